This design comes from an exercise in tuning for small area, a short achievable clock period and few clock cycles on the open sky130 flow, not from production work. At most, simulation tests tie the RTL to the original design; equivalence was not proved. Order is by start time. A run may have started before the one above it ended, and the first run may already hold edits. The series may have gaps, and a smaller design here may also do less where the tests do not look. No functional check of the RTL was part of runs 2 to 10, 18, 21 and 23. No activity file was given, so power comes from the tool's default toggle rates.

$ cat run.sh
#!/bin/bash
# synth_recipe.tcl (not shown) runs the flow's synth.tcl, then flattens the netlist and writes it again
# the make line also repeats each setting of config.mk as NAME=value (left out here)
make -C /OpenROAD-flow-scripts/flow DESIGN_CONFIG=/design/flow/config.mk WORK_HOME=/design/flow/orfs CLKGATE_MAP_FILE= SYNTH_SCRIPT=/design/flow/synth_recipe.tcl finish
$ cat config.mk
export PLATFORM = sky130hd
export DESIGN_NAME = dem_encoder
export DESIGN_NICKNAME = dem_encoder
export VERILOG_FILES = /design/flow/design.v
export SDC_FILE = /design/flow/constraint.sdc
export NUM_CORES = 4
export LEC_CHECK = 0
export CAP_MARGIN = 20
export CORE_MARGIN = 2
export CORE_UTILIZATION = 40
export SLEW_MARGIN = 20
$ cat constraint.sdc
create_clock -name core_clock -period 10.0 [get_ports {clk}]
set_input_delay 2.0000 -clock core_clock [delete_from_list [all_inputs] [get_ports {clk}]]
set_output_delay 2.0000 -clock core_clock [all_outputs]
set_load 0.01 [all_outputs]
$ cat design.v
module dem_encoder (
    input  wire        clk,
    input  wire        rst,         
    input  wire        start,
    input  wire [15:0] in_len,      
    input  wire [15:0] out_cap,     
    output wire        busy,
    output reg         done,
    output reg         fail,
    output reg  [3:0]  cause,       
    output reg  [15:0] out_len,     
    output wire        rd_en,
    output wire [13:0] rd_addr,     
    input  wire [31:0] rd_data,
    output wire        out_valid,
    output wire [7:0]  out_data,
    input  wire        out_ready
);
    localparam [3:0] C_OUT = 4'd0, C_ZERO = 4'd1, C_UNENC = 4'd8;
    localparam [3:0] CAUSE_OUT_TOO_SMALL = 4'd4, CAUSE_UNENCODABLE = 4'd8,
                     CAUSE_BAD_LENGTH    = 4'd9;
    localparam [3:0] S_IDLE  = 4'd0,  S_REC   = 4'd1,  S_REC_W = 4'd2,  S_SCAN  = 4'd3,
                     S_SCAN_W = 4'd4, S_HDR   = 4'd5,  S_HDR2  = 4'd6,  S_PAY   = 4'd7,
                     S_PAY_W = 4'd8,  S_PUT   = 4'd9,  S_FLUSH = 4'd10, S_NEXT  = 4'd11,
                     S_END   = 4'd12;
    reg  [3:0]  state;
    reg  [13:0] n_w;         
    reg  [15:0] cap_r;
    reg  [15:0] out_pos;
    reg  [31:0] prev;        
    reg  [31:0] p;           
    reg  [31:0] p2;          
    reg  [13:0] i;           
    reg  [13:0] j;           
    reg  [13:0] k;           
    reg  [8:0]  c;           
    reg  [2:0]  t;           
    reg  [39:0] acc;         
    reg  [5:0]  accn;
    reg         bad;
    reg  [3:0]  bad_cause;
    function [3:0] classify(input [31:0] v, input [31:0] pv);
        reg signed [31:0] d;
        begin
            d = v - pv;
            if (v == 32'h8000_0000)                       classify = C_OUT;
            else if (d == 32'sd0)                         classify = C_ZERO;
            else if (d == 32'sh8000_0000)                 classify = C_UNENC;
            else if (d >= -32'sd7 && d <= 32'sd7)         classify = 4'd2;
            else if (d >= -32'sd127 && d <= 32'sd127)     classify = 4'd3;
            else if (d >= -32'sd2047 && d <= 32'sd2047)   classify = 4'd4;
            else if (d >= -32'sd32767 && d <= 32'sd32767) classify = 4'd5;
            else if (d >= -32'sd8388607 && d <= 32'sd8388607) classify = 4'd6;
            else                                          classify = 4'd7;
        end
    endfunction
    wire [3:0] cls_rec  = classify(rd_data, prev);
    wire [3:0] cls_scan = classify(rd_data, p);
    reg [5:0] w;
    always @(*) begin
        case (t)
            3'd2:    w = 6'd4;
            3'd3:    w = 6'd8;
            3'd4:    w = 6'd12;
            3'd5:    w = 6'd16;
            3'd6:    w = 6'd24;
            3'd7:    w = 6'd32;
            default: w = 6'd0;
        endcase
    end
    wire [31:0] dpay  = rd_data - p2;
    wire [31:0] dmask = (w == 6'd32) ? 32'hFFFF_FFFF : ((32'd1 << w) - 32'd1);
    wire [39:0] field = {8'd0, dpay & dmask} << accn;
    reg [7:0] obyte;
    reg       want_put;
    always @(*) begin
        obyte    = 8'd0;
        want_put = 1'b0;
        case (state)
            S_HDR: begin
                want_put = 1'b1;
                obyte    = (c <= 9'd31) ? {t, c[4:0]} : {t, 5'd0};
            end
            S_HDR2: begin
                want_put = 1'b1;
                obyte    = c - 9'd32;
            end
            S_PUT: begin
                want_put = (accn >= 6'd8);
                obyte    = acc[7:0];
            end
            S_FLUSH: begin
                want_put = 1'b1;
                obyte    = acc[7:0];
            end
            default: ;
        endcase
    end
    wire room = (out_pos < cap_r);
    assign busy      = (state != S_IDLE);
    assign out_valid = want_put && room;
    assign out_data  = obyte;
    assign rd_en     = (state == S_REC && i != n_w) || (state == S_SCAN && j != n_w && c != 9'd287) ||
                       (state == S_PAY && k != j);
    assign rd_addr   = (state == S_REC) ? i : (state == S_SCAN) ? j : k;
    always @(posedge clk) begin
        if (rst) begin
            state   <= S_IDLE;
            done    <= 1'b0;
            fail    <= 1'b0;
            cause   <= 4'd0;
            out_len <= 16'd0;
            bad     <= 1'b0;
        end else begin
            done <= 1'b0;
            if (want_put && !room) begin
                bad       <= 1'b1;
                bad_cause <= CAUSE_OUT_TOO_SMALL;
                state     <= S_END;
            end else begin
                case (state)
                    S_IDLE: begin
                        if (start) begin
                            n_w     <= in_len[15:2];
                            cap_r   <= out_cap;
                            out_pos <= 16'd0;
                            prev    <= 32'd0;
                            i       <= 14'd0;
                            if (in_len[1:0] != 2'd0) begin
                                bad       <= 1'b1;
                                bad_cause <= CAUSE_BAD_LENGTH;
                                state     <= S_END;
                            end else begin
                                bad   <= 1'b0;
                                state <= S_REC;
                            end
                        end
                    end
                    S_REC: begin
                        if (i == n_w) state <= S_END;
                        else          state <= S_REC_W;
                    end
                    S_REC_W: begin
                        if (cls_rec == C_UNENC) begin
                            bad       <= 1'b1;
                            bad_cause <= CAUSE_UNENCODABLE;
                            state     <= S_END;
                        end else begin
                            t     <= cls_rec[2:0];
                            c     <= 9'd1;
                            p     <= (cls_rec == C_OUT || cls_rec == C_ZERO) ? prev : rd_data;
                            j     <= i + 14'd1;
                            state <= S_SCAN;
                        end
                    end
                    S_SCAN: begin
                        if (j == n_w || c == 9'd287) state <= S_HDR;
                        else                         state <= S_SCAN_W;
                    end
                    S_SCAN_W: begin
                        if (cls_scan == {1'b0, t}) begin
                            c <= c + 9'd1;
                            j <= j + 14'd1;
                            if (t != 3'd0 && t != 3'd1)
                                p <= rd_data;
                            state <= S_SCAN;
                        end else begin
                            state <= S_HDR;
                        end
                    end
                    S_HDR: begin
                        if (out_ready) begin
                            out_pos <= out_pos + 16'd1;
                            if (c > 9'd31) begin
                                state <= S_HDR2;
                            end else if (t == 3'd0 || t == 3'd1) begin
                                state <= S_NEXT;
                            end else begin
                                k     <= i;
                                p2    <= prev;
                                acc   <= 40'd0;
                                accn  <= 6'd0;
                                state <= S_PAY;
                            end
                        end
                    end
                    S_HDR2: begin
                        if (out_ready) begin
                            out_pos <= out_pos + 16'd1;
                            if (t == 3'd0 || t == 3'd1) begin
                                state <= S_NEXT;
                            end else begin
                                k     <= i;
                                p2    <= prev;
                                acc   <= 40'd0;
                                accn  <= 6'd0;
                                state <= S_PAY;
                            end
                        end
                    end
                    S_PAY: begin
                        if (k == j) state <= (accn != 6'd0) ? S_FLUSH : S_NEXT;
                        else        state <= S_PAY_W;
                    end
                    S_PAY_W: begin
                        acc   <= acc | field;
                        accn  <= accn + w;
                        p2    <= rd_data;
                        k     <= k + 14'd1;
                        state <= S_PUT;
                    end
                    S_PUT: begin
                        if (accn < 6'd8) begin
                            state <= S_PAY;
                        end else if (out_ready) begin
                            out_pos <= out_pos + 16'd1;
                            acc     <= acc >> 8;
                            accn    <= accn - 6'd8;
                        end
                    end
                    S_FLUSH: begin
                        if (out_ready) begin
                            out_pos <= out_pos + 16'd1;
                            state   <= S_NEXT;
                        end
                    end
                    S_NEXT: begin
                        prev  <= p;
                        i     <= j;
                        state <= S_REC;
                    end
                    S_END: begin
                        done    <= 1'b1;
                        fail    <= bad;
                        cause   <= bad ? bad_cause : 4'd0;
                        out_len <= bad ? 16'd0 : out_pos;
                        state   <= S_IDLE;
                    end
                    default: state <= S_IDLE;
                endcase
            end
        end
    end
endmodule
==> impl_metrics.ini, run 1 <==
[status]
outcome = timing/DRC/antenna clean

[yosys]
synth_top_area_share_pct = 34.2
synth_top_cells_by_area = edfxtp_1 34%, ha_1 7.0%, nor2_1 4.4%
synth_compound_area_share_pct = 19.2
synth_edf_count = 243
yosys_warnings = 1
yosys.area_share.xor_xnor_pct = 6.61
synthMuxAreaShare_pct = 5.05
synth-async-reset-ratio_pct = 0
syn-num-nets = 2600
ys.flop_type = edfxtp_1
synth_adder_area_share_pct = 7.36
synthSimpleGateAreaFrac_pct = 19.7
synthDistinctLibCells = 110
synth_top_area_cell = edfxtp_1
ys_seq_elements = 269
yosysSeqAreaShare_pct = 36.7
syn_area_per_cell_um2 = 8.85
synth_comb_area_leader = simple AND/OR/NAND/NOR gates
postSynthCellCount = 2409
syn_area_um2 = 21300

[clock_tree]
ctsLongestPathBuffers = 3
cts-resized-gates = 0
cts_tree = built
clock-root-buffer = clkbuf_16
post_cts_buffers = 0
cts-htree-levels = 2
ctsHoldBuffers = 0
cts_made_buffers = 35
clkTransAtPathRegs_ns = 0.05
clk_latency_ns = 0.56
clock_sinks = 269

[setup_path]
crit_required_ns = 10.16
path_max_fanout = 23
rr_endpoint = j[5]
cp-start-kind = input pin
endpoint = j[5]
worstPathArrival_ns = 8.34
r2r-start = p[0]
endpoint_kind = flop
crit_start = rd_data[0]
reg2reg_depth = 16
regToRegSetupSlack_ns = 3.54
crit_type = input pin to flop

[sta]
final.period_utilization_pct = 81.8
max_freq_mhz = 122
clock_skew_ns = 0.0234
worst_pin_slew_ns = 1.13
setup_viol = 0
timing.final.max_slew_violations = 0
min_period_ns = 8.18
relSlewSlack_pct = 24.6
rsz0062_at_grt = false
setup_tns_ns = 0
finalHoldViolations = 0

[grt]
grt_max_degree = 66
grt_antenna_before_repair = 0
grt_first_pass_wirelength_um = 101000
first_global_vias = 17800
globalRoute.totalOverflow = 0
gr-usage-all-layers_pct = 22.7

[detailed_routing]
totalWireLength_um = 64800
drt-initial-drc-count = 1408
viasPerCell = 5.81
antenna_left = 0
post-route-drc-count = 0
avgRoutedWirePerCell_um = 20.4
vias = 18400
drt_first_pass_iters = 6

[die]
core_area_um2 = 52700
io-pin-count = 115
fp-row-count = 84
die_x_um = 235
dieArea_um2 = 55200
start_util_pct = 40.5
die_h_um = 235

[final_layout]
register_area_um2 = 7820
antenna_cells = 0
area_growth_pct = 13.0
nFillCells = 5047
nNetsFinal = 2653
final_core_util_pct = 45.7
drive_gt1_share_pct = 7.16
multi_input_area_um2 = 12400
post-route-cell-area_um2 = 24100

[hold_path]
worstHoldPathType = flop to flop

[placement]
dp_hpwl_um = 48400
placed_cell_area_um2 = 23000
port_buffers = 113
gp_congestion = 0.916

[job]
max_cap_viol_count = 0

[power]
ir_worst_vdd_uv = 104
powerDensity_nw_per_um2 = 219
p_leak_nw = 9.10
-- state kept, by name, indices dropped and copies added (netlist names), 3 cells and up --
register and flops:
acc 40, p2 32, p 32, prev 32, cap_r 16, out_len 16, out_pos 16, i 14
j 14, k 14, n_w 14, c 9, accn 4, state 4, bad_cause 3, cause 3
t 3
-- cell families (layout without fill, tap and decap cells) --
logic type | after synthesis | in the layout
simple gates | 855 | 855
compound gates | 623 | 623
buf+inv | 276 | 353
flops | 269 | 269
xor+xnor | 160 | 160
fa+ha+maj | 123 | 123
mux | 102 | 102
other cells | 1 | 1
-- stage by stage --
step	worst slack, ns	cells	total power, W	hold WS, ns
3_5_place_dp	1.44	3113	0.00399	0.481
4_1_cts	1.99	3174	0.00528	0.495
5_1_grt	1.47	3174	0.00558	0.519
2_1_floorplan	3.31	2409	0.00330	0.524
3_3_place_gp	1.64	3113	0.00396	0.469
6_report	1.82	3174	0.00527	0.489
-- metal layers --
layer | share of wire, % | track usage, %
met5 | 0 | 0
met4 | 3.8 | 8.92
met3 | 6.0 | 3.16
met2 | 46 | 37.0
met1 | 45 | 30.6
-- layout by cell type (no fill, tap or decap), types with 20 or more instances in the layout --
| cell | instances |
|---|---|
| nand4_1 | 32 |
| edfxtp_1 | 243 |
| nand3_1 | 72 |
| nand2b_1 | 20 |
| a31oi_1 | 33 |
| nor4_1 | 24 |
| nand2_1 | 214 |
| a21o_1 | 62 |
| nor2b_1 | 23 |
| xnor2_1 | 88 |
| and2_1 | 33 |
| clkdlybuf4s50_1 | 113 |
| and3_1 | 32 |
| nor3b_1 | 22 |
| buf_4 | 21 |
| mux2i_1 | 58 |
| clkbuf_16 | 35 |
| xor2_1 | 71 |
| a211oi_1 | 29 |
| a21oi_1 | 151 |
| o21ai_0 | 149 |
| inv_1 | 156 |
| nor3_1 | 57 |
| ha_1 | 119 |
| mux2_2 | 34 |
| dfxtp_1 | 25 |
| nor2_1 | 248 |
-- where the power goes --
| group | internal, W | switching (W) |
|---|---|---|
| sequential | 0.00153 | 0.000194 |
| clock | 0.000748 | 0.000517 |
| combinational | 0.000846 | 0.00143 |
-- critical path, cell delays in order --
cell and delay (ns):
clkdlybuf4s50_1 0.45, inv_1 0.17, ha_1 0.21, inv_1 0.06, fa_1 0.43, a211oi_2 0.24, nor2_1 0.13, a211oi_2 0.78
nor3_1 0.14, nor4_1 0.57, nand4_1 0.19, nor3_1 0.38, nor4b_1 0.34, a32o_1 0.28, mux2i_1 0.26, a21oi_1 0.12
a2111oi_2 0.65, o21a_1 0.92
-- synthesized netlist by cell type, types with 10 or more instances --
| library cell | n |
|---|---|
| inv_1 | 156 |
| o21ai_0 | 149 |
| and3_1 | 33 |
| xor2_1 | 71 |
| nor2_1 | 250 |
| edfxtp_1 | 243 |
| o211ai_1 | 11 |
| nand4_1 | 32 |
| mux2_2 | 34 |
| o21a_1 | 13 |
| ha_1 | 119 |
| and2_1 | 33 |
| nand2b_1 | 20 |
| or3_1 | 14 |
| a211oi_1 | 31 |
| nor3b_1 | 22 |
| o21bai_1 | 19 |
| mux2i_1 | 58 |
| a21o_1 | 62 |
| a21oi_1 | 152 |
| xnor2_1 | 88 |
| a31oi_1 | 33 |
| mux2_1 | 10 |
| nand2_1 | 215 |
| dfxtp_1 | 26 |
| nand3_1 | 72 |
| nor4_1 | 24 |
| a22oi_1 | 10 |
| o22ai_1 | 15 |
| clkbuf_1 | 92 |
| nor2b_1 | 23 |
| o31ai_1 | 11 |
| nor3_1 | 59 |
-- area by class of cell --
cell class | count | area share, %
timing repair buffer | 134 | 5.35
sequential | 269 | 32.5
clock buffer | 46 | 3.93
clock inverter | 15 | 0.706
tap | 688 | 3.57
multi-input combinational | 1864 | 51.5
inverter | 158 | 2.46
-- worst min-delay path by stage --
| stage | from | to | slack (ns) | cells past startpoint |
|---|---|---|---|---|
| final | cause[3] | cause[3] | 0.49 | 2 |
| after global routing | out_len[1] | out_len[1] | 0.52 | 2 |
| after CTS | out_len[15] | out_len[15] | 0.49 | 2 |
| after detailed placement | out_len[15] | out_len[15] | 0.48 | 2 |
| after global placement | out_len[15] | out_len[15] | 0.47 | 2 |
| after floorplan | cause[0] | cause[0] | 0.52 | 2 |
Testbench counts, summed over its fixed seeds: cycles 144,746.
==> run 2: changes to the inputs <==
==> design.v (replaced) <==
module dem_encoder (
    input  wire        clk,
    input  wire        rst,         
    input  wire        start,
    input  wire [15:0] in_len,      
    input  wire [15:0] out_cap,     
    output wire        busy,
    output reg         done,
    output reg         fail,
    output reg  [3:0]  cause,       
    output reg  [15:0] out_len,     
    output wire        rd_en,
    output wire [13:0] rd_addr,     
    input  wire [31:0] rd_data,
    output wire        out_valid,
    output wire [7:0]  out_data,
    input  wire        out_ready
);
    localparam [31:0] OUTW = 32'h8000_0000;
    localparam [2:0] S_SCAN = 3'd0,    
                     S_PAY  = 3'd1,    
                     S_CEND = 3'd2,    
                     S_LAST = 3'd3,    
                     S_F8   = 3'd4,    
                     S_DONE = 3'd5,    
                     S_BAD  = 3'd6;    
    localparam [1:0] K_REC = 2'd0, K_CHUNK = 2'd1, K_F8 = 2'd2;
    reg         run;
    reg  [2:0]  st;
    reg  [13:0] n_w;
    reg  [13:0] ra;           
    reg         iv;           
    reg         ilast;        
    reg         rq_v;
    reg         rq_last;
    reg  [31:0] rq;           
    reg  [31:0] p;            
    reg         eoi;          
    reg         rec_v;
    reg  [2:0]  t;
    reg  [8:0]  c;            
    reg  [31:0] pb;           
    reg  [3:0]  n4;           
    reg         ovf;          
    reg         first;        
    reg  [13:0] ri;           
    reg         pv;
    reg  [1:0]  pk;
    reg  [2:0]  pt;
    reg  [8:0]  pc;
    reg  [31:0] ppb;
    reg  [2:0]  pnb;
    reg         ov;
    reg  [1:0]  oph;          
    reg  [2:0]  ot;
    reg  [8:0]  oc;
    reg  [31:0] ob;
    reg  [2:0]  onb;          
    reg  [15:0] rem;          
    reg         room;
    wire [31:0] d     = rq - p;
    wire        isout = (rq == OUTW);
    wire        dz    = (d == 32'd0);
    function fits(input [31:0] dv, input integer w);
        reg same;
        reg lowz;
        integer b;
        begin
            same = 1'b1;
            for (b = w - 1; b < 32; b = b + 1) same = same & (dv[b] == dv[31]);
            lowz = 1'b1;
            for (b = 0; b < w - 1; b = b + 1) lowz = lowz & ~dv[b];
            fits = same & ~(dv[31] & lowz);
        end
    endfunction
    wire f4  = fits(d, 4);
    wire f8  = fits(d, 8);
    wire f12 = fits(d, 12);
    wire f16 = fits(d, 16);
    wire f24 = fits(d, 24);
    wire unenc = ~isout & (d == 32'h8000_0000);
    reg  [2:0] cls;
    always @(*) begin
        if (isout)     cls = 3'd0;
        else if (dz)   cls = 3'd1;
        else if (f4)   cls = 3'd2;
        else if (f8)   cls = 3'd3;
        else if (f12)  cls = 3'd4;
        else if (f16)  cls = 3'd5;
        else if (f24)  cls = 3'd6;
        else           cls = 3'd7;
    end
    function [3:0] wn(input [2:0] ty);
        case (ty)
            3'd2: wn = 4'd1;  3'd3: wn = 4'd2;  3'd4: wn = 4'd3;
            3'd5: wn = 4'd4;  3'd6: wn = 4'd6;  3'd7: wn = 4'd8;
            default: wn = 4'd0;
        endcase
    endfunction
    function [31:0] wmask(input [2:0] ty);
        case (ty)
            3'd2: wmask = 32'h0000_000F;  3'd3: wmask = 32'h0000_00FF;
            3'd4: wmask = 32'h0000_0FFF;  3'd5: wmask = 32'h0000_FFFF;
            3'd6: wmask = 32'h00FF_FFFF;  3'd7: wmask = 32'hFFFF_FFFF;
            default: wmask = 32'd0;
        endcase
    endfunction
    wire [31:0] dm_t   = d & wmask(t);
    wire [31:0] dm_c   = d & wmask(cls);
    wire [31:0] pb_add = pb | (dm_t << {n4[2:0], 2'b00});
    wire [4:0]  n4_add = {1'b0, n4} + {1'b0, wn(t)};
    wire        fit    = (n4_add <= 5'd8);
    wire ph_last  = (oph == 2'd2) ? (onb == 3'd1)
                  : (oph == 2'd1) ? (onb == 3'd0)
                  : (oc <= 9'd31 && onb == 3'd0);
    wire move     = ov && room && out_ready;
    wire ofree    = !ov || (move && ph_last);
    wire take     = pv && (pk != K_F8) && ofree;
    wire slot     = !pv || take;           
    wire brk      = !rec_v || unenc || (cls != t) || (c == 9'd287);
    reg  consume;       
    reg  push;          
    reg  [1:0] push_k;
    reg  rewind;        
    always @(*) begin
        consume = 1'b0;
        push    = 1'b0;
        push_k  = K_REC;
        rewind  = 1'b0;
        case (st)
            S_SCAN: if (rq_v) begin
                if (!brk) consume = 1'b1;
                else if (!rec_v) consume = 1'b1;
                else if (slot) begin
                    push = 1'b1;
                    if (ovf) rewind = 1'b1;
                    else     consume = 1'b1;
                end
            end
            S_PAY: if (rq_v) begin
                if (first || fit) consume = 1'b1;
                else if (slot) begin
                    push = 1'b1; push_k = K_CHUNK; consume = 1'b1;
                end
            end
            S_CEND: if (slot) begin push = 1'b1; push_k = K_CHUNK; end
            S_LAST: if (slot) begin push = 1'b1; if (ovf) rewind = 1'b1; end
            S_F8:   if (slot) begin push = 1'b1; push_k = K_F8; end
            default: ;
        endcase
    end
    wire        issue    = run && (st == S_SCAN || st == S_PAY || st == S_CEND) && (ra != n_w);
    wire [13:0] ra_inc   = ra + 14'd1;
    wire        land     = iv && (!rq_v || consume);
    wire        drop     = iv && rq_v && !consume;
    assign busy      = run;
    assign rd_en     = issue;
    assign rd_addr   = ra;
    reg [7:0] obyte;
    always @(*) begin
        case (oph)
            2'd0:    obyte = (oc <= 9'd31) ? {ot, oc[4:0]} : {ot, 5'd0};
            2'd1:    obyte = oc[7:0] - 8'd32;
            default: obyte = ob[7:0];
        endcase
    end
    assign out_valid = ov && room;
    assign out_data  = obyte;
    wire fin_ok = run && (st == S_DONE) && !pv && !ov;
    wire fin_f8 = run && pv && (pk == K_F8) && !ov;
    wire fin_f4 = run && ov && !room;
    wire fin_bl = run && (st == S_BAD);
    always @(posedge clk) begin
        if (rst) begin
            run  <= 1'b0;
            done <= 1'b0;
            fail <= 1'b0;
            cause <= 4'd0;
            out_len <= 16'd0;
            st   <= S_DONE;
            iv   <= 1'b0;
            rq_v <= 1'b0;
            pv   <= 1'b0;
            ov   <= 1'b0;
        end else begin
            done <= 1'b0;
            if (!run) begin
                if (start) begin
                    run     <= 1'b1;
                    n_w     <= in_len[15:2];
                    ra      <= 14'd0;
                    iv      <= 1'b0;
                    rq_v    <= 1'b0;
                    p       <= 32'd0;
                    eoi     <= 1'b0;
                    rec_v   <= 1'b0;
                    pv      <= 1'b0;
                    ov      <= 1'b0;
                    rem     <= out_cap;
                    room    <= (out_cap != 16'd0);
                    out_len <= 16'd0;
                    if (in_len[1:0] != 2'd0)      st <= S_BAD;
                    else if (in_len[15:2] == 14'd0) st <= S_DONE;
                    else                          st <= S_SCAN;
                end
            end else if (fin_ok || fin_f8 || fin_f4 || fin_bl) begin
                run   <= 1'b0;
                done  <= 1'b1;
                fail  <= !fin_ok;
                cause <= fin_bl ? 4'd9 : fin_f8 ? 4'd8 : fin_f4 ? 4'd4 : 4'd0;
                if (!fin_ok) out_len <= 16'd0;
                iv    <= 1'b0;
                rq_v  <= 1'b0;
                pv    <= 1'b0;
                ov    <= 1'b0;
            end else begin
                if (rewind) begin
                    ra   <= ri;
                    iv   <= 1'b0;
                    rq_v <= 1'b0;
                end else begin
                    if (drop)       ra <= ra - 14'd1;
                    else if (issue) ra <= ra_inc;
                    iv    <= issue && !drop;
                    ilast <= (ra_inc == n_w);
                    if (land) begin
                        rq      <= rd_data;
                        rq_last <= ilast;
                        rq_v    <= 1'b1;
                    end else if (consume) begin
                        rq_v    <= 1'b0;
                    end
                end
                if (consume && !isout) p <= rq;
                case (st)
                    S_SCAN: if (consume) begin
                        if (!brk) begin
                            c <= c + 9'd1;
                            if (t >= 3'd2) begin
                                if (fit && !ovf) begin
                                    pb <= pb_add;
                                    n4 <= n4_add[3:0];
                                end else begin
                                    ovf <= 1'b1;
                                end
                            end
                        end else begin
                            t     <= cls;
                            c     <= 9'd1;
                            pb    <= dm_c;
                            n4    <= wn(cls);
                            ovf   <= 1'b0;
                            rec_v <= 1'b1;
                            ri    <= ra - (iv ? 14'd2 : 14'd1);
                            if (unenc) st <= S_F8;
                        end
                        if (rq_last) begin
                            eoi <= 1'b1;
                            if (!(brk && unenc)) st <= S_LAST;
                        end
                    end else if (rewind) begin
                        st    <= S_PAY;
                        first <= 1'b1;
                        n4    <= 4'd0;
                    end
                    S_PAY: if (consume) begin
                        c <= c - 9'd1;
                        if (fit) begin
                            pb <= pb_add;
                            n4 <= n4_add[3:0];
                        end else begin
                            pb    <= dm_t;
                            n4    <= wn(t);
                            first <= 1'b0;
                        end
                        if (c == 9'd1) st <= S_CEND;
                        if (rq_last) eoi <= 1'b1;
                    end
                    S_CEND: if (push) begin
                        rec_v <= 1'b0;
                        st    <= eoi ? S_DONE : S_SCAN;
                    end
                    S_LAST: if (push) begin
                        if (ovf) begin
                            st    <= S_PAY;
                            first <= 1'b1;
                            n4    <= 4'd0;
                        end else begin
                            st    <= S_DONE;
                        end
                    end
                    S_F8: if (push) st <= S_DONE;
                    default: ;
                endcase
                if (push) begin
                    pv  <= 1'b1;
                    pk  <= push_k;
                    pt  <= t;
                    pc  <= c;
                    ppb <= pb;
                    pnb <= (n4[3:1] + {2'b00, n4[0]});
                end else if (take) begin
                    pv  <= 1'b0;
                end
                if (take) begin
                    ov  <= 1'b1;
                    oph <= (pk == K_CHUNK) ? 2'd2 : 2'd0;
                    ot  <= pt;
                    oc  <= pc;
                    ob  <= ppb;
                    onb <= pnb;
                end else if (move) begin
                    if (ph_last) ov <= 1'b0;
                    case (oph)
                        2'd0: oph <= (oc > 9'd31) ? 2'd1 : 2'd2;
                        2'd1: oph <= 2'd2;
                        default: begin
                            ob  <= {8'd0, ob[31:8]};
                            onb <= onb - 3'd1;
                        end
                    endcase
                end
                if (move) begin
                    out_len <= out_len + 16'd1;
                    rem     <= rem - 16'd1;
                    room    <= (rem != 16'd1);
                end
            end
        end
    end
endmodule
==> run 2 against run 1 <==
Compared with the run above:
- highest routed layer unchanged
- wire length decreased by 25%
- still clean on timing, DRC and antenna
- non-clock buffer count decreased by 4
- worst setup slack improved by 1.0 ns
- total power decreased by 37%
==> impl_metrics.ini, run 2 <==
[status]
outcome = timing/DRC/antenna clean

[sta]
timing.final.max_slew_violations = 0
worst_pin_slew_ns = 1.07
setup_ws_ns = 2.83
finalHoldViolations = 0
max_freq_mhz = 139
clock_skew_ns = 0.0307
setup_viol = 0
min_period_ns = 7.17
rsz0062_at_grt = false
relSlewSlack_pct = 28.8
final.period_utilization_pct = 71.7
setup_tns_ns = 0

[final_layout]
drive_gt1_share_pct = 7.58
register_area_um2 = 8840
antenna_cells = 0
multi_input_area_um2 = 8670
nFillCells = 4245
nNetsFinal = 2026
final_common_cell = edfxtp_1
most-common-layout-cells = 275 x edfxtp_1, 190 x nor2_1, 152 x nand2_1, 113 x clkdlybuf4s50_1, 107 x a21oi_1
area_growth_pct = 15.1

[yosys]
syn_area_um2 = 18200
yosys_warnings = 1
ys_seq_elements = 304
synthDistinctLibCells = 103
syn-num-nets = 1952
synth_top_cells_by_area = edfxtp_1 45%, nor2_1 4.0%, ha_1 3.6%
ys.flop_type = edfxtp_1
synth-async-reset-ratio_pct = 0
synth_common_cells = 275 x edfxtp_1, 192 x nor2_1, 152 x nand2_1
yosysMostFrequentCell = edfxtp_1
synth_top_area_cell = edfxtp_1
yosysSeqAreaShare_pct = 48.6
postSynthCellCount = 1828
syn_area_per_cell_um2 = 9.95
synth_edf_count = 275
synth_top_area_share_pct = 45.4

[clock_tree]
cts-resized-gates = 0
ctsHoldBuffers = 0
post_cts_buffers = 0
clk_latency_ns = 0.56
cts-htree-levels = 2
clkTransAtPathRegs_ns = 0.06
cts_tree = built
ctsLongestPathBuffers = 3
clock-root-buffer = clkbuf_16
clock_sinks = 304
cts_made_buffers = 34

[die]
die_h_um = 217
start_util_pct = 40.3
io-pin-count = 115
die_x_um = 217
fp-row-count = 78
core_area_um2 = 45100
dieArea_um2 = 47200

[power]
p_leak_nw = 7.27
ir_worst_vdd_uv = 114
powerDensity_nw_per_um2 = 159

[setup_path]
reg2reg_depth = 21
rr_endpoint = pb[10]
crit_required_ns = 10.19
cp-start-kind = flop
endpoint_kind = flop
r2r-start = rq[13]
crit_type = flop to flop
crit_start = rq[13]
worstPathArrival_ns = 7.36
path_max_fanout = 32
regToRegSetupSlack_ns = 2.83

[detailed_routing]
avgRoutedWirePerCell_um = 19.1
vias = 14700
viasPerCell = 5.82
post-route-drc-count = 0
drt_first_pass_iters = 6
drt-initial-drc-count = 1237
totalWireLength_um = 48300
antenna_left = 0

[hold_path]
holdPathStages = 0
holdPathEnd = oc[8]
min_from = pc[8]
worstHoldPathType = flop to flop

[grt]
grt_first_pass_wirelength_um = 76700
first_global_vias = 13900
grt_antenna_before_repair = 0
grt_max_degree = 60
gr-usage-all-layers_pct = 20.2
globalRoute.totalOverflow = 0

[placement]
port_buffers = 113
gp_congestion = 0.935
pre_cts_ws_ns = 2.93
dp_hpwl_um = 34800

[job]
max_cap_viol_count = 0
run 2: cell count changes in the layout (fill, tap and decap cells not counted), moves of 44 or more:
cell / before / now
ha_1: 119 / 53
nor2_1: 248 / 190
a21oi_1: 151 / 107
nand2_1: 214 / 152
o21ai_0: 149 / 86
inv_1: 156 / 77
run 2: critical path, cell delays in order, from the launching register on:
cell,delay [ns]
edfxtp_1,0.42
ha_1,0.51
a21o_1,0.30
a311oi_1,0.29
o31a_1,0.16
nand3_1,0.29
o21ai_1,0.31
o21ai_0,0.11
o31a_1,0.25
a21o_1,0.17
a21oi_1,0.16
xor2_1,0.43
ha_1,0.34
o221ai_2,0.16
o21ai_0,0.23
a22oi_1,0.32
nand4_4,0.32
inv_4,0.34
o311ai_4,0.21
nor2_1,0.85
and2_1,0.24
buf_4,0.37
run 2: metrics by stage:
stage	instances	hold WS (ns)	utilization (%)	total power, W	instance area (um2)
after floorplan	1828	0.400	-	0.00191	18200
after global placement	2466	0.406	44.0	0.00210	19800
after detailed placement	2466	0.405	44.0	0.00210	19800
after CTS	2527	0.419	46.4	0.00336	20900
after global routing	2527	0.428	46.4	0.00348	20900
final	2527	0.419	46.4	0.00333	20900
run 2: worst max path at each step:
stage               endpoint  cells past startpoint
floorplan              pc[0]                     21
global placement      pb[18]                     21
detailed placement    pb[18]                     21
CTS                   pb[21]                     21
global route          pb[21]                     21
finish                pb[10]                     21
run 2: final cells by class:
type | count | share of cell area (%)
multi-input cells | 1350 | 41.4
repair buffers | 130 | 6.01
flip-flops and latches | 304 | 42.2
well taps | 600 | 3.59
clock buffers | 39 | 4.26
inverters | 82 | 1.48
clock inverters | 22 | 1.02
run 2: power by group:
group          internal [W]  total, W  leakage (nW)  switching (W)
clock network      0.000725   0.00125         0.533       0.000522
registers           0.00145   0.00151          2.75      0.0000552
logic              0.000221  0.000581          3.99       0.000361
total               0.00240   0.00333          7.27       0.000938
run 2: logic make-up after synthesis:
kind of cell | Yosys count | share of synthesized area, %
simple gates | 686 | 18.8
compound gates | 463 | 17.1
flops | 304 | 48.6
buf+inv | 174 | 3.94
xor+xnor | 88 | 4.24
fa+ha+maj | 56 | 3.98
mux | 56 | 3.30
other cells | 1 | 0.0206
run 2: per-layer routing:
metal / global-route usage (%) / share of wire [%] / routed length [um]
met5: 0 / 0 / 0
met2: 31.5 / 45 / 21800
met4: 5.48 / 2.0 / 969
met3: 3.45 / 6.8 / 3270
met1: 29.1 / 46 / 22200
==> run 3: changes to the inputs <==
--- a/design.v
+++ b/design.v
@@ -37,2 +37,6 @@
     reg  [31:0] p;            
+    reg         bq_v;
+    reg         bq_last;
+    reg  [31:0] bq;           
+    reg         bo;           
     reg         eoi;          
@@ -60,4 +64,5 @@
     reg         room;
-    wire [31:0] d     = rq - p;
+    wire [31:0] d_b   = rq - p;
     wire        isout = (rq == OUTW);
+    wire [31:0] d     = bq;
     wire        dz    = (d == 32'd0);
@@ -80,6 +85,6 @@
     wire f24 = fits(d, 24);
-    wire unenc = ~isout & (d == 32'h8000_0000);
+    wire unenc = ~bo & (d == 32'h8000_0000);
     reg  [2:0] cls;
     always @(*) begin
-        if (isout)     cls = 3'd0;
+        if (bo)        cls = 3'd0;
         else if (dz)   cls = 3'd1;
@@ -107,4 +112,4 @@
     endfunction
-    wire [31:0] dm_t   = d & wmask(t);
     wire [31:0] dm_c   = d & wmask(cls);
+    wire [31:0] dm_t   = d & wmask(t);
     wire [31:0] pb_add = pb | (dm_t << {n4[2:0], 2'b00});
@@ -130,3 +135,3 @@
         case (st)
-            S_SCAN: if (rq_v) begin
+            S_SCAN: if (bq_v) begin
                 if (!brk) consume = 1'b1;
@@ -139,3 +144,3 @@
             end
-            S_PAY: if (rq_v) begin
+            S_PAY: if (bq_v) begin
                 if (first || fit) consume = 1'b1;
@@ -153,4 +158,5 @@
     wire [13:0] ra_inc   = ra + 14'd1;
-    wire        land     = iv && (!rq_v || consume);
-    wire        drop     = iv && rq_v && !consume;
+    wire        mab      = rq_v && (!bq_v || consume);
+    wire        land     = iv && (!rq_v || mab);
+    wire        drop     = iv && rq_v && !mab;
     assign busy      = run;
@@ -193,2 +199,3 @@
                     rq_v    <= 1'b0;
+                    bq_v    <= 1'b0;
                     p       <= 32'd0;
@@ -213,2 +220,3 @@
                 rq_v  <= 1'b0;
+                bq_v  <= 1'b0;
                 pv    <= 1'b0;
@@ -220,2 +228,3 @@
                     rq_v <= 1'b0;
+                    bq_v <= 1'b0;
                 end else begin
@@ -229,7 +238,15 @@
                         rq_v    <= 1'b1;
-                    end else if (consume) begin
+                    end else if (mab) begin
                         rq_v    <= 1'b0;
                     end
+                    if (mab) begin
+                        bq      <= d_b;
+                        bo      <= isout;
+                        bq_last <= rq_last;
+                        bq_v    <= 1'b1;
+                        if (!isout) p <= rq;
+                    end else if (consume) begin
+                        bq_v    <= 1'b0;
+                    end
                 end
-                if (consume && !isout) p <= rq;
                 case (st)
@@ -253,8 +270,8 @@
                             rec_v <= 1'b1;
-                            ri    <= ra - (iv ? 14'd2 : 14'd1);
+                            ri    <= ra - {12'd0, 2'd1 + {1'b0, iv} + {1'b0, rq_v}};
                             if (unenc) st <= S_F8;
                         end
-                        if (rq_last) begin
+                        if (bq_last) begin
                             eoi <= 1'b1;
-                            if (!(brk && unenc)) st <= S_LAST;
+                            if (!unenc) st <= S_LAST;
                         end
@@ -276,3 +293,3 @@
                         if (c == 9'd1) st <= S_CEND;
-                        if (rq_last) eoi <= 1'b1;
+                        if (bq_last) eoi <= 1'b1;
                     end
==> run 3 against run 2 <==
Compared with the run above:
- count of clock-buffer cells in the layout rose by 11
- maximum frequency rose by 11%
- critical path depth fell by 8
- critical path type unchanged
- register-to-register slack improved by 0.74 ns
- cell area rose by 4.9%
- wire length rose by 3.1%
- sequential power rose by 13%
==> impl_metrics.ini, run 3 <==
[clock_tree]
clk_latency_ns = 0.55
clock_sinks = 339
clkTransAtPathRegs_ns = 0.06
clock-root-buffer = clkbuf_16
ctsLongestPathBuffers = 3
post_cts_buffers = 0
cts-htree-levels = 2
cts_made_buffers = 39
cts_tree = built
ctsHoldBuffers = 0
cts-resized-gates = 0

[die]
io-pin-count = 115
die_x_um = 222
dieArea_um2 = 49200
fp-row-count = 79
core_area_um2 = 46700
start_util_pct = 40.7
die_h_um = 222

[grt]
grt_first_pass_wirelength_um = 78300
grt_max_degree = 64
grt_antenna_before_repair = 0
gr-usage-all-layers_pct = 19.8
first_global_vias = 14000
globalRoute.totalOverflow = 0

[final_layout]
most-common-layout-cells = 310 x edfxtp_1, 198 x nor2_1, 122 x a21oi_1, 121 x nand2_1, 113 x clkdlybuf4s50_1
final_cells = 2556
area_growth_pct = 15.7
drive_gt1_share_pct = 7.03
antenna_cells = 0
nNetsFinal = 2046
nFillCells = 4392
final_core_util_pct = 47.1
final_common_cell = edfxtp_1

[status]
outcome = timing/DRC/antenna clean

[yosys]
syn_area_um2 = 19000
postSynthCellCount = 1847
ys.flop_type = edfxtp_1
synth_top_area_cell = edfxtp_1
yosysMostFrequentCell = edfxtp_1
synthDistinctLibCells = 87
synth_top_cells_by_area = edfxtp_1 49%, nor2_1 3.9%, ha_1 3.6%
yosys_warnings = 1
synth-async-reset-ratio_pct = 0
syn-num-nets = 1972
synth_edf_count = 310
syn_area_per_cell_um2 = 10.3
yosysSeqAreaShare_pct = 52.1
ys_seq_elements = 339
synth_common_cells = 310 x edfxtp_1, 199 x nor2_1, 124 x a21oi_1
synth_top_area_share_pct = 49.0

[detailed_routing]
antenna_left = 0
avgRoutedWirePerCell_um = 19.5
drt-initial-drc-count = 1225
vias = 14700
viasPerCell = 5.77
totalWireLength_um = 49800
post-route-drc-count = 0
drt_first_pass_iters = 17

[setup_path]
cp-start-kind = flop
r2r-start = t[2]
cpPeakStageDelay_ns = 0.81
cpMaxStageDelayCell = nor2_1
rr_endpoint = p[23]
critPathTopFamily = compound AO/OA/AOI/OAI gates
reg2reg_depth = 13
crit_required_ns = 10.17
regToRegSetupSlack_ns = 3.57
endpoint = p[23]
cp_cell_sequence = clkinv_1 > nor2_1 > nand2_1 > inv_1 > ha_1 > xor2_1 > o21ba_2 > o41a_1 > o211a_1 > a21o_1 > o21ai_1 > or3_1 > a21oi_4
crit_type = flop to flop
crit_start = t[2]
cp.buffers_inverters = 2
cp.depth = 13
path_max_fanout = 32
endpoint_kind = flop
worstPathArrival_ns = 6.60

[sta]
min_period_ns = 6.43
clock_skew_ns = 0.0264
relSlewSlack_pct = 28.7
timing.final.max_slew_violations = 0
setup_viol = 0
final.period_utilization_pct = 64.3
worst_pin_slew_ns = 1.06
setup_tns_ns = 0
holdWs_ns = 0.423
max_freq_mhz = 155
finalHoldViolations = 0
rsz0062_at_grt = false

[job]
max_cap_viol_count = 0

[placement]
gp_congestion = 0.898
dpl.cell_count = 2486
port_buffers = 113
dp_hpwl_um = 35400

[power]
powerDensity_nw_per_um2 = 163
ir_worst_vdd_uv = 130
p_leak_nw = 7.50

[hold_path]
worstHoldPathType = flop to flop
holdPathStages = 0
min_from = pc[3]
[run 3: cell count changes in the layout (fill, tap and decap cells not counted), sizes merged, moves of 26 or more]
| cell | change |
|---|---|
| edfxtp | +35 |
| nand2 | -33 |
| nand3 | +26 |
| o22ai | -38 |
[run 3: metrics by stage]
stage	setup slack, ns	cell area (um2)	total power [W]
floorplan	3.46	19000	0.00204
global placement	3.52	20700	0.00219
detailed placement	3.38	20700	0.00220
finish	3.57	22000	0.00358
CTS	3.68	21900	0.00361
global route	3.19	22000	0.00373
[run 3: area by class of cell]
cell class	instances	area, um2	area share [%]
clock buffer	50	1060	4.82
clock inverter	19	194	0.883
inverter	93	349	1.59
multi-input combinational	1317	8430	38.4
sequential	339	9890	45.0
tap	607	759	3.46
timing repair buffer	131	1290	5.86
[run 3: how the worst min path moves through the flow]
stage	end	slack, ns
after floorplan	bq_last	0.40
after global placement	bq_last	0.41
after detailed placement	oc[3]	0.41
after CTS	oc[3]	0.42
after global routing	oc[5]	0.44
final	oc[3]	0.42
[run 3: kinds of logic (layout without fill, tap and decap cells)]
group           count (synthesis)  after routing  synth area share [%]
compound gates                459            459                  16.0
xor+xnor                       90             90                  4.15
fa+ha+maj                      57             57                  3.88
buf+inv                       191            293                  3.92
flops                         339            339                  52.1
mux                            47             47                  2.64
other cells                     1              1                0.0198
simple gates                  663            663                  17.3
[run 3: power breakdown]
group	leakage, nW	internal [W]	switching, W
logic	3.84	0.000197	0.000270
clock network	0.603	0.000849	0.000563
registers	3.06	0.00163	0.0000751
total	7.50	0.00267	0.000908
[run 3: metal layers]
layer  global-route usage [%]  up-vias  share of wire (%)
li1                         -     7110                  -
met1                     27.7     7036                 45
met2                     31.7      504                 46
met3                     3.05       86                6.4
met4                     6.41        0                2.4
met5                        0        -                  0
==> run 4: changes to the inputs <==
--- a/design.v
+++ b/design.v
@@ -40,3 +40,4 @@
     reg  [31:0] bq;           
-    reg         bo;           
+    reg  [2:0]  bc;           
+    reg         bu;           
     reg         eoi;          
@@ -64,5 +65,4 @@
     reg         room;
-    wire [31:0] d_b   = rq - p;
+    wire [31:0] d     = rq - p;
     wire        isout = (rq == OUTW);
-    wire [31:0] d     = bq;
     wire        dz    = (d == 32'd0);
@@ -85,6 +85,6 @@
     wire f24 = fits(d, 24);
-    wire unenc = ~bo & (d == 32'h8000_0000);
+    wire unenc = ~isout & (d == 32'h8000_0000);
     reg  [2:0] cls;
     always @(*) begin
-        if (bo)        cls = 3'd0;
+        if (isout)     cls = 3'd0;
         else if (dz)   cls = 3'd1;
@@ -113,4 +113,3 @@
     wire [31:0] dm_c   = d & wmask(cls);
-    wire [31:0] dm_t   = d & wmask(t);
-    wire [31:0] pb_add = pb | (dm_t << {n4[2:0], 2'b00});
+    wire [31:0] pb_add = pb | (bq << {n4[2:0], 2'b00});
     wire [4:0]  n4_add = {1'b0, n4} + {1'b0, wn(t)};
@@ -124,3 +123,3 @@
     wire slot     = !pv || take;           
-    wire brk      = !rec_v || unenc || (cls != t) || (c == 9'd287);
+    wire brk      = !rec_v || bu || (bc != t) || (c == 9'd287);
     reg  consume;       
@@ -242,4 +241,5 @@
                     if (mab) begin
-                        bq      <= d_b;
-                        bo      <= isout;
+                        bq      <= dm_c;
+                        bc      <= cls;
+                        bu      <= unenc;
                         bq_last <= rq_last;
@@ -264,6 +264,6 @@
                         end else begin
-                            t     <= cls;
+                            t     <= bc;
                             c     <= 9'd1;
-                            pb    <= dm_c;
-                            n4    <= wn(cls);
+                            pb    <= bq;
+                            n4    <= wn(bc);
                             ovf   <= 1'b0;
@@ -271,3 +271,3 @@
                             ri    <= ra - {12'd0, 2'd1 + {1'b0, iv} + {1'b0, rq_v}};
-                            if (unenc) st <= S_F8;
+                            if (bu) st <= S_F8;
                         end
@@ -275,3 +275,3 @@
                             eoi <= 1'b1;
-                            if (!unenc) st <= S_LAST;
+                            if (!bu) st <= S_LAST;
                         end
@@ -288,3 +288,3 @@
                         end else begin
-                            pb    <= dm_t;
+                            pb    <= bq;
                             n4    <= wn(t);
==> run 4 against run 3 <==
Compared with the run above:
- synthesized cell count decreased by 0.60%
- largest cell class unchanged
- cell count down 0.16%
- global-route usage is 1.8 points lower
- core utilization grew 0.080 points
- wire length is 10% lower
- via count decreased by 4.9%
- critical path depth decreased by 6
- cell area is 0.17% higher
==> impl_metrics.ini, run 4 <==
[status]
outcome = timing/DRC/antenna clean

[final_layout]
most-common-layout-cells = 313 x edfxtp_1, 230 x nand2_1, 182 x nor2_1, 113 x clkdlybuf4s50_1, 109 x a21oi_1
final_core_util_pct = 47.2
nNetsFinal = 2042
multi_input_area_um2 = 8410
drive_gt1_share_pct = 7.35
nFillCells = 4311
register_area_um2 = 9980
final_common_cell = edfxtp_1
area_growth_pct = 16.0
antenna_cells = 0

[detailed_routing]
vias = 14000
antenna_left = 0
totalWireLength_um = 44600
avgRoutedWirePerCell_um = 17.5
drt-initial-drc-count = 893
post-route-drc-count = 0
viasPerCell = 5.49
drt_first_pass_iters = 16

[power]
seq_power_share_pct = 46.4
switching_power_w = 0.000970
p_leak_nw = 7.79
p_int_w = 0.00270
ir_worst_vdd_uv = 101
sw_frac_of_total_pct = 26.4
power_frac_comb_pct = 14.6
clockPowerShare_pct = 39.0
powerDensity_nw_per_um2 = 167

[setup_path]
worstPathArrival_ns = 5.46
cp-start-kind = input pin
path_max_fanout = 30
crit_type = input pin to flop
endpoint_kind = flop
crit_required_ns = 10.18

[sta]
min_period_ns = 5.27
finalHoldViolations = 0
max_freq_mhz = 190
holdWs_ns = 0.421
worst_pin_slew_ns = 1.03
setup_tns_ns = 0
clock_skew_ns = 0.0176
final.period_utilization_pct = 52.7
setup_viol = 0
timing.final.max_slew_violations = 0
relSlewSlack_pct = 31.3
rsz0062_at_grt = false

[yosys]
synthSimpleGateAreaFrac_pct = 18.7
synth_compound_area_share_pct = 13.6
synthDistinctLibCells = 96
yosys.area_share.xor_xnor_pct = 5.03
synth_adder_area_share_pct = 3.88
synthMuxAreaShare_pct = 2.72
syn-num-nets = 1961
synth_edf_count = 313
yosysSeqAreaShare_pct = 52.6
synth-async-reset-ratio_pct = 0
synth_comb_area_leader = simple AND/OR/NAND/NOR gates
synth_common_cells = 313 x edfxtp_1, 230 x nand2_1, 185 x nor2_1
yosysMostFrequentCell = edfxtp_1
synth_top_cells_by_area = edfxtp_1 50%, nand2_1 4.6%, nor2_1 3.7%
synth_top_area_share_pct = 49.6
syn_area_per_cell_um2 = 10.3
synth_top_area_cell = edfxtp_1
postSynthCellCount = 1836
ys_seq_elements = 342
ys.flop_type = edfxtp_1
yosys_warnings = 1
syn_area_um2 = 19000

[die]
die_x_um = 222
die_h_um = 222
start_util_pct = 40.7
fp-row-count = 79
io-pin-count = 115
core_area_um2 = 46700
dieArea_um2 = 49200

[grt]
grt_first_pass_wirelength_um = 72500
gr-usage-all-layers_pct = 18.0
grt_antenna_before_repair = 0
globalRoute.totalOverflow = 0
first_global_vias = 13800
grt_max_degree = 65

[clock_tree]
clk_latency_ns = 0.56
clkTransAtPathRegs_ns = 0.06
post_cts_buffers = 0
clock_sinks = 342
cts-htree-levels = 2
ctsHoldBuffers = 0
cts_tree = built
ctsLongestPathBuffers = 3
cts-resized-gates = 0
cts_made_buffers = 39
clock-root-buffer = clkbuf_16

[placement]
dp_hpwl_um = 31800
port_buffers = 113
gp_congestion = 0.873

[job]
max_cap_viol_count = 0

[hold_path]
worstHoldPathType = flop to flop
[run 4: cell count changes after synthesis, sizes merged, moves of 16 or more]
cell    previous run  this run
a311oi            25         8
a31oi             44        12
clkbuf            84        68
mux2              25         8
nand2            121       233
nand3             64        30
xor2              35        54
[run 4: kinds of logic after synthesis]
| group | after synthesis |
|---|---|
| buffers and inverters | 165 |
| adder cells (fa/ha/maj) | 57 |
| multiplexers | 43 |
| other | 1 |
| flip-flops | 342 |
| AO/OA/AOI/OAI | 382 |
| XOR/XNOR | 109 |
| AND/OR/NAND/NOR | 737 |
[run 4: power by group through the flow]
| stage | registers, W | logic [W] | clock network, W |
|---|---|---|---|
| 6_report | 0.00170 | 0.000535 | 0.00143 |
| 3_3_place_gp | 0.00173 | 0.000520 | 0 |
| 2_1_floorplan | 0.00169 | 0.000397 | 0 |
| 4_1_cts | 0.00170 | 0.000531 | 0.00146 |
| 5_1_grt | 0.00171 | 0.000596 | 0.00152 |
| 3_5_place_dp | 0.00173 | 0.000528 | 0 |
[run 4: through the flow]
| step | instances | instance area [um2] | setup WS (ns) | total power [W] |
|---|---|---|---|---|
| global placement | 2481 | 20700 | 4.03 | 0.00225 |
| floorplan | 1836 | 19000 | 3.72 | 0.00209 |
| global route | 2552 | 22000 | 4.45 | 0.00382 |
| CTS | 2550 | 21900 | 4.50 | 0.00370 |
| detailed placement | 2481 | 20700 | 3.93 | 0.00226 |
| finish | 2552 | 22000 | 4.73 | 0.00367 |
[run 4: worst paths after layout]
kind	startpoint	end	slack, ns	depth (start not counted)
setup / recovery	out_ready	oc[1]	4.73	7
hold / removal	pc[6]	oc[6]	0.42	0
setup reg to reg	t[1]	p[17]	5.02	16
hold reg to reg	pc[6]	oc[6]	0.42	0
[run 4: critical path: stages]
cell             delay (ns)
clkdlybuf4s50_1        0.52
nand2_1                0.17
nor3_1                 0.15
o21ai_1                0.14
a21oi_1                0.67
nand2_1                0.81
nor2_1                 0.98
[run 4: final cells by class]
| cell class | instances | area share [%] |
|---|---|---|
| Clock inverter | 26 | 1.27 |
| Tap cell | 607 | 3.45 |
| Multi-Input combinational cell | 1329 | 38.2 |
| Inverter | 75 | 1.28 |
| Clock buffer | 43 | 4.50 |
| Sequential cell | 342 | 45.4 |
| Timing Repair Buffer | 130 | 5.90 |
[run 4: layer usage]
metal,vias up,track usage [%],share of wire (%)
li1,6874,-,-
met4,0,6.50,2.5
met3,74,2.31,4.7
met5,-,0,0
met2,367,29.2,46
met1,6693,24.8,47
==> run 5: changes to the inputs <==
==> design.v: back to that of run 3 <==
--- a/config.mk
+++ b/config.mk
@@ -10,2 +10,4 @@
 export CORE_UTILIZATION = 40
+export SETUP_SLACK_MARGIN = 5
 export SLEW_MARGIN = 20
+export TNS_END_PERCENT = 100
==> run 5 against run 4 <==
Compared with the run above:
- cell count up 1.1%
- core utilization up 0.56 points
- non-clock buffer count up 24
- wire length up 11%
- cell area up 1.2%
- sequential cell count down 3
- synthesized cell count up 0.60%
- largest cell class unchanged
- largest power group unchanged
==> impl_metrics.ini, run 5 <==
[yosys]
synth_top_area_cell = edfxtp_1
synth-async-reset-ratio_pct = 0
ys.flop_type = edfxtp_1
synth_edf_count = 310
syn_area_um2 = 19000
yosys_warnings = 1
yosysMostFrequentCell = edfxtp_1
synth_top_area_share_pct = 49.0
synth_common_cells = 310 x edfxtp_1, 199 x nor2_1, 124 x a21oi_1
synth_top_cells_by_area = edfxtp_1 49%, nor2_1 3.9%, ha_1 3.6%
syn_area_per_cell_um2 = 10.3
synthDistinctLibCells = 87
ys_seq_elements = 339
syn-num-nets = 1972
postSynthCellCount = 1847
yosysSeqAreaShare_pct = 52.1

[sta]
final.period_utilization_pct = 49.2
rsz0062_at_grt = true
clock_skew_ns = 0.0197
setup_viol = 0
setup_tns_ns = 0
worst_pin_slew_ns = 1.05
relSlewSlack_pct = 30.1
min_period_ns = 4.92
setup_ws_ns = 5.08
holdWs_ns = 0.418
timing.final.max_slew_violations = 0
finalHoldViolations = 0
max_freq_mhz = 203

[grt]
first_global_vias = 14000
grt-busiest-layer = met2
grt_antenna_before_repair = 0
grt_use_met1_pct = 28.4
gr-usage-all-layers_pct = 19.8
globalRoute.totalOverflow = 0
grt_first_pass_wirelength_um = 78300
globalRouteMet3Util_pct = 2.81
grt_max_degree = 84
use_met2_pct = 31.0

[setup_path]
cp_cell_sequence = clkdlybuf4s50_1 > nand3_2 > o31ai_4 > nor4_1 > o31ai_1 > buf_4 > o41a_1 > and3_1 > a21o_4 > buf_4 > or3_4 > a21o_1 > a32o_1
regToRegSetupSlack_ns = 5.27
r2r-start = t[2]
cpPeakStageDelay_ns = 0.48
cpMaxStageDelayCell = o41a_1
rr_endpoint = p[21]
critPathTopFamily = compound AO/OA/AOI/OAI gates
crit_top_cell = buf_4
cp.buffers_inverters = 3
path_max_fanout = 9
crit_required_ns = 10.32
endpoint_kind = flop
reg2reg_depth = 17
crit_type = input pin to flop
worstPathArrival_ns = 5.24
cp-start-kind = input pin

[detailed_routing]
post-route-drc-count = 0
antenna_left = 0
viasPerCell = 5.76
drt_first_pass_iters = 17
vias = 14800
totalWireLength_um = 49500
drt-initial-drc-count = 1420
avgRoutedWirePerCell_um = 19.2

[final_layout]
drive_gt1_share_pct = 8.87
antenna_cells = 0
final_cells = 2579
final_common_cell = edfxtp_1
final_core_util_pct = 47.7
area_growth_pct = 17.3
nNetsFinal = 2068
most-common-layout-cells = 310 x edfxtp_1, 194 x nor2_1, 122 x a21oi_1, 121 x nand2_1, 113 x clkdlybuf4s50_1

[power]
switching_power_w = 0.000922
ir_worst_vdd_uv = 142
sw_frac_of_total_pct = 25.8
p_leak_nw = 7.66
p_int_w = 0.00265
seq_power_share_pct = 47.3
clockPowerShare_pct = 38.7
powerDensity_nw_per_um2 = 161
power_frac_comb_pct = 14.0

[placement]
dp_hpwl_um = 34600
pre_cts_ws_ns = 3.55
gp_congestion = 0.907
dpl.cell_count = 2489
port_buffers = 113

[status]
outcome = timing/DRC/antenna clean

[clock_tree]
cts_made_buffers = 37
cts_tree = built
clk_latency_ns = 0.56
ctsLongestPathBuffers = 3
clock_sinks = 339
cts-htree-levels = 2
clkTransAtPathRegs_ns = 0.06
ctsHoldBuffers = 0
clock-root-buffer = clkbuf_16

[die]
core_area_um2 = 46700
fp-row-count = 79
die_x_um = 222
dieArea_um2 = 49200
io-pin-count = 115
die_h_um = 222
start_util_pct = 40.7

[hold_path]
worstHoldPathType = flop to flop
min_from = pc[0]
holdPathStages = 0
holdPathEnd = oc[0]

[job]
max_cap_viol_count = 0
[run 5: cell families after synthesis]
logic type      after synthesis  share of synthesized area (%)
buf+inv                     191                           3.92
other cells                   1                         0.0198
xor+xnor                     90                           4.15
mux                          47                           2.64
fa+ha+maj                    57                           3.88
flops                       339                           52.1
simple gates                663                           17.3
compound gates              459                           16.0
[run 5: stage by stage]
step / area (um2) / power [W]
after floorplan: 19000 / 0.00204
after global placement: 20700 / 0.00218
after detailed placement: 20700 / 0.00219
after CTS: 22100 / 0.00359
after global routing: 22300 / 0.00372
final: 22300 / 0.00358
[run 5: worst register-to-register path, cell delays in order, from the launching register on]
cell      delay (ns)
edfxtp_1        0.37
clkinv_1        0.24
nor2_1          0.20
nor2_1          0.07
nor2_1          0.13
ha_1            0.19
inv_1           0.06
fa_1            0.40
xnor2_1         0.19
nor3b_1         0.37
o21ba_2         0.51
o41a_1          0.28
o211a_1         0.25
a21o_4          0.20
o21ai_1         0.14
or3_4           0.46
a21oi_4         0.18
buf_12          0.18
[run 5: how the worst max path moves through the flow]
stage / startpoint / to / slack [ns] / cells past startpoint
6_report: out_ready / ra[5] / 5.08 / 13
5_1_grt: out_ready / ra[5] / 4.90 / 13
4_1_cts: out_ready / p[13] / 4.99 / 13
3_5_place_dp: out_ready / p[28] / 3.55 / 12
3_3_place_gp: out_ready / p[29] / 3.67 / 12
2_1_floorplan: out_ready / p[0] / 5.04 / 12
[run 5: layout make-up]
class,instances,area (um2)
clock buffer,44,952
inverter,93,350
timing repair buffer,154,1520
clock inverter,24,260
multi-input combinational,1318,8530
tap,607,759
fill,4323,24400
sequential,339,9890
[run 5: timing repair]
| item | 4_1_cts | 5_1_grt |
|---|---|---|
| resized for setup | 12 | 9 |
| pin swaps | 2 | 5 |
| setup buffers | 4 | 16 |
| endpoints found under the setup margin | 207 | 211 |
| cloned | 1 | 0 |
[run 5: power by group through the flow]
stage | clock network (W) | registers, W | logic, W
after floorplan | 0 | 0.00168 | 0.000353
after global placement | 0 | 0.00172 | 0.000461
after detailed placement | 0 | 0.00172 | 0.000469
after CTS | 0.00142 | 0.00169 | 0.000486
after global routing | 0.00147 | 0.00170 | 0.000553
final | 0.00138 | 0.00169 | 0.000500
[run 5: layer usage]
metal,up-vias,share of wire (%)
li1,7159,-
met1,7135,46
met2,478,45
met3,75,6.0
met4,0,2.3
met5,-,0
==> run 6: changes to the inputs <==
==> design.v: back to that of run 4 <==
==> run 6 against run 5 <==
Compared with the run above:
- maximum frequency is 1.1% higher
- clock power hardly changed
- total power is 0.68% higher
- highest routed layer unchanged
- largest power group unchanged
- count of clock-buffer cells in the layout is 7 higher
- clock skew is 0.0080 ns higher
==> impl_metrics.ini, run 6 <==
[status]
outcome = timing/DRC/antenna clean

[detailed_routing]
totalWireLength_um = 45200
avgRoutedWirePerCell_um = 17.6
drt-initial-drc-count = 963
viasPerCell = 5.48
drt_first_pass_iters = 17
vias = 14100
antenna_left = 0
post-route-drc-count = 0

[sta]
relSlewSlack_pct = 34.4
final.period_utilization_pct = 48.7
max_freq_mhz = 205
rsz0062_at_grt = false
worst_pin_slew_ns = 0.984
setup_viol = 0
min_period_ns = 4.87
clock_skew_ns = 0.0278
finalHoldViolations = 0
setup_tns_ns = 0
timing.final.max_slew_violations = 0

[final_layout]
nFillCells = 4338
most-common-layout-cells = 313 x edfxtp_1, 229 x nand2_1, 180 x nor2_1, 112 x clkdlybuf4s50_1, 109 x a21oi_1
final_core_util_pct = 47.3
final_common_cell = edfxtp_1
multi_input_area_um2 = 8500
area_growth_pct = 16.3
drive_gt1_share_pct = 7.87
nNetsFinal = 2054
register_area_um2 = 9980
post-route-cell-area_um2 = 22100
antenna_cells = 0

[die]
die_h_um = 222
io-pin-count = 115
die_x_um = 222
core_area_um2 = 46700
start_util_pct = 40.7
fp-row-count = 79
dieArea_um2 = 49200

[yosys]
synth_top_cells_by_area = edfxtp_1 50%, nand2_1 4.6%, nor2_1 3.7%
yosysSeqAreaShare_pct = 52.6
syn_area_um2 = 19000
synth_top_area_share_pct = 49.6
synth_common_cells = 313 x edfxtp_1, 230 x nand2_1, 185 x nor2_1
synthDistinctLibCells = 96
synth_compound_area_share_pct = 13.6
yosys_warnings = 1
syn_area_per_cell_um2 = 10.3
synthSimpleGateAreaFrac_pct = 18.7
synth-async-reset-ratio_pct = 0
postSynthCellCount = 1836
ys.flop_type = edfxtp_1
yosysMostFrequentCell = edfxtp_1
syn-num-nets = 1961
synth_comb_area_leader = simple AND/OR/NAND/NOR gates
synthMuxAreaShare_pct = 2.72
synth_top_area_cell = edfxtp_1
ys_seq_elements = 342
synth_edf_count = 313
synth_adder_area_share_pct = 3.88
yosys.area_share.xor_xnor_pct = 5.03

[grt]
grt_first_pass_wirelength_um = 72900
grt_max_degree = 64
globalRoute.totalOverflow = 0
grt_antenna_before_repair = 1
first_global_vias = 13600
gr-usage-all-layers_pct = 18.3

[placement]
placed_cell_area_um2 = 20700
dp_hpwl_um = 31500
gp_congestion = 0.874
port_buffers = 113

[power]
clockPowerShare_pct = 37.5
sw_frac_of_total_pct = 26.9
power_frac_comb_pct = 15.3
ir_worst_vdd_uv = 98.2
p_leak_nw = 7.80
switching_power_w = 0.000970
powerDensity_nw_per_um2 = 163
seq_power_share_pct = 47.2
p_int_w = 0.00263

[setup_path]
cpMaxStageDelayCell = or4_1
path_max_fanout = 5
critPathTopFamily = simple AND/OR/NAND/NOR gates
crit_type = flop to output pin
worstPathArrival_ns = 2.87
cp-start-kind = flop
crit_required_ns = 8.00
cpPeakStageDelay_ns = 0.53
cp_cell_sequence = nand2_1 > or4_1 > a211oi_4 > nor2_1 > nor2_2 > a22o_1 > clkdlybuf4s50_1
cp.buffers_inverters = 1
endpoint_kind = output pin

[clock_tree]
cts-htree-levels = 2
clk_latency_ns = 0.57
clock_sinks = 342
ctsHoldBuffers = 0
cts_made_buffers = 38
cts_tree = built
clock-root-buffer = clkbuf_16
clkTransAtPathRegs_ns = 0.06
ctsLongestPathBuffers = 3

[hold_path]
worstHoldPathType = flop to flop

[job]
max_cap_viol_count = 0
[run 6: changes by cell type after synthesis, moves of 19 or more]
cell and delta:
a311oi_1 -19, a31oi_1 -32, nand2_1 +109, nand3_1 -35, o21ai_0 -28, xor2_1 +19
[run 6: per-stage QoR]
stage          hold slack [ns]  setup slack, ns  power, W  cells
6_report                 0.421             5.13   0.00360   2565
5_1_grt                  0.429             5.00   0.00376   2565
4_1_cts                  0.420             5.07   0.00363   2560
3_5_place_dp             0.406             4.00   0.00226   2481
3_3_place_gp             0.401             4.05   0.00225   2480
2_1_floorplan            0.400             5.00   0.00209   1836
[run 6: repair_timing]
item	in CTS	in global routing
gates cloned	3	0
resized for setup	9	3
setup buffers	7	5
pin swaps	5	3
setup endpoints to repair	114	90
[run 6: cell families after synthesis]
kind of cell / count (synthesis)
simple gates: 737
buf+inv: 165
mux: 43
other cells: 1
flops: 342
fa+ha+maj: 57
compound gates: 382
xor+xnor: 109
[run 6: power by group through the flow]
stage / Sequential, W / Combinational (W) / Clock (W)
2_1_floorplan: 0.00169 / 0.000398 / 0
3_3_place_gp: 0.00173 / 0.000520 / 0
3_5_place_dp: 0.00173 / 0.000529 / 0
4_1_cts: 0.00170 / 0.000548 / 0.00138
5_1_grt: 0.00171 / 0.000612 / 0.00144
6_report: 0.00170 / 0.000550 / 0.00135
[run 6: worst paths after layout]
kind / from / end / slack [ns] / cells after the start
worst max-delay path: oc[0] / out_data[0] / 5.13 / 7
worst min-delay path: ilast / rq_last / 0.42 / 0
worst max register to register: rq[17] / bq[29] / 5.39 / 15
worst min register to register: ilast / rq_last / 0.42 / 0
[run 6: worst reg2reg max path, stage by stage (launching register included)]
cell and delay [ns]:
edfxtp_1 0.47, ha_1 0.48, nand2_1 0.22, o21ai_1 0.13, or3_1 0.42, or2_1 0.24
a221oi_2 0.33, o21bai_1 0.11, a21oi_1 0.18, xor2_1 0.35, ha_1 0.27, nand3_1 0.12
nor4_2 0.33, a32oi_4 0.17, nor3_4 0.38, nor3_1 0.15
[run 6: layout make-up]
class	instances	share of cell area, %
tap	607	3.44
timing repair buffer	140	6.15
inverter	75	1.28
clock buffer	51	4.63
clock inverter	18	0.720
sequential	342	45.3
multi-input combinational	1332	38.5
[run 6: per-layer routing]
layer  vias to the layer above  share of wire [%]  GRT usage, %
met5                         -                  0             0
li1                       6901                  -             -
met1                      6728                 46          25.5
met2                       359                 47          29.4
met4                         0                2.6          6.67
met3                        69                4.8          2.17
==> run 7: changes to the inputs <==
--- a/design.v
+++ b/design.v
@@ -31,2 +31,3 @@
     reg  [13:0] ra;           
+    reg         rae;          
     reg         iv;           
@@ -48,2 +49,3 @@
     reg  [3:0]  n4;           
+    reg  [3:0]  kl;           
     reg         ovf;          
@@ -59,3 +61,2 @@
     reg  [1:0]  oph;          
-    reg  [2:0]  ot;
     reg  [8:0]  oc;
@@ -63,2 +64,3 @@
     reg  [2:0]  onb;          
+    reg  [7:0]  od;           
     reg  [15:0] rem;          
@@ -104,2 +106,8 @@
     endfunction
+    function [2:0] km1(input [2:0] ty);
+        case (ty)
+            3'd2: km1 = 3'd7;  3'd3: km1 = 3'd3;  3'd4: km1 = 3'd1;
+            3'd5: km1 = 3'd1;  default: km1 = 3'd0;
+        endcase
+    endfunction
     function [31:0] wmask(input [2:0] ty);
@@ -112,7 +120,8 @@
     endfunction
-    wire [31:0] dm_c   = d & wmask(cls);
-    wire [31:0] pb_add = pb | (bq << {n4[2:0], 2'b00});
-    wire [4:0]  n4_add = {1'b0, n4} + {1'b0, wn(t)};
-    wire        fit    = (n4_add <= 5'd8);
-    wire ph_last  = (oph == 2'd2) ? (onb == 3'd1)
+    wire [31:0] dm_t   = bq & wmask(t);
+    wire [31:0] dm_c   = bq & wmask(bc);
+    wire [31:0] pb_add = pb | (dm_t << {n4[2:0], 2'b00});
+    wire [3:0]  n4_add = n4 + wn(t);
+    wire        fit    = (kl != 4'd0);
+    wire ph_last  = (oph == 2'd2) ? (onb == 3'd0)
                   : (oph == 2'd1) ? (onb == 3'd0)
@@ -155,4 +164,4 @@
     end
-    wire        issue    = run && (st == S_SCAN || st == S_PAY || st == S_CEND) && (ra != n_w);
-    wire [13:0] ra_inc   = ra + 14'd1;
+    wire        rd_on    = (st == S_SCAN || st == S_PAY || st == S_CEND);
+    wire        issue    = run && rd_on && !rae;
     wire        mab      = rq_v && (!bq_v || consume);
@@ -160,2 +169,10 @@
     wire        drop     = iv && rq_v && !mab;
+    wire        ra1e     = (ra + 14'd1 == n_w);
+    reg  [13:0] ra_nx;
+    always @(*) begin
+        if (rewind)     ra_nx = ri;
+        else if (drop)  ra_nx = ra - 14'd1;
+        else if (issue) ra_nx = ra + 14'd1;
+        else            ra_nx = ra;
+    end
     assign busy      = run;
@@ -163,12 +180,6 @@
     assign rd_addr   = ra;
-    reg [7:0] obyte;
-    always @(*) begin
-        case (oph)
-            2'd0:    obyte = (oc <= 9'd31) ? {ot, oc[4:0]} : {ot, 5'd0};
-            2'd1:    obyte = oc[7:0] - 8'd32;
-            default: obyte = ob[7:0];
-        endcase
-    end
     assign out_valid = ov && room;
-    assign out_data  = obyte;
+    assign out_data  = od;
+    wire [7:0] p_first = (pk == K_CHUNK) ? ppb[7:0]
+                       : (pc <= 9'd31) ? {pt, pc[4:0]} : {pt, 5'd0};
     wire fin_ok = run && (st == S_DONE) && !pv && !ov;
@@ -187,2 +198,3 @@
             rq_v <= 1'b0;
+            bq_v <= 1'b0;
             pv   <= 1'b0;
@@ -196,2 +208,3 @@
                     ra      <= 14'd0;
+                    rae     <= (in_len[15:2] == 14'd0);
                     iv      <= 1'b0;
@@ -223,4 +236,5 @@
             end else begin
+                ra  <= ra_nx;
+                rae <= (rewind || drop) ? 1'b0 : issue ? ra1e : rae;
                 if (rewind) begin
-                    ra   <= ri;
                     iv   <= 1'b0;
@@ -229,6 +243,4 @@
                 end else begin
-                    if (drop)       ra <= ra - 14'd1;
-                    else if (issue) ra <= ra_inc;
                     iv    <= issue && !drop;
-                    ilast <= (ra_inc == n_w);
+                    ilast <= ra1e;
                     if (land) begin
@@ -241,3 +253,3 @@
                     if (mab) begin
-                        bq      <= dm_c;
+                        bq      <= d;
                         bc      <= cls;
@@ -258,3 +270,4 @@
                                     pb <= pb_add;
-                                    n4 <= n4_add[3:0];
+                                    n4 <= n4_add;
+                                    kl <= kl - 4'd1;
                                 end else begin
@@ -266,4 +279,5 @@
                             c     <= 9'd1;
-                            pb    <= bq;
+                            pb    <= dm_c;
                             n4    <= wn(bc);
+                            kl    <= {1'b0, km1(bc)};
                             ovf   <= 1'b0;
@@ -281,2 +295,3 @@
                         n4    <= 4'd0;
+                        kl    <= {1'b0, km1(t)} + 4'd1;
                     end
@@ -286,6 +301,8 @@
                             pb <= pb_add;
-                            n4 <= n4_add[3:0];
+                            n4 <= n4_add;
+                            kl <= kl - 4'd1;
                         end else begin
-                            pb    <= bq;
+                            pb    <= dm_t;
                             n4    <= wn(t);
+                            kl    <= {1'b0, km1(t)};
                             first <= 1'b0;
@@ -304,2 +321,3 @@
                             n4    <= 4'd0;
+                            kl    <= {1'b0, km1(t)} + 4'd1;
                         end else begin
@@ -323,17 +341,24 @@
                     ov  <= 1'b1;
-                    oph <= (pk == K_CHUNK) ? 2'd2 : 2'd0;
-                    ot  <= pt;
+                    od  <= p_first;
                     oc  <= pc;
-                    ob  <= ppb;
-                    onb <= pnb;
+                    if (pk == K_CHUNK) begin
+                        oph <= 2'd2;
+                        ob  <= {8'd0, ppb[31:8]};
+                        onb <= pnb - 3'd1;
+                    end else begin
+                        oph <= 2'd0;
+                        ob  <= ppb;
+                        onb <= pnb;
+                    end
                 end else if (move) begin
                     if (ph_last) ov <= 1'b0;
-                    case (oph)
-                        2'd0: oph <= (oc > 9'd31) ? 2'd1 : 2'd2;
-                        2'd1: oph <= 2'd2;
-                        default: begin
-                            ob  <= {8'd0, ob[31:8]};
-                            onb <= onb - 3'd1;
-                        end
-                    endcase
+                    if (oph == 2'd0 && oc > 9'd31) begin
+                        oph <= 2'd1;
+                        od  <= oc[7:0] - 8'd32;
+                    end else begin
+                        oph <= 2'd2;
+                        od  <= ob[7:0];
+                        ob  <= {8'd0, ob[31:8]};
+                        onb <= onb - 3'd1;
+                    end
                 end
==> run 7 against run 6 <==
Compared with the run above:
- combinational power fell by 3%
- global-route usage rose by 1.1 points
- area after synthesis rose by 8.4%
- synthesized cell count rose by 12%
- first-iteration DRC count rose by 42%
- highest routed layer unchanged
==> impl_metrics.ini, run 7 <==
[status]
outcome = timing/DRC/antenna clean

[hold_path]
worstHoldPathType = flop to flop
min_from = rq_last
holdPathStages = 0
holdPathEnd = bq_last

[sta]
setup_viol = 0
worst_pin_slew_ns = 0.884
timing.final.max_slew_violations = 0
relSlewSlack_pct = 41.1
min_period_ns = 4.82
final.period_utilization_pct = 48.2
setup_tns_ns = 0
rsz0062_at_grt = false
finalHoldViolations = 0
clock_skew_ns = 0.0312
max_freq_mhz = 207

[detailed_routing]
drt-initial-drc-count = 1363
post-route-drc-count = 0
vias = 16000
drt_first_pass_iters = 5
viasPerCell = 5.68
avgRoutedWirePerCell_um = 18.4
antenna_left = 0
totalWireLength_um = 52000

[yosys]
yosys_warnings = 1
synth_compound_area_share_pct = 16.3
yosys.area_share.xor_xnor_pct = 4.09
postSynthCellCount = 2060
syn_area_um2 = 20600
ys_seq_elements = 352
yosysMostFrequentCell = edfxtp_1
synth_top_cells_by_area = edfxtp_1 47%, ha_1 3.7%, nand2_1 3.5%
synth-async-reset-ratio_pct = 0
synth_adder_area_share_pct = 3.94
synthDistinctLibCells = 88
synth_top_area_cell = edfxtp_1
synth_comb_area_leader = simple AND/OR/NAND/NOR gates
syn-num-nets = 2191
syn_area_per_cell_um2 = 9.98
synth_top_area_share_pct = 47.0
ys.flop_type = edfxtp_1
synthMuxAreaShare_pct = 3.41
synth_edf_count = 322
synthSimpleGateAreaFrac_pct = 17.8
yosysSeqAreaShare_pct = 50.0
synth_common_cells = 322 x edfxtp_1, 189 x nand2_1, 160 x nor2_1

[grt]
grt_antenna_before_repair = 0
grt_max_degree = 88
first_global_vias = 15300
globalRoute.totalOverflow = 0
gr-usage-all-layers_pct = 19.3
grt_first_pass_wirelength_um = 83600

[final_layout]
area_growth_pct = 15.1
antenna_cells = 0
final_common_cell = edfxtp_1
most-common-layout-cells = 322 x edfxtp_1, 189 x nand2_1, 158 x nor2_1, 128 x o21ai_0, 122 x a21oi_1
nNetsFinal = 2249
drive_gt1_share_pct = 6.62
final_cells = 2824

[setup_path]
cpPeakStageDelay_ns = 0.69
worstPathArrival_ns = 5.09
cpMaxStageDelayCell = a221o_1
endpoint_kind = flop
path_max_fanout = 17
cp-start-kind = input pin
r2r-start = rq[15]
cp_cell_sequence = clkdlybuf4s50_1 > nand2_1 > nor3b_1 > o21a_2 > o21ai_2 > a221o_1 > nand4b_1 > a21oi_4 > buf_4
regToRegSetupSlack_ns = 5.27
reg2reg_depth = 16
crit_required_ns = 10.27
rr_endpoint = bc[0]
crit_type = input pin to flop

[die]
dieArea_um2 = 53200
die_h_um = 231
fp-row-count = 83
die_x_um = 231
io-pin-count = 115
core_area_um2 = 51100
start_util_pct = 40.2

[placement]
dpl.cell_count = 2752
port_buffers = 113
dp_hpwl_um = 37300
gp_congestion = 0.881

[power]
powerDensity_nw_per_um2 = 157
switching_power_w = 0.000961
p_int_w = 0.00275
power_frac_comb_pct = 14.5
seq_power_share_pct = 46.8
clockPowerShare_pct = 38.8
sw_frac_of_total_pct = 25.9
ir_worst_vdd_uv = 130
p_leak_nw = 8.27

[clock_tree]
clkTransAtPathRegs_ns = 0.06
clk_latency_ns = 0.56
cts_made_buffers = 39
ctsLongestPathBuffers = 3
cts-htree-levels = 2
clock_sinks = 352
cts_tree = built
clock-root-buffer = clkbuf_16

[job]
max_cap_viol_count = 0
-- run 7: metrics by stage --
step                instance area [um2]  total power [W]  setup WS (ns)  hold WS, ns  utilization (%)
finish                            23700          0.00371           5.18        0.424             46.3
global route                      23700          0.00386           5.00        0.434             46.3
CTS                               23600          0.00374           4.95        0.426             46.2
detailed placement                22300          0.00228           3.98        0.413             43.6
global placement                  22300          0.00227           4.16        0.401             43.6
floorplan                         20600          0.00211           5.08        0.400                -
-- run 7: cells by family (layout without fill, tap and decap cells) --
| group | count (synthesis) | in the layout |
|---|---|---|
| other | 1 | 1 |
| adders and majority gates | 63 | 63 |
| muxes | 69 | 69 |
| DFF | 352 | 352 |
| buffers and inverters | 234 | 317 |
| and+or+nand+nor | 732 | 732 |
| xor gates and xnor gates | 96 | 96 |
| AOI/OAI and AO/OA | 513 | 514 |
-- run 7: what timing repair did --
action | CTS | global route
setup endpoints to repair | 100 | 169
setup buffers | 4 | 0
pin swaps | 2 | 0
hold buffers | 0 | 0
gates resized for setup | 5 | 5
cloned | 1 | 0
-- run 7: cell type report --
cell class,instances,area (um2)
flip-flops and latches,352,10300
multi-input cells,1475,9500
well taps,680,851
repair buffers,139,1360
clock inverters,20,235
clock buffers,47,1030
inverters,111,417
fillers,4907,27400
-- run 7: layer usage --
metal,wire (um),vias to the layer above,track usage [%],part of all wire [%]
met5,0,-,0,0
met4,1180,0,6.05,2.3
met3,2340,80,2.20,4.5
met2,24400,423,31.2,47
met1,24100,7750,27.2,46
li1,-,7791,-,-
-- run 7: how the worst max path moves through the flow --
stage / slack [ns] / startpoint / endpoint / depth (start not counted)
6_report: 5.18 / out_ready / p[7] / 9
5_1_grt: 5.00 / rq[15] / bc[0] / 16
4_1_cts: 4.95 / out_ready / ob[28] / 10
3_5_place_dp: 3.98 / out_ready / pb[29] / 9
3_3_place_gp: 4.16 / out_ready / ob[31] / 10
2_1_floorplan: 5.08 / out_ready / ri[0] / 8
-- run 7: power by group through the flow --
| stage | combinational (W) | sequential [W] | clock, W |
|---|---|---|---|
| 2_1_floorplan | 0.000382 | 0.00173 | 0 |
| 3_3_place_gp | 0.000506 | 0.00177 | 0 |
| 3_5_place_dp | 0.000514 | 0.00177 | 0 |
| 4_1_cts | 0.000534 | 0.00173 | 0.00148 |
| 5_1_grt | 0.000597 | 0.00174 | 0.00152 |
| 6_report | 0.000536 | 0.00173 | 0.00144 |
-- run 7: worst max-delay path, delay by kind of cell --
family | cells | cell delay, ns
buffers and inverters | 2 | 0.60
AO/OA/AOI/OAI | 4 | 1.57
AND/OR/NAND/NOR | 3 | 0.90
==> run 8: changes to the inputs <==
==> flow/run.sh (new file) <==
#!/bin/bash
set -euo pipefail
bash standard.sh SETUP_SLACK_MARGIN=7 finish > standard.log 2>&1
==> standard.sh (new file) <==
#!/bin/bash
# synth_recipe.tcl (not shown) runs the flow's synth.tcl, then flattens the netlist and writes it again
# the make line also repeats each setting of config.mk as NAME=value (left out here)
make -C /OpenROAD-flow-scripts/flow DESIGN_CONFIG=/design/flow/config.mk WORK_HOME=/design/flow/orfs CLKGATE_MAP_FILE= SYNTH_SCRIPT=/design/flow/synth_recipe.tcl "${@:-finish}"
removed: run.sh
==> run 8 against run 7 <==
Compared with the run above:
- via count rose by 16%
- non-clock buffer count rose by 272
- global-route usage rose by 4.2 points
- worst setup slack improved by 0.79 ns
- area after synthesis did not move
- register-to-register slack improved by 0.70 ns
- sequential cell count did not move
- combinational power rose by 56%
- die area did not move
- maximum frequency rose by 20%
- count of clock-buffer cells in the layout rose by 3
- sequential power barely moved
==> impl_metrics.ini, run 8 <==
[die]
fp-row-count = 83
die_x_um = 231
core_area_um2 = 51100
io-pin-count = 115
start_util_pct = 40.2
die_h_um = 231
dieArea_um2 = 53200

[setup_path]
path_max_fanout = 2
worstPathArrival_ns = 4.32
critPathTopFamily = simple AND/OR/NAND/NOR gates
regToRegSetupSlack_ns = 5.97
endpoint_kind = flop
crit_start = rq[0]
cp-start-kind = flop
cpMaxStageDelayCell = or4b_4
reg2reg_depth = 18
cp_cell_sequence = inv_2 > ha_4 > fa_2 > nand2b_4 > a21oi_4 > o211ai_1 > nand4b_1 > and3_4 > o21a_1 > o21a_1 > o21ai_2 > nand2b_1 > xnor2_2 > ha_1 > nand3_1 > or4b_4 > a21oi_4 > o32ai_2
cpPeakStageDelay_ns = 0.57
crit_required_ns = 10.29
rr_endpoint = bc[0]
r2r-start = rq[0]
crit_type = flop to flop
cp.buffers_inverters = 1

[grt]
globalRoute.totalOverflow = 0
grt_first_pass_wirelength_um = 99200
first_global_vias = 17600
gr-usage-all-layers_pct = 23.5
grt_max_degree = 92
grt_antenna_before_repair = 0

[clock_tree]
clkTransAtPathRegs_ns = 0.06
clock_sinks = 352
clk_latency_ns = 0.60
ctsHoldBuffers = 0
cts_tree = built
ctsLongestPathBuffers = 3
cts_made_buffers = 42
cts-htree-levels = 2
clock-root-buffer = clkbuf_16

[final_layout]
drive_gt1_share_pct = 29.9
antenna_cells = 0
nNetsFinal = 2544
final_common_cell = edfxtp_1
most-common-layout-cells = 322 x edfxtp_1, 181 x nand2_1, 136 x buf_4, 135 x nor2_1, 111 x buf_6
area_growth_pct = 41.1

[yosys]
synth_top_area_cell = edfxtp_1
synth_top_cells_by_area = edfxtp_1 47%, ha_1 3.7%, nand2_1 3.5%
ys_seq_elements = 352
postSynthCellCount = 2060
synth_common_cells = 322 x edfxtp_1, 189 x nand2_1, 160 x nor2_1
synth_edf_count = 322
ys.flop_type = edfxtp_1
synthDistinctLibCells = 88
synth_top_area_share_pct = 47.0
syn-num-nets = 2191
yosysSeqAreaShare_pct = 50.0
yosysMostFrequentCell = edfxtp_1
yosys_warnings = 1
syn_area_um2 = 20600
synth-async-reset-ratio_pct = 0
syn_area_per_cell_um2 = 9.98

[hold_path]
worstHoldPathType = flop to flop
min_from = ilast
holdPathStages = 0
holdPathEnd = rq_last

[placement]
gp_congestion = 0.885
port_buffers = 113
dp_hpwl_um = 37000
pre_cts_ws_ns = 4.17

[status]
outcome = timing/DRC/antenna clean

[sta]
relSlewSlack_pct = 22.9
rsz0062_at_grt = true
setup_viol = 0
worst_pin_slew_ns = 1.15
timing.final.max_slew_violations = 0
final.period_utilization_pct = 40.3
clock_skew_ns = 0.0419
finalHoldViolations = 0
setup_tns_ns = 0
setup_ws_ns = 5.97
min_period_ns = 4.03
max_freq_mhz = 248

[detailed_routing]
vias = 18600
drt_first_pass_iters = 5
drt-initial-drc-count = 1601
avgRoutedWirePerCell_um = 21.9
antenna_left = 0
totalWireLength_um = 68600
post-route-drc-count = 0
viasPerCell = 5.96

[job]
max_cap_viol_count = 0

[power]
ir_worst_vdd_uv = 113
p_leak_nw = 10.5
powerDensity_nw_per_um2 = 140
## run 8: changes by cell type in the layout (fill, tap and decap cells not counted), moves of 23 or more
cell	before	now
buf_12	1	34
a21oi_1	122	98
clkdlybuf4s50_1	113	64
nor2_1	158	135
buf_4	23	136
buf_6	1	111
buf_16	1	24
o21ai_0	128	88
dfxtp_1	29	4
## run 8: worst reg2reg max path: stages, from the launching register on
cell and delay (ns):
edfxtp_1 0.41, inv_2 0.12, ha_4 0.15, fa_2 0.21, nand2b_4 0.14, a21oi_4 0.06
o211ai_1 0.31, nand4b_1 0.17, and3_4 0.21, o21a_1 0.16, o21a_1 0.17, o21ai_2 0.11
nand2b_1 0.11, xnor2_2 0.18, ha_1 0.32, nand3_1 0.07, or4b_4 0.57, a21oi_4 0.15
o32ai_2 0.09
## run 8: repair_timing
item / in CTS / in global routing
pin swaps: 96 / 93
setup buffers: 190 / 58
gates cloned: 49 / 8
setup endpoints to repair: 500 / 461
resized for setup: 553 / 201
## run 8: routing by layer
layer	GRT usage (%)	vias up	wire, um
met5	0	-	0
met4	8.99	0	3230
met3	3.73	231	5380
met2	39.3	1008	33000
met1	30.7	8932	27000
li1	-	8460	-
## run 8: power by group
part | switching [W] | leakage, nW | internal [W]
Combinational | 0.000453 | 6.65 | 0.000383
Clock | 0.000633 | 0.641 | 0.000866
Sequential | 0.0000444 | 3.19 | 0.00167
## run 8: cells by family (layout without fill, tap and decap cells)
kind of cell	Yosys count	after routing	share of synthesized area, %
flops	352	352	50.0
other cells	1	1	0.0182
fa+ha+maj	63	63	3.94
xor+xnor	96	96	4.09
simple gates	732	749	17.8
buf+inv	234	598	4.45
compound gates	513	517	16.3
mux	69	69	3.41
## run 8: worst max-delay path by stage
stage	endpoint	cells after the start	slack, ns
2_1_floorplan	p[0]	10	5.78
3_3_place_gp	ob[28]	9	4.27
3_5_place_dp	ob[28]	9	4.17
4_1_cts	bc[0]	18	6.00
5_1_grt	bc[0]	18	5.77
6_report	bc[0]	18	5.97
## run 8: layout make-up
type,count,area (um2)
fillers,4117,22100
inverters,111,424
repair buffers,411,4730
well taps,680,851
clock buffers,50,1100
flip-flops and latches,352,10300
multi-input cells,1495,11400
clock inverters,26,230
## run 8: through the flow
step | instances | total power [W] | utilization, % | hold WS, ns | area (um2)
5_1_grt | 3125 | 0.00419 | 56.8 | 0.432 | 29000
3_5_place_dp | 2744 | 0.00229 | 43.9 | 0.411 | 22400
4_1_cts | 3059 | 0.00398 | 53.8 | 0.433 | 27500
6_report | 3125 | 0.00405 | 56.8 | 0.425 | 29000
2_1_floorplan | 2060 | 0.00213 | - | 0.400 | 20900
3_3_place_gp | 2744 | 0.00228 | 43.9 | 0.405 | 22400
==> run 9: changes to the inputs <==
--- a/design.v
+++ b/design.v
@@ -31,3 +31,2 @@
     reg  [13:0] ra;           
-    reg         rae;          
     reg         iv;           
@@ -49,3 +48,2 @@
     reg  [3:0]  n4;           
-    reg  [3:0]  kl;           
     reg         ovf;          
@@ -53,10 +51,5 @@
     reg  [13:0] ri;           
-    reg         pv;
-    reg  [1:0]  pk;
-    reg  [2:0]  pt;
-    reg  [8:0]  pc;
-    reg  [31:0] ppb;
-    reg  [2:0]  pnb;
     reg         ov;
     reg  [1:0]  oph;          
+    reg  [2:0]  ot;
     reg  [8:0]  oc;
@@ -64,3 +57,2 @@
     reg  [2:0]  onb;          
-    reg  [7:0]  od;           
     reg  [15:0] rem;          
@@ -106,8 +98,2 @@
     endfunction
-    function [2:0] km1(input [2:0] ty);
-        case (ty)
-            3'd2: km1 = 3'd7;  3'd3: km1 = 3'd3;  3'd4: km1 = 3'd1;
-            3'd5: km1 = 3'd1;  default: km1 = 3'd0;
-        endcase
-    endfunction
     function [31:0] wmask(input [2:0] ty);
@@ -120,8 +106,7 @@
     endfunction
-    wire [31:0] dm_t   = bq & wmask(t);
-    wire [31:0] dm_c   = bq & wmask(bc);
-    wire [31:0] pb_add = pb | (dm_t << {n4[2:0], 2'b00});
-    wire [3:0]  n4_add = n4 + wn(t);
-    wire        fit    = (kl != 4'd0);
-    wire ph_last  = (oph == 2'd2) ? (onb == 3'd0)
+    wire [31:0] dm_c   = d & wmask(cls);
+    wire [31:0] pb_add = pb | (bq << {n4[2:0], 2'b00});
+    wire [4:0]  n4_add = {1'b0, n4} + {1'b0, wn(t)};
+    wire        fit    = (n4_add <= 5'd8);
+    wire ph_last  = (oph == 2'd2) ? (onb == 3'd1)
                   : (oph == 2'd1) ? (onb == 3'd0)
@@ -129,5 +114,3 @@
     wire move     = ov && room && out_ready;
-    wire ofree    = !ov || (move && ph_last);
-    wire take     = pv && (pk != K_F8) && ofree;
-    wire slot     = !pv || take;           
+    wire slot     = !ov || (move && ph_last);    
     wire brk      = !rec_v || bu || (bc != t) || (c == 9'd287);
@@ -160,3 +143,2 @@
             S_LAST: if (slot) begin push = 1'b1; if (ovf) rewind = 1'b1; end
-            S_F8:   if (slot) begin push = 1'b1; push_k = K_F8; end
             default: ;
@@ -164,4 +146,4 @@
     end
-    wire        rd_on    = (st == S_SCAN || st == S_PAY || st == S_CEND);
-    wire        issue    = run && rd_on && !rae;
+    wire        issue    = run && (st == S_SCAN || st == S_PAY || st == S_CEND) && (ra != n_w);
+    wire [13:0] ra_inc   = ra + 14'd1;
     wire        mab      = rq_v && (!bq_v || consume);
@@ -169,10 +151,2 @@
     wire        drop     = iv && rq_v && !mab;
-    wire        ra1e     = (ra + 14'd1 == n_w);
-    reg  [13:0] ra_nx;
-    always @(*) begin
-        if (rewind)     ra_nx = ri;
-        else if (drop)  ra_nx = ra - 14'd1;
-        else if (issue) ra_nx = ra + 14'd1;
-        else            ra_nx = ra;
-    end
     assign busy      = run;
@@ -180,8 +154,14 @@
     assign rd_addr   = ra;
+    reg [7:0] obyte;
+    always @(*) begin
+        case (oph)
+            2'd0:    obyte = (oc <= 9'd31) ? {ot, oc[4:0]} : {ot, 5'd0};
+            2'd1:    obyte = oc[7:0] - 8'd32;
+            default: obyte = ob[7:0];
+        endcase
+    end
     assign out_valid = ov && room;
-    assign out_data  = od;
-    wire [7:0] p_first = (pk == K_CHUNK) ? ppb[7:0]
-                       : (pc <= 9'd31) ? {pt, pc[4:0]} : {pt, 5'd0};
-    wire fin_ok = run && (st == S_DONE) && !pv && !ov;
-    wire fin_f8 = run && pv && (pk == K_F8) && !ov;
+    assign out_data  = obyte;
+    wire fin_ok = run && (st == S_DONE) && !ov;
+    wire fin_f8 = run && (st == S_F8) && !ov;
     wire fin_f4 = run && ov && !room;
@@ -198,4 +178,2 @@
             rq_v <= 1'b0;
-            bq_v <= 1'b0;
-            pv   <= 1'b0;
             ov   <= 1'b0;
@@ -208,3 +186,2 @@
                     ra      <= 14'd0;
-                    rae     <= (in_len[15:2] == 14'd0);
                     iv      <= 1'b0;
@@ -215,3 +192,2 @@
                     rec_v   <= 1'b0;
-                    pv      <= 1'b0;
                     ov      <= 1'b0;
@@ -233,8 +209,6 @@
                 bq_v  <= 1'b0;
-                pv    <= 1'b0;
                 ov    <= 1'b0;
             end else begin
-                ra  <= ra_nx;
-                rae <= (rewind || drop) ? 1'b0 : issue ? ra1e : rae;
                 if (rewind) begin
+                    ra   <= ri;
                     iv   <= 1'b0;
@@ -243,4 +217,6 @@
                 end else begin
+                    if (drop)       ra <= ra - 14'd1;
+                    else if (issue) ra <= ra_inc;
                     iv    <= issue && !drop;
-                    ilast <= ra1e;
+                    ilast <= (ra_inc == n_w);
                     if (land) begin
@@ -253,3 +229,3 @@
                     if (mab) begin
-                        bq      <= d;
+                        bq      <= dm_c;
                         bc      <= cls;
@@ -270,4 +246,3 @@
                                     pb <= pb_add;
-                                    n4 <= n4_add;
-                                    kl <= kl - 4'd1;
+                                    n4 <= n4_add[3:0];
                                 end else begin
@@ -279,5 +254,4 @@
                             c     <= 9'd1;
-                            pb    <= dm_c;
+                            pb    <= bq;
                             n4    <= wn(bc);
-                            kl    <= {1'b0, km1(bc)};
                             ovf   <= 1'b0;
@@ -295,3 +269,2 @@
                         n4    <= 4'd0;
-                        kl    <= {1'b0, km1(t)} + 4'd1;
                     end
@@ -301,8 +274,6 @@
                             pb <= pb_add;
-                            n4 <= n4_add;
-                            kl <= kl - 4'd1;
+                            n4 <= n4_add[3:0];
                         end else begin
-                            pb    <= dm_t;
+                            pb    <= bq;
                             n4    <= wn(t);
-                            kl    <= {1'b0, km1(t)};
                             first <= 1'b0;
@@ -321,3 +292,2 @@
                             n4    <= 4'd0;
-                            kl    <= {1'b0, km1(t)} + 4'd1;
                         end else begin
@@ -326,3 +296,2 @@
                     end
-                    S_F8: if (push) st <= S_DONE;
                     default: ;
@@ -330,35 +299,18 @@
                 if (push) begin
-                    pv  <= 1'b1;
-                    pk  <= push_k;
-                    pt  <= t;
-                    pc  <= c;
-                    ppb <= pb;
-                    pnb <= (n4[3:1] + {2'b00, n4[0]});
-                end else if (take) begin
-                    pv  <= 1'b0;
-                end
-                if (take) begin
                     ov  <= 1'b1;
-                    od  <= p_first;
-                    oc  <= pc;
-                    if (pk == K_CHUNK) begin
-                        oph <= 2'd2;
-                        ob  <= {8'd0, ppb[31:8]};
-                        onb <= pnb - 3'd1;
-                    end else begin
-                        oph <= 2'd0;
-                        ob  <= ppb;
-                        onb <= pnb;
-                    end
+                    oph <= (push_k == K_CHUNK) ? 2'd2 : 2'd0;
+                    ot  <= t;
+                    oc  <= c;
+                    ob  <= pb;
+                    onb <= (n4[3:1] + {2'b00, n4[0]});
                 end else if (move) begin
                     if (ph_last) ov <= 1'b0;
-                    if (oph == 2'd0 && oc > 9'd31) begin
-                        oph <= 2'd1;
-                        od  <= oc[7:0] - 8'd32;
-                    end else begin
-                        oph <= 2'd2;
-                        od  <= ob[7:0];
-                        ob  <= {8'd0, ob[31:8]};
-                        onb <= onb - 3'd1;
-                    end
+                    case (oph)
+                        2'd0: oph <= (oc > 9'd31) ? 2'd1 : 2'd2;
+                        2'd1: oph <= 2'd2;
+                        default: begin
+                            ob  <= {8'd0, ob[31:8]};
+                            onb <= onb - 3'd1;
+                        end
+                    endcase
                 end
==> run.sh (new file) <==
#!/bin/bash
# synth_recipe.tcl (not shown) runs the flow's synth.tcl, then flattens the netlist and writes it again
# the make line also repeats each setting of config.mk as NAME=value (left out here)
make -C /OpenROAD-flow-scripts/flow DESIGN_CONFIG=/design/flow/config.mk WORK_HOME=/design/flow/orfs CLKGATE_MAP_FILE= SYNTH_SCRIPT=/design/flow/synth_recipe.tcl finish
removed: flow/run.sh
removed: standard.sh
==> run 9 against run 8 <==
Compared with the run above:
- first-iteration DRC count shrank 43%
- core utilization fell by 10 points
- area after synthesis down 14%
- critical path depth down 12
- clock skew shrank 0.023 ns
- wire length decreased by 38%
- sequential cell count fell by 60
- count of clock-buffer cells in the layout is 9 lower
- non-clock buffer count is 271 lower
- register-to-register slack worse by 0.67 ns
- sequential power decreased by 19%
- clock power shrank 21%
==> impl_metrics.ini, run 9 <==
[yosys]
synth_top_area_cell = edfxtp_1
syn_area_um2 = 17700
syn_area_per_cell_um2 = 10.2
synthDistinctLibCells = 103
yosys_warnings = 1
synth_top_cells_by_area = edfxtp_1 45%, ha_1 3.8%, nor2_1 3.6%
syn-num-nets = 1868
synth_top_area_share_pct = 44.8
ys_seq_elements = 292
yosysMostFrequentCell = edfxtp_1
synth-async-reset-ratio_pct = 0
ys.flop_type = edfxtp_1
synth_common_cells = 264 x edfxtp_1, 172 x nor2_1, 121 x nand2_1
synth_edf_count = 264
postSynthCellCount = 1743
yosysSeqAreaShare_pct = 48.0

[clock_tree]
clock-root-buffer = clkbuf_16
clk_latency_ns = 0.53
cts_tree = built
clock_sinks = 292
cts_made_buffers = 34
ctsLongestPathBuffers = 3
clkTransAtPathRegs_ns = 0.06
cts-htree-levels = 2

[final_layout]
final_common_cell = edfxtp_1
area_growth_pct = 16.2
antenna_cells = 0
nNetsFinal = 1948
multi_input_area_um2 = 8600
register_area_um2 = 8490
nFillCells = 4105
most-common-layout-cells = 264 x edfxtp_1, 168 x nor2_1, 121 x nand2_1, 113 x clkdlybuf4s50_1, 111 x a21oi_1
drive_gt1_share_pct = 10.0
post-route-cell-area_um2 = 20600

[placement]
port_buffers = 113
placed_cell_area_um2 = 19300
gp_congestion = 0.856
dp_hpwl_um = 30600
pre_cts_ws_ns = 4.48

[hold_path]
min_from = rq_last
worstHoldPathType = flop to flop
holdPathStages = 0
holdPathEnd = bq_last

[sta]
final.period_utilization_pct = 48.9
max_freq_mhz = 205
rsz0062_at_grt = true
clock_skew_ns = 0.0186
relSlewSlack_pct = 30.2
setup_viol = 0
setup_ws_ns = 5.11
holdWs_ns = 0.426
min_period_ns = 4.89
setup_tns_ns = 0
finalHoldViolations = 0
timing.final.max_slew_violations = 0
worst_pin_slew_ns = 1.05

[power]
sw_frac_of_total_pct = 24.4
total_power_w = 0.00292
clockPowerShare_pct = 40.6
switching_power_w = 0.000712
p_leak_nw = 7.18
ir_worst_vdd_uv = 89.9
p_int_w = 0.00221
seq_power_share_pct = 48.0
power_frac_comb_pct = 11.5
powerDensity_nw_per_um2 = 142

[setup_path]
crit_type = flop to output pin
cp_cell_sequence = xor2_1 > nor4_1 > nand4_1 > nor4_2 > nor4b_2 > clkdlybuf4s50_1
worstPathArrival_ns = 2.89
critPathTopFamily = simple AND/OR/NAND/NOR gates
regToRegSetupSlack_ns = 5.30
cp.buffers_inverters = 1
cpMaxStageDelayCell = edfxtp_1
cp.depth = 6
endpoint_kind = output pin
rr_endpoint = bq[7]
crit_required_ns = 8.00
cp-start-kind = flop
cpPeakStageDelay_ns = 0.56
reg2reg_depth = 17
path_max_fanout = 8
r2r-start = rq[0]

[detailed_routing]
totalWireLength_um = 42800
vias = 13600
antenna_left = 0
viasPerCell = 5.58
post-route-drc-count = 0
drt-initial-drc-count = 917
avgRoutedWirePerCell_um = 17.6
drt_first_pass_iters = 5

[status]
outcome = timing/DRC/antenna clean

[die]
die_x_um = 214
dieArea_um2 = 45900
die_h_um = 214
start_util_pct = 40.3
fp-row-count = 77
io-pin-count = 115
core_area_um2 = 43900

[grt]
globalRoute.totalOverflow = 0
first_global_vias = 13000
grt_antenna_before_repair = 0
grt_max_degree = 64
grt_first_pass_wirelength_um = 69400
gr-usage-all-layers_pct = 18.3

[job]
max_cap_viol_count = 0
run 9: cell type report:
type	instances	area share (%)
inverters	76	1.39
clock buffers	41	4.42
flip-flops and latches	292	41.3
repair buffers	140	6.77
well taps	592	3.60
clock inverters	18	0.682
multi-input cells	1279	41.8
run 9: cell families (layout without fill, tap and decap cells):
group	Yosys count	in the layout	share of synthesized area, %
AND/OR/NAND/NOR	658	658	19.3
AO/OA/AOI/OAI	403	403	15.5
flip-flops	292	292	48.0
buffers and inverters	172	275	4.04
XOR/XNOR	89	89	4.41
multiplexers	71	71	4.69
adder cells (fa/ha/maj)	57	57	4.16
other	1	1	0.0212
run 9: worst max path at each step:
| stage | start | end |
|---|---|---|
| 2_1_floorplan | out_ready | rq[0] |
| 3_3_place_gp | out_ready | ra[10] |
| 3_5_place_dp | out_ready | ra[12] |
| 4_1_cts | n4[0] | p[20] |
| 5_1_grt | rq[19] | bq[7] |
| 6_report | ra[8] | rd_en |
run 9: worst register-to-register path: stages, from the launching register on:
cell and delay (ns):
edfxtp_1 0.38, inv_1 0.10, ha_1 0.19, fa_1 0.27, nor2b_4 0.06, o31a_4 0.31, o211a_4 0.29, or3_4 0.41
a31o_1 0.25, and3_1 0.19, o21ai_0 0.15, nand2b_1 0.08, xnor2_1 0.18, ha_1 0.32, inv_1 0.04, or4_1 0.69
a21oi_1 0.38, nor3b_1 0.10
run 9: per-stage QoR:
step / util (%) / cells
6_report: 46.8 / 2438
3_3_place_gp: 44.0 / 2367
4_1_cts: 46.4 / 2426
3_5_place_dp: 44.0 / 2367
2_1_floorplan: - / 1743
5_1_grt: 46.8 / 2438
run 9: power groups by stage:
stage / clock (W) / combinational (W) / sequential (W)
final: 0.00119 / 0.000335 / 0.00140
after global placement: 0 / 0.000320 / 0.00143
after floorplan: 0 / 0.000236 / 0.00141
after CTS: 0.00121 / 0.000327 / 0.00140
after global routing: 0.00126 / 0.000371 / 0.00141
after detailed placement: 0 / 0.000324 / 0.00143
run 9: repair_timing:
item | CTS | global route
setup buffers | 0 | 10
hold buffers | 0 | 0
resized for setup | 2 | 1
setup endpoints to repair | 1 | 31
pin swaps | 0 | 3
cloned | 0 | 0
run 9: metal layers:
metal,track usage (%),part of all wire [%]
met1,26.1,48
met2,29.0,45
met3,2.45,4.5
met4,5.46,2.2
met5,0,0
==> run 10: changes to the inputs <==
--- a/config.mk
+++ b/config.mk
@@ -10,2 +10,3 @@
 export CORE_UTILIZATION = 40
+export CTS_BUF_LIST = sky130_fd_sc_hd__clkbuf_4 sky130_fd_sc_hd__clkbuf_8
 export SETUP_SLACK_MARGIN = 5
==> run 10 against run 9 <==
Compared with the run above:
- clock skew rose by 0.017 ns
- maximum frequency fell by 0.17%
- sequential cell count did not move
- die area did not move
- largest power group unchanged
==> impl_metrics.ini, run 10 <==
[status]
outcome = timing/DRC/antenna clean

[clock_tree]
cts_tree = built
cts_made_buffers = 50
ctsLongestPathBuffers = 3
clock-root-buffer = clkbuf_8
cts-htree-levels = 2
ctsHoldBuffers = 0
clock_sinks = 292
clkTransAtPathRegs_ns = 0.07
clk_latency_ns = 0.62

[detailed_routing]
totalWireLength_um = 43700
drt-initial-drc-count = 1024
viasPerCell = 5.56
vias = 13700
antenna_left = 0
drt_first_pass_iters = 5
post-route-drc-count = 0
avgRoutedWirePerCell_um = 17.7

[placement]
gp_congestion = 0.856
port_buffers = 113
dp_hpwl_um = 30600

[final_layout]
nFillCells = 4138
multi_input_area_um2 = 8630
register_area_um2 = 8490
nNetsFinal = 1961
antenna_cells = 0
final_core_util_pct = 46.6
area_growth_pct = 15.8
most-common-layout-cells = 264 x edfxtp_1, 168 x nor2_1, 121 x nand2_1, 113 x clkdlybuf4s50_1, 109 x a21oi_1
final_common_cell = edfxtp_1
drive_gt1_share_pct = 11.5

[setup_path]
endpoint_kind = output pin
regToRegSetupSlack_ns = 5.35
crit_type = flop to output pin
r2r-start = n4[0]
worstPathArrival_ns = 2.90
crit_required_ns = 8.00
cp-start-kind = flop
rr_endpoint = p[20]
path_max_fanout = 8
reg2reg_depth = 13

[yosys]
yosysMostFrequentCell = edfxtp_1
synthDistinctLibCells = 103
yosys_warnings = 1
yosysSeqAreaShare_pct = 48.0
syn_area_um2 = 17700
synth_top_area_share_pct = 44.8
ys_seq_elements = 292
postSynthCellCount = 1743
synth_top_area_cell = edfxtp_1
synth_common_cells = 264 x edfxtp_1, 172 x nor2_1, 121 x nand2_1
synth_top_cells_by_area = edfxtp_1 45%, ha_1 3.8%, nor2_1 3.6%
synth_edf_count = 264
syn_area_per_cell_um2 = 10.2
syn-num-nets = 1868
ys.flop_type = edfxtp_1
synth-async-reset-ratio_pct = 0

[grt]
grt_antenna_before_repair = 0
first_global_vias = 13300
globalRoute.totalOverflow = 0
grt_max_degree = 64
gr-usage-all-layers_pct = 18.6
grt_first_pass_wirelength_um = 70800

[sta]
final.period_utilization_pct = 49.0
setup_viol = 0
finalHoldViolations = 0
timing.final.max_slew_violations = 0
rsz0062_at_grt = true
worst_pin_slew_ns = 1.05
relSlewSlack_pct = 30.0
setup_tns_ns = 0
clock_skew_ns = 0.0352
min_period_ns = 4.90
max_freq_mhz = 204

[hold_path]
min_from = rq_last
holdPathStages = 0
worstHoldPathType = flop to flop
holdPathEnd = bq_last

[die]
start_util_pct = 40.3
fp-row-count = 77
core_area_um2 = 43900
dieArea_um2 = 45900
die_h_um = 214
die_x_um = 214
io-pin-count = 115

[power]
ir_worst_vdd_uv = 88.8
powerDensity_nw_per_um2 = 138
p_leak_nw = 7.18

[job]
max_cap_viol_count = 0
[run 10: how the worst max path moves through the flow]
stage               startpoint     end  slack [ns]  cells past startpoint
floorplan            out_ready   rq[0]        4.97                     10
detailed placement   out_ready  ra[12]        4.48                      9
global placement     out_ready  ra[10]        4.59                      9
finish                   ra[8]   rd_en        5.10                      6
global route             ra[8]   rd_en        4.95                      6
CTS                      ra[8]   rd_en        5.00                      6
[run 10: report_power, final]
group | total (W) | switching, W | internal [W]
clock network | 0.00108 | 0.000508 | 0.000571
logic | 0.000337 | 0.000190 | 0.000148
registers | 0.00140 | 0.0000369 | 0.00136
[run 10: per-stage QoR]
stage	worst slack, ns	hold WS (ns)	cells	total power (W)	cell area, um2
6_report	5.10	0.422	2467	0.00282	20500
5_1_grt	4.95	0.450	2467	0.00293	20500
4_1_cts	5.00	0.425	2460	0.00284	20300
3_5_place_dp	4.48	0.412	2367	0.00175	19300
3_3_place_gp	4.59	0.405	2367	0.00175	19300
2_1_floorplan	4.97	0.400	1743	0.00164	17700
[run 10: cell families (layout without fill, tap and decap cells)]
| family | after synthesis | after routing | synth area share [%] |
|---|---|---|---|
| XOR/XNOR | 89 | 89 | 4.41 |
| AND/OR/NAND/NOR | 658 | 658 | 19.3 |
| flip-flops | 292 | 292 | 48.0 |
| other | 1 | 1 | 0.0212 |
| adder cells (fa/ha/maj) | 57 | 57 | 4.16 |
| AO/OA/AOI/OAI | 403 | 403 | 15.5 |
| buffers and inverters | 172 | 304 | 4.04 |
| multiplexers | 71 | 71 | 4.69 |
[run 10: cell type report]
| cell class | count | share of cell area, % |
|---|---|---|
| clock buffer | 64 | 3.87 |
| sequential | 292 | 41.5 |
| timing repair buffer | 137 | 6.68 |
| multi-input combinational | 1279 | 42.1 |
| clock inverter | 27 | 0.837 |
| tap | 592 | 3.62 |
| inverter | 76 | 1.39 |
[run 10: per-layer routing]
layer / track usage [%] / share of wire, % / vias to the layer above
met4: 6.18 / 2.7 / 0
met3: 2.92 / 5.3 / 85
met5: 0 / 0 / -
met1: 26.1 / 47 / 6596
li1: - / - / 6702
met2: 29.6 / 45 / 338
[run 10: what timing repair did]
action                                 CTS  global route
setup buffers                            2             5
setup endpoints to repair                6            28
pin swaps                                0             4
endpoints found under the hold margin    0             0
gates resized for setup                  4             5
[run 10: worst max-delay path, cell delays in order, from the launching register on]
cell and delay, ns:
edfxtp_1 0.54, xor2_1 0.26, nor4_1 0.29, nand4_1 0.19, nor4_4 0.37, nor4b_2 0.13
clkdlybuf4s50_1 0.51
==> run 11: changes to the inputs <==
--- a/design.v
+++ b/design.v
@@ -59,3 +59,35 @@
     reg         room;
-    wire [31:0] d     = rq - p;
+    function [15:0] inc16(input [15:0] x);
+        reg cy; integer i;
+        begin cy = 1'b1; for (i = 0; i < 16; i = i + 1) begin inc16[i] = x[i] ^ cy; cy = cy & x[i]; end end
+    endfunction
+    function [15:0] dec16(input [15:0] x);
+        reg bw; integer i;
+        begin bw = 1'b1; for (i = 0; i < 16; i = i + 1) begin dec16[i] = x[i] ^ bw; bw = bw & ~x[i]; end end
+    endfunction
+    function [31:0] sub32(input [31:0] a, input [31:0] b);
+        reg [31:0] g, pp, gg, pg, c;
+        integer i, l;
+        begin
+            g  = a & ~b;
+            pp = a ^ ~b;
+            gg = g; pg = pp;
+            for (l = 0; l < 5; l = l + 1)
+                for (i = 0; i < 32; i = i + 1)
+                    if ((i % (2 << l)) == (2 << l) - 1) begin
+                        gg[i] = gg[i] | (pg[i] & gg[i - (1 << l)]);
+                        pg[i] = pg[i] & pg[i - (1 << l)];
+                    end
+            for (l = 3; l >= 0; l = l - 1)
+                for (i = 0; i < 32; i = i + 1)
+                    if (i >= (3 << l) - 1 && (i % (2 << l)) == (1 << l) - 1) begin
+                        gg[i] = gg[i] | (pg[i] & gg[i - (1 << l)]);
+                        pg[i] = pg[i] & pg[i - (1 << l)];
+                    end
+            c[0] = 1'b1;
+            for (i = 1; i < 32; i = i + 1) c[i] = gg[i-1] | (pg[i-1]);
+            sub32 = pp ^ c;
+        end
+    endfunction
+    wire [31:0] d     = sub32(rq, p);
     wire        isout = (rq == OUTW);
@@ -147,3 +179,4 @@
     wire        issue    = run && (st == S_SCAN || st == S_PAY || st == S_CEND) && (ra != n_w);
-    wire [13:0] ra_inc   = ra + 14'd1;
+    wire [15:0] ra_inc16 = inc16({2'b00, ra});
+    wire [13:0] ra_inc   = ra_inc16[13:0];
     wire        mab      = rq_v && (!bq_v || consume);
@@ -164,3 +197,3 @@
     assign out_data  = obyte;
-    wire fin_ok = run && (st == S_DONE) && !ov;
+    wire fin_ok = run && (st == S_DONE) && (!ov || (move && ph_last));
     wire fin_f8 = run && (st == S_F8) && !ov;
@@ -205,3 +238,4 @@
                 cause <= fin_bl ? 4'd9 : fin_f8 ? 4'd8 : fin_f4 ? 4'd4 : 4'd0;
-                if (!fin_ok) out_len <= 16'd0;
+                if (!fin_ok)   out_len <= 16'd0;
+                else if (move) out_len <= inc16(out_len);
                 iv    <= 1'b0;
@@ -217,3 +251,3 @@
                 end else begin
-                    if (drop)       ra <= ra - 14'd1;
+                    if (drop)       ra <= dec16({2'b00, ra});
                     else if (issue) ra <= ra_inc;
@@ -242,3 +276,3 @@
                         if (!brk) begin
-                            c <= c + 9'd1;
+                            c <= inc16({7'd0, c});
                             if (t >= 3'd2) begin
@@ -271,3 +305,3 @@
                     S_PAY: if (consume) begin
-                        c <= c - 9'd1;
+                        c <= dec16({7'd0, c});
                         if (fit) begin
@@ -317,4 +351,4 @@
                 if (move) begin
-                    out_len <= out_len + 16'd1;
-                    rem     <= rem - 16'd1;
+                    out_len <= inc16(out_len);
+                    rem     <= dec16(rem);
                     room    <= (rem != 16'd1);
==> run 11 against run 10 <==
Compared with the run above:
- wire length shrank 5.0%
- sequential cell count is the same
- maximum frequency grew 0.17%
- largest power group unchanged
- cell count shrank 7.1%
- global-route usage grew 0.056 points
- cell area shrank 2.8%
- clock skew shrank 0.0027 ns
- via count shrank 8.5%
- worst setup slack gained 0.0083 ns
==> impl_metrics.ini, run 11 <==
[status]
outcome = timing/DRC/antenna clean

[setup_path]
r2r-start = n4[1]
regToRegSetupSlack_ns = 5.28
endpoint_kind = output pin
rr_endpoint = ra[10]
cpPeakStageDelay_ns = 0.55
cp-start-kind = flop
crit_required_ns = 8.00
reg2reg_depth = 12
cpMaxStageDelayCell = or4_1
worstPathArrival_ns = 2.89
crit_start = oc[6]
crit_type = flop to output pin
cp_cell_sequence = or4_1 > a211oi_2 > buf_4 > nor2_1 > nor2_2 > a22o_1 > clkdlybuf4s50_1
path_max_fanout = 4

[die]
fp-row-count = 75
die_x_um = 210
io-pin-count = 115
core_area_um2 = 41900
die_h_um = 210
dieArea_um2 = 44200
start_util_pct = 40.5

[yosys]
syn-num-nets = 1775
synth_top_area_cell = edfxtp_1
yosys_warnings = 1
synth_edf_count = 264
synth_top_cells_by_area = edfxtp_1 47%, ha_1 8.5%, dfxtp_1 3.3%
postSynthCellCount = 1590
syn_area_um2 = 17000
synthDistinctLibCells = 84
syn_area_per_cell_um2 = 10.7
yosysMostFrequentCell = edfxtp_1
ys.flop_type = edfxtp_1
synth_common_cells = 264 x edfxtp_1, 140 x nor2_1, 115 x ha_1
ys_seq_elements = 292
synth-async-reset-ratio_pct = 0
yosysSeqAreaShare_pct = 49.9
synth_top_area_share_pct = 46.6

[sta]
max_freq_mhz = 205
setup_viol = 0
finalHoldViolations = 0
min_period_ns = 4.89
clock_skew_ns = 0.0326
setup_tns_ns = 0
final.period_utilization_pct = 48.9
relSlewSlack_pct = 33.0
rsz0062_at_grt = false
worst_pin_slew_ns = 1.00
timing.final.max_slew_violations = 0

[grt]
first_global_vias = 12300
globalRoute.totalOverflow = 0
grt_max_degree = 74
grt_antenna_before_repair = 0
grt_first_pass_wirelength_um = 65900
gr-usage-all-layers_pct = 18.7

[detailed_routing]
antenna_left = 0
post-route-drc-count = 0
drt_first_pass_iters = 7
avgRoutedWirePerCell_um = 18.1
drt-initial-drc-count = 877
totalWireLength_um = 41500
viasPerCell = 5.47
vias = 12600

[power]
ir_worst_vdd_uv = 94.4
powerDensity_nw_per_um2 = 148
total_power_w = 0.00295
p_leak_nw = 7.58

[final_layout]
nFillCells = 3792
nNetsFinal = 1898
antenna_cells = 0
multi_input_area_um2 = 7930
area_growth_pct = 17.0
final_common_cell = edfxtp_1
drive_gt1_share_pct = 11.5
most-common-layout-cells = 264 x edfxtp_1, 135 x nor2_1, 115 x ha_1, 110 x inv_1, 110 x nand2_1
register_area_um2 = 8490

[clock_tree]
clock_sinks = 292
cts_tree = built
ctsLongestPathBuffers = 3
ctsHoldBuffers = 0
clkTransAtPathRegs_ns = 0.06
cts_made_buffers = 50
cts-htree-levels = 2
clock-root-buffer = clkbuf_8
clk_latency_ns = 0.64

[hold_path]
holdPathStages = 0
holdPathEnd = bq_last
min_from = rq_last
worstHoldPathType = flop to flop

[placement]
gp_congestion = 0.884
port_buffers = 113
dp_hpwl_um = 29400

[job]
max_cap_viol_count = 0
run 11: cell count changes in the layout (fill, tap and decap cells not counted), moves of 18 or more:
cell / delta
inv_1: +36
nor2_1: -33
nor3_1: -27
ha_1: +61
or3_1: -18
a21oi_1: -24
run 11: cell families after synthesis:
group,synth area share [%]
buffers and inverters,4.16
DFF,49.9
xor gates and xnor gates,4.07
muxes,4.95
adders and majority gates,8.76
and+or+nand+nor,15.0
AOI/OAI and AO/OA,13.1
other,0.0221
run 11: area by class of cell:
class                           count  share of cell area, %
Tap cell                          539                   3.39
Inverter                          112                   2.11
Multi-Input combinational cell   1117                   39.8
Timing Repair Buffer              140                   6.96
Sequential cell                   292                   42.7
Clock inverter                     15                  0.371
Clock buffer                       78                   4.67
run 11: worst max path at each step:
stage          cells after the start          end  slack [ns]
2_1_floorplan                     10        bc[0]        4.83
5_1_grt                            8  out_data[4]        4.97
6_report                           7  out_data[4]        5.11
4_1_cts                            8  out_data[0]        5.01
3_5_place_dp                      11       pb[10]        3.67
3_3_place_gp                      11       pb[25]        3.76
run 11: stage by stage:
step           worst slack [ns]  hold slack, ns  instance area, um2  util [%]  cells
3_3_place_gp               3.76           0.405               18700      44.6   2187
5_1_grt                    4.97           0.446               19900      47.4   2293
6_report                   5.11           0.420               19900      47.4   2293
4_1_cts                    5.01           0.422               19800      47.3   2287
2_1_floorplan              4.83           0.400               17000         -   1590
3_5_place_dp               3.67           0.422               18700      44.6   2187
run 11: where the power goes:
| part | internal [W] | switching (W) | leakage (nW) |
|---|---|---|---|
| clock network | 0.000590 | 0.000490 | 0.534 |
| logic | 0.000186 | 0.000262 | 4.43 |
| registers | 0.00139 | 0.0000356 | 2.61 |
| total | 0.00216 | 0.000788 | 7.58 |
run 11: timing repair:
action | CTS | global route
pin swaps | 5 | 2
gates cloned | 2 | 0
setup endpoints to repair | 158 | 106
resized for setup | 10 | 3
endpoints found under the hold margin | 0 | 0
setup buffers | 5 | 4
run 11: critical path, delay by kind of cell (launching register included):
kind                   cells  cell delay, ns
AOI/OAI and AO/OA          2            0.38
buffers and inverters      2            0.71
DFF                        1            0.39
and+or+nand+nor            3            0.79
run 11: layer usage:
metal / part of all wire (%) / up-vias / global-route usage [%] / wire length, um
li1: - / 6139 / - / -
met1: 46 / 5999 / 25.4 / 19100
met2: 46 / 342 / 30.3 / 19200
met3: 5.4 / 73 / 3.35 / 2250
met4: 2.3 / 0 / 6.24 / 937
met5: 0 / - / 0 / 0
Testbench counts for the RTL of run 11, summed over its fixed seeds: cycles 44,927.
==> run 12: changes to the inputs <==
==> flow/run.sh (new file) <==
#!/bin/bash
# The standard layout (standard.sh: the standard synthesis and ORFS flow), with
# plain buf_1 port buffers and the setup repair aimed 5 ns below the clock period.
set -euo pipefail
bash standard.sh SETUP_SLACK_MARGIN=5 "BUFFER_PORTS_ARGS=-buffer_cell sky130_fd_sc_hd__buf_1" finish > standard.log 2>&1
==> standard.sh (new file) <==
#!/bin/bash
# synth_recipe.tcl (not shown) runs the flow's synth.tcl, then flattens the netlist and writes it again
# the make line also repeats each setting of config.mk as NAME=value (left out here)
make -C /OpenROAD-flow-scripts/flow DESIGN_CONFIG=/design/flow/config.mk WORK_HOME=/design/flow/orfs CLKGATE_MAP_FILE= SYNTH_SCRIPT=/design/flow/synth_recipe.tcl "${@:-finish}"
removed: run.sh
==> run 12 against run 11 <==
Compared with the run above:
- still clean on timing, DRC and antenna
- synthesized cell count unchanged
- first-iteration DRC count increased by 2.3%
- worst setup slack improved by 0.0064 ns
- combinational power decreased by 8.9%
- area after synthesis unchanged
- critical path type unchanged
- largest cell class unchanged
==> impl_metrics.ini, run 12 <==
[status]
outcome = timing/DRC/antenna clean

[yosys]
postSynthCellCount = 1590
yosysSeqAreaShare_pct = 49.9
synth_top_cells_by_area = edfxtp_1 47%, ha_1 8.5%, dfxtp_1 3.3%
synth_top_area_share_pct = 46.6
ys_seq_elements = 292
ys.flop_type = edfxtp_1
syn_area_per_cell_um2 = 10.7
syn_area_um2 = 17000
synth-async-reset-ratio_pct = 0
synth_top_area_cell = edfxtp_1
synth_edf_count = 264
yosys_warnings = 1
synth_common_cells = 264 x edfxtp_1, 140 x nor2_1, 115 x ha_1
yosysMostFrequentCell = edfxtp_1
syn-num-nets = 1775
synthDistinctLibCells = 84

[detailed_routing]
drt-initial-drc-count = 897
drt_first_pass_iters = 5
totalWireLength_um = 39600
post-route-drc-count = 0
antenna_left = 0
avgRoutedWirePerCell_um = 17.4
vias = 12500
viasPerCell = 5.47

[grt]
grt_antenna_before_repair = 0
gr-usage-all-layers_pct = 17.9
grt_first_pass_wirelength_um = 64100
globalRoute.totalOverflow = 0
first_global_vias = 12200
grt_max_degree = 47

[sta]
timing.final.max_slew_violations = 0
min_period_ns = 4.88
setup_tns_ns = 0
setup_viol = 0
clock_skew_ns = 0.0292
worst_pin_slew_ns = 0.990
relSlewSlack_pct = 33.8
max_freq_mhz = 205
final.period_utilization_pct = 48.8
finalHoldViolations = 0
holdWs_ns = 0.423
rsz0062_at_grt = false

[final_layout]
antenna_cells = 0
drive_gt1_share_pct = 10.6
final_common_cell = edfxtp_1
final_cells = 2282
nNetsFinal = 1888
area_growth_pct = 12.3
most-common-layout-cells = 264 x edfxtp_1, 136 x nor2_1, 115 x ha_1, 113 x buf_1

[power]
p_leak_nw = 7.21
ir_worst_vdd_uv = 93.2
total_power_w = 0.00294
powerDensity_nw_per_um2 = 154

[setup_path]
crit_required_ns = 8.00
path_max_fanout = 13
worstPathArrival_ns = 2.88
endpoint_kind = output pin
crit_type = flop to output pin
cp-start-kind = flop

[clock_tree]
clock_sinks = 292
cts-htree-levels = 2
clk_latency_ns = 0.61
cts_tree = built
clkTransAtPathRegs_ns = 0.06
cts_made_buffers = 48
ctsLongestPathBuffers = 3
clock-root-buffer = clkbuf_8
ctsHoldBuffers = 0

[placement]
port_buffers = 113
dpl.cell_count = 2189
gp_congestion = 0.882
dp_hpwl_um = 28900

[die]
dieArea_um2 = 44200
start_util_pct = 40.5
io-pin-count = 115
die_x_um = 210
fp-row-count = 75
core_area_um2 = 41900
die_h_um = 210

[job]
max_cap_viol_count = 0

[hold_path]
worstHoldPathType = flop to flop
run 12: power by group:
| group | leakage, nW | switching (W) | internal (W) |
|---|---|---|---|
| Combinational | 4.07 | 0.000251 | 0.000157 |
| Clock | 0.531 | 0.000488 | 0.000623 |
| Sequential | 2.61 | 0.0000387 | 0.00139 |
run 12: worst paths after layout:
| kind | depth (start not counted) | slack [ns] | startpoint | to |
|---|---|---|---|---|
| worst max-delay path | 4 | 5.12 | st[0] | rd_en |
| worst min-delay path | 0 | 0.42 | rq_last | bq_last |
| worst max register to register | 14 | 5.31 | rq[1] | bq[29] |
| worst min register to register | 0 | 0.42 | rq_last | bq_last |
run 12: worst max-delay path, cell delays in order, from the launching register on:
cell	delay, ns
dfxtp_1	0.61
nand2_1	0.30
nor2_1	0.82
o221a_2	0.39
buf_1	0.17
run 12: routing by layer:
layer / vias to the layer above / part of all wire (%) / GRT usage [%]
met5: - / 0 / 0
met3: 70 / 5.7 / 3.35
met2: 327 / 47 / 29.1
met1: 5987 / 45 / 24.5
li1: 6108 / - / -
met4: 0 / 2.2 / 5.21
run 12: through the flow:
step / utilization [%] / area, um2 / setup WS, ns
finish: 45.5 / 19100 / 5.12
global route: 45.5 / 19100 / 5.00
CTS: 45.4 / 19000 / 5.06
detailed placement: 43.0 / 18000 / 4.51
global placement: 43.0 / 18000 / 4.62
floorplan: - / 17000 / 4.83
run 12: area by class of cell:
type | instances | area [um2]
fill | 3897 | 22800
sequential | 292 | 8490
multi-input combinational | 1115 | 7890
clock buffer | 64 | 793
tap | 539 | 674
timing repair buffer | 134 | 609
inverter | 112 | 420
clock inverter | 26 | 224
run 12: kinds of logic (layout without fill, tap and decap cells):
logic type | Yosys count | count (layout) | synth area share (%)
xor+xnor | 79 | 79 | 4.07
compound gates | 330 | 330 | 13.1
other cells | 1 | 1 | 0.0221
mux | 79 | 79 | 4.95
buf+inv | 183 | 336 | 4.16
fa+ha+maj | 118 | 118 | 8.76
flops | 292 | 292 | 49.9
simple gates | 508 | 508 | 15.0
run 12: what timing repair did:
item / 4_1_cts / 5_1_grt
setup buffers: 0 / 0
endpoints found under the setup margin: 0 / 33
gates resized for setup: 0 / 2
==> run 13: changes to the inputs <==
==> flow/run.sh (replaced) <==
#!/bin/bash
# The standard layout (standard.sh: the standard synthesis and ORFS flow), with
# plain buf_1 port buffers and the setup repair aimed 6 ns below the clock period.
set -euo pipefail
bash standard.sh SETUP_SLACK_MARGIN=6 "BUFFER_PORTS_ARGS=-buffer_cell sky130_fd_sc_hd__buf_1" finish > standard.log 2>&1
==> run 13 against run 12 <==
Compared with the run above:
- largest power group unchanged
- critical endpoint is now out_data[3]
- worst setup slack improved by 0.48 ns
- cell area rose by 8.5%
- sequential share of layout area fell by 3.5 points
- cell count rose by 4.3%
- non-clock buffer count rose by 96
- still clean
- count of clock-buffer cells in the layout fell by 9
==> impl_metrics.ini, run 13 <==
[status]
outcome = timing/DRC/antenna clean

[power]
clockPowerShare_pct = 36.0
ir_worst_vdd_uv = 103
seq_power_share_pct = 46.8
switching_power_w = 0.000820
power_frac_comb_pct = 17.2
p_int_w = 0.00222
powerDensity_nw_per_um2 = 146
sw_frac_of_total_pct = 27.0
p_leak_nw = 7.83

[setup_path]
critPathTopFamily = simple AND/OR/NAND/NOR gates
cp.buffers_inverters = 2
cpMaxStageDelayCell = or4_4
crit_required_ns = 8.00
cp_cell_sequence = nand2_2 > or4_4 > a211oi_2 > buf_4 > nor2_2 > nor2_4 > a22o_1 > buf_2
cp-start-kind = flop
worstPathArrival_ns = 2.41
crit_type = flop to output pin
endpoint_kind = output pin
cpPeakStageDelay_ns = 0.54
path_max_fanout = 5

[clock_tree]
clock-root-buffer = clkbuf_8
ctsLongestPathBuffers = 3
cts_made_buffers = 49
clock_sinks = 292
clk_latency_ns = 0.58
cts_tree = built
ctsHoldBuffers = 0
clkTransAtPathRegs_ns = 0.06
cts-htree-levels = 2

[yosys]
synth_common_cells = 264 x edfxtp_1, 140 x nor2_1, 115 x ha_1
yosysMostFrequentCell = edfxtp_1
synth_top_cells_by_area = edfxtp_1 47%, ha_1 8.5%, dfxtp_1 3.3%
syn_area_per_cell_um2 = 10.7
synth_edf_count = 264
syn_area_um2 = 17000
yosys_warnings = 1
yosysSeqAreaShare_pct = 49.9
synth_top_area_cell = edfxtp_1
synth-async-reset-ratio_pct = 0
syn-num-nets = 1775
ys_seq_elements = 292
ys.flop_type = edfxtp_1
postSynthCellCount = 1590
synth_top_area_share_pct = 46.6
synthDistinctLibCells = 84

[final_layout]
post-route-cell-area_um2 = 20700
most-common-layout-cells = 264 x edfxtp_1, 128 x nor2_1, 110 x inv_1, 106 x buf_1, 101 x buf_4
final_cells = 2381
area_growth_pct = 21.9
drive_gt1_share_pct = 20.1
nNetsFinal = 1990
final_common_cell = edfxtp_1
antenna_cells = 0
nFillCells = 3774

[sta]
max_freq_mhz = 227
worst_pin_slew_ns = 1.01
timing.final.max_slew_violations = 0
setup_viol = 0
relSlewSlack_pct = 32.1
final.period_utilization_pct = 44.1
rsz0062_at_grt = true
min_period_ns = 4.41
finalHoldViolations = 0
clock_skew_ns = 0.0152
holdWs_ns = 0.426
setup_tns_ns = 0

[detailed_routing]
avgRoutedWirePerCell_um = 18.5
post-route-drc-count = 0
drt-initial-drc-count = 967
antenna_left = 0
totalWireLength_um = 44000
drt_first_pass_iters = 5
viasPerCell = 5.50
vias = 13100

[placement]
dp_hpwl_um = 29200
dpl.cell_count = 2187
placed_cell_area_um2 = 18100
gp_congestion = 0.860
port_buffers = 113

[die]
die_h_um = 210
start_util_pct = 40.5
die_x_um = 210
dieArea_um2 = 44200
core_area_um2 = 41900
io-pin-count = 115
fp-row-count = 75

[grt]
grt_antenna_before_repair = 1
globalRoute.totalOverflow = 0
grt_max_degree = 77
gr-usage-all-layers_pct = 19.2
grt_first_pass_wirelength_um = 67700
first_global_vias = 12500

[job]
max_cap_viol_count = 0

[hold_path]
worstHoldPathType = flop to flop
## run 13: path summary, 6_finish.rpt
check           endpoint  slack [ns]     from  cells past startpoint
max          out_data[3]        5.59    oc[1]                      8
min              bq_last        0.43  rq_last                      0
max reg2reg        n4[0]        6.11     t[2]                     12
min reg2reg      bq_last        0.43  rq_last                      0
## run 13: logic make-up after synthesis
logic type | count (synthesis) | share of synthesized area, %
mux | 79 | 4.95
simple gates | 508 | 15.0
compound gates | 330 | 13.1
flops | 292 | 49.9
fa+ha+maj | 118 | 8.76
buf+inv | 183 | 4.16
xor+xnor | 79 | 4.07
other cells | 1 | 0.0221
## run 13: power by group through the flow
| stage | Combinational (W) | Sequential [W] | Clock [W] |
|---|---|---|---|
| after floorplan | 0.000310 | 0.00144 | 0 |
| after global placement | 0.000402 | 0.00145 | 0 |
| after detailed placement | 0.000410 | 0.00145 | 0 |
| after CTS | 0.000451 | 0.00142 | 0.00113 |
| after global routing | 0.000574 | 0.00142 | 0.00117 |
| final | 0.000521 | 0.00142 | 0.00109 |
## run 13: final cells by class
cell class / instances / area, um2 / area share (%)
tap: 539 / 674 / 3.25
clock buffer: 55 / 719 / 3.47
multi-input combinational: 1120 / 8660 / 41.8
sequential: 292 / 8490 / 41.0
inverter: 112 / 420 / 2.03
clock inverter: 33 / 269 / 1.30
timing repair buffer: 230 / 1500 / 7.22
## run 13: timing repair
action                                  4_1_cts  5_1_grt
setup buffers                                24       74
cloned                                        5        3
endpoints found under the hold margin         0        0
gates resized for setup                      73       70
pin swaps                                    21       52
endpoints found under the setup margin      237      324
## run 13: per-stage QoR
stage,setup slack (ns),total power [W],utilization [%]
2_1_floorplan,5.58,0.00175,-
3_3_place_gp,4.67,0.00185,43.0
3_5_place_dp,4.82,0.00186,43.1
4_1_cts,5.62,0.00300,47.0
5_1_grt,5.44,0.00317,49.4
6_report,5.59,0.00304,49.4
## run 13: routing by layer
layer | up-vias | routed length [um] | global-route usage (%) | part of all wire (%)
met3 | 91 | 2380 | 3.19 | 5.4
met5 | - | 13 | 0 | 0.030
met1 | 6302 | 19400 | 25.7 | 44
li1 | 6320 | - | - | -
met4 | 2 | 1020 | 5.38 | 2.3
met2 | 373 | 21200 | 32.1 | 48
==> run 14: changes to the inputs <==
==> flow/run.sh (replaced) <==
#!/bin/bash
# The standard layout (standard.sh: the standard synthesis and ORFS flow), with
# plain buf_1 port buffers and the setup repair aimed 7 ns below the clock period.
set -euo pipefail
bash standard.sh SETUP_SLACK_MARGIN=7 "BUFFER_PORTS_ARGS=-buffer_cell sky130_fd_sc_hd__buf_1"  finish > standard.log 2>&1
==> run 14 against run 13 <==
Compared with the run above:
- sequential share of layout area is 6.7 points lower
- register-to-register slack worse by 0.06 ns
- die area stayed put
- global-route usage is 2.5 points higher
- clock skew is 0.0042 ns higher
- combinational power is 42% higher
- sequential cell count stayed put
- maximum frequency is 2.4% higher
- core utilization is 10 points higher
- worst setup slack better by 0.10 ns
- highest routed layer is now met4
==> impl_metrics.ini, run 14 <==
[status]
outcome = timing/DRC/antenna clean

[yosys]
syn-num-nets = 1775
syn_area_um2 = 17000
yosysSeqAreaShare_pct = 49.9
ys.flop_type = edfxtp_1
syn_area_per_cell_um2 = 10.7
yosys_warnings = 1
ys_seq_elements = 292
synthDistinctLibCells = 84
synth_common_cells = 264 x edfxtp_1, 140 x nor2_1, 115 x ha_1
postSynthCellCount = 1590
synth_top_area_cell = edfxtp_1
synth_top_cells_by_area = edfxtp_1 47%, ha_1 8.5%, dfxtp_1 3.3%
yosysMostFrequentCell = edfxtp_1
synth_edf_count = 264
synth-async-reset-ratio_pct = 0
synth_top_area_share_pct = 46.6

[job]
max_cap_viol_count = 0

[clock_tree]
clock_sinks = 292
ctsHoldBuffers = 0
ctsLongestPathBuffers = 3
clock-root-buffer = clkbuf_8
cts_made_buffers = 50
clk_latency_ns = 0.60
cts_tree = built
cts-htree-levels = 2
clkTransAtPathRegs_ns = 0.06

[grt]
grt_antenna_before_repair = 0
grt-busiest-layer = met2
globalRouteMet3Util_pct = 3.77
globalRoute.totalOverflow = 0
gr-usage-all-layers_pct = 21.6
use_met2_pct = 36.9
grt_use_met1_pct = 27.9
grt_first_pass_wirelength_um = 75900
grt_max_degree = 47
first_global_vias = 14100

[detailed_routing]
antenna_left = 0
drt-initial-drc-count = 1046
post-route-drc-count = 0
totalWireLength_um = 53500
avgRoutedWirePerCell_um = 21.0
viasPerCell = 5.65
drt_first_pass_iters = 7
vias = 14400

[setup_path]
cpMaxStageDelayCell = or4_4
worstPathArrival_ns = 2.30
crit_required_ns = 8.00
critPathTopFamily = simple AND/OR/NAND/NOR gates
cp.buffers_inverters = 1
crit_type = flop to output pin
cp-start-kind = flop
cpPeakStageDelay_ns = 0.50
cp_cell_sequence = nand2_2 > or4_4 > a211oi_4 > nor2_2 > nor2_4 > a22o_1 > buf_2
endpoint_kind = output pin
path_max_fanout = 5

[placement]
port_buffers = 113
dp_hpwl_um = 29700
placed_cell_area_um2 = 18600
pre_cts_ws_ns = 4.34
gp_congestion = 0.877

[final_layout]
nNetsFinal = 2160
final_core_util_pct = 59.4
drive_gt1_share_pct = 40.6
final_common_cell = edfxtp_1
area_growth_pct = 46.5
most-common-layout-cells = 264 x edfxtp_1, 156 x buf_4, 108 x buf_6, 102 x inv_1, 94 x nor2_1
post-route-cell-area_um2 = 24900
antenna_cells = 0

[sta]
setup_tns_ns = 0
min_period_ns = 4.30
max_freq_mhz = 232
finalHoldViolations = 0
clock_skew_ns = 0.0194
timing.final.max_slew_violations = 0
rsz0062_at_grt = true
relSlewSlack_pct = 35.2
setup_ws_ns = 5.70
final.period_utilization_pct = 43.0
setup_viol = 0
worst_pin_slew_ns = 0.966

[die]
die_h_um = 210
core_area_um2 = 41900
start_util_pct = 40.5
io-pin-count = 115
die_x_um = 210
fp-row-count = 75
dieArea_um2 = 44200

[power]
total_power_w = 0.00329
powerDensity_nw_per_um2 = 132
p_leak_nw = 9.41
ir_worst_vdd_uv = 89.4

[hold_path]
worstHoldPathType = flop to flop
## run 14: report_power, final
group	internal, W	switching [W]
combinational	0.000349	0.000391
sequential	0.00139	0.0000314
clock	0.000636	0.000495
total	0.00237	0.000917
## run 14: final timing paths
check / startpoint / endpoint / slack, ns / cells after the start
max reg2reg: rq[9] / bq[26] / 6.05 / 13
min reg2reg: rq_last / bq_last / 0.42 / 0
min: rq_last / bq_last / 0.42 / 0
max: oc[0] / out_data[3] / 5.70 / 7
## run 14: logic make-up after synthesis
family,count (synthesis),share of synthesized area [%]
AOI/OAI and AO/OA,330,13.1
xor gates and xnor gates,79,4.07
adders and majority gates,118,8.76
buffers and inverters,183,4.16
DFF,292,49.9
muxes,79,4.95
other,1,0.0221
and+or+nand+nor,508,15.0
## run 14: cell type report
class / count / area (um2)
clock buffer: 71 / 871
multi-input combinational: 1121 / 10300
sequential: 292 / 8530
timing repair buffer: 398 / 3910
tap: 539 / 674
inverter: 112 / 432
clock inverter: 20 / 164
fill: 3191 / 17000
## run 14: routing by layer
metal | part of all wire (%) | up-vias
li1 | - | 6679
met1 | 41 | 7042
met2 | 49 | 555
met3 | 6.3 | 148
met4 | 3.6 | 0
met5 | 0 | -
## run 14: timing repair
action,CTS,global route
setup buffers,170,73
pin swaps,66,88
cloned,15,20
gates resized for setup,373,245
setup endpoints to repair,451,439
## run 14: per-stage QoR
stage / std cells / hold slack [ns]
3_5_place_dp: 2184 / 0.412
5_1_grt: 2553 / 0.439
3_3_place_gp: 2184 / 0.409
4_1_cts: 2460 / 0.416
6_report: 2553 / 0.423
2_1_floorplan: 1590 / 0.400
==> run 15: changes to the inputs <==
==> flow/run.sh (replaced) <==
#!/bin/bash
# The standard layout (standard.sh: the standard synthesis and ORFS flow), with
# plain buf_1 port buffers and the setup repair aimed 6 ns below the clock period.
set -euo pipefail
bash standard.sh SETUP_SLACK_MARGIN=6 "BUFFER_PORTS_ARGS=-buffer_cell sky130_fd_sc_hd__buf_1" "CTS_ARGS=-sink_clustering_enable -repair_clock_nets -buf_list {sky130_fd_sc_hd__clkbuf_4 sky130_fd_sc_hd__clkbuf_8} -dont_use_dummy_load" finish > standard.log 2>&1
==> run 15 against run 14 <==
Compared with the run above:
- critical endpoint unchanged
- register-to-register slack improved by 0.07 ns
- synthesized cell count unchanged
- combinational power decreased by about 30%
- still clean on timing, DRC and antenna
- area after synthesis unchanged
- highest routed layer is now met5
- sequential cell count unchanged
- maximum frequency decreased by 2.2%
- clock power decreased by 24%
==> impl_metrics.ini, run 15 <==
[sta]
setup_tns_ns = 0
finalHoldViolations = 0
relSlewSlack_pct = 31.8
clock_skew_ns = 0.0312
final.period_utilization_pct = 44.0
min_period_ns = 4.40
timing.final.max_slew_violations = 0
setup_ws_ns = 5.60
max_freq_mhz = 227
rsz0062_at_grt = true
worst_pin_slew_ns = 1.01
setup_viol = 0

[setup_path]
regToRegSetupSlack_ns = 6.12
rr_endpoint = bq[10]
critPathTopFamily = simple AND/OR/NAND/NOR gates
cp_cell_sequence = nand2_2 > or4_4 > a211oi_2 > buf_4 > nor2_2 > nor2_4 > a22o_1 > buf_2
crit_required_ns = 8.00
r2r-start = rq[3]
reg2reg_depth = 12
path_max_fanout = 5
worstPathArrival_ns = 2.40
cp-start-kind = flop
cp.buffers_inverters = 2
crit_type = flop to output pin
cpMaxStageDelayCell = or4_4
endpoint_kind = output pin
cpPeakStageDelay_ns = 0.54

[die]
die_h_um = 210
io-pin-count = 115
start_util_pct = 40.5
die_x_um = 210
fp-row-count = 75
dieArea_um2 = 44200
core_area_um2 = 41900

[power]
powerDensity_nw_per_um2 = 137
p_leak_nw = 7.65
ir_worst_vdd_uv = 88.5

[final_layout]
final_common_cell = edfxtp_1
drive_gt1_share_pct = 19.6
nNetsFinal = 1990
antenna_cells = 0
area_growth_pct = 19.9
most-common-layout-cells = 264 x edfxtp_1, 128 x nor2_1, 110 x inv_1, 107 x buf_1

[yosys]
synthDistinctLibCells = 84
yosys_warnings = 1
syn-num-nets = 1775
ys_seq_elements = 292
synth-async-reset-ratio_pct = 0
ys.flop_type = edfxtp_1
yosysMostFrequentCell = edfxtp_1
postSynthCellCount = 1590
synth_edf_count = 264
yosysSeqAreaShare_pct = 49.9
synth_top_area_share_pct = 46.6
synth_common_cells = 264 x edfxtp_1, 140 x nor2_1, 115 x ha_1
synth_top_area_cell = edfxtp_1
syn_area_um2 = 17000
syn_area_per_cell_um2 = 10.7
synth_top_cells_by_area = edfxtp_1 47%, ha_1 8.5%, dfxtp_1 3.3%

[detailed_routing]
totalWireLength_um = 43900
vias = 13000
drt-initial-drc-count = 1015
antenna_left = 0
viasPerCell = 5.53
avgRoutedWirePerCell_um = 18.7
post-route-drc-count = 0
drt_first_pass_iters = 5

[grt]
grt_first_pass_wirelength_um = 67700
use_met2_pct = 32.3
grt_antenna_before_repair = 1
globalRouteMet3Util_pct = 3.44
grt-busiest-layer = met2
grt_use_met1_pct = 25.4
globalRoute.totalOverflow = 0
first_global_vias = 12400
gr-usage-all-layers_pct = 19.2
grt_max_degree = 77

[placement]
pre_cts_ws_ns = 4.82
gp_congestion = 0.860
port_buffers = 113
dp_hpwl_um = 29200

[clock_tree]
cts_tree = built
ctsLongestPathBuffers = 3
clock_sinks = 292
clk_latency_ns = 0.58
cts_made_buffers = 49
cts-htree-levels = 2
clkTransAtPathRegs_ns = 0.06
ctsHoldBuffers = 0
clock-root-buffer = clkbuf_8

[hold_path]
worstHoldPathType = flop to flop
min_from = rq_last
holdPathStages = 0
holdPathEnd = bq_last

[status]
outcome = timing/DRC/antenna clean

[job]
max_cap_viol_count = 0
## run 15: logic make-up after synthesis
family | count (synthesis) | synth area share (%)
compound gates | 330 | 13.1
xor+xnor | 79 | 4.07
fa+ha+maj | 118 | 8.76
buf+inv | 183 | 4.16
flops | 292 | 49.9
mux | 79 | 4.95
other cells | 1 | 0.0221
simple gates | 508 | 15.0
## run 15: worst max-delay path by stage
stage | start | to | slack [ns] | depth (start not counted)
after global placement | out_ready | ra[5] | 4.67 | 9
after CTS | oc[1] | out_data[4] | 5.63 | 8
after floorplan | out_ready | p[0] | 5.58 | 11
after global routing | oc[1] | out_data[4] | 5.45 | 8
final | oc[1] | out_data[3] | 5.60 | 8
after detailed placement | out_ready | p[1] | 4.82 | 11
## run 15: layer usage
metal | vias to the layer above | wire, um
met1 | 6213 | 19200
met4 | 2 | 1010
met5 | - | 13
li1 | 6279 | -
met2 | 391 | 21200
met3 | 77 | 2530
## run 15: timing repair
item                       4_1_cts  5_1_grt
pin swaps                       23       55
gates cloned                     5        4
setup endpoints to repair      254      325
setup buffers                   30       67
resized for setup               73       67
## run 15: through the flow
stage / power (W) / std cells / hold WS [ns] / area, um2 / utilization (%)
after global routing: 0.00293 / 2342 / 0.443 / 20400 / 48.6
after detailed placement: 0.00186 / 2187 / 0.407 / 18100 / 43.1
after floorplan: 0.00175 / 1590 / 0.400 / 17200 / -
after global placement: 0.00185 / 2185 / 0.405 / 18100 / 43.0
after CTS: 0.00276 / 2271 / 0.432 / 19400 / 46.4
final: 0.00280 / 2342 / 0.433 / 20400 / 48.6
## run 15: area by class of cell
type / count / area [um2]
fillers: 3768 / 21600
flip-flops and latches: 292 / 8490
inverters: 112 / 420
multi-input cells: 1122 / 8670
repair buffers: 228 / 1470
well taps: 539 / 674
clock buffers: 49 / 674
## run 15: where the power goes
| group | internal (W) | switching (W) |
|---|---|---|
| combinational | 0.000218 | 0.000300 |
| clock | 0.000430 | 0.000425 |
| sequential | 0.00139 | 0.0000340 |
==> run 16: changes to the inputs <==
--- a/design.v
+++ b/design.v
@@ -53,3 +53,3 @@
     reg  [1:0]  oph;          
-    reg  [2:0]  ot;
+    reg  [7:0]  od;           
     reg  [8:0]  oc;
@@ -57,2 +57,3 @@
     reg  [2:0]  onb;          
+    reg         rae;          
     reg  [15:0] rem;          
@@ -142,5 +143,3 @@
     wire        fit    = (n4_add <= 5'd8);
-    wire ph_last  = (oph == 2'd2) ? (onb == 3'd1)
-                  : (oph == 2'd1) ? (onb == 3'd0)
-                  : (oc <= 9'd31 && onb == 3'd0);
+    wire ph_last  = (onb == 3'd0) && (oph != 2'd0 || oc <= 9'd31);
     wire move     = ov && room && out_ready;
@@ -178,5 +177,6 @@
     end
-    wire        issue    = run && (st == S_SCAN || st == S_PAY || st == S_CEND) && (ra != n_w);
+    wire        issue    = run && (st == S_SCAN || st == S_PAY || st == S_CEND) && !rae;
     wire [15:0] ra_inc16 = inc16({2'b00, ra});
     wire [13:0] ra_inc   = ra_inc16[13:0];
+    wire        ra1e     = (ra_inc == n_w);
     wire        mab      = rq_v && (!bq_v || consume);
@@ -187,12 +187,4 @@
     assign rd_addr   = ra;
-    reg [7:0] obyte;
-    always @(*) begin
-        case (oph)
-            2'd0:    obyte = (oc <= 9'd31) ? {ot, oc[4:0]} : {ot, 5'd0};
-            2'd1:    obyte = oc[7:0] - 8'd32;
-            default: obyte = ob[7:0];
-        endcase
-    end
     assign out_valid = ov && room;
-    assign out_data  = obyte;
+    assign out_data  = od;
     wire fin_ok = run && (st == S_DONE) && (!ov || (move && ph_last));
@@ -219,2 +211,3 @@
                     ra      <= 14'd0;
+                    rae     <= (in_len[15:2] == 14'd0);
                     iv      <= 1'b0;
@@ -247,2 +240,3 @@
                     ra   <= ri;
+                    rae  <= 1'b0;
                     iv   <= 1'b0;
@@ -253,4 +247,6 @@
                     else if (issue) ra <= ra_inc;
+                    if (drop)       rae <= 1'b0;
+                    else if (issue) rae <= ra1e;
                     iv    <= issue && !drop;
-                    ilast <= (ra_inc == n_w);
+                    ilast <= ra1e;
                     if (land) begin
@@ -334,17 +330,25 @@
                     ov  <= 1'b1;
-                    oph <= (push_k == K_CHUNK) ? 2'd2 : 2'd0;
-                    ot  <= t;
                     oc  <= c;
-                    ob  <= pb;
-                    onb <= (n4[3:1] + {2'b00, n4[0]});
+                    if (push_k == K_CHUNK) begin
+                        oph <= 2'd2;
+                        od  <= pb[7:0];
+                        ob  <= {8'd0, pb[31:8]};
+                        onb <= n4[3:1] + {2'b00, n4[0]} - 3'd1;
+                    end else begin
+                        oph <= 2'd0;
+                        od  <= (c <= 9'd31) ? {t, c[4:0]} : {t, 5'd0};
+                        ob  <= pb;
+                        onb <= n4[3:1] + {2'b00, n4[0]};
+                    end
                 end else if (move) begin
                     if (ph_last) ov <= 1'b0;
-                    case (oph)
-                        2'd0: oph <= (oc > 9'd31) ? 2'd1 : 2'd2;
-                        2'd1: oph <= 2'd2;
-                        default: begin
-                            ob  <= {8'd0, ob[31:8]};
-                            onb <= onb - 3'd1;
-                        end
-                    endcase
+                    if (oph == 2'd0 && oc > 9'd31) begin
+                        oph <= 2'd1;
+                        od  <= oc[7:0] - 8'd32;
+                    end else begin
+                        oph <= 2'd2;
+                        od  <= ob[7:0];
+                        ob  <= {8'd0, ob[31:8]};
+                        onb <= onb - 3'd1;
+                    end
                 end
==> flow/run.sh (replaced) <==
#!/bin/bash
# The standard layout (standard.sh: the standard synthesis and ORFS flow) with three
# changes: plain buf_1 port buffers, no CTS dummy loads, and the setup repair aimed
# 6.5 ns below the clock period. Each run's full output goes to standard.log.
set -euo pipefail
bash standard.sh SETUP_SLACK_MARGIN=6.5 \
  "BUFFER_PORTS_ARGS=-buffer_cell sky130_fd_sc_hd__buf_1" \
  "CTS_ARGS=-sink_clustering_enable -repair_clock_nets -buf_list {sky130_fd_sc_hd__clkbuf_4 sky130_fd_sc_hd__clkbuf_8} -dont_use_dummy_load" \
  finish > standard.log 2>&1
==> run 16 against run 15 <==
Compared with the run above:
- still clean
- core utilization up 6.4 points
- synthesized cell count up 4.6%
- clock skew up 0.067 ns
- count of clock-buffer cells in the layout up 5
- critical path depth up 6
- maximum frequency up 12%
- clock power up 9.2%
- register-to-register slack worse by 0.03 ns
- largest power group unchanged
==> impl_metrics.ini, run 16 <==
[job]
max_cap_viol_count = 0

[grt]
first_global_vias = 13700
grt_antenna_before_repair = 0
grt_use_met1_pct = 28.6
grt-busiest-layer = met2
grt_max_degree = 45
grt_first_pass_wirelength_um = 75400
globalRoute.totalOverflow = 0
use_met2_pct = 35.3
gr-usage-all-layers_pct = 21.3
globalRouteMet3Util_pct = 3.57

[power]
switching_power_w = 0.000831
sw_frac_of_total_pct = 27.8
seq_power_share_pct = 48.2
power_frac_comb_pct = 20.6
p_leak_nw = 8.82
ir_worst_vdd_uv = 127
powerDensity_nw_per_um2 = 126
clockPowerShare_pct = 31.2
p_int_w = 0.00216
total_power_w = 0.00299

[sta]
rsz0062_at_grt = true
worst_pin_slew_ns = 1.03
setup_ws_ns = 6.09
clock_skew_ns = 0.0977
final.period_utilization_pct = 39.1
setup_tns_ns = 0
finalHoldViolations = 0
min_period_ns = 3.91
relSlewSlack_pct = 30.8
max_freq_mhz = 256
timing.final.max_slew_violations = 0
setup_viol = 0

[detailed_routing]
drt_first_pass_iters = 6
antenna_left = 0
drt-initial-drc-count = 1028
viasPerCell = 5.61
totalWireLength_um = 51300
avgRoutedWirePerCell_um = 19.8
post-route-drc-count = 0
vias = 14500

[die]
dieArea_um2 = 45300
die_h_um = 213
fp-row-count = 76
die_x_um = 213
io-pin-count = 115
start_util_pct = 40.5
core_area_um2 = 43100

[final_layout]
most-common-layout-cells = 270 x edfxtp_1, 147 x buf_4, 140 x nand2_1, 115 x nor2_1, 110 x buf_1
final_cells = 2587
drive_gt1_share_pct = 29.6
nNetsFinal = 2189
nFillCells = 3547
final_common_cell = edfxtp_1
post-route-cell-area_um2 = 23700
antenna_cells = 0
area_growth_pct = 36.0

[yosys]
yosys_warnings = 1
syn_area_um2 = 17400
syn-num-nets = 1848
synth-async-reset-ratio_pct = 0
synth_edf_count = 270
synth_top_area_cell = edfxtp_1
synth_common_cells = 270 x edfxtp_1, 148 x nand2_1, 138 x nor2_1
yosysSeqAreaShare_pct = 49.7
synth_top_cells_by_area = edfxtp_1 47%, ha_1 8.3%, dfxtp_1 3.2%
synthDistinctLibCells = 94
ys_seq_elements = 298
syn_area_per_cell_um2 = 10.5
yosysMostFrequentCell = edfxtp_1
ys.flop_type = edfxtp_1
synth_top_area_share_pct = 46.5
postSynthCellCount = 1663

[clock_tree]
ctsLongestPathBuffers = 3
clk_latency_ns = 0.66
clock-root-buffer = clkbuf_8
clkTransAtPathRegs_ns = 0.06
clock_sinks = 298
cts_made_buffers = 54
cts_tree = built
cts-htree-levels = 2
ctsHoldBuffers = 0

[placement]
pre_cts_ws_ns = 4.58
dp_hpwl_um = 30100
port_buffers = 113
gp_congestion = 0.848
dpl.cell_count = 2294
placed_cell_area_um2 = 18700

[setup_path]
path_max_fanout = 7
endpoint_kind = flop
crit_required_ns = 10.43
cp-start-kind = flop
worstPathArrival_ns = 4.34
crit_type = flop to flop
reg2reg_depth = 14

[hold_path]
worstHoldPathType = flop to flop
holdPathStages = 0

[status]
outcome = timing/DRC/antenna clean
-- run 16: stage by stage --
| stage | hold WS [ns] | utilization [%] |
|---|---|---|
| after floorplan | 0.400 | - |
| after global placement | 0.404 | 43.5 |
| after detailed placement | 0.410 | 43.5 |
| after CTS | 0.427 | 51.6 |
| after global routing | 0.431 | 55.0 |
| final | 0.423 | 55.0 |
-- run 16: cells by family (layout without fill, tap and decap cells) --
| family | after synthesis | count (layout) | synth area share [%] |
|---|---|---|---|
| AOI/OAI and AO/OA | 386 | 388 | 15.3 |
| xor gates and xnor gates | 73 | 73 | 3.67 |
| adders and majority gates | 117 | 117 | 8.49 |
| buffers and inverters | 192 | 524 | 4.36 |
| DFF | 298 | 298 | 49.7 |
| muxes | 44 | 44 | 2.83 |
| other | 1 | 1 | 0.0215 |
| and+or+nand+nor | 552 | 557 | 15.6 |
-- run 16: path summary, 6_finish.rpt --
path,startpoint,endpoint,slack (ns)
min reg2reg,ilast,rq_last,0.42
max reg2reg,rq[1],bq[13],6.09
min,ilast,rq_last,0.42
max,rq[1],bq[13],6.09
-- run 16: final cells by class --
type                    count  area [um2]  area share, %
clock buffers              54         743           3.14
repair buffers            359        3260           13.8
flip-flops and latches    298        8690           36.6
multi-input cells        1180        9850           41.5
inverters                 110         427           1.80
well taps                 585         732           3.09
repair inverters            1        5.00         0.0211
-- run 16: what timing repair did --
item,CTS,global route
resized for setup,235,139
setup buffers,134,72
cloned,19,14
pin swaps,81,89
setup endpoints to repair,369,340
-- run 16: critical path, stage by stage (launching register included) --
cell and delay, ns:
edfxtp_1 0.46, ha_4 0.31, a21oi_4 0.18, o21ai_4 0.10
buf_6 0.13, o211ai_4 0.23, nand3_4 0.16, mux2i_1 0.19
or4b_4 0.59, or3_1 0.45, a32oi_2 0.29, o32ai_4 0.16
buf_6 0.15, buf_12 0.13, a211oi_2 0.17
-- run 16: metal layers --
layer / routed length [um] / share of wire [%] / up-vias
met2: 25000 / 49 / 507
met1: 21700 / 42 / 7047
li1: - / - / 6844
met5: 0 / 0 / -
met4: 1620 / 3.2 / 0
met3: 3030 / 5.9 / 116
-- run 16: power by group through the flow --
stage	Combinational (W)	Clock (W)	Sequential [W]
2_1_floorplan	0.000309	0	0.00146
3_3_place_gp	0.000389	0	0.00147
3_5_place_dp	0.000396	0	0.00147
4_1_cts	0.000521	0.000964	0.00144
5_1_grt	0.000665	0.00101	0.00144
6_report	0.000616	0.000934	0.00144
Testbench counts for the RTL of run 16, summed over its fixed seeds: cycles 44,927.
==> run 17: changes to the inputs <==
--- a/flow/run.sh
+++ b/flow/run.sh
@@ -3,5 +3,5 @@
 # changes: plain buf_1 port buffers, no CTS dummy loads, and the setup repair aimed
-# 6.5 ns below the clock period. Each run's full output goes to standard.log.
+# 7 ns below the clock period. Each run's full output goes to standard.log.
 set -euo pipefail
-bash standard.sh SETUP_SLACK_MARGIN=6.5 \
+bash standard.sh SETUP_SLACK_MARGIN=7 \
   "BUFFER_PORTS_ARGS=-buffer_cell sky130_fd_sc_hd__buf_1" \
==> run 17 against run 16 <==
Compared with the run above:
- synthesized cell count stayed put
- die area stayed put
- maximum frequency is essentially flat
- total power increased by 3.6%
- critical path type unchanged
- critical endpoint is now p[28]
==> impl_metrics.ini, run 17 <==
[status]
outcome = timing/DRC/antenna clean

[sta]
min_period_ns = 3.91
final.period_utilization_pct = 39.1
max_freq_mhz = 256
setup_viol = 0
rsz0062_at_grt = true
timing.final.max_slew_violations = 0
setup_ws_ns = 6.09
relSlewSlack_pct = 34.0
clock_skew_ns = 0.113
holdWs_ns = 0.424
worst_pin_slew_ns = 0.983
setup_tns_ns = 0
finalHoldViolations = 0

[power]
powerDensity_nw_per_um2 = 119
total_power_w = 0.00310
p_leak_nw = 9.79
ir_worst_vdd_uv = 105

[grt]
grt_antenna_before_repair = 0
globalRoute.totalOverflow = 0
gr-usage-all-layers_pct = 23.4
grt_first_pass_wirelength_um = 82200
first_global_vias = 14700
grt_max_degree = 44

[detailed_routing]
vias = 15300
viasPerCell = 5.66
totalWireLength_um = 55300
antenna_left = 0
avgRoutedWirePerCell_um = 20.5
post-route-drc-count = 0
drt_first_pass_iters = 6
drt-initial-drc-count = 1236

[setup_path]
crit_required_ns = 10.29
worstPathArrival_ns = 4.21
r2r-start = t[2]
crit_start = t[2]
cpMaxStageDelayCell = edfxtp_1
rr_endpoint = p[28]
endpoint = p[28]
cp_cell_sequence = xnor2_1 > nor2_1 > ha_2 > inv_2 > fa_2 > xor2_2 > nand3b_1 > a211o_4 > a32oi_4 > o211ai_1 > nand2_2 > nand4_1 > buf_6 > a21oi_4 > buf_12
critPathTopFamily = compound AO/OA/AOI/OAI gates
regToRegSetupSlack_ns = 6.09
endpoint_kind = flop
cp.depth = 15
path_max_fanout = 16
cpPeakStageDelay_ns = 0.46
cp-start-kind = flop
crit_type = flop to flop
cp.buffers_inverters = 3
reg2reg_depth = 15

[final_layout]
antenna_cells = 0
nNetsFinal = 2302
drive_gt1_share_pct = 41.9
most-common-layout-cells = 270 x edfxtp_1, 209 x buf_4, 112 x nor2_1, 111 x nand2_1, 108 x buf_6
final_common_cell = edfxtp_1
final_cells = 2700
area_growth_pct = 49.6

[clock_tree]
clock-root-buffer = clkbuf_8
clock_sinks = 298
cts_tree = built
clk_latency_ns = 0.68
cts-htree-levels = 2
clkTransAtPathRegs_ns = 0.06
cts_made_buffers = 54
ctsHoldBuffers = 0
ctsLongestPathBuffers = 3

[yosys]
yosysSeqAreaShare_pct = 49.7
synthDistinctLibCells = 94
syn_area_per_cell_um2 = 10.5
ys_seq_elements = 298
syn-num-nets = 1848
synth_top_cells_by_area = edfxtp_1 47%, ha_1 8.3%, dfxtp_1 3.2%
synth_common_cells = 270 x edfxtp_1, 148 x nand2_1, 138 x nor2_1
yosysMostFrequentCell = edfxtp_1
postSynthCellCount = 1663
synth_top_area_cell = edfxtp_1
synth-async-reset-ratio_pct = 0
synth_top_area_share_pct = 46.5
yosys_warnings = 1
syn_area_um2 = 17400
synth_edf_count = 270
ys.flop_type = edfxtp_1

[placement]
port_buffers = 113
dpl.cell_count = 2292
dp_hpwl_um = 30300
pre_cts_ws_ns = 4.44
gp_congestion = 0.842

[die]
die_x_um = 213
start_util_pct = 40.5
fp-row-count = 76
dieArea_um2 = 45300
io-pin-count = 115
core_area_um2 = 43100
die_h_um = 213

[hold_path]
worstHoldPathType = flop to flop

[job]
max_cap_viol_count = 0
## run 17: changes by cell type in the layout (fill, tap and decap cells not counted), sizes merged
cell    change
and2        -1
bufbuf      +2
or2         +1
buf       +102
clkinv      +1
o21ai       +1
nor2        +1
inv         -1
clkbuf      +7
## run 17: final cells by class
class	instances	area, um2
fill	3291	17000
multi-input combinational	1182	10700
sequential	298	8720
timing repair buffer	470	4750
clock buffer	54	743
tap	585	732
inverter	110	432
timing repair inverter	1	5.00
## run 17: per-stage QoR
step	util (%)	area (um2)
2_1_floorplan	-	18300
3_3_place_gp	44.4	19100
3_5_place_dp	44.4	19100
4_1_cts	56.6	24400
5_1_grt	60.5	26100
6_report	60.5	26100
## run 17: what timing repair did
item                                    4_1_cts  5_1_grt
setup buffers                               192      118
pin swaps                                   110      108
resized for setup                           494      167
endpoints found under the setup margin      465      457
gates cloned                                 41        3
## run 17: worst register-to-register path: cells and delay by family, from the launching register on
family          cells  cell delay, ns
buf+inv             3            0.39
flops               1            0.46
compound gates      4            1.05
fa+ha+maj           2            0.59
xor+xnor            2            0.33
simple gates        4            0.69
## run 17: kinds of logic (layout without fill, tap and decap cells)
| group | Yosys count | in the layout | synth area share (%) |
|---|---|---|---|
| AOI/OAI and AO/OA | 386 | 389 | 15.3 |
| adders and majority gates | 117 | 117 | 8.49 |
| buffers and inverters | 192 | 635 | 4.36 |
| muxes | 44 | 44 | 2.83 |
| other | 1 | 1 | 0.0215 |
| DFF | 298 | 298 | 49.7 |
| and+or+nand+nor | 552 | 558 | 15.6 |
| xor gates and xnor gates | 73 | 73 | 3.67 |
## run 17: report_power, final
group	internal (W)	switching, W
Sequential	0.00141	0.0000216
Clock	0.000471	0.000473
Combinational	0.000342	0.000380
## run 17: worst min path at each step
stage,startpoint,depth (start not counted),end
final,rq_last,0,bq_last
after global routing,ilast,0,rq_last
after CTS,ob[9],2,ob[1]
after detailed placement,rq_last,0,bq_last
after global placement,rq_last,0,bq_last
after floorplan,rq_last,0,bq_last
## run 17: layer usage
layer  track usage (%)  vias to the layer above  routed length [um]
met5                 0                        -                   0
met3              4.24                      138                3750
met4              9.04                        0                1930
met2              39.2                      594               27100
li1                  -                     7079                   -
met1              30.2                     7472               22600
==> run 18: changes to the inputs <==
--- a/design.v
+++ b/design.v
@@ -48,2 +48,3 @@
     reg  [3:0]  n4;           
+    reg  [3:0]  kl;           
     reg         ovf;          
@@ -142,3 +143,9 @@
     wire [4:0]  n4_add = {1'b0, n4} + {1'b0, wn(t)};
-    wire        fit    = (n4_add <= 5'd8);
+    wire        fit    = (kl != 4'd0);
+    function [3:0] km1(input [2:0] ty);
+        case (ty)
+            3'd2: km1 = 4'd7;  3'd3: km1 = 4'd3;  3'd4: km1 = 4'd1;
+            3'd5: km1 = 4'd1;  default: km1 = 4'd0;
+        endcase
+    endfunction
     wire ph_last  = (onb == 3'd0) && (oph != 2'd0 || oc <= 9'd31);
@@ -277,2 +284,3 @@
                                     n4 <= n4_add[3:0];
+                                    kl <= kl - 4'd1;
                                 end else begin
@@ -286,2 +294,3 @@
                             n4    <= wn(bc);
+                            kl    <= km1(bc);
                             ovf   <= 1'b0;
@@ -299,2 +308,3 @@
                         n4    <= 4'd0;
+                        kl    <= km1(t) + 4'd1;
                     end
@@ -305,2 +315,3 @@
                             n4 <= n4_add[3:0];
+                            kl <= kl - 4'd1;
                         end else begin
@@ -308,2 +319,3 @@
                             n4    <= wn(t);
+                            kl    <= km1(t);
                             first <= 1'b0;
@@ -322,2 +334,3 @@
                             n4    <= 4'd0;
+                            kl    <= km1(t) + 4'd1;
                         end else begin
--- a/flow/run.sh
+++ b/flow/run.sh
@@ -3,5 +3,5 @@
 # changes: plain buf_1 port buffers, no CTS dummy loads, and the setup repair aimed
-# 7 ns below the clock period. Each run's full output goes to standard.log.
+# 6 ns below the clock period. Each run's full output goes to standard.log.
 set -euo pipefail
-bash standard.sh SETUP_SLACK_MARGIN=7 \
+bash standard.sh SETUP_SLACK_MARGIN=6 \
   "BUFFER_PORTS_ARGS=-buffer_cell sky130_fd_sc_hd__buf_1" \
==> run 18 against run 17 <==
Compared with the run above:
- non-clock buffer count fell by 273
- combinational power shrank 42%
- critical path type unchanged
- hold slack lost 0.0043 ns
- sequential share of layout area increased by 9.2 points
- count of clock-buffer cells in the layout down 1
- via count shrank 11%
- area after synthesis grew 0.40%
- core utilization shrank 13 points
- largest power group unchanged
- total power fell by 9.8%
- largest cell class unchanged
==> impl_metrics.ini, run 18 <==
[clock_tree]
clock_sinks = 302
cts_made_buffers = 53
clock-root-buffer = clkbuf_8
ctsLongestPathBuffers = 3
clkTransAtPathRegs_ns = 0.06
clk_latency_ns = 0.66
ctsHoldBuffers = 0
cts_tree = built
cts-htree-levels = 2

[setup_path]
cp_cell_sequence = ha_4 > nand2_1 > o21a_1 > a211oi_4 > nor3_2 > or3_1 > a2111oi_2 > nand4_1 > nor4_4 > a31oi_4 > or3_4 > and3_4
cpPeakStageDelay_ns = 0.44
cpMaxStageDelayCell = edfxtp_1
worstPathArrival_ns = 4.45
path_max_fanout = 7
endpoint = bq[8]
crit_start = rq[3]
reg2reg_depth = 12
r2r-start = rq[3]
rr_endpoint = bq[8]
crit_type = flop to flop
regToRegSetupSlack_ns = 5.89
cp-start-kind = flop
endpoint_kind = flop
crit_required_ns = 10.34

[sta]
setup_viol = 0
rsz0062_at_grt = true
relSlewSlack_pct = 28.2
min_period_ns = 4.11
finalHoldViolations = 0
worst_pin_slew_ns = 1.06
setup_ws_ns = 5.89
clock_skew_ns = 0.0918
setup_tns_ns = 0
timing.final.max_slew_violations = 0
max_freq_mhz = 244
final.period_utilization_pct = 41.1

[detailed_routing]
post-route-drc-count = 0
drt-initial-drc-count = 1045
drt_first_pass_iters = 5
vias = 13600
antenna_left = 0
totalWireLength_um = 45400
avgRoutedWirePerCell_um = 18.6
viasPerCell = 5.60

[die]
dieArea_um2 = 45400
core_area_um2 = 43200
fp-row-count = 76
die_x_um = 213
io-pin-count = 115
start_util_pct = 40.5
die_h_um = 213

[grt]
globalRoute.totalOverflow = 0
grt_max_degree = 79
grt_antenna_before_repair = 1
grt_first_pass_wirelength_um = 71600
first_global_vias = 13200
gr-usage-all-layers_pct = 20.1

[yosys]
postSynthCellCount = 1674
synth_top_area_share_pct = 47.0
yosys_warnings = 1
syn-num-nets = 1859
yosysSeqAreaShare_pct = 50.2
synth-async-reset-ratio_pct = 0
synth_common_cells = 274 x edfxtp_1, 157 x nor2_1, 151 x nand2_1
synth_top_area_cell = edfxtp_1
synth_top_cells_by_area = edfxtp_1 47%, ha_1 8.2%, nor2_1 3.4%
syn_area_um2 = 17500
ys.flop_type = edfxtp_1
synth_edf_count = 274
syn_area_per_cell_um2 = 10.5
ys_seq_elements = 302
yosysMostFrequentCell = edfxtp_1
synthDistinctLibCells = 89

[final_layout]
post-route-cell-area_um2 = 20600
nNetsFinal = 2038
final_common_cell = edfxtp_1
most-common-layout-cells = 274 x edfxtp_1, 146 x nand2_1, 144 x nor2_1, 112 x buf_1
final_core_util_pct = 47.8
final_cells = 2437
drive_gt1_share_pct = 15.3
area_growth_pct = 17.8

[job]
max_cap_viol_count = 0

[hold_path]
holdPathStages = 0
worstHoldPathType = flop to flop

[placement]
dp_hpwl_um = 30400
port_buffers = 113
dpl.cell_count = 2313
pre_cts_ws_ns = 4.56
gp_congestion = 0.889
placed_cell_area_um2 = 18700

[power]
p_int_w = 0.00205
clockPowerShare_pct = 32.9
seq_power_share_pct = 52.1
switching_power_w = 0.000743
p_leak_nw = 7.79
sw_frac_of_total_pct = 26.6
power_frac_comb_pct = 15.1
ir_worst_vdd_uv = 100
powerDensity_nw_per_um2 = 136

[status]
outcome = timing/DRC/antenna clean
run 18: per-layer routing:
layer / wire length [um] / up-vias / GRT usage, %
li1: - / 6558 / -
met1: 20500 / 6554 / 27.6
met2: 21100 / 444 / 32.1
met3: 2600 / 81 / 3.09
met4: 1280 / 0 / 7.30
met5: 0 / - / 0
run 18: power by group through the flow:
stage / combinational (W) / sequential (W) / clock (W)
after global placement: 0.000349 / 0.00148 / 0
after global routing: 0.000467 / 0.00146 / 0.000996
final: 0.000421 / 0.00145 / 0.000919
after detailed placement: 0.000357 / 0.00148 / 0
after CTS: 0.000397 / 0.00145 / 0.000947
after floorplan: 0.000261 / 0.00147 / 0
run 18: worst min path at each step:
stage	start	end	slack, ns
2_1_floorplan	rq_last	bq_last	0.40
3_3_place_gp	rq_last	bq_last	0.41
3_5_place_dp	rq_last	bq_last	0.41
4_1_cts	rq_last	bq_last	0.42
5_1_grt	rq_last	bq_last	0.44
6_report	rq_last	bq_last	0.42
run 18: final cells by class:
class                      instances  area [um2]
antenna                            1        2.50
sequential                       302        8790
tap                              585         732
timing repair buffer             197        1160
clock buffer                      53         729
fill                            4066       22600
inverter                         104         390
multi-input combinational       1195        8810
run 18: kinds of logic (layout without fill, tap and decap cells):
kind of cell / Yosys count / in the layout / share of synthesized area [%]
DFF: 302 / 302 / 50.2
and+or+nand+nor: 577 / 581 / 16.0
other: 1 / 2 / 0.0214
AOI/OAI and AO/OA: 376 / 378 / 14.5
buffers and inverters: 183 / 354 / 4.04
xor gates and xnor gates: 73 / 73 / 3.65
muxes: 45 / 45 / 3.18
adders and majority gates: 117 / 117 / 8.45
run 18: per-stage QoR:
step / hold slack [ns] / total power [W]
floorplan: 0.400 / 0.00173
global placement: 0.411 / 0.00183
detailed placement: 0.409 / 0.00184
CTS: 0.420 / 0.00280
global route: 0.436 / 0.00292
finish: 0.420 / 0.00279
run 18: worst max-delay path: cells and delay by family (launching register included):
family / cells / cell delay [ns]
simple gates: 7 / 1.86
compound gates: 4 / 1.12
flops: 1 / 0.44
fa+ha+maj: 1 / 0.35
run 18: timing repair:
action,CTS,global route
resized for setup,81,51
setup buffers,49,13
setup endpoints to repair,242,194
endpoints found under the hold margin,0,0
gates cloned,7,1
pin swaps,31,30
==> run 19: changes to the inputs <==
--- a/design.v
+++ b/design.v
@@ -48,3 +48,2 @@
     reg  [3:0]  n4;           
-    reg  [3:0]  kl;           
     reg         ovf;          
@@ -143,9 +142,3 @@
     wire [4:0]  n4_add = {1'b0, n4} + {1'b0, wn(t)};
-    wire        fit    = (kl != 4'd0);
-    function [3:0] km1(input [2:0] ty);
-        case (ty)
-            3'd2: km1 = 4'd7;  3'd3: km1 = 4'd3;  3'd4: km1 = 4'd1;
-            3'd5: km1 = 4'd1;  default: km1 = 4'd0;
-        endcase
-    endfunction
+    wire        fit    = (n4_add <= 5'd8);
     wire ph_last  = (onb == 3'd0) && (oph != 2'd0 || oc <= 9'd31);
@@ -284,3 +277,2 @@
                                     n4 <= n4_add[3:0];
-                                    kl <= kl - 4'd1;
                                 end else begin
@@ -294,3 +286,2 @@
                             n4    <= wn(bc);
-                            kl    <= km1(bc);
                             ovf   <= 1'b0;
@@ -308,3 +299,2 @@
                         n4    <= 4'd0;
-                        kl    <= km1(t) + 4'd1;
                     end
@@ -315,3 +305,2 @@
                             n4 <= n4_add[3:0];
-                            kl <= kl - 4'd1;
                         end else begin
@@ -319,3 +308,2 @@
                             n4    <= wn(t);
-                            kl    <= km1(t);
                             first <= 1'b0;
@@ -334,3 +322,2 @@
                             n4    <= 4'd0;
-                            kl    <= km1(t) + 4'd1;
                         end else begin
==> run 19 against run 18 <==
Compared with the run above:
- synthesized cell count down 0.66%
- critical endpoint is now p[7]
- still clean
- global-route usage down 1.2 points
- sequential share of layout area down 0.81 points
- via count down 1.5%
- sequential power about the same
- maximum frequency up 4.2%
==> impl_metrics.ini, run 19 <==
[yosys]
yosys_warnings = 1
ys.flop_type = edfxtp_1
synth_common_cells = 270 x edfxtp_1, 148 x nand2_1, 138 x nor2_1
synth_top_area_share_pct = 46.5
synth_edf_count = 270
yosysMostFrequentCell = edfxtp_1
synth-async-reset-ratio_pct = 0
syn_area_um2 = 17400
synthDistinctLibCells = 94
synth_top_area_cell = edfxtp_1
syn-num-nets = 1848
synth_top_cells_by_area = edfxtp_1 47%, ha_1 8.3%, dfxtp_1 3.2%
ys_seq_elements = 298
yosysSeqAreaShare_pct = 49.7
syn_area_per_cell_um2 = 10.5
postSynthCellCount = 1663

[grt]
globalRoute.totalOverflow = 0
grt_antenna_before_repair = 0
grt_first_pass_wirelength_um = 67700
gr-usage-all-layers_pct = 18.9
first_global_vias = 12600
grt_max_degree = 46

[power]
p_leak_nw = 7.68
ir_worst_vdd_uv = 114
powerDensity_nw_per_um2 = 136

[status]
outcome = timing/DRC/antenna clean

[final_layout]
final_common_cell = edfxtp_1
nFillCells = 4004
final_cells = 2431
register_area_um2 = 8670
antenna_cells = 0
area_growth_pct = 18.9
most-common-layout-cells = 270 x edfxtp_1, 145 x nand2_1, 130 x nor2_1, 113 x buf_1, 105 x inv_1
drive_gt1_share_pct = 17.0
multi_input_area_um2 = 8870
final_core_util_pct = 48.1
nNetsFinal = 2033

[die]
start_util_pct = 40.5
fp-row-count = 76
core_area_um2 = 43100
die_h_um = 213
dieArea_um2 = 45300
io-pin-count = 115
die_x_um = 213

[clock_tree]
clk_latency_ns = 0.64
clock_sinks = 298
cts-htree-levels = 2
clock-root-buffer = clkbuf_8
cts_made_buffers = 52
clkTransAtPathRegs_ns = 0.06
ctsLongestPathBuffers = 3
cts_tree = built
ctsHoldBuffers = 0

[detailed_routing]
viasPerCell = 5.52
vias = 13400
totalWireLength_um = 44000
antenna_left = 0
drt-initial-drc-count = 1103
post-route-drc-count = 0
avgRoutedWirePerCell_um = 18.1
drt_first_pass_iters = 5

[sta]
setup_tns_ns = 0
timing.final.max_slew_violations = 0
finalHoldViolations = 0
final.period_utilization_pct = 39.4
rsz0062_at_grt = true
setup_viol = 0
min_period_ns = 3.94
relSlewSlack_pct = 31.4
worst_pin_slew_ns = 1.03
clock_skew_ns = 0.0814
max_freq_mhz = 254

[setup_path]
regToRegSetupSlack_ns = 6.06
path_max_fanout = 8
worstPathArrival_ns = 4.25
crit_type = flop to flop
crit_start = t[1]
reg2reg_depth = 15
endpoint_kind = flop
cp-start-kind = flop
crit_required_ns = 10.31
r2r-start = t[1]

[hold_path]
worstHoldPathType = flop to flop
holdPathStages = 0
min_from = rq_last

[job]
max_cap_viol_count = 0

[placement]
port_buffers = 113
dpl.cell_count = 2293
gp_congestion = 0.861
dp_hpwl_um = 29700
[run 19: cell types whose count changed after synthesis, sizes merged, moves of 6 or more]
cell	change
and3	-7
inv	+9
mux2i	+6
nand2b	-6
nand3	+6
nor2	-18
nor2b	-6
nor3b	+6
or2	+7
xnor2	+8
xor2	-8
[run 19: final cells by class]
class	count	area share, %
tap	585	3.53
inverter	110	2.03
multi-input combinational	1176	42.8
timing repair inverter	1	0.0241
sequential	298	41.8
clock buffer	52	3.45
timing repair buffer	209	6.34
[run 19: stage by stage]
step	cell area, um2	hold WS (ns)	worst slack [ns]	total power (W)
floorplan	17600	0.400	5.58	0.00175
global route	20700	0.440	5.91	0.00295
global placement	18500	0.405	4.66	0.00184
CTS	19900	0.420	6.00	0.00279
detailed placement	18500	0.408	4.59	0.00185
finish	20700	0.419	6.06	0.00281
[run 19: repair_timing]
item / CTS / global route
resized for setup: 74 / 75
endpoints found under the hold margin: 0 / 0
gates cloned: 3 / 2
endpoints found under the setup margin: 328 / 231
pin swaps: 20 / 43
setup buffers: 34 / 47
[run 19: routing by layer]
metal / up-vias / routed length, um / global-route usage [%]
met1: 6446 / 20100 / 26.3
met2: 382 / 20600 / 30.4
met3: 69 / 2360 / 3.24
li1: 6530 / - / -
met4: 0 / 923 / 5.74
met5: - / 0 / 0
[run 19: critical path, cell delays in order (launching register included)]
cell and delay (ns):
edfxtp_1 0.45, xnor2_1 0.16, nor2_1 0.17, ha_2 0.22, inv_2 0.04, fa_2 0.36, xor2_2 0.20, nand3b_1 0.14
a211o_4 0.38, a32oi_4 0.24, o211ai_1 0.26, nand2_1 0.20, nand4_1 0.11, buf_6 0.15, a21oi_4 0.27, clkbuf_16 0.23
[run 19: kinds of logic (layout without fill, tap and decap cells)]
kind of cell / after synthesis / in the layout / share of synthesized area, %
AND/OR/NAND/NOR: 552 / 554 / 15.6
AO/OA/AOI/OAI: 386 / 387 / 15.3
flip-flops: 298 / 298 / 49.7
buffers and inverters: 192 / 372 / 4.36
adder cells (fa/ha/maj): 117 / 117 / 8.49
XOR/XNOR: 73 / 73 / 3.67
multiplexers: 44 / 44 / 2.83
other: 1 / 1 / 0.0215
[run 19: report_power, final]
part / switching, W / internal [W] / total (W)
Clock: 0.000450 / 0.000454 / 0.000905
Combinational: 0.000281 / 0.000188 / 0.000469
Sequential: 0.0000275 / 0.00141 / 0.00144
Total: 0.000758 / 0.00206 / 0.00281
[run 19: final timing paths]
check	to
worst min-delay path	bq_last
worst max-delay path	p[7]
worst min register to register	bq_last
worst max register to register	p[7]
Testbench counts for the RTL of run 19, summed over its fixed seeds: cycles 44,927.
==> run 20: changes to the inputs <==
--- a/config.mk
+++ b/config.mk
@@ -9,3 +9,3 @@
 export CORE_MARGIN = 2
-export CORE_UTILIZATION = 40
+export CORE_UTILIZATION = 65
 export CTS_BUF_LIST = sky130_fd_sc_hd__clkbuf_4 sky130_fd_sc_hd__clkbuf_8
==> run 20 against run 19 <==
Compared with the run above:
- critical path type unchanged
- cell area is 2.5% lower
- clock skew is 0.016 ns lower
- count of clock-buffer cells in the layout is 3 lower
- total power is 1.9% lower
- area after synthesis stayed put
- largest power group unchanged
- register-to-register slack worse by 0.03 ns
- global-route usage is 11 points higher
- still clean
==> impl_metrics.ini, run 20 <==
[status]
outcome = timing/DRC/antenna clean

[placement]
dpl.cell_count = 2041
gp_congestion = 0.913
port_buffers = 113
pre_cts_ws_ns = 4.35
dp_hpwl_um = 28700

[setup_path]
critPathTopFamily = compound AO/OA/AOI/OAI gates
path_max_fanout = 8
cp.buffers_inverters = 2
cpMaxStageDelayCell = nor4b_2
cp_cell_sequence = ha_4 > and3_2 > and2_1 > a221o_1 > o21a_1 > buf_4 > nor4b_2 > o31ai_1 > nor4_4 > a22oi_2 > buf_4 > o21ai_4 > nor2_1
worstPathArrival_ns = 4.26
crit_start = rq[20]
regToRegSetupSlack_ns = 6.03
crit_top_cell = buf_4
cp-start-kind = flop
reg2reg_depth = 13
cp.depth = 13
cpPeakStageDelay_ns = 0.49
crit_type = flop to flop
rr_endpoint = bq[10]
r2r-start = rq[20]
endpoint_kind = flop
crit_required_ns = 10.29
endpoint = bq[10]

[detailed_routing]
avgRoutedWirePerCell_um = 19.9
drt_first_pass_iters = 6
totalWireLength_um = 43000
antenna_left = 0
post-route-drc-count = 0
drt-initial-drc-count = 1337
vias = 13700
viasPerCell = 6.35

[yosys]
ys_seq_elements = 298
synth_common_cells = 270 x edfxtp_1, 148 x nand2_1, 138 x nor2_1
synth_edf_count = 270
syn-num-nets = 1848
yosys_warnings = 1
synth-async-reset-ratio_pct = 0
syn_area_per_cell_um2 = 10.5
yosysMostFrequentCell = edfxtp_1
synthDistinctLibCells = 94
postSynthCellCount = 1663
ys.flop_type = edfxtp_1
synth_top_area_share_pct = 46.5
synth_top_cells_by_area = edfxtp_1 47%, ha_1 8.3%, dfxtp_1 3.2%
syn_area_um2 = 17400
synth_top_area_cell = edfxtp_1
yosysSeqAreaShare_pct = 49.7

[sta]
relSlewSlack_pct = 27.6
rsz0062_at_grt = true
timing.final.max_slew_violations = 0
finalHoldViolations = 0
setup_viol = 0
max_freq_mhz = 252
worst_pin_slew_ns = 1.08
setup_ws_ns = 6.03
final.period_utilization_pct = 39.7
setup_tns_ns = 0
clock_skew_ns = 0.0649
min_period_ns = 3.97

[clock_tree]
ctsLongestPathBuffers = 3
clock-root-buffer = clkbuf_8
clk_latency_ns = 0.59
clock_sinks = 298
cts_made_buffers = 49
cts_tree = built
cts-htree-levels = 2
clkTransAtPathRegs_ns = 0.06

[grt]
globalRoute.totalOverflow = 0
grt_max_degree = 66
grt_antenna_before_repair = 0
first_global_vias = 12900
grt_first_pass_wirelength_um = 67100
gr-usage-all-layers_pct = 29.6

[power]
powerDensity_nw_per_um2 = 137
p_leak_nw = 7.59
ir_worst_vdd_uv = 115

[final_layout]
drive_gt1_share_pct = 15.9
nFillCells = 1728
final_common_cell = edfxtp_1
nNetsFinal = 2016
area_growth_pct = 16.0
most-common-layout-cells = 270 x edfxtp_1, 147 x nand2_1, 130 x nor2_1, 113 x buf_1, 107 x inv_1
register_area_um2 = 8670
multi_input_area_um2 = 8930
final_cells = 2164
antenna_cells = 0

[die]
core_area_um2 = 26200
die_h_um = 168
die_x_um = 168
io-pin-count = 115
start_util_pct = 66.5
dieArea_um2 = 28100
fp-row-count = 59

[hold_path]
worstHoldPathType = flop to flop

[job]
max_cap_viol_count = 0
-- run 20: worst min-delay path by stage --
stage	start	to	slack [ns]	depth (start not counted)
after floorplan	rq_last	bq_last	0.40	0
after global placement	rq_last	bq_last	0.40	0
after detailed placement	rq_last	bq_last	0.41	0
after CTS	rq_last	bq_last	0.42	0
after global routing	ilast	rq_last	0.43	0
final	rq_last	bq_last	0.42	0
-- run 20: metal layers --
metal,GRT usage [%],part of all wire [%],routed length (um)
met5,0,0,0
met4,11.5,3.6,1540
met3,4.44,6.9,2970
met2,48.2,48,20600
met1,40.3,42,17900
-- run 20: cell families (layout without fill, tap and decap cells) --
family	Yosys count	in the layout	share of synthesized area [%]
simple gates	552	554	15.6
compound gates	386	389	15.3
flops	298	298	49.7
buf+inv	192	353	4.36
fa+ha+maj	117	117	8.49
xor+xnor	73	73	3.67
mux	44	44	2.83
other cells	1	1	0.0215
-- run 20: cell type report --
| class | instances | area share [%] |
|---|---|---|
| repair buffers | 193 | 5.43 |
| flip-flops and latches | 298 | 42.9 |
| repair inverters | 1 | 0.0248 |
| multi-input cells | 1178 | 44.2 |
| inverters | 110 | 2.07 |
| clock buffers | 49 | 3.34 |
| well taps | 335 | 2.07 |
-- run 20: through the flow --
stage | utilization (%) | total power, W | hold slack [ns] | instance area [um2]
after global routing | 77.1 | 0.00287 | 0.435 | 20200
after CTS | 75.0 | 0.00273 | 0.418 | 19700
after detailed placement | 69.3 | 0.00185 | 0.406 | 18100
after floorplan | - | 0.00175 | 0.400 | 17600
after global placement | 69.3 | 0.00184 | 0.405 | 18100
final | 77.1 | 0.00276 | 0.418 | 20200
-- run 20: report_power, final --
group | leakage, nW | switching [W] | internal (W)
clock network | 0.352 | 0.000423 | 0.000430
registers | 2.69 | 0.0000264 | 0.00141
logic | 4.55 | 0.000288 | 0.000181
total | 7.59 | 0.000738 | 0.00202
-- run 20: what timing repair did --
action                                  in CTS  in global routing
gates cloned                                 5                  1
hold buffers                                 0                  0
endpoints found under the setup margin     333                255
pin swaps                                   18                 27
setup buffers                               39                 29
resized for setup                           79                 59
==> run 21: changes to the inputs <==
--- a/design.v
+++ b/design.v
@@ -40,2 +40,3 @@
     reg  [31:0] bq;           
+    reg  [4:0]  bk;           
     reg  [2:0]  bc;           
@@ -48,2 +49,3 @@
     reg  [3:0]  n4;           
+    reg  [3:0]  kl;           
     reg         ovf;          
@@ -139,40 +141,29 @@
     endfunction
-    wire [31:0] dm_c   = d & wmask(cls);
-    wire [31:0] pb_add = pb | (bq << {n4[2:0], 2'b00});
+    wire [31:0] dm     = {bq[31:24] & {8{bk[4]}}, bq[23:16] & {8{bk[3]}}, bq[15:12] & {4{bk[2]}},
+                          bq[11:8] & {4{bk[1]}}, bq[7:4] & {4{bk[0]}}, bq[3:0]};
+    wire [31:0] pb_add = pb | (dm << {n4[2:0], 2'b00});
     wire [4:0]  n4_add = {1'b0, n4} + {1'b0, wn(t)};
-    wire        fit    = (n4_add <= 5'd8);
+    wire        fit    = (kl != 4'd0);
+    function [3:0] km1(input [2:0] ty);
+        case (ty)
+            3'd2: km1 = 4'd7;  3'd3: km1 = 4'd3;  3'd4: km1 = 4'd1;
+            3'd5: km1 = 4'd1;  default: km1 = 4'd0;
+        endcase
+    endfunction
     wire ph_last  = (onb == 3'd0) && (oph != 2'd0 || oc <= 9'd31);
+    wire olast    = ov && room && ph_last;       
     wire move     = ov && room && out_ready;
-    wire slot     = !ov || (move && ph_last);    
     wire brk      = !rec_v || bu || (bc != t) || (c == 9'd287);
-    reg  consume;       
-    reg  push;          
-    reg  [1:0] push_k;
-    reg  rewind;        
-    always @(*) begin
-        consume = 1'b0;
-        push    = 1'b0;
-        push_k  = K_REC;
-        rewind  = 1'b0;
-        case (st)
-            S_SCAN: if (bq_v) begin
-                if (!brk) consume = 1'b1;
-                else if (!rec_v) consume = 1'b1;
-                else if (slot) begin
-                    push = 1'b1;
-                    if (ovf) rewind = 1'b1;
-                    else     consume = 1'b1;
-                end
-            end
-            S_PAY: if (bq_v) begin
-                if (first || fit) consume = 1'b1;
-                else if (slot) begin
-                    push = 1'b1; push_k = K_CHUNK; consume = 1'b1;
-                end
-            end
-            S_CEND: if (slot) begin push = 1'b1; push_k = K_CHUNK; end
-            S_LAST: if (slot) begin push = 1'b1; if (ovf) rewind = 1'b1; end
-            default: ;
-        endcase
-    end
+    wire s_scan   = (st == S_SCAN);
+    wire s_pay    = (st == S_PAY);
+    wire c_free   = bq_v && ((s_scan && (!brk || !rec_v)) || (s_pay && (first || fit)));
+    wire want     = (bq_v && ((s_scan && brk && rec_v) || (s_pay && !(first || fit))))
+                 || (st == S_CEND) || (st == S_LAST);
+    wire c_wp     = (s_scan && !ovf) || s_pay;
+    wire push_n   = want && !ov;
+    wire push_r   = want && olast;
+    wire push     = push_n || (push_r && out_ready);
+    wire consume  = c_free || (c_wp && push);
+    wire [1:0] push_k = s_scan || (st == S_LAST) ? K_REC : K_CHUNK;
+    wire rewind   = push && (s_scan || (st == S_LAST)) && ovf;
     wire        issue    = run && (st == S_SCAN || st == S_PAY || st == S_CEND) && !rae;
@@ -181,3 +172,5 @@
     wire        ra1e     = (ra_inc == n_w);
-    wire        mab      = rq_v && (!bq_v || consume);
+    wire        mab_n    = rq_v && (!bq_v || c_free || (c_wp && push_n));
+    wire        mab_r    = rq_v && c_wp && push_r;
+    wire        mab      = mab_n || (mab_r && out_ready);
     wire        land     = iv && (!rq_v || mab);
@@ -259,3 +252,4 @@
                     if (mab) begin
-                        bq      <= dm_c;
+                        bq      <= d;
+                        bk      <= {~f24, ~f16, ~f12, ~f8, ~f4};
                         bc      <= cls;
@@ -277,2 +271,3 @@
                                     n4 <= n4_add[3:0];
+                                    kl <= kl - 4'd1;
                                 end else begin
@@ -284,4 +279,5 @@
                             c     <= 9'd1;
-                            pb    <= bq;
+                            pb    <= dm;
                             n4    <= wn(bc);
+                            kl    <= km1(bc);
                             ovf   <= 1'b0;
@@ -299,2 +295,3 @@
                         n4    <= 4'd0;
+                        kl    <= km1(t) + 4'd1;
                     end
@@ -305,5 +302,7 @@
                             n4 <= n4_add[3:0];
+                            kl <= kl - 4'd1;
                         end else begin
-                            pb    <= bq;
+                            pb    <= dm;
                             n4    <= wn(t);
+                            kl    <= km1(t);
                             first <= 1'b0;
@@ -322,2 +321,3 @@
                             n4    <= 4'd0;
+                            kl    <= km1(t) + 4'd1;
                         end else begin
--- a/config.mk
+++ b/config.mk
@@ -9,3 +9,3 @@
 export CORE_MARGIN = 2
-export CORE_UTILIZATION = 65
+export CORE_UTILIZATION = 40
 export CTS_BUF_LIST = sky130_fd_sc_hd__clkbuf_4 sky130_fd_sc_hd__clkbuf_8
==> run 21 against run 20 <==
Compared with the run above:
- critical endpoint is now bc[0]
- total power increased by 3.9%
- critical path type unchanged
- largest power group unchanged
- sequential share of layout area increased by 1.2 points
- core utilization shrank 31 points
- still clean
- die area is 64% higher
- worst setup slack better by 0.0018 ns
- clock skew shrank 0.017 ns
==> impl_metrics.ini, run 21 <==
[yosys]
syn-num-nets = 1925
synth-async-reset-ratio_pct = 0
synth_top_area_cell = edfxtp_1
yosysSeqAreaShare_pct = 50.1
synth_edf_count = 279
ys.flop_type = edfxtp_1
synthDistinctLibCells = 88
synth_common_cells = 279 x edfxtp_1, 167 x nand2_1, 157 x nor2_1
synth_top_area_share_pct = 47.0
synth_top_cells_by_area = edfxtp_1 47%, ha_1 8.1%, nand2_1 3.5%
yosys_warnings = 1
yosysMostFrequentCell = edfxtp_1
syn_area_um2 = 17800
postSynthCellCount = 1740
ys_seq_elements = 307
syn_area_per_cell_um2 = 10.2

[setup_path]
reg2reg_depth = 11
endpoint_kind = flop
crit_start = rq[22]
crit_type = flop to flop
r2r-start = rq[22]
crit_required_ns = 10.36
cp-start-kind = flop
worstPathArrival_ns = 4.33
path_max_fanout = 7

[detailed_routing]
viasPerCell = 5.59
totalWireLength_um = 44100
avgRoutedWirePerCell_um = 18.0
drt_first_pass_iters = 5
post-route-drc-count = 0
wl_met3_um = 2500
drt-initial-drc-count = 1137
antenna_left = 0
wl_met1_um = 20100
top_layer_used = met4
vias = 13700
route.met2.wl_um = 20400

[final_layout]
area_growth_pct = 13.8
most-common-layout-cells = 279 x edfxtp_1, 162 x nand2_1, 153 x nor2_1, 113 x buf_1, 107 x o21ai_0
drive_gt1_share_pct = 11.1
post-route-cell-area_um2 = 20300
final_common_cell = edfxtp_1
final_core_util_pct = 46.0
nNetsFinal = 2045
nFillCells = 4225

[job]
max_cap_viol_count = 0

[grt]
first_global_vias = 13100
grt_max_degree = 81
grt_antenna_before_repair = 1
globalRoute.totalOverflow = 0
gr-usage-all-layers_pct = 18.9
grt_first_pass_wirelength_um = 70600

[die]
dieArea_um2 = 46300
start_util_pct = 40.4
die_x_um = 215
core_area_um2 = 44100
fp-row-count = 77
io-pin-count = 115
die_h_um = 215

[sta]
relSlewSlack_pct = 37.0
setup_tns_ns = 0
max_freq_mhz = 252
rsz0062_at_grt = true
setup_viol = 0
timing.final.max_slew_violations = 0
finalHoldViolations = 0
final.period_utilization_pct = 39.7
clock_skew_ns = 0.0483
worst_pin_slew_ns = 0.937
min_period_ns = 3.97

[clock_tree]
clock_sinks = 307
cts_tree = built
cts_made_buffers = 51
clkTransAtPathRegs_ns = 0.06
clk_latency_ns = 0.64
clock-root-buffer = clkbuf_8
ctsLongestPathBuffers = 3
cts-htree-levels = 2
ctsHoldBuffers = 0

[placement]
port_buffers = 113
gp_congestion = 0.887
dp_hpwl_um = 31000
placed_cell_area_um2 = 18900

[hold_path]
worstHoldPathType = flop to flop
min_from = rq_last
holdPathStages = 0

[power]
ir_worst_vdd_uv = 99.9
p_leak_nw = 7.43
powerDensity_nw_per_um2 = 141

[status]
outcome = timing/DRC/antenna clean
==> run 21: cell types whose count changed after synthesis, moves of 10 or more <==
cell and delta:
nor2_1 +19, a21oi_1 -12, nand2_1 +19, o21ai_0 +29
a31oi_1 +34, clkbuf_1 +15, a22oi_1 -27, nor3_1 -12
nor2b_1 +12, o22ai_1 +10
==> run 21: layer usage <==
layer	global-route usage, %	up-vias
met5	0	-
met4	6.21	0
met3	2.99	81
met2	29.7	408
met1	26.6	6569
li1	-	6655
==> run 21: cell families (layout without fill, tap and decap cells) <==
group | after synthesis | after routing | synth area share [%]
compound gates | 398 | 399 | 14.6
xor+xnor | 74 | 74 | 3.63
fa+ha+maj | 117 | 117 | 8.29
buf+inv | 201 | 317 | 4.34
flops | 307 | 307 | 50.1
mux | 38 | 38 | 2.48
other cells | 1 | 2 | 0.0210
simple gates | 604 | 605 | 16.6
==> run 21: through the flow <==
step                      hold slack [ns]  std cells  power [W]  setup slack, ns
after floorplan                     0.400       1740    0.00183             5.11
after CTS                           0.417       2435    0.00287             5.99
final                               0.418       2451    0.00287             6.03
after global routing                0.438       2451    0.00300             5.87
after global placement              0.401       2369    0.00194             4.80
after detailed placement            0.412       2369    0.00195             4.62
==> run 21: final cells by class <==
class                      instances  area (um2)  area share [%]
inverter                         108         409            2.02
timing repair inverter             1        5.00          0.0247
sequential                       307        8940            44.1
timing repair buffer             157         855            4.21
tap                              592         741            3.65
clock buffer                      51         702            3.46
antenna                            1        2.50          0.0123
multi-input combinational       1234        8640            42.6
==> run 21: power breakdown <==
part	internal, W	switching [W]
Combinational	0.000177	0.000295
Clock	0.000447	0.000453
Sequential	0.00146	0.0000344
==> run 21: critical path, cell delays in order (launching register included) <==
cell and delay (ns):
edfxtp_1 0.42, ha_2 0.42, and4_2 0.29, nand3_2 0.14
or4_4 0.55, o211a_4 0.18, xnor2_1 0.15, nand4bb_1 0.22
or4_4 0.54, o32a_1 0.40, o41ai_2 0.32, a21oi_1 0.10
==> run 21: repair_timing <==
item | 4_1_cts | 5_1_grt
endpoints found under the setup margin | 239 | 158
pin swaps | 7 | 16
gates resized for setup | 30 | 46
hold endpoints to repair | 0 | 0
cloned | 2 | 2
setup buffers | 13 | 13
==> run 21: path summary, 6_finish.rpt <==
kind / endpoint / slack, ns
worst max-delay path: bc[0] / 6.03
worst min register to register: bq_last / 0.42
worst max register to register: bc[0] / 6.03
worst min-delay path: bq_last / 0.42
==> run 22: changes to the inputs <==
--- a/design.v
+++ b/design.v
@@ -153,17 +153,35 @@
     wire ph_last  = (onb == 3'd0) && (oph != 2'd0 || oc <= 9'd31);
-    wire olast    = ov && room && ph_last;       
     wire move     = ov && room && out_ready;
+    wire slot     = !ov || (move && ph_last);    
     wire brk      = !rec_v || bu || (bc != t) || (c == 9'd287);
-    wire s_scan   = (st == S_SCAN);
-    wire s_pay    = (st == S_PAY);
-    wire c_free   = bq_v && ((s_scan && (!brk || !rec_v)) || (s_pay && (first || fit)));
-    wire want     = (bq_v && ((s_scan && brk && rec_v) || (s_pay && !(first || fit))))
-                 || (st == S_CEND) || (st == S_LAST);
-    wire c_wp     = (s_scan && !ovf) || s_pay;
-    wire push_n   = want && !ov;
-    wire push_r   = want && olast;
-    wire push     = push_n || (push_r && out_ready);
-    wire consume  = c_free || (c_wp && push);
-    wire [1:0] push_k = s_scan || (st == S_LAST) ? K_REC : K_CHUNK;
-    wire rewind   = push && (s_scan || (st == S_LAST)) && ovf;
+    reg  consume;       
+    reg  push;          
+    reg  [1:0] push_k;
+    reg  rewind;        
+    always @(*) begin
+        consume = 1'b0;
+        push    = 1'b0;
+        push_k  = K_REC;
+        rewind  = 1'b0;
+        case (st)
+            S_SCAN: if (bq_v) begin
+                if (!brk) consume = 1'b1;
+                else if (!rec_v) consume = 1'b1;
+                else if (slot) begin
+                    push = 1'b1;
+                    if (ovf) rewind = 1'b1;
+                    else     consume = 1'b1;
+                end
+            end
+            S_PAY: if (bq_v) begin
+                if (first || fit) consume = 1'b1;
+                else if (slot) begin
+                    push = 1'b1; push_k = K_CHUNK; consume = 1'b1;
+                end
+            end
+            S_CEND: if (slot) begin push = 1'b1; push_k = K_CHUNK; end
+            S_LAST: if (slot) begin push = 1'b1; if (ovf) rewind = 1'b1; end
+            default: ;
+        endcase
+    end
     wire        issue    = run && (st == S_SCAN || st == S_PAY || st == S_CEND) && !rae;
@@ -172,5 +190,3 @@
     wire        ra1e     = (ra_inc == n_w);
-    wire        mab_n    = rq_v && (!bq_v || c_free || (c_wp && push_n));
-    wire        mab_r    = rq_v && c_wp && push_r;
-    wire        mab      = mab_n || (mab_r && out_ready);
+    wire        mab      = rq_v && (!bq_v || consume);
     wire        land     = iv && (!rq_v || mab);
==> run 22 against run 21 <==
Compared with the run above:
- combinational power decreased by 9.5%
- total power decreased by 0.50%
- critical path depth increased by 1
- maximum frequency increased by 1.4%
- largest cell class unchanged
==> impl_metrics.ini, run 22 <==
[yosys]
postSynthCellCount = 1724
synth_top_area_share_pct = 47.4
ys.flop_type = edfxtp_1
synth_common_cells = 279 x edfxtp_1, 165 x nand2_1, 153 x nor2_1
yosysMostFrequentCell = edfxtp_1
syn_area_per_cell_um2 = 10.3
ys_seq_elements = 307
syn-num-nets = 1909
yosysSeqAreaShare_pct = 50.5
synth_edf_count = 279
synthDistinctLibCells = 95
synth_top_area_cell = edfxtp_1
synth_top_cells_by_area = edfxtp_1 47%, ha_1 8.1%, nand2_1 3.5%
syn_area_um2 = 17700
synth-async-reset-ratio_pct = 0
yosys_warnings = 1

[final_layout]
nFillCells = 4228
register_area_um2 = 8940
drive_gt1_share_pct = 11.6
multi_input_area_um2 = 8500
post-route-cell-area_um2 = 20300
nNetsFinal = 2043
final_cells = 2448
area_growth_pct = 15.0
final_common_cell = edfxtp_1
antenna_cells = 0
most-common-layout-cells = 279 x edfxtp_1, 159 x nand2_1, 146 x nor2_1, 113 x inv_1, 113 x o21ai_0

[power]
sw_frac_of_total_pct = 26.5
p_leak_nw = 7.46
ir_worst_vdd_uv = 103
power_frac_comb_pct = 15.0
switching_power_w = 0.000755
powerDensity_nw_per_um2 = 140
seq_power_share_pct = 52.0
p_int_w = 0.00210
total_power_w = 0.00285
clockPowerShare_pct = 33.0

[hold_path]
worstHoldPathType = flop to flop
min_from = rq_last
holdPathStages = 0
holdPathEnd = bq_last

[placement]
placed_cell_area_um2 = 18800
port_buffers = 113
dpl.cell_count = 2351
dp_hpwl_um = 30900
gp_congestion = 0.866

[clock_tree]
clk_latency_ns = 0.65
clock_sinks = 307
clkTransAtPathRegs_ns = 0.05
ctsLongestPathBuffers = 3
cts_tree = built
cts-htree-levels = 2
cts_made_buffers = 55
clock-root-buffer = clkbuf_8

[setup_path]
cpPeakStageDelay_ns = 0.30
worstPathArrival_ns = 4.20
endpoint_kind = flop
r2r-start = rq[6]
cp_cell_sequence = clkbuf_2 > nand2_8 > nor3b_4 > a21boi_4 > o211a_1 > nor2_2 > nand2_2 > o21ai_2 > nand3_2 > o21a_4 > nor2_4 > buf_12
rr_endpoint = bc[0]
regToRegSetupSlack_ns = 6.12
path_max_fanout = 13
cp-start-kind = input pin
cpMaxStageDelayCell = o21a_4
reg2reg_depth = 15
crit_required_ns = 10.29
crit_type = input pin to flop

[die]
dieArea_um2 = 45900
die_h_um = 214
fp-row-count = 77
start_util_pct = 40.3
die_x_um = 214
io-pin-count = 115
core_area_um2 = 43900

[sta]
clock_skew_ns = 0.0711
relSlewSlack_pct = 34.6
timing.final.max_slew_violations = 0
rsz0062_at_grt = true
holdWs_ns = 0.422
min_period_ns = 3.91
setup_tns_ns = 0
worst_pin_slew_ns = 0.977
setup_viol = 0
final.period_utilization_pct = 39.1
max_freq_mhz = 256
finalHoldViolations = 0

[grt]
globalRoute.totalOverflow = 0
grt_max_degree = 62
grt_first_pass_wirelength_um = 72300
grt_antenna_before_repair = 0
gr-usage-all-layers_pct = 19.6
first_global_vias = 13100

[detailed_routing]
vias = 13600
totalWireLength_um = 45600
viasPerCell = 5.55
drt_first_pass_iters = 7
avgRoutedWirePerCell_um = 18.6
post-route-drc-count = 0
antenna_left = 0
drt-initial-drc-count = 957

[status]
outcome = timing/DRC/antenna clean

[job]
max_cap_viol_count = 0
-- run 22: changes by cell type after synthesis, sizes merged, moves of 8 or more --
cell	before	now
a21oi	83	109
a22oi	2	33
mux2i	25	17
nor3	52	36
and3	17	9
o22ai	16	7
nand2b	14	5
or2	11	3
a31oi	42	19
and2	39	51
-- run 22: layer usage --
metal  track usage (%)  vias up  wire, um
met5                 0        -         0
met4              5.74        0      1050
met3              3.29       81      2520
met2              31.9      394     21400
met1              27.0     6527     20600
li1                  -     6586         -
-- run 22: stage by stage --
step / setup slack, ns / utilization, %
finish: 6.09 / 46.3
global route: 5.97 / 46.3
CTS: 6.01 / 45.8
detailed placement: 4.02 / 42.7
global placement: 4.16 / 42.7
floorplan: 5.59 / -
-- run 22: how the worst max path moves through the flow --
stage / end / cells past startpoint / slack, ns / start
5_1_grt: bc[0] / 16 / 5.97 / rq[5]
2_1_floorplan: ob[0] / 7 / 5.59 / out_ready
3_5_place_dp: ob[18] / 8 / 4.02 / out_ready
3_3_place_gp: ob[26] / 8 / 4.16 / out_ready
4_1_cts: bc[0] / 12 / 6.01 / rq[1]
6_report: p[2] / 12 / 6.09 / out_ready
-- run 22: power by group through the flow --
| stage | combinational [W] | clock (W) | sequential, W |
|---|---|---|---|
| floorplan | 0.000276 | 0 | 0.00150 |
| global placement | 0.000360 | 0 | 0.00151 |
| detailed placement | 0.000368 | 0 | 0.00151 |
| CTS | 0.000413 | 0.000979 | 0.00149 |
| global route | 0.000474 | 0.00103 | 0.00149 |
| finish | 0.000427 | 0.000942 | 0.00149 |
-- run 22: repair_timing --
item	CTS	global route
hold buffers	0	0
resized for setup	48	35
setup endpoints to repair	233	154
setup buffers	23	12
pin swaps	17	8
gates cloned	7	0
-- run 22: cells by family after synthesis --
group	after synthesis	synth area share, %
buffers and inverters	208	4.61
AO/OA/AOI/OAI	432	16.1
multiplexers	25	1.47
AND/OR/NAND/NOR	560	15.2
adder cells (fa/ha/maj)	117	8.36
XOR/XNOR	74	3.71
other	1	0.0212
flip-flops	307	50.5
-- run 22: critical path, delay by kind of cell --
kind | cells | cell delay (ns)
simple gates | 6 | 0.97
compound gates | 4 | 0.90
buf+inv | 2 | 0.32
-- run 22: final cells by class --
cell class / count / share of cell area (%)
inverters: 115 / 2.12
flip-flops and latches: 307 / 44.0
clock buffers: 55 / 3.72
well taps: 592 / 3.64
multi-input cells: 1214 / 41.8
repair buffers: 165 / 4.76
Testbench counts for the RTL of run 22, summed over its fixed seeds: cycles 44,927.
==> run 23: changes to the inputs <==
--- a/design.v
+++ b/design.v
@@ -53,4 +53,5 @@
     reg  [13:0] ri;           
-    reg         ov;
-    reg  [1:0]  oph;          
+    reg         odv;          
+    reg  [2:0]  ot;
+    reg  [1:0]  nph;          
     reg  [7:0]  od;           
@@ -152,36 +153,24 @@
     endfunction
-    wire ph_last  = (onb == 3'd0) && (oph != 2'd0 || oc <= 9'd31);
-    wire move     = ov && room && out_ready;
-    wire slot     = !ov || (move && ph_last);    
-    wire brk      = !rec_v || bu || (bc != t) || (c == 9'd287);
-    reg  consume;       
-    reg  push;          
-    reg  [1:0] push_k;
-    reg  rewind;        
+    wire re       = (nph == 2'd2) && (onb == 3'd0);    
+    wire move     = odv && room && out_ready;
+    wire take     = !re && (!odv || move);            
+    reg  [7:0] nbyte;
     always @(*) begin
-        consume = 1'b0;
-        push    = 1'b0;
-        push_k  = K_REC;
-        rewind  = 1'b0;
-        case (st)
-            S_SCAN: if (bq_v) begin
-                if (!brk) consume = 1'b1;
-                else if (!rec_v) consume = 1'b1;
-                else if (slot) begin
-                    push = 1'b1;
-                    if (ovf) rewind = 1'b1;
-                    else     consume = 1'b1;
-                end
-            end
-            S_PAY: if (bq_v) begin
-                if (first || fit) consume = 1'b1;
-                else if (slot) begin
-                    push = 1'b1; push_k = K_CHUNK; consume = 1'b1;
-                end
-            end
-            S_CEND: if (slot) begin push = 1'b1; push_k = K_CHUNK; end
-            S_LAST: if (slot) begin push = 1'b1; if (ovf) rewind = 1'b1; end
-            default: ;
+        case (nph)
+            2'd0:    nbyte = (oc <= 9'd31) ? {ot, oc[4:0]} : {ot, 5'd0};
+            2'd1:    nbyte = oc[7:0] - 8'd32;
+            default: nbyte = ob[7:0];
         endcase
     end
+    wire brk      = !rec_v || bu || (bc != t) || (c == 9'd287);
+    wire s_scan   = (st == S_SCAN);
+    wire s_pay    = (st == S_PAY);
+    wire c_free   = bq_v && ((s_scan && (!brk || !rec_v)) || (s_pay && (first || fit)));
+    wire want     = (bq_v && ((s_scan && brk && rec_v) || (s_pay && !(first || fit))))
+                 || (st == S_CEND) || (st == S_LAST);
+    wire c_wp     = (s_scan && !ovf) || s_pay;
+    wire push     = want && re;
+    wire consume  = c_free || (c_wp && push);
+    wire [1:0] push_k = s_scan || (st == S_LAST) ? K_REC : K_CHUNK;
+    wire rewind   = push && (s_scan || (st == S_LAST)) && ovf;
     wire        issue    = run && (st == S_SCAN || st == S_PAY || st == S_CEND) && !rae;
@@ -196,7 +185,7 @@
     assign rd_addr   = ra;
-    assign out_valid = ov && room;
+    assign out_valid = odv && room;
     assign out_data  = od;
-    wire fin_ok = run && (st == S_DONE) && (!ov || (move && ph_last));
-    wire fin_f8 = run && (st == S_F8) && !ov;
-    wire fin_f4 = run && ov && !room;
+    wire fin_ok = run && (st == S_DONE) && re && (!odv || move);
+    wire fin_f8 = run && (st == S_F8) && re && !odv;
+    wire fin_f4 = run && odv && !room;
     wire fin_bl = run && (st == S_BAD);
@@ -212,3 +201,5 @@
             rq_v <= 1'b0;
-            ov   <= 1'b0;
+            odv  <= 1'b0;
+            nph  <= 2'd2;
+            onb  <= 3'd0;
         end else begin
@@ -227,3 +218,5 @@
                     rec_v   <= 1'b0;
-                    ov      <= 1'b0;
+                    odv     <= 1'b0;
+                    nph     <= 2'd2;
+                    onb     <= 3'd0;
                     rem     <= out_cap;
@@ -245,3 +238,5 @@
                 bq_v  <= 1'b0;
-                ov    <= 1'b0;
+                odv   <= 1'b0;
+                nph   <= 2'd2;
+                onb   <= 3'd0;
             end else begin
@@ -345,12 +340,19 @@
                 if (push) begin
-                    ov  <= 1'b1;
+                    ot  <= t;
                     oc  <= c;
-                    if (push_k == K_CHUNK) begin
-                        oph <= 2'd2;
-                        od  <= pb[7:0];
-                        ob  <= {8'd0, pb[31:8]};
-                        onb <= n4[3:1] + {2'b00, n4[0]} - 3'd1;
+                    if (!odv || move) begin
+                        odv <= 1'b1;
+                        if (push_k == K_CHUNK) begin
+                            nph <= 2'd2;
+                            od  <= pb[7:0];
+                            ob  <= {8'd0, pb[31:8]};
+                            onb <= n4[3:1] + {2'b00, n4[0]} - 3'd1;
+                        end else begin
+                            nph <= (c > 9'd31) ? 2'd1 : 2'd2;
+                            od  <= (c <= 9'd31) ? {t, c[4:0]} : {t, 5'd0};
+                            ob  <= pb;
+                            onb <= n4[3:1] + {2'b00, n4[0]};
+                        end
                     end else begin
-                        oph <= 2'd0;
-                        od  <= (c <= 9'd31) ? {t, c[4:0]} : {t, 5'd0};
+                        nph <= (push_k == K_CHUNK) ? 2'd2 : 2'd0;
                         ob  <= pb;
@@ -358,13 +360,15 @@
                     end
+                end else if (take) begin
+                    odv <= 1'b1;
+                    od  <= nbyte;
+                    case (nph)
+                        2'd0: nph <= (oc > 9'd31) ? 2'd1 : 2'd2;
+                        2'd1: nph <= 2'd2;
+                        default: begin
+                            ob  <= {8'd0, ob[31:8]};
+                            onb <= onb - 3'd1;
+                        end
+                    endcase
                 end else if (move) begin
-                    if (ph_last) ov <= 1'b0;
-                    if (oph == 2'd0 && oc > 9'd31) begin
-                        oph <= 2'd1;
-                        od  <= oc[7:0] - 8'd32;
-                    end else begin
-                        oph <= 2'd2;
-                        od  <= ob[7:0];
-                        ob  <= {8'd0, ob[31:8]};
-                        onb <= onb - 3'd1;
-                    end
+                    odv <= 1'b0;
                 end
==> run 23 against run 22 <==
Compared with the run above:
- still clean
- via count increased by 2.8%
- maximum frequency is 5.5% lower
- area after synthesis rose by 2.7%
- global-route usage down 0.57 points
- wire length is 0.49% higher
- first-iteration DRC count shrank 6.6%
- non-clock buffer count grew 17
- sequential power grew 7%
- critical path depth is 5 higher
- core utilization down 0.055 points
- total power grew 18%
- largest power group unchanged
==> impl_metrics.ini, run 23 <==
[clock_tree]
ctsHoldBuffers = 0
clock_sinks = 310
cts-htree-levels = 2
cts_made_buffers = 55
clkTransAtPathRegs_ns = 0.06
cts_tree = built
clk_latency_ns = 0.64
clock-root-buffer = clkbuf_8
ctsLongestPathBuffers = 3

[hold_path]
holdPathEnd = bq_last
holdPathStages = 0
worstHoldPathType = flop to flop
min_from = rq_last

[final_layout]
area_growth_pct = 14.8
final_cells = 2500
nNetsFinal = 2087
nFillCells = 4216
drive_gt1_share_pct = 12.2
antenna_cells = 0
most-common-layout-cells = 277 x edfxtp_1, 166 x nor2_1, 118 x a21oi_1, 117 x nand2_1, 113 x buf_1
final_common_cell = edfxtp_1

[setup_path]
cp.buffers_inverters = 2
reg2reg_depth = 17
rr_endpoint = bc[2]
cp_cell_sequence = ha_4 > nand4_4 > or3_4 > or2_4 > a21o_1 > a21o_1 > a211oi_4 > inv_4 > ha_4 > inv_4 > nor3_2 > nand3_1 > nor4_2 > a41o_1 > nand2b_1 > or4_4 > and2_4
crit_type = flop to flop
r2r-start = rq[5]
critPathTopFamily = simple AND/OR/NAND/NOR gates
cpMaxStageDelayCell = edfxtp_1
cp-start-kind = flop
crit_start = rq[5]
worstPathArrival_ns = 4.52
crit_required_ns = 10.38
cpPeakStageDelay_ns = 0.45
regToRegSetupSlack_ns = 5.86
endpoint_kind = flop
path_max_fanout = 4

[grt]
grt_first_pass_wirelength_um = 72200
globalRoute.totalOverflow = 0
first_global_vias = 13500
gr-usage-all-layers_pct = 19.1
grt_antenna_before_repair = 0
grt_max_degree = 82

[yosys]
yosysMostFrequentCell = edfxtp_1
synth_edf_count = 277
synth_top_area_share_pct = 45.8
synthSimpleGateAreaFrac_pct = 15.3
synthDistinctLibCells = 92
synth_adder_area_share_pct = 8.14
syn_area_um2 = 18200
synth_comb_area_leader = compound AO/OA/AOI/OAI gates
synth_top_cells_by_area = edfxtp_1 46%, ha_1 7.9%, dfxtp_1 3.6%
yosysSeqAreaShare_pct = 49.4
synthMuxAreaShare_pct = 2.86
syn-num-nets = 1942
ys.flop_type = edfxtp_1
yosys.area_share.xor_xnor_pct = 3.52
yosys_warnings = 1
synth_compound_area_share_pct = 16.2
postSynthCellCount = 1757
syn_area_per_cell_um2 = 10.3
synth_common_cells = 277 x edfxtp_1, 170 x nor2_1, 123 x a21oi_1
synth-async-reset-ratio_pct = 0
ys_seq_elements = 310
synth_top_area_cell = edfxtp_1

[die]
io-pin-count = 115
fp-row-count = 78
die_h_um = 217
die_x_um = 217
core_area_um2 = 45100
dieArea_um2 = 47100
start_util_pct = 40.3

[detailed_routing]
drt-initial-drc-count = 894
avgRoutedWirePerCell_um = 18.3
drt_first_pass_iters = 5
post-route-drc-count = 0
viasPerCell = 5.59
vias = 14000
totalWireLength_um = 45900
antenna_left = 0

[placement]
dpl.cell_count = 2392
port_buffers = 113
gp_congestion = 0.917
dp_hpwl_um = 31900

[power]
p_leak_nw = 7.72
powerDensity_nw_per_um2 = 162
ir_worst_vdd_uv = 101

[sta]
worst_pin_slew_ns = 1.02
clock_skew_ns = 0.0559
finalHoldViolations = 0
setup_tns_ns = 0
max_freq_mhz = 241
setup_viol = 0
final.period_utilization_pct = 41.4
min_period_ns = 4.14
timing.final.max_slew_violations = 0
rsz0062_at_grt = true
relSlewSlack_pct = 31.2

[job]
max_cap_viol_count = 0

[status]
outcome = timing/DRC/antenna clean
==> run 23: through the flow <==
stage	util [%]	power, W	area [um2]	worst slack [ns]	hold WS, ns
after floorplan	-	0.00216	18300	5.68	0.400
after global placement	42.6	0.00235	19200	5.17	0.403
after detailed placement	42.7	0.00236	19200	4.96	0.408
after CTS	45.7	0.00338	20600	5.86	0.414
after global routing	46.2	0.00356	20900	5.76	0.413
final	46.2	0.00338	20900	5.86	0.412
==> run 23: worst max path at each step <==
stage | end | slack, ns | cells after the start
global placement | bc[2] | 5.17 | 17
floorplan | bc[2] | 5.68 | 19
global route | bc[2] | 5.76 | 17
finish | bc[2] | 5.86 | 17
detailed placement | bc[2] | 4.96 | 17
CTS | rd_en | 5.86 | 3
==> run 23: layout make-up <==
cell class	instances	area (um2)	share of cell area (%)
flip-flops and latches	310	8980	43.1
multi-input cells	1237	8900	42.7
repair buffers	182	1010	4.86
clock buffers	55	757	3.63
well taps	600	751	3.60
inverters	116	445	2.14
==> run 23: cells by family after synthesis <==
| kind of cell | Yosys count |
|---|---|
| compound gates | 437 |
| flops | 310 |
| buf+inv | 212 |
| fa+ha+maj | 117 |
| mux | 51 |
| other cells | 1 |
| xor+xnor | 73 |
| simple gates | 556 |
==> run 23: metal layers <==
layer | wire length, um | global-route usage, %
met5 | 0 | 0
met4 | 1100 | 6.07
met3 | 2080 | 2.49
met2 | 21700 | 31.3
met1 | 21000 | 26.2
==> run 23: power by group <==
part / internal, W / leakage (nW) / switching, W
combinational: 0.000331 / 4.56 / 0.000512
sequential: 0.00153 / 2.77 / 0.0000632
clock: 0.000480 / 0.395 / 0.000467
==> run 23: repair_timing <==
item | CTS | global route
setup buffers | 40 | 10
pin swaps | 22 | 6
resized for setup | 49 | 29
cloned | 1 | 2
endpoints found under the setup margin | 237 | 204
==> run 24: changes to the inputs <==
--- a/design.v
+++ b/design.v
@@ -41,3 +41,4 @@
     reg  [4:0]  bk;           
-    reg  [2:0]  bc;           
+    reg         bo;           
+    reg         bz;           
     reg         bu;           
@@ -164,2 +165,4 @@
     end
+    wire [2:0] bc = bo ? 3'd0 : bz ? 3'd1 : !bk[0] ? 3'd2 : !bk[1] ? 3'd3
+                  : !bk[2] ? 3'd4 : !bk[3] ? 3'd5 : !bk[4] ? 3'd6 : 3'd7;
     wire brk      = !rec_v || bu || (bc != t) || (c == 9'd287);
@@ -265,3 +268,4 @@
                         bk      <= {~f24, ~f16, ~f12, ~f8, ~f4};
-                        bc      <= cls;
+                        bo      <= isout;
+                        bz      <= dz;
                         bu      <= unenc;
==> run 24 against run 23 <==
Compared with the run above:
- clock power down 2%
- combinational power down 2.7%
- wire length down 4.6%
- hold slack better by 0.010 ns
- sequential share of layout area up 1.3 points
==> impl_metrics.ini, run 24 <==
[yosys]
synth_common_cells = 276 x edfxtp_1, 142 x nand2_1, 138 x o21ai_0
yosys_warnings = 1
synth-async-reset-ratio_pct = 0
synthDistinctLibCells = 92
postSynthCellCount = 1681
syn-num-nets = 1866
ys.flop_type = edfxtp_1
ys_seq_elements = 309
synth_top_area_share_pct = 46.5
syn_area_per_cell_um2 = 10.6
yosysMostFrequentCell = edfxtp_1
yosysSeqAreaShare_pct = 50.2
synth_top_cells_by_area = edfxtp_1 46%, ha_1 8.1%, o21ai_0 3.9%
synth_edf_count = 276
syn_area_um2 = 17800
synth_top_area_cell = edfxtp_1

[setup_path]
endpoint_kind = output pin
cp_cell_sequence = buf_12 > nand2b_1 > a211oi_2 > buf_1
cp-start-kind = flop
crit_type = flop to output pin
cp.buffers_inverters = 2
crit_required_ns = 8.00
cpMaxStageDelayCell = dfxtp_2
worstPathArrival_ns = 1.96
critPathTopFamily = buffers and inverters
cpPeakStageDelay_ns = 0.42
path_max_fanout = 41

[power]
p_leak_nw = 7.42
total_power_w = 0.00336
ir_worst_vdd_uv = 106
powerDensity_nw_per_um2 = 167

[sta]
final.period_utilization_pct = 39.6
max_freq_mhz = 252
setup_viol = 0
finalHoldViolations = 0
relSlewSlack_pct = 23.5
timing.final.max_slew_violations = 0
clock_skew_ns = 0.0422
rsz0062_at_grt = true
min_period_ns = 3.96
worst_pin_slew_ns = 1.15
setup_tns_ns = 0

[die]
die_x_um = 215
die_h_um = 215
core_area_um2 = 44100
fp-row-count = 77
dieArea_um2 = 46300
io-pin-count = 115
start_util_pct = 40.4

[grt]
globalRoute.totalOverflow = 0
grt_antenna_before_repair = 0
grt_max_degree = 62
gr-usage-all-layers_pct = 18.5
grt_first_pass_wirelength_um = 68800
first_global_vias = 12700

[clock_tree]
clock-root-buffer = clkbuf_8
clock_sinks = 309
cts_tree = built
cts_made_buffers = 53
clk_latency_ns = 0.63
ctsLongestPathBuffers = 3
cts-htree-levels = 2
clkTransAtPathRegs_ns = 0.06

[detailed_routing]
drt-initial-drc-count = 1017
viasPerCell = 5.52
post-route-drc-count = 0
vias = 13200
antenna_left = 0
drt_first_pass_iters = 5
totalWireLength_um = 43700
avgRoutedWirePerCell_um = 18.2

[final_layout]
area_growth_pct = 13.1
drive_gt1_share_pct = 10.1
post-route-cell-area_um2 = 20200
multi_input_area_um2 = 8460
nNetsFinal = 1994
final_common_cell = edfxtp_1
register_area_um2 = 8950
nFillCells = 4220
most-common-layout-cells = 276 x edfxtp_1, 140 x nand2_1, 136 x o21ai_0, 115 x ha_1

[status]
outcome = timing/DRC/antenna clean

[placement]
gp_congestion = 0.840
placed_cell_area_um2 = 18900
dp_hpwl_um = 29900
port_buffers = 113

[hold_path]
worstHoldPathType = flop to flop

[job]
max_cap_viol_count = 0
## run 24: per-stage QoR
stage,cells,hold WS (ns),setup WS (ns),utilization (%)
CTS,2384,0.425,5.84,45.1
global placement,2317,0.401,5.08,42.9
global route,2399,0.451,5.95,45.7
detailed placement,2317,0.411,4.94,42.9
finish,2400,0.422,6.04,45.7
floorplan,1681,0.400,5.52,-
## run 24: cell type report
cell class,instances,share of cell area (%)
antenna,1,0.0124
clock buffer,53,3.62
inverter,111,2.09
multi-input combinational,1181,42.0
sequential,309,44.4
tap,592,3.67
timing repair buffer,152,4.19
timing repair inverter,1,0.0248
## run 24: timing repair
item                       in CTS  in global routing
cloned                          4                  2
setup endpoints to repair     198                198
resized for setup              19                 19
setup buffers                  10                 12
pin swaps                       3                  7
hold buffers                    0                  0
## run 24: worst paths after layout
path                 from       to  slack (ns)  depth (start not counted)
setup / recovery      run    rd_en        6.04                          4
hold / removal    rq_last  bq_last        0.42                          0
setup reg to reg    kl[0]    st[1]        6.13                         10
hold reg to reg   rq_last  bq_last        0.42                          0
## run 24: per-layer routing
layer  part of all wire (%)  track usage, %
met3                    5.3            2.83
met5                      0               0
met4                    2.8            6.25
met2                     46            30.2
met1                     46            25.2
## run 24: cells by family (layout without fill, tap and decap cells)
family,after synthesis,in the layout,share of synthesized area (%)
other,1,2,0.0210
muxes,59,59,3.92
xor gates and xnor gates,75,75,3.73
and+or+nand+nor,503,504,14.2
AOI/OAI and AO/OA,422,425,15.4
DFF,309,309,50.2
buffers and inverters,195,317,4.19
adders and majority gates,117,117,8.30
## run 24: power by group
part,internal [W],total [W],switching [W]
Combinational,0.000315,0.000820,0.000505
Sequential,0.00154,0.00161,0.0000705
Clock,0.000464,0.000930,0.000467
Testbench counts for the RTL of run 24, summed over its fixed seeds: cycles 44,918.
==> run 25: changes to the inputs <==
--- a/flow/run.sh
+++ b/flow/run.sh
@@ -3,5 +3,5 @@
 # changes: plain buf_1 port buffers, no CTS dummy loads, and the setup repair aimed
-# 6 ns below the clock period. Each run's full output goes to standard.log.
+# 6.3 ns below the clock period. Each run's full output goes to standard.log.
 set -euo pipefail
-bash standard.sh SETUP_SLACK_MARGIN=6 \
+bash standard.sh SETUP_SLACK_MARGIN=6.3 \
   "BUFFER_PORTS_ARGS=-buffer_cell sky130_fd_sc_hd__buf_1" \
==> run 25 against run 24 <==
Compared with the run above:
- maximum frequency grew 4.1%
- total power up 1.7%
- sequential cell count unchanged
- critical endpoint unchanged
- largest power group unchanged
- wire length rose by 3.2%
- first-iteration DRC count is 4.7% higher
- core utilization up 1.3 points
- sequential share of layout area fell by 1.2 points
- area after synthesis stayed put
- clock skew up 0.0032 ns
- non-clock buffer count up 33
==> impl_metrics.ini, run 25 <==
[power]
ir_worst_vdd_uv = 90.2
switching_power_w = 0.00107
powerDensity_nw_per_um2 = 165
p_int_w = 0.00235
clockPowerShare_pct = 26.9
p_leak_nw = 7.59
seq_power_share_pct = 47.3
sw_frac_of_total_pct = 31.2
power_frac_comb_pct = 25.9

[sta]
min_period_ns = 3.81
rsz0062_at_grt = true
relSlewSlack_pct = 33.9
worst_pin_slew_ns = 0.979
timing.final.max_slew_violations = 0
setup_tns_ns = 0
final.period_utilization_pct = 38.1
setup_ws_ns = 6.19
max_freq_mhz = 263
setup_viol = 0
finalHoldViolations = 0
clock_skew_ns = 0.0454

[setup_path]
crit_required_ns = 8.00
critPathTopFamily = flip-flops
path_max_fanout = 11
rr_endpoint = bk[0]
cpPeakStageDelay_ns = 0.44
regToRegSetupSlack_ns = 6.32
r2r-start = rq[14]
worstPathArrival_ns = 1.81
cp-start-kind = flop
endpoint = rd_en
reg2reg_depth = 15
crit_start = run
cpMaxStageDelayCell = dfxtp_4
cp.depth = 4
cp.buffers_inverters = 2
cp_cell_sequence = buf_12 > nand2b_1 > a211oi_4 > clkbuf_2
crit_type = flop to output pin
endpoint_kind = output pin

[detailed_routing]
viasPerCell = 5.58
totalWireLength_um = 45100
post-route-drc-count = 0
drt_first_pass_iters = 6
avgRoutedWirePerCell_um = 18.5
drt-initial-drc-count = 1065
vias = 13600
antenna_left = 0

[yosys]
syn_area_per_cell_um2 = 10.6
yosysSeqAreaShare_pct = 50.2
syn_area_um2 = 17800
yosys.area_share.xor_xnor_pct = 3.73
synth_compound_area_share_pct = 15.4
ys_seq_elements = 309
ys.flop_type = edfxtp_1
yosysMostFrequentCell = edfxtp_1
synth_common_cells = 276 x edfxtp_1, 142 x nand2_1, 138 x o21ai_0
yosys_warnings = 1
synthMuxAreaShare_pct = 3.92
synthDistinctLibCells = 92
synthSimpleGateAreaFrac_pct = 14.2
synth_top_area_share_pct = 46.5
synth_adder_area_share_pct = 8.30
synth_top_cells_by_area = edfxtp_1 46%, ha_1 8.1%, o21ai_0 3.9%
syn-num-nets = 1866
postSynthCellCount = 1681
synth_edf_count = 276
synth-async-reset-ratio_pct = 0
synth_top_area_cell = edfxtp_1
synth_comb_area_leader = compound AO/OA/AOI/OAI gates

[final_layout]
area_growth_pct = 16.2
final_cells = 2434
final_core_util_pct = 47.0
multi_input_area_um2 = 8760
nFillCells = 4143
final_common_cell = edfxtp_1
drive_gt1_share_pct = 14.1
post-route-cell-area_um2 = 20700
most-common-layout-cells = 276 x edfxtp_1, 139 x nand2_1, 133 x o21ai_0, 112 x buf_1, 109 x nor2_1
register_area_um2 = 8960
nNetsFinal = 2028

[clock_tree]
ctsLongestPathBuffers = 3
cts_made_buffers = 52
cts_tree = built
clock-root-buffer = clkbuf_8
clkTransAtPathRegs_ns = 0.06
clk_latency_ns = 0.64
clock_sinks = 309
cts-htree-levels = 2

[grt]
grt_antenna_before_repair = 1
grt-busiest-layer = met2
gr-usage-all-layers_pct = 19.2
grt_max_degree = 61
globalRoute.totalOverflow = 0
first_global_vias = 13200
grt_use_met1_pct = 25.8
globalRouteMet3Util_pct = 3.54
grt_first_pass_wirelength_um = 71200
use_met2_pct = 30.4

[die]
die_h_um = 215
dieArea_um2 = 46300
start_util_pct = 40.4
core_area_um2 = 44100
io-pin-count = 115
die_x_um = 215
fp-row-count = 77

[status]
outcome = timing/DRC/antenna clean

[placement]
dp_hpwl_um = 29900
gp_congestion = 0.852
port_buffers = 113
placed_cell_area_um2 = 18900
pre_cts_ws_ns = 4.99
dpl.cell_count = 2318

[hold_path]
min_from = rq_last
worstHoldPathType = flop to flop

[job]
max_cap_viol_count = 0
run 25: cell counts after synthesis:
No cell type changed its count.
run 25: metal layers:
layer / part of all wire [%] / vias to the layer above
li1: - / 6567
met1: 44 / 6483
met2: 46 / 435
met3: 6.1 / 88
met4: 3.1 / 0
met5: 0 / -
run 25: area by class of cell:
cell class / count / share of cell area [%]
Sequential cell: 309 / 43.2
Tap cell: 592 / 3.57
Clock buffer: 52 / 3.45
Inverter: 111 / 2.03
Multi-Input combinational cell: 1183 / 42.3
Timing Repair inverter: 1 / 0.0242
Timing Repair Buffer: 185 / 5.40
Antenna cell: 1 / 0.0121
run 25: worst min path at each step:
stage	endpoint	slack, ns	depth (start not counted)
6_report	bq_last	0.44	0
5_1_grt	bq_last	0.43	0
4_1_cts	bq_last	0.43	0
3_5_place_dp	bq_last	0.42	0
3_3_place_gp	bq_last	0.40	0
2_1_floorplan	bq_last	0.40	0
run 25: worst register-to-register path, stage by stage (launching register included):
cell	delay [ns]
edfxtp_1	0.48
ha_4	0.34
nand4_1	0.23
nor2_4	0.26
buf_12	0.13
a21oi_4	0.06
a211oi_2	0.26
o21a_1	0.20
nor2_2	0.07
xnor2_2	0.18
inv_2	0.08
ha_4	0.26
and3_1	0.13
nand4_1	0.19
nor4_4	0.38
o2111ai_1	0.17
run 25: cell families after synthesis:
group | after synthesis
other | 1
flip-flops | 309
adder cells (fa/ha/maj) | 117
multiplexers | 59
AO/OA/AOI/OAI | 422
XOR/XNOR | 75
buffers and inverters | 195
AND/OR/NAND/NOR | 503
run 25: per-stage QoR:
stage               hold WS, ns  power (W)
floorplan                 0.400    0.00218
global placement          0.405    0.00237
detailed placement        0.418    0.00238
CTS                       0.432    0.00338
global route              0.433    0.00360
finish                    0.437    0.00342
run 25: repair_timing:
| item | CTS | global route |
|---|---|---|
| pin swaps | 11 | 27 |
| gates cloned | 7 | 2 |
| resized for setup | 35 | 60 |
| setup endpoints to repair | 228 | 196 |
| hold buffers | 0 | 0 |
| setup buffers | 14 | 40 |
run 25: power groups by stage:
stage / clock network [W] / logic (W) / registers (W)
floorplan: 0 / 0.000578 / 0.00160
global placement: 0 / 0.000725 / 0.00164
detailed placement: 0 / 0.000739 / 0.00164
CTS: 0.000952 / 0.000817 / 0.00162
global route: 0.000995 / 0.000979 / 0.00162
finish: 0.000918 / 0.000883 / 0.00162
==> run 26: changes to the inputs <==
--- a/flow/run.sh
+++ b/flow/run.sh
@@ -3,5 +3,5 @@
 # changes: plain buf_1 port buffers, no CTS dummy loads, and the setup repair aimed
-# 6.3 ns below the clock period. Each run's full output goes to standard.log.
+# 7 ns below the clock period. Each run's full output goes to standard.log.
 set -euo pipefail
-bash standard.sh SETUP_SLACK_MARGIN=6.3 \
+bash standard.sh SETUP_SLACK_MARGIN=7 \
   "BUFFER_PORTS_ARGS=-buffer_cell sky130_fd_sc_hd__buf_1" \
==> run 26 against run 25 <==
Compared with the run above:
- cell area is 20% higher
- still clean
- worst setup slack better by 0.14 ns
- first-iteration DRC count is 14% higher
- global-route usage is 2.7 points higher
- largest cell class is now multi-input gates
- count of clock-buffer cells in the layout stayed put
- largest power group unchanged
- area after synthesis stayed put
- clock power is 2% higher
- maximum frequency is 3.9% higher
- critical path depth is 11 higher
- cell count is 8.5% higher
- die area stayed put
- hold slack worse by 0.015 ns
==> impl_metrics.ini, run 26 <==
[grt]
gr-usage-all-layers_pct = 21.8
globalRoute.totalOverflow = 0
grt_max_degree = 61
grt_antenna_before_repair = 1
first_global_vias = 14400
grt_first_pass_wirelength_um = 80600

[sta]
clock_skew_ns = 0.0303
rsz0062_at_grt = true
final.period_utilization_pct = 36.6
max_freq_mhz = 273
timing.final.max_slew_violations = 0
relSlewSlack_pct = 34.8
finalHoldViolations = 0
worst_pin_slew_ns = 0.974
setup_viol = 0
setup_tns_ns = 0
min_period_ns = 3.66

[detailed_routing]
drt_first_pass_iters = 5
vias = 15000
post-route-drc-count = 0
avgRoutedWirePerCell_um = 20.3
antenna_left = 0
drt-initial-drc-count = 1213
totalWireLength_um = 53600
viasPerCell = 5.68

[die]
dieArea_um2 = 46300
start_util_pct = 40.4
core_area_um2 = 44100
fp-row-count = 77
die_x_um = 215
die_h_um = 215
io-pin-count = 115

[yosys]
yosys_warnings = 1
yosysSeqAreaShare_pct = 50.2
syn-num-nets = 1866
syn_area_um2 = 17800
ys_seq_elements = 309
synth_top_area_cell = edfxtp_1
synth_common_cells = 276 x edfxtp_1, 142 x nand2_1, 138 x o21ai_0
synth_top_area_share_pct = 46.5
ys.flop_type = edfxtp_1
postSynthCellCount = 1681
synth-async-reset-ratio_pct = 0
synth_edf_count = 276
synthDistinctLibCells = 92
syn_area_per_cell_um2 = 10.6
synth_top_cells_by_area = edfxtp_1 46%, ha_1 8.1%, o21ai_0 3.9%
yosysMostFrequentCell = edfxtp_1

[clock_tree]
ctsLongestPathBuffers = 3
clock_sinks = 309
cts-htree-levels = 2
clkTransAtPathRegs_ns = 0.06
ctsHoldBuffers = 0
cts_tree = built
clk_latency_ns = 0.64
clock-root-buffer = clkbuf_8
cts_made_buffers = 52

[power]
seq_power_share_pct = 42.2
clockPowerShare_pct = 24.7
p_int_w = 0.00257
sw_frac_of_total_pct = 32.2
powerDensity_nw_per_um2 = 153
p_leak_nw = 9.16
ir_worst_vdd_uv = 117
switching_power_w = 0.00122
power_frac_comb_pct = 33.1
total_power_w = 0.00379

[final_layout]
nFillCells = 3677
nNetsFinal = 2234
most-common-layout-cells = 276 x edfxtp_1, 155 x buf_4, 129 x nand2_1, 112 x o21ai_0, 105 x nor2_1
area_growth_pct = 39.0
final_common_cell = edfxtp_1
drive_gt1_share_pct = 33.1

[setup_path]
path_max_fanout = 4
worstPathArrival_ns = 4.04
endpoint_kind = flop
cp-start-kind = flop
regToRegSetupSlack_ns = 6.34
crit_required_ns = 10.38
cpPeakStageDelay_ns = 0.44
crit_type = flop to flop
r2r-start = rq[2]
rr_endpoint = bk[2]
reg2reg_depth = 15
critPathTopFamily = simple AND/OR/NAND/NOR gates
cpMaxStageDelayCell = edfxtp_1
cp.buffers_inverters = 2
cp_cell_sequence = ha_2 > or3_4 > o22a_4 > a31oi_4 > a211oi_2 > o21a_1 > nor2_1 > xnor2_1 > inv_1 > ha_4 > and3_1 > nand4_1 > nor4_4 > buf_4 > o21ai_1

[placement]
port_buffers = 113
dp_hpwl_um = 30700
gp_congestion = 0.855

[hold_path]
worstHoldPathType = flop to flop
holdPathEnd = bq_last
holdPathStages = 0
min_from = rq_last

[status]
outcome = timing/DRC/antenna clean

[job]
max_cap_viol_count = 0
==> run 26: kinds of logic after synthesis <==
group | synth area share [%]
XOR/XNOR | 3.73
multiplexers | 3.92
adder cells (fa/ha/maj) | 8.30
AND/OR/NAND/NOR | 14.2
flip-flops | 50.2
AO/OA/AOI/OAI | 15.4
buffers and inverters | 4.19
other | 0.0210
==> run 26: timing repair <==
action	CTS	global route
resized for setup	313	152
setup endpoints to repair	449	416
cloned	30	5
pin swaps	77	93
setup buffers	169	68
==> run 26: worst register-to-register path, cell delays in order, from the launching register on <==
cell and delay (ns):
edfxtp_1 0.44, ha_2 0.21, or3_4 0.38, o22a_4 0.24
a31oi_4 0.21, a211oi_2 0.12, o21a_1 0.21, nor2_1 0.12
xnor2_1 0.18, inv_1 0.14, ha_4 0.30, and3_1 0.14
nand4_1 0.17, nor4_4 0.31, buf_4 0.18, o21ai_1 0.05
==> run 26: per-stage QoR <==
step	setup WS, ns	area [um2]	instances	hold slack (ns)	util, %
final	6.34	24800	2640	0.422	56.2
after global routing	6.17	24800	2640	0.425	56.2
after CTS	6.34	23600	2566	0.425	53.4
after detailed placement	4.92	19500	2315	0.412	44.1
after global placement	5.04	19400	2314	0.405	44.0
after floorplan	5.52	18500	1681	0.400	-
==> run 26: cell type report <==
class	instances	area, um2	area share [%]
diodes	1	2.50	0.0101
well taps	592	741	2.99
repair inverters	1	5.00	0.0202
repair buffers	386	3760	15.2
clock buffers	52	716	2.89
inverters	111	440	1.78
flip-flops and latches	309	9000	36.3
multi-input cells	1188	10100	40.8
==> run 26: how the worst max path moves through the flow <==
stage                        end  depth (start not counted)      start
after detailed placement  pb[29]                          8  out_ready
after global routing       bk[2]                         15      rq[7]
after floorplan            bk[0]                          6  out_ready
after CTS                  bk[0]                         14      rq[2]
after global placement    rq[26]                          9  out_ready
final                      bk[2]                         15      rq[2]
==> run 26: power by group through the flow <==
stage	combinational [W]	clock (W)	sequential, W
after global placement	0.000760	0	0.00164
after floorplan	0.000612	0	0.00161
after global routing	0.00134	0.00102	0.00161
final	0.00125	0.000936	0.00160
after CTS	0.00110	0.000957	0.00160
after detailed placement	0.000784	0	0.00164
==> run 26: metal layers <==
layer	GRT usage, %	wire length, um	up-vias
met4	6.71	1270	0
li1	-	-	7012
met5	0	0	-
met3	3.60	2910	104
met1	29.0	23100	7351
met2	36.7	26300	516
==> run 27: changes to the inputs <==
--- a/flow/run.sh
+++ b/flow/run.sh
@@ -3,5 +3,5 @@
 # changes: plain buf_1 port buffers, no CTS dummy loads, and the setup repair aimed
-# 7 ns below the clock period. Each run's full output goes to standard.log.
+# 6.6 ns below the clock period. Each run's full output goes to standard.log.
 set -euo pipefail
-bash standard.sh SETUP_SLACK_MARGIN=7 \
+bash standard.sh SETUP_SLACK_MARGIN=6.6 \
   "BUFFER_PORTS_ARGS=-buffer_cell sky130_fd_sc_hd__buf_1" \
==> run 27 against run 26 <==
Compared with the run above:
- largest power group unchanged
- critical path type unchanged
- sequential cell count unchanged
- critical path depth decreased by 4
- area after synthesis unchanged
- register-to-register slack gained 0.16 ns
- still clean
- non-clock buffer count is 152 lower
==> impl_metrics.ini, run 27 <==
[status]
outcome = timing/DRC/antenna clean

[detailed_routing]
totalWireLength_um = 47000
viasPerCell = 5.58
avgRoutedWirePerCell_um = 18.9
post-route-drc-count = 0
vias = 13900
drt_first_pass_iters = 5
drt-initial-drc-count = 1139
antenna_left = 0

[die]
io-pin-count = 115
dieArea_um2 = 46300
die_x_um = 215
die_h_um = 215
start_util_pct = 40.4
fp-row-count = 77
core_area_um2 = 44100

[setup_path]
r2r-start = rq[1]
rr_endpoint = bk[0]
crit_required_ns = 10.34
regToRegSetupSlack_ns = 6.49
endpoint = bk[0]
crit_type = flop to flop
reg2reg_depth = 11
worstPathArrival_ns = 3.84
cp-start-kind = flop
crit_start = rq[1]
path_max_fanout = 7
endpoint_kind = flop

[sta]
relSlewSlack_pct = 41.1
setup_tns_ns = 0
setup_viol = 0
final.period_utilization_pct = 35.1
setup_ws_ns = 6.49
rsz0062_at_grt = true
min_period_ns = 3.51
timing.final.max_slew_violations = 0
max_freq_mhz = 285
worst_pin_slew_ns = 0.877
clock_skew_ns = 0.0313
finalHoldViolations = 0

[hold_path]
holdPathStages = 0
worstHoldPathType = flop to flop

[yosys]
synth_top_area_cell = edfxtp_1
syn_area_per_cell_um2 = 10.6
synthDistinctLibCells = 92
postSynthCellCount = 1681
synth_top_cells_by_area = edfxtp_1 46%, ha_1 8.1%, o21ai_0 3.9%
synth-async-reset-ratio_pct = 0
synth_top_area_share_pct = 46.5
syn_area_um2 = 17800
ys.flop_type = edfxtp_1
yosysSeqAreaShare_pct = 50.2
ys_seq_elements = 309
yosys_warnings = 1
syn-num-nets = 1866
yosysMostFrequentCell = edfxtp_1
synth_common_cells = 276 x edfxtp_1, 142 x nand2_1, 138 x o21ai_0
synth_edf_count = 276

[placement]
port_buffers = 113
pre_cts_ws_ns = 4.96
placed_cell_area_um2 = 19000
dpl.cell_count = 2316
dp_hpwl_um = 29800
gp_congestion = 0.865

[clock_tree]
clkTransAtPathRegs_ns = 0.06
clock-root-buffer = clkbuf_8
clk_latency_ns = 0.62
cts-htree-levels = 2
cts_made_buffers = 53
ctsLongestPathBuffers = 3
cts_tree = built
clock_sinks = 309

[grt]
globalRoute.totalOverflow = 0
grt_first_pass_wirelength_um = 73900
grt_max_degree = 61
gr-usage-all-layers_pct = 19.9
grt_antenna_before_repair = 1
first_global_vias = 13400

[final_layout]
final_cells = 2486
nFillCells = 4054
multi_input_area_um2 = 9200
register_area_um2 = 8960
post-route-cell-area_um2 = 21700
nNetsFinal = 2080
final_common_cell = edfxtp_1
drive_gt1_share_pct = 19.5
area_growth_pct = 21.5
most-common-layout-cells = 276 x edfxtp_1, 137 x nand2_1, 130 x o21ai_0, 109 x buf_1, 106 x nor2_1

[power]
p_leak_nw = 7.93
ir_worst_vdd_uv = 111
powerDensity_nw_per_um2 = 163
total_power_w = 0.00352

[job]
max_cap_viol_count = 0
[run 27: cell type report]
cell class                      count  share of cell area [%]
Multi-Input combinational cell   1185                    42.5
Sequential cell                   309                    41.4
Timing Repair Buffer              234                    7.32
Tap cell                          592                    3.42
Clock buffer                       53                    3.37
Inverter                          111                    1.95
Timing Repair inverter              1                  0.0231
Antenna cell                        1                  0.0116
[run 27: worst min path at each step]
stage            start       to  slack (ns)
2_1_floorplan  rq_last  bq_last        0.40
3_3_place_gp   rq_last  bq_last        0.40
3_5_place_dp     ilast  rq_last        0.42
4_1_cts        rq_last  bq_last        0.42
5_1_grt        rq_last  bq_last        0.43
6_report       rq_last  bq_last        0.42
[run 27: where the power goes]
part | leakage (nW) | switching, W | internal [W]
logic | 4.77 | 0.000575 | 0.000413
registers | 2.78 | 0.0000675 | 0.00154
clock network | 0.381 | 0.000464 | 0.000464
total | 7.93 | 0.00111 | 0.00242
[run 27: what timing repair did]
action,in CTS,in global routing
hold buffers,0,0
pin swaps,38,31
resized for setup,122,66
gates cloned,11,3
endpoints found under the setup margin,354,251
setup buffers,66,36
[run 27: cells by family after synthesis]
group / Yosys count / synth area share (%)
multiplexers: 59 / 3.92
XOR/XNOR: 75 / 3.73
other: 1 / 0.0210
buffers and inverters: 195 / 4.19
adder cells (fa/ha/maj): 117 / 8.30
flip-flops: 309 / 50.2
AO/OA/AOI/OAI: 422 / 15.4
AND/OR/NAND/NOR: 503 / 14.2
[run 27: critical path, stage by stage, from the launching register on]
cell and delay, ns:
edfxtp_1 0.42, ha_2 0.21, or3_4 0.39, o22a_4 0.26, a31oi_4 0.20, buf_4 0.18
a21oi_4 0.10, a31oi_4 0.24, mux2_2 0.39, nor4b_4 0.38, and4_2 0.33, o2111ai_1 0.15
[run 27: stage by stage]
| stage | utilization (%) | hold slack [ns] |
|---|---|---|
| finish | 49.1 | 0.416 |
| global placement | 43.0 | 0.403 |
| detailed placement | 43.0 | 0.420 |
| global route | 49.1 | 0.429 |
| CTS | 47.6 | 0.422 |
| floorplan | - | 0.400 |
[run 27: routing by layer]
layer / part of all wire (%) / wire length, um / vias to the layer above / track usage (%)
met1: 45 / 21100 / 6685 / 27.1
met5: 0 / 0 / - / 0
met4: 2.2 / 1040 / 0 / 6.07
li1: - / - / 6700 / -
met2: 48 / 22500 / 417 / 32.9
met3: 5.0 / 2370 / 74 / 2.86
==> run 28: changes to the inputs <==
--- a/config.mk
+++ b/config.mk
@@ -11,2 +11,3 @@
 export CTS_BUF_LIST = sky130_fd_sc_hd__clkbuf_4 sky130_fd_sc_hd__clkbuf_8
+export GPL_TIMING_DRIVEN = 1
 export SETUP_SLACK_MARGIN = 5
==> run 28 against run 27 <==
Compared with the run above:
- core utilization did not move
- area after synthesis unchanged
- sequential cell count did not move
- combinational power hardly changed
- synthesized cell count did not move
- count of clock-buffer cells in the layout did not move
- non-clock buffer count stayed put
- first-iteration DRC count is the same
- clock skew did not move
- register-to-register slack barely moved
- sequential power hardly changed
- hold slack unchanged
- critical endpoint unchanged
- largest power group unchanged
- highest routed layer unchanged
==> impl_metrics.ini, run 28 <==
[yosys]
synth_edf_count = 276
yosysSeqAreaShare_pct = 50.2
yosys.area_share.xor_xnor_pct = 3.73
yosysMostFrequentCell = edfxtp_1
ys_seq_elements = 309
synth-async-reset-ratio_pct = 0
synthMuxAreaShare_pct = 3.92
synth_top_area_share_pct = 46.5
synth_compound_area_share_pct = 15.4
synthDistinctLibCells = 92
postSynthCellCount = 1681
syn_area_um2 = 17800
ys.flop_type = edfxtp_1
synth_common_cells = 276 x edfxtp_1, 142 x nand2_1, 138 x o21ai_0
synthSimpleGateAreaFrac_pct = 14.2
syn-num-nets = 1866
synth_comb_area_leader = compound AO/OA/AOI/OAI gates
synth_top_area_cell = edfxtp_1
synth_adder_area_share_pct = 8.30
yosys_warnings = 1
synth_top_cells_by_area = edfxtp_1 46%, ha_1 8.1%, o21ai_0 3.9%
syn_area_per_cell_um2 = 10.6

[die]
core_area_um2 = 44100
io-pin-count = 115
die_x_um = 215
dieArea_um2 = 46300
die_h_um = 215
start_util_pct = 40.4
fp-row-count = 77

[job]
max_cap_viol_count = 0

[sta]
relSlewSlack_pct = 41.1
setup_tns_ns = 0
clock_skew_ns = 0.0313
finalHoldViolations = 0
worst_pin_slew_ns = 0.877
max_freq_mhz = 285
min_period_ns = 3.51
rsz0062_at_grt = true
timing.final.max_slew_violations = 0
final.period_utilization_pct = 35.1
setup_viol = 0

[detailed_routing]
viasPerCell = 5.58
route.met2.wl_um = 22500
antenna_left = 0
vias = 13900
drt_first_pass_iters = 5
top_layer_used = met4
wl_met1_um = 21100
post-route-drc-count = 0
drt-initial-drc-count = 1139
avgRoutedWirePerCell_um = 18.9
totalWireLength_um = 47000
wl_met3_um = 2370

[final_layout]
most-common-layout-cells = 276 x edfxtp_1, 137 x nand2_1, 130 x o21ai_0, 109 x buf_1, 106 x nor2_1
final_common_cell = edfxtp_1
area_growth_pct = 21.5
final_core_util_pct = 49.1
nNetsFinal = 2080
drive_gt1_share_pct = 19.5

[clock_tree]
cts_tree = built
clock-root-buffer = clkbuf_8
ctsLongestPathBuffers = 3
cts-htree-levels = 2
clock_sinks = 309
clkTransAtPathRegs_ns = 0.06
cts_made_buffers = 53
clk_latency_ns = 0.62

[grt]
grt_max_degree = 61
globalRoute.totalOverflow = 0
grt_first_pass_wirelength_um = 73900
gr-usage-all-layers_pct = 19.9
grt_antenna_before_repair = 1
first_global_vias = 13400

[status]
outcome = timing/DRC/antenna clean

[setup_path]
crit_required_ns = 10.34
endpoint_kind = flop
regToRegSetupSlack_ns = 6.49
cp-start-kind = flop
worstPathArrival_ns = 3.84
crit_type = flop to flop
path_max_fanout = 7

[power]
powerDensity_nw_per_um2 = 163
ir_worst_vdd_uv = 111
p_leak_nw = 7.93

[placement]
dp_hpwl_um = 29800
gp_congestion = 0.865
port_buffers = 113

[hold_path]
worstHoldPathType = flop to flop
==> run 28: cell counts in the layout (fill, tap and decap cells not counted) <==
No cell type changed its count.
==> run 28: metrics by stage <==
step	hold WS, ns	area [um2]	total power (W)	setup WS, ns	cells
after floorplan	0.400	18000	0.00218	5.52	1681
after CTS	0.422	21000	0.00347	6.36	2446
after detailed placement	0.420	19000	0.00238	4.96	2316
after global routing	0.429	21700	0.00371	6.38	2486
final	0.416	21700	0.00352	6.49	2486
after global placement	0.403	19000	0.00237	5.06	2316
==> run 28: path summary, 6_finish.rpt <==
| kind | startpoint | cells past startpoint | to |
|---|---|---|---|
| setup / recovery | rq[1] | 11 | bk[0] |
| hold / removal | rq_last | 0 | bq_last |
| setup reg to reg | rq[1] | 11 | bk[0] |
| hold reg to reg | rq_last | 0 | bq_last |
==> run 28: worst max-delay path: stages, from the launching register on <==
cell       delay (ns)
edfxtp_1         0.42
ha_2             0.21
or3_4            0.39
o22a_4           0.26
a31oi_4          0.20
buf_4            0.18
a21oi_4          0.10
a31oi_4          0.24
mux2_2           0.39
nor4b_4          0.38
and4_2           0.33
o2111ai_1        0.15
==> run 28: report_power, final <==
group	leakage [nW]	switching, W	internal [W]
Clock	0.381	0.000464	0.000464
Combinational	4.77	0.000575	0.000413
Sequential	2.78	0.0000675	0.00154
==> run 28: layer usage <==
layer  global-route usage, %  vias up
met4                    6.07        0
li1                        -     6700
met5                       0        -
met1                    27.1     6685
met3                    2.86       74
met2                    32.9      417
==> run 28: what timing repair did <==
action	4_1_cts	5_1_grt
setup endpoints to repair	354	251
gates resized for setup	122	66
setup buffers	66	36
hold endpoints to repair	0	0
pin swaps	38	31
cloned	11	3
hold buffers	0	0
==> run 28: cells by family after synthesis <==
group,count (synthesis)
buf+inv,195
xor+xnor,75
flops,309
simple gates,503
other cells,1
compound gates,422
mux,59
fa+ha+maj,117
==> run 28: cell type report <==
cell class / instances / area (um2)
multi-input cells: 1185 / 9200
flip-flops and latches: 309 / 8960
inverters: 111 / 423
fillers: 4054 / 22500
diodes: 1 / 2.50
repair inverters: 1 / 5.00
clock buffers: 53 / 729
repair buffers: 234 / 1590
well taps: 592 / 741
==> run 29: changes to the inputs <==
--- a/flow/run.sh
+++ b/flow/run.sh
@@ -3,5 +3,5 @@
 # changes: plain buf_1 port buffers, no CTS dummy loads, and the setup repair aimed
-# 6.6 ns below the clock period. Each run's full output goes to standard.log.
+# 6.8 ns below the clock period. Each run's full output goes to standard.log.
 set -euo pipefail
-bash standard.sh SETUP_SLACK_MARGIN=6.6 \
+bash standard.sh SETUP_SLACK_MARGIN=6.8 \
   "BUFFER_PORTS_ARGS=-buffer_cell sky130_fd_sc_hd__buf_1" \
--- a/config.mk
+++ b/config.mk
@@ -11,3 +11,2 @@
 export CTS_BUF_LIST = sky130_fd_sc_hd__clkbuf_4 sky130_fd_sc_hd__clkbuf_8
-export GPL_TIMING_DRIVEN = 1
 export SETUP_SLACK_MARGIN = 5
==> run 29 against run 28 <==
Compared with the run above:
- still clean
- core utilization rose by 3.8 points
- combinational power grew 17%
- critical path depth down 7
- cell area rose by 7.7%
- cell count up 3.3%
- sequential power about the same
- first-iteration DRC count grew 6.6%
- sequential share of layout area fell by 3.0 points
- non-clock buffer count grew 81
==> impl_metrics.ini, run 29 <==
[status]
outcome = timing/DRC/antenna clean

[sta]
finalHoldViolations = 0
max_freq_mhz = 286
min_period_ns = 3.50
clock_skew_ns = 0.0424
worst_pin_slew_ns = 0.874
timing.final.max_slew_violations = 0
setup_viol = 0
rsz0062_at_grt = true
setup_tns_ns = 0
final.period_utilization_pct = 35.0
relSlewSlack_pct = 41.3

[die]
fp-row-count = 77
die_x_um = 215
core_area_um2 = 44100
io-pin-count = 115
dieArea_um2 = 46300
die_h_um = 215
start_util_pct = 40.4

[final_layout]
nNetsFinal = 2164
antenna_cells = 0
drive_gt1_share_pct = 26.2
most-common-layout-cells = 276 x edfxtp_1, 136 x nand2_1, 131 x buf_4, 125 x o21ai_0, 106 x nor2_1
final_common_cell = edfxtp_1
post-route-cell-area_um2 = 23300
area_growth_pct = 30.8

[clock_tree]
clk_latency_ns = 0.64
cts_tree = built
ctsLongestPathBuffers = 3
cts_made_buffers = 54
clock_sinks = 309
clkTransAtPathRegs_ns = 0.06
clock-root-buffer = clkbuf_8
cts-htree-levels = 2
ctsHoldBuffers = 0

[setup_path]
path_max_fanout = 2
regToRegSetupSlack_ns = 6.51
critPathTopFamily = flip-flops
endpoint_kind = output pin
cp.buffers_inverters = 2
cpMaxStageDelayCell = dfxtp_4
worstPathArrival_ns = 1.50
crit_required_ns = 8.00
crit_type = flop to output pin
cpPeakStageDelay_ns = 0.37
reg2reg_depth = 21
cp_cell_sequence = buf_16 > nand2b_4 > a211oi_4 > buf_6
cp-start-kind = flop
r2r-start = ra[0]
rr_endpoint = ra[12]

[grt]
gr-usage-all-layers_pct = 20.7
first_global_vias = 14000
globalRoute.totalOverflow = 0
grt_first_pass_wirelength_um = 76600
grt_max_degree = 61
grt_antenna_before_repair = 0

[placement]
dp_hpwl_um = 30500
placed_cell_area_um2 = 19200
port_buffers = 113
gp_congestion = 0.860

[job]
max_cap_viol_count = 0

[yosys]
ys_seq_elements = 309
synthDistinctLibCells = 92
syn-num-nets = 1866
synth_top_area_share_pct = 46.5
synth-async-reset-ratio_pct = 0
postSynthCellCount = 1681
yosys_warnings = 1
syn_area_um2 = 17800
syn_area_per_cell_um2 = 10.6
synth_top_cells_by_area = edfxtp_1 46%, ha_1 8.1%, o21ai_0 3.9%
yosysMostFrequentCell = edfxtp_1
ys.flop_type = edfxtp_1
synth_edf_count = 276
synth_common_cells = 276 x edfxtp_1, 142 x nand2_1, 138 x o21ai_0
yosysSeqAreaShare_pct = 50.2
synth_top_area_cell = edfxtp_1

[detailed_routing]
post-route-drc-count = 0
drt_first_pass_iters = 6
totalWireLength_um = 51200
antenna_left = 0
avgRoutedWirePerCell_um = 19.9
vias = 14400
drt-initial-drc-count = 1214
viasPerCell = 5.62

[hold_path]
holdPathStages = 0
worstHoldPathType = flop to flop
min_from = rq_last
holdPathEnd = bq_last

[power]
powerDensity_nw_per_um2 = 159
ir_worst_vdd_uv = 122
p_leak_nw = 8.56
[run 29: changes by cell type in the layout (fill, tap and decap cells not counted), sizes merged]
cell / change
diode: -1
clkinv: +1
clkbuf: +17
bufbuf: -1
buf: +66
inv: -1
or3: +1
and2: +2
o31a: -1
[run 29: how the worst max path moves through the flow]
stage,startpoint,end,slack [ns],depth (start not counted)
CTS,rq[1],bk[1],6.38,14
global route,rq[15],bk[1],6.31,14
finish,run,rd_en,6.50,4
detailed placement,out_ready,pb[28],4.97,8
global placement,out_ready,rq[26],5.10,9
floorplan,out_ready,bk[0],5.52,6
[run 29: power by group]
part / leakage, nW / switching (W) / internal, W
Clock: 0.388 / 0.000477 / 0.000472
Combinational: 5.39 / 0.000644 / 0.000509
Sequential: 2.78 / 0.0000663 / 0.00154
[run 29: what timing repair did]
item                                    CTS  global route
gates cloned                             14            13
pin swaps                                48            67
gates resized for setup                 166           159
endpoints found under the setup margin  366           336
setup buffers                           100            71
[run 29: layout make-up]
class | instances | area, um2
tap | 592 | 741
sequential | 309 | 8960
clock buffer | 54 | 743
multi-input combinational | 1187 | 9770
timing repair buffer | 315 | 2680
fill | 3818 | 20800
inverter | 111 | 424
timing repair inverter | 1 | 5.00
[run 29: logic make-up after synthesis]
logic type | count (synthesis) | synth area share, %
xor gates and xnor gates | 75 | 3.73
buffers and inverters | 195 | 4.19
AOI/OAI and AO/OA | 422 | 15.4
other | 1 | 0.0210
muxes | 59 | 3.92
and+or+nand+nor | 503 | 14.2
adders and majority gates | 117 | 8.30
DFF | 309 | 50.2
[run 29: worst register-to-register path: stages, from the launching register on]
cell and delay, ns:
edfxtp_1 0.46, buf_4 0.16, buf_6 0.08, buf_6 0.10
buf_6 0.09, buf_6 0.09, inv_4 0.04, ha_4 0.15
ha_4 0.16, ha_4 0.15, ha_4 0.16, ha_4 0.16
ha_4 0.16, ha_4 0.16, ha_4 0.16, ha_4 0.16
ha_4 0.16, ha_4 0.16, ha_4 0.25, nor4_1 0.03
a21oi_1 0.14, a21oi_1 0.07
[run 29: routing by layer]
| layer | routed length (um) | GRT usage [%] |
|---|---|---|
| met1 | 22100 | 27.4 |
| met2 | 24800 | 34.8 |
| met3 | 2600 | 2.70 |
| met4 | 1660 | 7.47 |
| met5 | 0 | 0 |
[run 29: stage by stage]
stage / setup slack (ns) / hold slack [ns] / total power [W] / instances / utilization (%)
after floorplan: 5.52 / 0.400 / 0.00220 / 1681 / -
after global placement: 5.10 / 0.403 / 0.00239 / 2317 / 43.5
after detailed placement: 4.97 / 0.431 / 0.00241 / 2317 / 43.5
after CTS: 6.38 / 0.433 / 0.00355 / 2485 / 49.2
after global routing: 6.31 / 0.437 / 0.00388 / 2569 / 52.9
final: 6.50 / 0.443 / 0.00371 / 2569 / 52.9

static timing again, ports no longer ideal:
How much do the figures lean on ideal ports? The routed layouts below were timed once more, with nothing changed but the port constraints. Step 1 (the two cells are an assumption about what drives the block):
set clk [get_ports {clk}]
set_driving_cell -lib_cell sky130_fd_sc_hd__clkbuf_16 $clk
set_driving_cell -lib_cell sky130_fd_sc_hd__buf_2 [delete_from_list [all_inputs] $clk]
Step 2 also shifts input and output timing later by t, the mid clock arrival at the registers, as if the neighbouring blocks saw the same clock. Three values: no drivers, after step 1, after step 2; two values: the first two.
run | t (ns) | setup slack, ns | slew at the worst register clock pin (ns)
run 1 | 0.605 | 1.820 / 1.858 / 1.253 | 0.07 / 0.07
run 2 | 0.599 | 2.828 / 2.828 / 2.828 | 0.06 / 0.06
run 3 | 0.594 | 3.567 / 3.567 / 3.279 | 0.06 / 0.06
run 4 | 0.610 | 4.725 / 4.708 / 4.143 | 0.06 / 0.06
run 5 | 0.601 | 5.077 / 5.052 / 4.485 | 0.06 / 0.06
run 6 | 0.616 | 5.129 / 5.071 / 4.554 | 0.06 / 0.06
run 7 | 0.600 | 5.176 / 5.159 / 4.610 | 0.06 / 0.06
run 8 | 0.636 | 5.971 / 5.971 / 5.542 | 0.07 / 0.07
run 9 | 0.568 | 5.111 / 5.061 / 4.770 | 0.06 / 0.06
run 10 | 0.649 | 5.102 / 5.053 / 4.785 | 0.07 / 0.07
run 11 | 0.670 | 5.111 / 5.061 / 4.473 | 0.07 / 0.07
run 12 | 0.637 | 5.117 / 5.072 / 4.758 | 0.07 / 0.07
run 13 | 0.621 | 5.594 / 5.545 / 5.413 | 0.07 / 0.07
run 14 | 0.633 | 5.699 / 5.653 / 5.433 | 0.07 / 0.07
run 15 | 0.612 | 5.602 / 5.554 / 5.303 | 0.06 / 0.06
run 16 | 0.666 | 6.087 / 6.087 / 5.597 | 0.06 / 0.06
run 17 | 0.674 | 6.088 / 6.088 / 5.521 | 0.06 / 0.06
run 18 | 0.664 | 5.895 / 5.895 / 5.450 | 0.06 / 0.06
run 19 | 0.653 | 6.061 / 6.061 / 5.461 | 0.06 / 0.06
run 20 | 0.609 | 6.031 / 6.031 / 5.559 | 0.06 / 0.06
run 21 | 0.666 | 6.033 / 6.033 / 5.453 | 0.07 / 0.07
run 22 | 0.668 | 6.087 / 6.104 / 5.435 | 0.06 / 0.06
run 23 | 0.662 | 5.858 / 5.858 / 5.498 | 0.07 / 0.07
run 24 | 0.661 | 6.038 / 5.990 / 5.499 | 0.06 / 0.06
run 25 | 0.666 | 6.193 / 6.144 / 5.756 | 0.06 / 0.06
run 26 | 0.676 | 6.336 / 6.336 / 5.861 | 0.07 / 0.07
run 27 | 0.655 | 6.493 / 6.479 / 5.983 | 0.06 / 0.06
run 28 | 0.655 | 6.493 / 6.479 / 5.983 | 0.06 / 0.06
run 29 | 0.661 | 6.500 / 6.455 / 5.851 | 0.07 / 0.07
After both steps setup and hold are still met in every run listed. For run 22, which loses most, drivers alone change the setup slack by +0.017 ns; drivers and shift together by -0.652 ns.
